This design comes from an exercise in tuning for small area, a short achievable clock period and few clock cycles per item on the open sky130 flow, not from production work.
Only simulation tests tie the RTL to the original design; equivalence was not proved.
Order is by start time. A run may have started before the one above it ended, and the first run may already hold edits.
Not every run is shown, and edits may drop behaviour that the tests do not exercise.
Power is estimated from default activity; no workload was simulated.

==> flow/design.v <==
module pkt_crc_engine (
    input  wire        clk,
    input  wire        rst,
    input  wire        in_valid,
    output wire        in_ready,
    input  wire [1:0]  in_cmd,
    input  wire [7:0]  in_addr,
    input  wire [8:0]  in_data,
    output reg         rsp_valid,
    output reg  [2:0]  rsp_code,
    output reg  [31:0] rsp_data
);
    localparam CMD_WR    = 2'd0;
    localparam CMD_RD    = 2'd1;
    localparam CMD_SEAL  = 2'd2;
    localparam CMD_CHECK = 2'd3;
    localparam RSP_OK        = 3'd0;
    localparam RSP_TOO_LARGE = 3'd1;
    localparam RSP_FRAMING   = 3'd2;
    localparam RSP_INTEGRITY = 3'd3;
    localparam RSP_ERR_ARG   = 3'd4;
    localparam S_IDLE = 2'd0;
    localparam S_CRC  = 2'd1;
    localparam S_FIN  = 2'd2;
    reg [7:0] pbuf [0:255];
    reg [1:0]  state;
    reg        is_seal;
    reg [7:0]  addr;         
    reg [8:0]  left;         
    reg [31:0] crc;
    assign in_ready = (state == S_IDLE);
    wire accept = in_valid && in_ready;
    function [31:0] crc_step(input [31:0] c, input [7:0] b);
        integer i;
        reg [31:0] r;
        begin
            r = c ^ {24'd0, b};
            for (i = 0; i < 8; i = i + 1)
                r = r[0] ? ((r >> 1) ^ 32'hEDB88320) : (r >> 1);
            crc_step = r;
        end
    endfunction
    wire [15:0] len     = {pbuf[5], pbuf[6]};
    wire [31:0] rx_sum  = {pbuf[7], pbuf[8], pbuf[9], pbuf[10]};
    wire [31:0] crc_out = ~crc;
    always @(posedge clk) begin
        if (accept && in_cmd == CMD_WR)
            pbuf[in_addr] <= in_data[7:0];
        if (state == S_FIN && is_seal) begin
            pbuf[7]  <= crc_out[31:24];
            pbuf[8]  <= crc_out[23:16];
            pbuf[9]  <= crc_out[15:8];
            pbuf[10] <= crc_out[7:0];
        end
    end
    always @(posedge clk) begin
        if (rst) begin
            state     <= S_IDLE;
            is_seal   <= 1'b0;
            addr      <= 8'd0;
            left      <= 9'd0;
            crc       <= 32'hFFFFFFFF;
            rsp_valid <= 1'b0;
            rsp_code  <= RSP_OK;
            rsp_data  <= 32'd0;
        end else begin
            rsp_valid <= 1'b0;
            case (state)
                S_IDLE: begin
                    if (accept) begin
                        case (in_cmd)
                            CMD_WR: begin
                                rsp_valid <= 1'b1;
                                rsp_code  <= RSP_OK;
                                rsp_data  <= 32'd0;
                            end
                            CMD_RD: begin
                                rsp_valid <= 1'b1;
                                rsp_code  <= RSP_OK;
                                rsp_data  <= {24'd0, pbuf[in_addr]};
                            end
                            CMD_SEAL: begin
                                if (len > 16'd245) begin
                                    rsp_valid <= 1'b1;
                                    rsp_code  <= RSP_TOO_LARGE;
                                    rsp_data  <= 32'd0;
                                end else begin
                                    state   <= S_CRC;
                                    is_seal <= 1'b1;
                                    addr    <= 8'd0;
                                    left    <= len[8:0] + 9'd7;
                                    crc     <= 32'hFFFFFFFF;
                                end
                            end
                            default: begin  
                                if (in_data > 9'd256) begin
                                    rsp_valid <= 1'b1;
                                    rsp_code  <= RSP_ERR_ARG;
                                    rsp_data  <= 32'd0;
                                end else if (in_data < 9'd11 ||
                                             {7'd0, len} > {7'd0, in_data} - 23'd11) begin
                                    rsp_valid <= 1'b1;
                                    rsp_code  <= RSP_FRAMING;
                                    rsp_data  <= 32'd0;
                                end else begin
                                    state   <= S_CRC;
                                    is_seal <= 1'b0;
                                    addr    <= 8'd0;
                                    left    <= len[8:0] + 9'd7;
                                    crc     <= 32'hFFFFFFFF;
                                end
                            end
                        endcase
                    end
                end
                S_CRC: begin
                    crc  <= crc_step(crc, pbuf[addr]);
                    addr <= (addr == 8'd6) ? 8'd11 : addr + 8'd1;
                    left <= left - 9'd1;
                    if (left == 9'd1)
                        state <= S_FIN;
                end
                default: begin  
                    state     <= S_IDLE;
                    rsp_valid <= 1'b1;
                    rsp_data  <= crc_out;
                    if (is_seal || crc_out == rx_sum)
                        rsp_code <= RSP_OK;
                    else
                        rsp_code <= RSP_INTEGRITY;
                end
            endcase
        end
    end
endmodule
==> flow/run.sh <==
#!/bin/bash
# synth_recipe.tcl (not shown) runs the flow's synth.tcl, then flattens the netlist and writes it again
# the make line also repeats each setting of config.mk as NAME=value (left out here)
make -C /OpenROAD-flow-scripts/flow DESIGN_CONFIG=/design/flow/config.mk WORK_HOME=/design/flow/orfs CLKGATE_MAP_FILE= SYNTH_SCRIPT=/design/flow/synth_recipe.tcl finish
==> flow/config.mk <==
export PLATFORM = sky130hd
export DESIGN_NAME = pkt_crc_engine
export DESIGN_NICKNAME = pkt_crc_engine
export VERILOG_FILES = /design/flow/design.v
export SDC_FILE = /design/flow/constraint.sdc
export NUM_CORES = 4
export LEC_CHECK = 0
export CAP_MARGIN = 20
export CORE_MARGIN = 2
export CORE_UTILIZATION = 40
export SLEW_MARGIN = 20
==> flow/constraint.sdc <==
create_clock -name core_clock -period 10.0 [get_ports {clk}]
set_input_delay 2.0000 -clock core_clock [delete_from_list [all_inputs] [get_ports {clk}]]
set_output_delay 2.0000 -clock core_clock [all_outputs]
set_load 0.01 [all_outputs]
==> run_results.csv, run 1 <==
group,metric,value,unit
sta,finClkSkew,40.6,ps
worst_setup_path,path_cells,"buf_4 -> buf_4 -> mux2i_1 -> nor2_1 -> nor4_1 -> o21ai_0 -> nand2_1 -> a211o_1 -> xor2_2 -> xnor2_1 -> xnor2_1 -> xnor2_1 -> a2bb2oi_1",
detailed_routing,wirelength,330,mm
worst_setup_path,cpPeakStageDelay,890,ps
logic_synthesis,synth_cells,5247,
floorplanning,row_count,184,
worst_setup_path,cp_common_cell,"xnor2_1",
layout,fin_cells,8849,
worst_setup_path,critPathRequiredTime,10720,ps
floorplanning,ios,59,
logic_synthesis,synth-edff-count,2048,
floorplanning,die-height,507,µm
floorplanning,core,0.252,mm²
worst_setup_path,slowest_stage,"dfxtp_4",
worst_setup_path,reg2reg_depth,13,
layout,final-seq-area,0.0634,mm²
min_path,hold_depth,2,
global_route,antenna_found_initial,32,
clock_network,clock_sinks,2144,
clock_network,cts_resized,0,
logic_synthesis,synth_cell_types,70,
min_path,hold_end,"rsp_data[14]",
floorplanning,fp.dieW,507,µm
clock_network,cts_max_level,4,
clock_network,post_cts_buffers,0,
sta,max_freq,148,MHz
global_route,grt_use_total,25.3,%
clock_network,cts_tree,"built",
layout,final_cell_area,0.114,mm²
sta,finalSetupTns,0,ps
sta,finalMaxSlewViolations,0,
flow_run,drv_cap,0,
detailed_routing,num_vias,58400,
detailed_routing,drtPass1Iterations,8,
place,place_congestion,0.934,
sta,max-slew-margin-rel,18.7,%
place,dp_cells,8429,
logic_synthesis,async_reset_ff_share,0,%
worst_setup_path,path_class,"flop to flop",
place,place.port_buffers,58,
worst_setup_path,start_kind,"flop",
worst_setup_path,r2r-end,"crc[26]",
floorplanning,initial_core_util,40.3,%
place,dpl.hpwl,215,mm
logic_synthesis,synthesis.nets,5298,
power_and_ir_drop,p_per_area,174,mW/mm²
logic_synthesis,netlist_area,0.101,mm²
global_route,grt_start_max_net_pins,217,
clock_network,hold_buffers,0,
global_route,grt_overflow,0,
layout,area_growth,12.2,%
worst_setup_path,path_max_fanout,41,
detailed_routing,vias_per_cell,6.60,
layout,drive_gt1_share,32.4,%
global_route,grt_pass1_vias,57200,
worst_setup_path,reg2reg_slack,3260,ps
worst_setup_path,endpoint_kind,"flop",
layout,multiInputGateArea,0.0362,mm²
worst_setup_path,cp_data_arrival_time,7460,ps
sta,finalSetupViolCount,0,
logic_synthesis,ys_warn_count,1,
clock_network,clockBufferDepth,3,
clock_network,cts-root-buf,"clkbuf_16",
sta,tightestPinTransition,1220,ps
clock_network,cts_inserted_buffers,223,
outcome,status,"timing/DRC/antenna clean",
layout,fin_nets,5361,
layout,final_util,45.2,%
min_path,worstHoldPathType,"flop to flop",
detailed_routing,drt_iter0_markers,8992,
sta,whs,489,ps
layout,fill_cells,21100,
sta,grt_setup_unrepaired,"no",
sta,min_period,6740,ps
floorplanning,die-area,0.257,mm²
logic_synthesis,synth_area_per_cell,19.3,µm²
power_and_ir_drop,peakVddDrop,0.000137,V
global_route,grt_pass1_wl,457,mm
detailed_routing,wl_per_cell,37.3,µm
logic_synthesis,synth.yosys.seq_area_share,62.6,%
detailed_routing,drc,0,
logic_synthesis,synth-main-ff-cell,"edfxtp_1",
clock_network,clock_latency,890,ps
power_and_ir_drop,total_leakage_power,0.0337,µW
min_path,hp-start,"rsp_data[14]",
sta,hold_viol_final,0,
logic_synthesis,ys_ff_latch,2144,
sta,finalCritPeriodShare,67.4,%
detailed_routing,route.antenna.remaining_nets,0,
place,place_area,0.106,mm²
clock_network,path_clk_slew,60,ps
==> critical path: cells and delay by family, from the launching register on <==
kind	cells	cell delay [ps]
buf+inv	2	1450
mux	1	730
xor+xnor	4	1520
flops	1	890
simple gates	3	1210
compound gates	3	580
==> worst max path at each step <==
stage,startpoint,to
floorplan,state[0],pbuf[0][0]
global placement,in_data[0],left[7]
detailed placement,in_data[0],left[5]
CTS,flop,crc[26]
global route,flop,crc[25]
finish,flop,crc[26]
==> metal layers <==
metal,up-vias,track usage (%),wire [µm]
met5,-,0,119
met4,20,10.6,15600
met3,623,6.44,36700
met2,3793,38.1,150000
met1,31400,35.1,127000
li1,22600,-,-
==> synthesized netlist by cell type (all sizes together) (50+ instances only) <==
cell type,count,area [µm²]
a21oi,112,561
nor2,368,1380
clkbuf,223,837
xnor2,57,537
nor2b,50,313
mux4,1164,26200
buf,184,1050
nand3,58,290
o21ai,74,370
nand2,98,368
edfxtp,2048,61500
xor2,62,592
dfxtp,96,1920
a22oi,78,586
mux2i,166,1660
==> through the flow <==
| stage | power (µW) | setup slack [ps] |
|---|---|---|
| detailed placement | 11300 | 3510 |
| global route | 20200 | 3140 |
| floorplan | 11000 | -3330 |
| global placement | 11300 | 3520 |
| finish | 19700 | 3260 |
| CTS | 19800 | 3510 |
==> cells in the final DEF (no fill, tap or decap), types with 38 or more instances in the layout <==
master           count
edfxtp_1          2048
mux4_2            1158
nor2_1             329
clkbuf_16          229
mux2i_1            166
buf_4              166
a21oi_1            111
nand2_1             97
dfxtp_1             91
a22oi_1             78
o21ai_0             64
xor2_1              57
nand3_1             55
clkinv_1            55
xnor2_1             52
clkdlybuf4s50_1     51
o22ai_1             46
nor2b_1             45
clkbuf_1            39
nor2_2              38
clkinv_2            38
==> registers in the layout, indices dropped and copies added, names as in the netlist, named ones only <==
name,cells
rsp_data,32
addr,8
pbuf,2048
rsp_code,3
rsp_valid,1
state,2
left,9
is_seal,1
crc,32
==> logic make-up (layout without fill, tap and decap cells) <==
kind of cell	Yosys count	after routing	synth area share (%)
buf+inv	425	675	1.93
fa+ha+maj	29	29	0.358
mux	1352	1352	27.8
other cells	0	4	0
flops	2144	2144	62.6
compound gates	446	446	2.91
xor+xnor	120	120	1.14
simple gates	731	731	3.28
==> where the power goes <==
part	leakage [µW]	total [µW]	switching (µW)	internal (µW)
sequential	0.0192	9870	33.3	9840
combinational	0.0109	1290	767	524
clock	0.00363	8580	3610	4970
total	0.0337	19700	4410	15300
==> cell type report <==
cell class	instances	area share [%]
diodes	4	0.00881
clock buffers	268	5.17
clock inverters	144	1.39
inverters	18	0.0595
multi-input cells	2678	31.9
flip-flops and latches	2144	55.8
well taps	3348	3.69
repair buffers	245	1.99
Testbench counts, summed over its fixed seeds: cycles 74,404, items 192.
==> inputs of run 2 (changes only) <==
==> flow/design.v (replaced) <==
module pkt_crc_engine (
    input  wire        clk,
    input  wire        rst,
    input  wire        in_valid,
    output wire        in_ready,
    input  wire [1:0]  in_cmd,
    input  wire [7:0]  in_addr,
    input  wire [8:0]  in_data,
    output reg         rsp_valid,
    output reg  [2:0]  rsp_code,
    output reg  [31:0] rsp_data
);
    localparam CMD_WR    = 2'd0;
    localparam CMD_RD    = 2'd1;
    localparam CMD_SEAL  = 2'd2;
    localparam CMD_CHECK = 2'd3;
    localparam RSP_OK        = 3'd0;
    localparam RSP_TOO_LARGE = 3'd1;
    localparam RSP_FRAMING   = 3'd2;
    localparam RSP_INTEGRITY = 3'd3;
    localparam RSP_ERR_ARG   = 3'd4;
    localparam SRC_ZERO = 2'd0;
    localparam SRC_BUF  = 2'd1;
    localparam SRC_CRC  = 2'd2;
    reg [7:0] pbuf [0:255];
    reg        v1;
    reg [1:0]  cmd1;
    reg [7:0]  addr1;      
    reg [8:0]  data1;      
    reg [7:0]  q0, q1, q2, q3;    
    reg [1:0]  qsel;
    reg        v2;
    reg [2:0]  code2;
    reg [1:0]  src2;
    reg [8:0]  nx;         
    reg [7:0]  rem;        
    reg [31:0] crc;
    reg        busy;
    reg        eseal;
    reg        ea;         
    reg        eb;         
    reg        rdy;
    assign in_ready = rdy;
    wire accept = in_valid && rdy;
    function [31:0] crc_step(input [31:0] c, input [7:0] b);
        integer i;
        reg [31:0] r;
        begin
            r = c ^ {24'd0, b};
            for (i = 0; i < 8; i = i + 1)
                r = r[0] ? ((r >> 1) ^ 32'hEDB88320) : (r >> 1);
            crc_step = r;
        end
    endfunction
    wire [15:0] len     = {pbuf[5], pbuf[6]};
    wire [31:0] rx_sum  = {pbuf[7], pbuf[8], pbuf[9], pbuf[10]};
    wire [31:0] crc_out = ~crc;
    wire hdr_done = (nx >= 9'd11);
    wire complete = hdr_done && (rem == 8'd0);
    wire is_wr    = v1 && (cmd1 == CMD_WR);
    wire is_rd    = v1 && (cmd1 == CMD_RD);
    wire is_seal  = v1 && (cmd1 == CMD_SEAL);
    wire is_check = v1 && (cmd1 == CMD_CHECK);
    wire seal_big  = (len > 16'd245);
    wire chk_arg   = (data1 > 9'd256);
    wire chk_frame = (data1 < 9'd11) || ({7'd0, len} > {7'd0, data1} - 23'd11);
    wire seal_go  = is_seal && !seal_big;
    wire check_go = is_check && !chk_arg && !chk_frame;
    wire need_crc = seal_go || check_go;
    wire start    = need_crc && !complete;
    wire fin      = busy && complete;
    wire ans_seal = (seal_go && complete) || (fin && eseal);
    wire ans_chk  = (check_go && complete) || (fin && !eseal);
    wire [7:0] ua = addr1;
    wire [7:0] ud = data1[7:0];
    wire w_restart = is_wr && (ua == 8'd0);
    wire w_ext     = is_wr && ({1'b0, ua} == nx) && !complete;
    wire w_inval   = is_wr && ({1'b0, ua} < nx) && !(ua >= 8'd7 && ua <= 8'd10);
    wire e_ext     = busy && eb && !complete;
    reg [8:0]  nx_d;
    reg [7:0]  rem_d;
    reg [31:0] crc_d;
    always @* begin
        nx_d  = nx;
        rem_d = rem;
        crc_d = crc;
        if (w_restart) begin
            crc_d = crc_step(32'hFFFFFFFF, ud);
            nx_d  = 9'd1;
        end else if (w_ext || e_ext) begin
            crc_d = crc_step(crc, ud);
            nx_d  = (nx == 9'd6) ? 9'd11 : nx + 9'd1;
            if (nx == 9'd6)
                rem_d = ud;
            else if (hdr_done)
                rem_d = rem - 8'd1;
        end else if (w_inval) begin
            crc_d = 32'hFFFFFFFF;
            nx_d  = 9'd0;
        end
    end
    wire complete_d = (nx_d >= 9'd11) && (rem_d == 8'd0);
    always @(posedge clk) begin
        if (is_wr)
            pbuf[addr1] <= data1[7:0];
        if (ans_seal) begin
            pbuf[7]  <= crc_out[31:24];
            pbuf[8]  <= crc_out[23:16];
            pbuf[9]  <= crc_out[15:8];
            pbuf[10] <= crc_out[7:0];
        end
    end
    always @(posedge clk) begin
        q0   <= pbuf[{2'd0, addr1[5:0]}];
        q1   <= pbuf[{2'd1, addr1[5:0]}];
        q2   <= pbuf[{2'd2, addr1[5:0]}];
        q3   <= pbuf[{2'd3, addr1[5:0]}];
        qsel <= addr1[7:6];
    end
    wire [7:0] qbyte = (qsel == 2'd0) ? q0 :
                       (qsel == 2'd1) ? q1 :
                       (qsel == 2'd2) ? q2 : q3;
    always @(posedge clk) begin
        if (rst) begin
            rdy   <= 1'b1;
            v1    <= 1'b0;
            v2    <= 1'b0;
            busy  <= 1'b0;
            ea    <= 1'b0;
            eb    <= 1'b0;
            eseal <= 1'b0;
            nx    <= 9'd0;
            rem   <= 8'd0;
            crc   <= 32'hFFFFFFFF;
        end else begin
            nx  <= nx_d;
            rem <= rem_d;
            crc <= crc_d;
            v1 <= accept;
            if (accept) begin
                cmd1  <= in_cmd;
                addr1 <= in_addr;
                data1 <= in_data;
            end else if (start) begin
                addr1 <= nx[7:0];
            end else if (busy) begin
                addr1 <= (addr1 == 8'd6) ? 8'd11 : addr1 + 8'd1;
                data1 <= {1'b0, qbyte};
            end
            if (start) begin
                busy  <= 1'b1;
                eseal <= is_seal;
            end else if (fin) begin
                busy <= 1'b0;
            end
            ea <= busy && !fin;
            eb <= ea && busy && !fin;
            rdy <= !(start || (busy && !fin)) &&
                   !(accept && in_cmd[1] && !complete_d);
            v2    <= 1'b0;
            src2  <= SRC_ZERO;
            code2 <= RSP_OK;
            if (is_wr) begin
                v2 <= 1'b1;
            end else if (is_rd) begin
                v2   <= 1'b1;
                src2 <= SRC_BUF;
            end else if (is_seal && seal_big) begin
                v2    <= 1'b1;
                code2 <= RSP_TOO_LARGE;
            end else if (is_check && chk_arg) begin
                v2    <= 1'b1;
                code2 <= RSP_ERR_ARG;
            end else if (is_check && chk_frame) begin
                v2    <= 1'b1;
                code2 <= RSP_FRAMING;
            end else if (ans_seal || ans_chk) begin
                v2    <= 1'b1;
                src2  <= SRC_CRC;
                code2 <= (ans_seal || crc_out == rx_sum) ? RSP_OK : RSP_INTEGRITY;
            end
        end
    end
    always @(posedge clk) begin
        if (rst) begin
            rsp_valid <= 1'b0;
            rsp_code  <= RSP_OK;
            rsp_data  <= 32'd0;
        end else begin
            rsp_valid <= v2;
            rsp_code  <= code2;
            rsp_data  <= (src2 == SRC_BUF) ? {24'd0, qbyte} :
                         (src2 == SRC_CRC) ? crc_out : 32'd0;
        end
    end
endmodule
==> run_results.csv, run 2 <==
group,metric,value,unit
outcome,status,"timing/DRC/antenna clean",
detailed_routing,wirelength,222,mm
layout,drive_gt1_share,25.5,%
logic_synthesis,synth_top_area_share,71.4,%
logic_synthesis,ys_top_cells_by_area,"edfxtp_1 71%, mux4_2 18%, dfxtp_1 2.9%, nor2_1 1.6%, xnor2_1 0.83%",
min_path,hold_end,"eb",
detailed_routing,drc,0,
detailed_routing,drtPass1Iterations,5,
layout,top_register,"pbuf",
logic_synthesis,synth_cells,4154,
clock_network,cts_inserted_buffers,220,
logic_synthesis,synth_area_per_cell,21.0,µm²
floorplanning,die-height,471,µm
clock_network,cts_resized,0,
sta,finalCritPeriodShare,50.2,%
worst_setup_path,cp_data_arrival_time,5740,ps
power_and_ir_drop,total_leakage_power,0.0300,µW
logic_synthesis,synth_cell_types,78,
clock_network,clockBufferDepth,3,
global_route,antenna_found_initial,10,
sta,tightestPinTransition,1090,ps
clock_network,clock_latency,860,ps
layout,mostFrequentLayoutCells,"2072 x edfxtp_1, 680 x mux4_2, 346 x nor2_1",
min_path,hp-start,"ea",
layout,fin_cells,7323,
clock_network,post_cts_buffers,0,
clock_network,cts_tree,"built",
global_route,grt_overflow,0,
layout,final_util,45.4,%
layout,fin_nets,4342,
place,dpl.hpwl,132,mm
sta,min_period,5020,ps
worst_setup_path,critPathRequiredTime,10720,ps
worst_setup_path,cp_common_cell,"buf_4",
power_and_ir_drop,p_per_area,199,mW/mm²
global_route,grt_use_total,19.9,%
worst_setup_path,r2r_start,"addr1[0]",
logic_synthesis,synth_top_area_cell,"edfxtp_1",
sta,finalSetupTns,0,ps
sta,fin_ws,4980,ps
worst_setup_path,reg2reg_depth,11,
clock_network,cts-root-buf,"clkbuf_16",
floorplanning,row_count,171,
min_path,worstHoldPathType,"flop to flop",
logic_synthesis,ys_warn_count,1,
clock_network,path_clk_slew,60,ps
logic_synthesis,synthesis.nets,4216,
detailed_routing,drt_iter0_markers,5145,
power_and_ir_drop,swShare,22.0,%
min_path,hold_depth,1,
worst_setup_path,path_max_fanout,45,
layout,largest_reg_flops,2048,
worst_setup_path,slowest_stage,"clkinv_1",
worst_setup_path,cpPeakStageDelay,960,ps
clock_network,hold_buffers,0,
layout,area_growth,12.9,%
power_and_ir_drop,peakVddDrop,0.000170,V
worst_setup_path,endpoint_kind,"flop",
place,preCtsSetupSlack,5040,ps
layout,largestRegisters,"pbuf: 2048 flops, crc: 32 flops, rsp_data: 32 flops",
logic_synthesis,synth_common_cells,"2072 x edfxtp_1, 680 x mux4_2, 360 x nor2_1",
sta,grt_setup_unrepaired,"no",
floorplanning,fp.dieW,471,µm
detailed_routing,route.antenna.remaining_nets,0,
worst_setup_path,path_cells,"buf_4 -> inv_1 -> ha_1 -> nand4_1 -> buf_4 -> clkinv_1 -> nor2_4 -> nand2_1 -> a2111oi_2 -> a41oi_1 -> a211oi_2",
sta,finalSetupViolCount,0,
place,dp_cells,6912,
floorplanning,initial_core_util,40.2,%
floorplanning,core,0.217,mm²
place,place.port_buffers,58,
worst_setup_path,reg2reg_slack,4980,ps
clock_network,cts_max_level,4,
power_and_ir_drop,p_comb_share,5.9,%
logic_synthesis,ys_ff_latch,2198,
power_and_ir_drop,netSwitchingPower,4300,µW
logic_synthesis,synth.yosys.seq_area_share,74.3,%
layout,final_common_cell,"edfxtp_1",
sta,finalMaxSlewViolations,0,
sta,hold_viol_final,0,
sta,max-slew-margin-rel,26.7,%
flow_run,drv_cap,0,
floorplanning,ios,59,
worst_setup_path,path_class,"flop to flop",
worst_setup_path,start_kind,"flop",
global_route,grt_start_max_net_pins,229,
detailed_routing,num_vias,42500,
logic_synthesis,synth-main-ff-cell,"edfxtp_1",
sta,max_freq,199,MHz
worst_setup_path,r2r-end,"rdy",
global_route,grt_pass1_wl,318,mm
sta,finClkSkew,63.3,ps
clock_network,clock_sinks,2198,
detailed_routing,wl_per_cell,30.3,µm
floorplanning,die-area,0.221,mm²
power_and_ir_drop,p_int,15200,µW
global_route,grt_pass1_vias,42200,
power_and_ir_drop,pwr-share-seq,52.3,%
detailed_routing,vias_per_cell,5.80,
logic_synthesis,synth-edff-count,2072,
place,place_congestion,0.868,
logic_synthesis,netlist_area,0.0871,mm²
logic_synthesis,async_reset_ff_share,0,%
power_and_ir_drop,p_clk_share,41.8,%
logic_synthesis,yosysMostFrequentCell,"edfxtp_1",
run 2: changes by cell type after synthesis, moves of 25 or more:
| cell | delta |
|---|---|
| mux4_2 | -478 |
| dfxtp_1 | +30 |
| a21oi_1 | -77 |
| xnor2_1 | +31 |
| mux2i_1 | -166 |
| buf_2 | -56 |
| nand2b_1 | -27 |
| nand3_1 | -25 |
| clkbuf_1 | -74 |
| buf_4 | -27 |
| nor2b_1 | -33 |
| a22oi_1 | -69 |
run 2: worst max path at each step:
| stage | from | endpoint | slack, ps |
|---|---|---|---|
| 6_report | addr1[0] | rdy | 4980 |
| 2_1_floorplan | data1[2] | addr1[0] | 2870 |
| 4_1_cts | addr1[0] | q1[3] | 5030 |
| 5_1_grt | addr1[0] | rdy | 4570 |
| 3_3_place_gp | addr1[0] | q1[3] | 4970 |
| 3_5_place_dp | addr1[0] | q1[3] | 5040 |
run 2: cells by family (layout without fill, tap and decap cells):
group / after synthesis / after routing / synth area share, %
AOI/OAI and AO/OA: 234 / 234 / 1.75
buffers and inverters: 268 / 580 / 1.20
and+or+nand+nor: 572 / 572 / 2.87
adders and majority gates: 40 / 40 / 0.575
DFF: 2198 / 2198 / 74.3
other: 0 / 3 / 0
xor gates and xnor gates: 154 / 154 / 1.58
muxes: 688 / 688 / 17.7
run 2: layer usage:
metal,wire [µm],vias up,global-route usage (%)
met2,107000,1842,31.6
li1,-,17400,-
met3,15900,263,2.97
met1,93800,22900,29.0
met4,4490,2,4.58
met5,13,-,0
run 2: cell type report:
type                       count  area (µm²)
tap                         2854        3570
clock buffer                 274        5840
timing repair buffer         143        1350
multi-input combinational   1688       21400
sequential                  2198       64700
antenna                        3        7.51
clock inverter               134        1300
inverter                      29         109
fill                       18100      118000
run 2: power groups by stage:
stage	Sequential [µW]	Clock, µW	Combinational, µW
6_report	10200	8150	1150
5_1_grt	10200	8630	1220
4_1_cts	10200	8280	1170
3_5_place_dp	10400	0	1160
3_3_place_gp	10400	0	1150
2_1_floorplan	10500	0	656
run 2: critical path, delay by kind of cell, from the launching register on:
family | cells | cell delay [ps]
AOI/OAI and AO/OA | 3 | 760
adders and majority gates | 1 | 400
and+or+nand+nor | 3 | 1110
buffers and inverters | 4 | 2270
DFF | 1 | 340
run 2: through the flow:
stage	hold WS [ps]	cell area, µm²	power (µW)
after global placement	414	91100	11600
after CTS	433	98300	19700
after floorplan	406	87100	11100
after detailed placement	418	91100	11600
final	426	98300	19500
after global routing	447	98300	20100
Testbench counts for the RTL of run 2, summed over its fixed seeds: cycles 37,634, items 192.
==> inputs of run 3 (changes only) <==
--- a/flow/config.mk
+++ b/flow/config.mk
@@ -8,4 +8,5 @@
 export CAP_MARGIN = 20
 export CORE_MARGIN = 2
 export CORE_UTILIZATION = 40
-export SLEW_MARGIN = 20
+export SETUP_SLACK_MARGIN = 5
+export SLEW_MARGIN = 40
==> run_results.csv, run 3 <==
group,metric,value,unit
sta,finalSetupViolCount,0,
layout,final-seq-area,0.0647,mm²
worst_setup_path,cpPeakStageDelay,730,ps
place,place.port_buffers,58,
detailed_routing,drc,0,
place,dpl.hpwl,136,mm
logic_synthesis,synthesis.nets,4216,
sta,fin_ws,5570,ps
logic_synthesis,synth-main-ff-cell,"edfxtp_1",
sta,min_period,4430,ps
floorplanning,die-area,0.221,mm²
power_and_ir_drop,peakVddDrop,0.000195,V
worst_setup_path,path_max_fanout,10,
logic_synthesis,synthSimpleGateAreaFrac,2.87,%
clock_network,clock_sinks,2198,
logic_synthesis,yosysMostFrequentCell,"edfxtp_1",
sta,finalSetupTns,0,ps
clock_network,clock_latency,860,ps
layout,final_common_cell,"edfxtp_1",
worst_setup_path,crit_start,"data1[0]",
clock_network,cts_max_level,4,
clock_network,path_clk_slew,60,ps
floorplanning,initial_core_util,40.2,%
layout,largestRegisters,"pbuf: 2048 flops, crc: 32 flops, rsp_data: 32 flops",
worst_setup_path,path_cells,"ha_1 -> a21oi_2 -> nand2_2 -> nor4_4 -> nor2_1 -> ha_1 -> a21oi_1 -> nor2b_1 -> o21ai_1 -> a211oi_1 -> o31a_1 -> nor2_2 -> o21ai_1 -> o41ai_1",
clock_network,cts-root-buf,"clkbuf_16",
power_and_ir_drop,total_leakage_power,0.0303,µW
sta,finalCritPeriodShare,44.3,%
sta,grt_setup_unrepaired,"no",
layout,top_register,"pbuf",
sta,hold_viol_final,0,
logic_synthesis,synth_top_area_share,71.4,%
clock_network,post_cts_buffers,0,
logic_synthesis,synth_adder_area_share,0.575,%
clock_network,clockBufferDepth,3,
global_route,antenna_found_initial,4,
layout,drive_gt1_share,29.7,%
logic_synthesis,synth-edff-count,2072,
global_route,grt_pass1_vias,42000,
layout,fin_nets,4351,
logic_synthesis,synth_compound_area_share,1.75,%
clock_network,cts_inserted_buffers,218,
floorplanning,fp.dieW,471,µm
logic_synthesis,ys_warn_count,1,
worst_setup_path,reg2reg_slack,5570,ps
global_route,grt_pass1_wl,319,mm
sta,max-slew-margin-rel,41.0,%
detailed_routing,num_vias,42800,
place,place_congestion,0.842,
logic_synthesis,synth_cells,4154,
place,preCtsSetupSlack,5440,ps
worst_setup_path,cpLargestDelayFamily,"compound AO/OA/AOI/OAI gates",
worst_setup_path,endpoint_kind,"flop",
detailed_routing,wirelength,224,mm
logic_synthesis,synth_cell_types,78,
detailed_routing,drtPass1Iterations,5,
clock_network,cts_tree,"built",
logic_synthesis,synth.yosys.seq_area_share,74.3,%
detailed_routing,drt_iter0_markers,5166,
global_route,grt_start_max_net_pins,202,
logic_synthesis,async_reset_ff_share,0,%
worst_setup_path,endpoint,"code2[0]",
sta,tightestPinTransition,881,ps
sta,finClkSkew,80.7,ps
worst_setup_path,path_class,"flop to flop",
sta,whs,431,ps
floorplanning,ios,59,
layout,largest_reg_flops,2048,
sta,max_freq,226,MHz
logic_synthesis,synth_top_area_cell,"edfxtp_1",
layout,mostFrequentLayoutCells,"2072 x edfxtp_1, 680 x mux4_2, 223 x clkbuf_16",
global_route,grt_use_total,20.0,%
min_path,worstHoldPathType,"flop to flop",
worst_setup_path,r2r_start,"data1[0]",
worst_setup_path,worst-path-buf-inv,0,
worst_setup_path,worst-path-stages,14,
layout,multiInputGateArea,0.0220,mm²
layout,final_util,45.8,%
logic_synthesis,synth_common_cells,"2072 x edfxtp_1, 680 x mux4_2, 360 x nor2_1",
outcome,status,"timing/DRC/antenna clean",
worst_setup_path,critPathRequiredTime,10570,ps
detailed_routing,wl_per_cell,30.5,µm
logic_synthesis,synth_area_per_cell,21.0,µm²
logic_synthesis,muxShareOfSynthArea,17.7,%
floorplanning,core,0.217,mm²
detailed_routing,vias_per_cell,5.84,
sta,finalMaxSlewViolations,0,
logic_synthesis,synthXorXnorAreaFrac,1.58,%
worst_setup_path,start_kind,"flop",
worst_setup_path,reg2reg_depth,14,
clock_network,cts_resized,0,
global_route,grt_overflow,0,
layout,fill_cells,17800,
logic_synthesis,ys_top_cells_by_area,"edfxtp_1 71%, mux4_2 18%, dfxtp_1 2.9%, nor2_1 1.6%, xnor2_1 0.83%",
floorplanning,row_count,171,
logic_synthesis,netlist_area,0.0871,mm²
power_and_ir_drop,p_per_area,197,mW/mm²
worst_setup_path,cp_data_arrival_time,5000,ps
detailed_routing,route.antenna.remaining_nets,0,
worst_setup_path,r2r-end,"code2[0]",
worst_setup_path,slowest_stage,"edfxtp_1",
floorplanning,die-height,471,µm
logic_synthesis,ys_ff_latch,2198,
clock_network,hold_buffers,0,
layout,area_growth,14.1,%
logic_synthesis,synth_comb_area_leader,"multiplexers",
flow_run,drv_cap,0,
run 3: how the worst min path moves through the flow:
stage               depth (start not counted)  end  from  slack (ps)
detailed placement                          1   eb    ea         420
global route                                1   eb    ea         460
floorplan                                   1   eb    ea         410
finish                                      1   eb    ea         430
global placement                            1   eb    ea         410
CTS                                         1   eb    ea         440
run 3: worst register-to-register path, stage by stage (launching register included):
cell      delay (ps)
edfxtp_1         730
ha_1             420
a21oi_2          210
nand2_2          120
nor4_4           320
nor2_1            90
ha_1             300
a21oi_1          160
nor2b_1           60
o21ai_1          150
a211oi_1          90
o31a_1           400
nor2_2           410
o21ai_1          230
o41ai_1          460
run 3: per-layer routing:
metal,part of all wire (%),wire length (µm),global-route usage [%],vias to the layer above
met2,47,105000,30.6,1879
met3,8.1,18000,3.88,282
met5,0.0058,13,0,-
li1,-,-,-,17500
met1,43,95500,29.5,23200
met4,2.4,5350,5.18,2
run 3: through the flow:
| step | std cells | instance area, µm² | total power, µW |
|---|---|---|---|
| 2_1_floorplan | 4154 | 87200 | 11200 |
| 3_3_place_gp | 6911 | 91200 | 11600 |
| 3_5_place_dp | 6917 | 91800 | 11600 |
| 4_1_cts | 7322 | 99000 | 19700 |
| 5_1_grt | 7330 | 99300 | 20100 |
| 6_report | 7332 | 99300 | 19600 |
run 3: power by group:
group	internal (µW)	switching [µW]	total, µW
clock	4700	3510	8210
sequential	10200	61.6	10200
combinational	468	712	1180
total	15300	4280	19600
run 3: area by class of cell:
cell class / count / share of cell area, %
repair buffers: 154 / 1.71
flip-flops and latches: 2198 / 65.2
inverters: 29 / 0.111
well taps: 2854 / 3.59
clock buffers: 283 / 5.93
multi-input cells: 1688 / 22.1
diodes: 4 / 0.0101
clock inverters: 122 / 1.33
run 3: kinds of logic after synthesis:
group	Yosys count
AO/OA/AOI/OAI	234
XOR/XNOR	154
adder cells (fa/ha/maj)	40
buffers and inverters	268
flip-flops	2198
multiplexers	688
AND/OR/NAND/NOR	572
==> inputs of run 4 (changes only) <==
==> flow/design.v (replaced) <==
module pkt_crc_engine (
    input  wire        clk,
    input  wire        rst,
    input  wire        in_valid,
    output wire        in_ready,
    input  wire [1:0]  in_cmd,
    input  wire [7:0]  in_addr,
    input  wire [8:0]  in_data,
    output reg         rsp_valid,
    output reg  [2:0]  rsp_code,
    output reg  [31:0] rsp_data
);
    localparam CMD_WR    = 2'd0;
    localparam CMD_RD    = 2'd1;
    localparam CMD_SEAL  = 2'd2;
    localparam CMD_CHECK = 2'd3;
    localparam RSP_OK        = 3'd0;
    localparam RSP_TOO_LARGE = 3'd1;
    localparam RSP_FRAMING   = 3'd2;
    localparam RSP_INTEGRITY = 3'd3;
    localparam RSP_ERR_ARG   = 3'd4;
    localparam SRC_ZERO = 2'd0;
    localparam SRC_BUF  = 2'd1;
    localparam SRC_CRC  = 2'd2;
    reg [7:0] pbuf [0:255];
    reg        wr1, rd1, seal1, chk1;
    reg [7:0]  addr1;      
    reg [7:0]  data1;      
    reg        m_arg1;     
    reg        m_small1;   
    reg [7:0]  m_pay1;     
    reg [7:0]  q0, q1, q2, q3;    
    reg [1:0]  qsel;
    reg        v2;
    reg [2:0]  code2;
    reg [1:0]  src2;
    reg [8:0]  nx;         
    reg [7:0]  rem;        
    reg [31:0] crc;
    reg        busy;
    reg        einit;      
    reg        eseal;
    reg        ea;         
    reg        eb;         
    reg        rdy;
    assign in_ready = rdy;
    wire accept = in_valid && rdy;
    function [31:0] crc_step(input [31:0] c, input [7:0] b);
        integer i;
        reg [31:0] r;
        begin
            r = c ^ {24'd0, b};
            for (i = 0; i < 8; i = i + 1)
                r = r[0] ? ((r >> 1) ^ 32'hEDB88320) : (r >> 1);
            crc_step = r;
        end
    endfunction
    wire [31:0] rx_sum  = {pbuf[7], pbuf[8], pbuf[9], pbuf[10]};
    wire [31:0] crc_out = ~crc;
    wire        crc_eq  = (crc_out == rx_sum);
    wire hdr_done = (nx >= 9'd11);
    wire complete = hdr_done && (rem == 8'd0);
    wire len_hi   = (pbuf[5] != 8'd0);
    wire seal_big = len_hi || (pbuf[6] > 8'd245);
    wire chk_frame = m_small1 || len_hi || (pbuf[6] > m_pay1);
    wire seal_go  = seal1 && !seal_big;
    wire check_go = chk1 && !m_arg1 && !chk_frame;
    wire start    = (seal_go || check_go) && !complete;
    wire fin      = busy && !einit && complete;
    wire ans_seal = (seal_go && complete) || (fin && eseal);
    wire [7:0] ua = addr1;
    wire [7:0] ud = data1;
    wire w_restart = wr1 && (ua == 8'd0);
    wire w_ext     = wr1 && ({1'b0, ua} == nx) && !complete;
    wire w_inval   = wr1 && ({1'b0, ua} < nx) && !(ua >= 8'd7 && ua <= 8'd10);
    wire e_ext     = busy && eb && !complete;
    reg [8:0]  nx_d;
    reg [7:0]  rem_d;
    reg [31:0] crc_d;
    always @* begin
        nx_d  = nx;
        rem_d = rem;
        crc_d = crc;
        if (w_restart) begin
            crc_d = crc_step(32'hFFFFFFFF, ud);
            nx_d  = 9'd1;
        end else if (w_ext || e_ext) begin
            crc_d = crc_step(crc, ud);
            nx_d  = (nx == 9'd6) ? 9'd11 : nx + 9'd1;
            if (nx == 9'd6)
                rem_d = ud;
            else if (hdr_done)
                rem_d = rem - 8'd1;
        end else if (w_inval) begin
            crc_d = 32'hFFFFFFFF;
            nx_d  = 9'd0;
        end
    end
    wire complete_d = (nx_d >= 9'd11) && (rem_d == 8'd0);
    always @(posedge clk) begin
        if (wr1)
            pbuf[addr1] <= data1;
        if (ans_seal) begin
            pbuf[7]  <= crc_out[31:24];
            pbuf[8]  <= crc_out[23:16];
            pbuf[9]  <= crc_out[15:8];
            pbuf[10] <= crc_out[7:0];
        end
    end
    always @(posedge clk) begin
        q0   <= pbuf[{2'd0, addr1[5:0]}];
        q1   <= pbuf[{2'd1, addr1[5:0]}];
        q2   <= pbuf[{2'd2, addr1[5:0]}];
        q3   <= pbuf[{2'd3, addr1[5:0]}];
        qsel <= addr1[7:6];
    end
    wire [7:0] qbyte = (qsel == 2'd0) ? q0 :
                       (qsel == 2'd1) ? q1 :
                       (qsel == 2'd2) ? q2 : q3;
    always @(posedge clk) begin
        if (rdy) begin
            addr1    <= in_addr;
            data1    <= in_data[7:0];
            m_arg1   <= (in_data > 9'd256);
            m_small1 <= (in_data < 9'd11);
            m_pay1   <= in_data[7:0] - 8'd11;
        end else if (einit) begin
            addr1 <= nx[7:0];
        end else begin
            addr1 <= (addr1 == 8'd6) ? 8'd11 : addr1 + 8'd1;
            data1 <= qbyte;
        end
    end
    always @(posedge clk) begin
        if (rst) begin
            rdy   <= 1'b1;
            wr1   <= 1'b0;
            rd1   <= 1'b0;
            seal1 <= 1'b0;
            chk1  <= 1'b0;
            v2    <= 1'b0;
            busy  <= 1'b0;
            einit <= 1'b0;
            ea    <= 1'b0;
            eb    <= 1'b0;
            eseal <= 1'b0;
            nx    <= 9'd0;
            rem   <= 8'd0;
            crc   <= 32'hFFFFFFFF;
        end else begin
            nx  <= nx_d;
            rem <= rem_d;
            crc <= crc_d;
            wr1   <= accept && (in_cmd == CMD_WR);
            rd1   <= accept && (in_cmd == CMD_RD);
            seal1 <= accept && (in_cmd == CMD_SEAL);
            chk1  <= accept && (in_cmd == CMD_CHECK);
            if (start) begin
                busy  <= 1'b1;
                einit <= 1'b1;
                eseal <= seal1;
            end else if (fin) begin
                busy <= 1'b0;
            end else begin
                einit <= 1'b0;
            end
            ea <= busy && !einit && !fin;
            eb <= ea && busy && !fin;
            rdy <= !(start || (busy && !fin)) &&
                   !(accept && in_cmd[1] && !complete_d);
            v2 <= wr1 || rd1 ||
                  (seal1 && (seal_big || complete)) ||
                  (chk1 && (m_arg1 || chk_frame || complete)) || fin;
            src2 <= rd1 ? SRC_BUF :
                    ((seal_go || check_go) || fin) ? SRC_CRC : SRC_ZERO;
            code2 <= (seal1 && seal_big)            ? RSP_TOO_LARGE :
                     (chk1 && m_arg1)               ? RSP_ERR_ARG :
                     (chk1 && chk_frame)            ? RSP_FRAMING :
                     ((chk1 || (fin && !eseal)) && !crc_eq) ? RSP_INTEGRITY :
                     RSP_OK;
        end
    end
    always @(posedge clk) begin
        if (rst) begin
            rsp_valid <= 1'b0;
            rsp_code  <= RSP_OK;
            rsp_data  <= 32'd0;
        end else begin
            rsp_valid <= v2;
            rsp_code  <= code2;
            rsp_data  <= (src2 == SRC_BUF) ? {24'd0, qbyte} :
                         (src2 == SRC_CRC) ? crc_out : 32'd0;
        end
    end
endmodule
==> flow/flow/run.sh (new file) <==
#!/bin/bash
set -o pipefail
bash standard.sh SETUP_SLACK_MARGIN=6.5 finish > standard.log 2>&1
==> flow/standard.sh (new file) <==
#!/bin/bash
# synth_recipe.tcl (not shown) runs the flow's synth.tcl, then flattens the netlist and writes it again
# the make line also repeats each setting of config.mk as NAME=value (left out here)
make -C /OpenROAD-flow-scripts/flow DESIGN_CONFIG=/design/flow/config.mk WORK_HOME=/design/flow/orfs CLKGATE_MAP_FILE= SYNTH_SCRIPT=/design/flow/synth_recipe.tcl "${@:-finish}"
--- a/flow/config.mk
+++ b/flow/config.mk
@@ -8,5 +8,4 @@
 export CAP_MARGIN = 20
 export CORE_MARGIN = 2
 export CORE_UTILIZATION = 40
-export SETUP_SLACK_MARGIN = 5
 export SLEW_MARGIN = 40
removed: flow/run.sh
==> run_results.csv, run 4 <==
group,metric,value,unit
logic_synthesis,ys_top_cells_by_area,"edfxtp_1 72%, mux4_2 18%, dfxtp_1 3.2%, nor2_1 1.5%, xnor2_1 1.2%",
global_route,grt_use_total,19.9,%
detailed_routing,maxUsedRoutingLayer,"met5",
global_route,grt_overflow,0,
logic_synthesis,yosysMostFrequentCell,"edfxtp_1",
place,dp_cells,6887,
logic_synthesis,synth_comb_area_leader,"multiplexers",
detailed_routing,drc,0,
sta,finalCritPeriodShare,34.7,%
floorplanning,core,0.217,mm²
place,place_area,0.0916,mm²
detailed_routing,wl_per_cell,30.5,µm
worst_setup_path,critPathRequiredTime,10470,ps
floorplanning,initial_core_util,40.1,%
logic_synthesis,synth_cell_types,71,
clock_network,clock_sinks,2209,
worst_setup_path,start_kind,"flop",
logic_synthesis,synth_common_cells,"2071 x edfxtp_1, 680 x mux4_2, 348 x nor2_1",
place,place_congestion,0.832,
layout,largestRegisters,"pbuf: 2048 flops, crc: 32 flops, rsp_data: 32 flops",
place,place.port_buffers,58,
floorplanning,die-height,470,µm
layout,final_common_cell,"edfxtp_1",
power_and_ir_drop,total_leakage_power,0.0309,µW
power_and_ir_drop,swShare,22.5,%
sta,hold_viol_final,0,
global_route,grt_pass1_wl,317,mm
logic_synthesis,synth_compound_area_share,1.47,%
logic_synthesis,synth_top_area_cell,"edfxtp_1",
worst_setup_path,path_max_fanout,17,
detailed_routing,drtPass1Iterations,5,
sta,min_period,3470,ps
worst_setup_path,endpoint_kind,"flop",
global_route,antenna_found_initial,6,
logic_synthesis,synth_adder_area_share,0.360,%
worst_setup_path,cp_data_arrival_time,3940,ps
place,preCtsSetupSlack,4630,ps
power_and_ir_drop,p_per_area,202,mW/mm²
worst_setup_path,path_class,"flop to flop",
layout,top_register,"pbuf",
sta,finalSetupTns,0,ps
clock_network,cts_tree,"built",
clock_network,cts-root-buf,"clkbuf_16",
layout,fill_cells,17900,
clock_network,path_clk_slew,60,ps
floorplanning,fp.dieW,470,µm
layout,fin_cells,7332,
global_route,grt_pass1_vias,42100,
logic_synthesis,synth_top_area_share,71.6,%
clock_network,cts_inserted_buffers,217,
floorplanning,row_count,171,
logic_synthesis,synth-edff-count,2071,
clock_network,clockBufferDepth,3,
layout,area_growth,15.1,%
sta,max_freq,289,MHz
layout,drive_gt1_share,30.9,%
detailed_routing,route.antenna.remaining_nets,0,
layout,largest_reg_flops,2048,
clock_network,clock_latency,860,ps
sta,finalMaxSlewViolations,0,
detailed_routing,m1WireLength,94.2,mm
logic_synthesis,synth_cells,4133,
power_and_ir_drop,p_int,15700,µW
logic_synthesis,netlist_area,0.0869,mm²
sta,fin_ws,6530,ps
floorplanning,die-area,0.221,mm²
global_route,grt_start_max_net_pins,180,
detailed_routing,dr_wl_met3,16.9,mm
sta,max-slew-margin-rel,36.3,%
detailed_routing,wirelength,224,mm
detailed_routing,vias_per_cell,5.81,
layout,final_cell_area,0.100,mm²
detailed_routing,drt_iter0_markers,5320,
logic_synthesis,ys_ff_latch,2209,
power_and_ir_drop,netSwitchingPower,4560,µW
sta,tightestPinTransition,949,ps
sta,grt_setup_unrepaired,"yes",
power_and_ir_drop,p_comb_share,8.4,%
detailed_routing,num_vias,42600,
place,dpl.hpwl,131,mm
logic_synthesis,synthSimpleGateAreaFrac,2.89,%
detailed_routing,dr_wl_met2,107,mm
clock_network,cts_max_level,4,
logic_synthesis,synth.yosys.seq_area_share,74.7,%
logic_synthesis,synth-main-ff-cell,"edfxtp_1",
logic_synthesis,ys_warn_count,1,
logic_synthesis,synthXorXnorAreaFrac,1.67,%
layout,fin_nets,4334,
logic_synthesis,synthesis.nets,4180,
power_and_ir_drop,p_clk_share,40.4,%
power_and_ir_drop,peakVddDrop,0.000197,V
outcome,status,"timing/DRC/antenna clean",
logic_synthesis,synth_area_per_cell,21.0,µm²
layout,mostFrequentLayoutCells,"2071 x edfxtp_1, 680 x mux4_2, 225 x clkbuf_16",
sta,finClkSkew,31.8,ps
logic_synthesis,async_reset_ff_share,0,%
min_path,worstHoldPathType,"flop to flop",
power_and_ir_drop,pwr-share-seq,51.2,%
sta,finalSetupViolCount,0,
floorplanning,ios,59,
logic_synthesis,muxShareOfSynthArea,17.6,%
flow_run,drv_cap,0,
clock_network,hold_buffers,0,
run 4: changes by cell type in the layout (fill, tap and decap cells not counted), sizes merged, moves of 8 or more:
| cell | change |
|---|---|
| dfxtp | +12 |
| o21ai | -8 |
| nor4 | +9 |
| clkdlybuf4s50 | -37 |
| nor2 | -12 |
| mux2 | -8 |
| nand2 | +40 |
| bufbuf | +10 |
| buf | +12 |
| ha | -15 |
| dlygate4sd2 | +29 |
| xnor2 | +35 |
| xor2 | -25 |
run 4: power by group through the flow:
stage                     clock, µW  sequential, µW  combinational, µW
after floorplan                   0           10700                937
after global placement            0           10600               1570
after detailed placement          0           10600               1620
after global routing           8650           10400               1790
final                          8190           10400               1700
after CTS                      8300           10400               1700
run 4: critical path: stages (launching register included):
cell and delay (ps):
dfxtp_4 530, buf_16 230, ha_1 590, nand3_1 720, buf_4 460, nor2_2 520
run 4: layer usage:
metal / track usage, % / up-vias
li1: - / 17400
met5: 0 / -
met4: 5.11 / 2
met1: 28.9 / 23100
met2: 31.3 / 1843
met3: 3.54 / 276
run 4: worst paths after layout:
path | from | to | slack (ps) | cells past startpoint
worst min-delay path | code2[2] | rsp_code[2] | 460 | 1
worst min register to register | code2[2] | rsp_code[2] | 460 | 1
worst max-delay path | addr1[0] | pbuf[255][0] | 6530 | 5
worst max register to register | addr1[0] | pbuf[255][0] | 6530 | 5
run 4: cell type report:
cell class	count	area [µm²]	share of cell area (%)
clock buffers	278	5890	5.89
inverters	29	118	0.118
diodes	1	2.50	0.00250
flip-flops and latches	2209	65000	64.9
well taps	2854	3570	3.57
repair buffers	176	2460	2.46
multi-input cells	1654	21800	21.8
clock inverters	131	1240	1.24
run 4: kinds of logic (layout without fill, tap and decap cells):
family	after synthesis	in the layout
multiplexers	681	681
AO/OA/AOI/OAI	200	200
other	0	1
flip-flops	2209	2209
AND/OR/NAND/NOR	584	584
adder cells (fa/ha/maj)	25	25
XOR/XNOR	164	164
buffers and inverters	270	614
run 4: stage by stage:
stage	utilization, %	hold slack, ps	total power (µW)
6_report	46.2	460	20300
5_1_grt	46.2	473	20800
4_1_cts	46.0	455	20400
3_5_place_dp	42.3	442	12200
3_3_place_gp	42.1	430	12100
2_1_floorplan	-	367	11600
run 4: timing repair:
item,in CTS,in global routing
gates cloned,12,3
setup buffers,15,1
endpoints found under the setup margin,2038,213
pin swaps,2,1
resized for setup,153,18
Testbench counts for the RTL of run 4, summed over its fixed seeds: cycles 37,634, items 192.
==> inputs of run 5 (changes only) <==
--- a/flow/design.v
+++ b/flow/design.v
@@ -107,11 +107,23 @@
             pbuf[10] <= crc_out[7:0];
         end
     end
-    always @(posedge clk) begin
-        q0   <= pbuf[{2'd0, addr1[5:0]}];
-        q1   <= pbuf[{2'd1, addr1[5:0]}];
-        q2   <= pbuf[{2'd2, addr1[5:0]}];
-        q3   <= pbuf[{2'd3, addr1[5:0]}];
+    wire [63:0] rsel = 64'd1 << addr1[5:0];
+    reg  [7:0]  rq0, rq1, rq2, rq3;
+    integer j;
+    always @* begin
+        rq0 = 8'd0; rq1 = 8'd0; rq2 = 8'd0; rq3 = 8'd0;
+        for (j = 0; j < 64; j = j + 1) begin
+            rq0 = rq0 | (pbuf[j]       & {8{rsel[j]}});
+            rq1 = rq1 | (pbuf[64 + j]  & {8{rsel[j]}});
+            rq2 = rq2 | (pbuf[128 + j] & {8{rsel[j]}});
+            rq3 = rq3 | (pbuf[192 + j] & {8{rsel[j]}});
+        end
+    end
+    always @(posedge clk) begin
+        q0   <= rq0;
+        q1   <= rq1;
+        q2   <= rq2;
+        q3   <= rq3;
         qsel <= addr1[7:6];
     end
     wire [7:0] qbyte = (qsel == 2'd0) ? q0 :
==> run_results.csv, run 5 <==
group,metric,value,unit
outcome,status,"timing/DRC/antenna clean",
detailed_routing,drt_iter0_markers,9990,
sta,hold_viol_final,0,
floorplanning,row_count,166,
sta,tightestPinTransition,1010,ps
global_route,grt_pass1_wl,412,mm
detailed_routing,wirelength,303,mm
logic_synthesis,synth_area_per_cell,16.7,µm²
power_and_ir_drop,netSwitchingPower,4550,µW
floorplanning,die-height,458,µm
place,place_congestion,0.986,
layout,multiInputGateArea,0.0175,mm²
logic_synthesis,async_reset_ff_share,0,%
layout,final_util,46.9,%
logic_synthesis,netlist_area,0.0823,mm²
global_route,grt_use_total,28.3,%
layout,area_growth,16.6,%
worst_setup_path,path_class,"flop to flop",
logic_synthesis,synthesis.nets,4963,
worst_setup_path,cpLargestDelayFamily,"compound AO/OA/AOI/OAI gates",
layout,mostFrequentLayoutCells,"2071 x edfxtp_1, 592 x a22oi_1, 223 x clkbuf_16",
layout,largest_reg_flops,2048,
power_and_ir_drop,total_leakage_power,0.0298,µW
sta,finalSetupViolCount,0,
sta,finClkSkew,48.5,ps
detailed_routing,drc,0,
power_and_ir_drop,p_total,20000,µW
worst_setup_path,slowest_stage,"a221oi_1",
clock_network,clockBufferDepth,3,
detailed_routing,route.antenna.remaining_nets,0,
logic_synthesis,synth_top_area_cell,"edfxtp_1",
worst_setup_path,cp_data_arrival_time,4240,ps
worst_setup_path,cpPeakStageDelay,720,ps
sta,min_period,3530,ps
worst_setup_path,cp_common_cell,"nand4_1",
clock_network,clock_sinks,2209,
layout,top_register,"pbuf",
global_route,antenna_found_initial,8,
power_and_ir_drop,p_comb_share,5.8,%
global_route,grt_pass1_vias,49100,
worst_setup_path,path_max_fanout,32,
logic_synthesis,synth-main-ff-cell,"edfxtp_1",
layout,final-seq-area,0.0650,mm²
worst_setup_path,worst-path-buf-inv,2,
sta,whs,436,ps
logic_synthesis,ys_ff_latch,2209,
logic_synthesis,synth_top_area_share,75.6,%
sta,grt_setup_unrepaired,"yes",
power_and_ir_drop,peakVddDrop,0.000138,V
flow_run,drv_cap,0,
logic_synthesis,synth-edff-count,2071,
sta,max-slew-margin-rel,32.9,%
clock_network,cts_inserted_buffers,216,
clock_network,clock_latency,880,ps
sta,finalCritPeriodShare,35.3,%
layout,drive_gt1_share,17.4,%
place,dpl.hpwl,184,mm
floorplanning,fp.dieW,458,µm
worst_setup_path,critPathRequiredTime,10710,ps
power_and_ir_drop,pwr-share-seq,52.0,%
worst_setup_path,path_cells,"inv_1 -> ha_1 -> nand2_2 -> nor2_4 -> buf_4 -> a22o_1 -> a221oi_1 -> nand4_1 -> nor3_1 -> nand4_1",
logic_synthesis,synth_common_cells,"2071 x edfxtp_1, 592 x a22oi_1, 412 x nor2_1",
detailed_routing,drtPass1Iterations,6,
detailed_routing,num_vias,52800,
logic_synthesis,ys_top_cells_by_area,"edfxtp_1 76%, a22oi_1 5.4%, dfxtp_1 3.4%, a221oi_1 2.4%, a22o_1 2.4%",
logic_synthesis,synth_cells,4914,
power_and_ir_drop,p_int,15500,µW
layout,fill_cells,17100,
worst_setup_path,endpoint_kind,"flop",
floorplanning,core,0.205,mm²
layout,fin_nets,5195,
logic_synthesis,yosysMostFrequentCell,"edfxtp_1",
floorplanning,die-area,0.209,mm²
min_path,worstHoldPathType,"flop to flop",
clock_network,cts_tree,"built",
clock_network,cts_max_level,4,
global_route,grt_overflow,0,
clock_network,cts-root-buf,"clkbuf_16",
floorplanning,initial_core_util,40.2,%
sta,max_freq,283,MHz
detailed_routing,wl_per_cell,37.7,µm
power_and_ir_drop,swShare,22.7,%
sta,finalSetupTns,0,ps
clock_network,path_clk_slew,70,ps
layout,final_common_cell,"edfxtp_1",
power_and_ir_drop,p_clk_share,42.1,%
logic_synthesis,synth.yosys.seq_area_share,78.9,%
floorplanning,ios,59,
logic_synthesis,synth_cell_types,73,
global_route,grt_start_max_net_pins,186,
layout,largestRegisters,"pbuf: 2048 flops, crc: 32 flops, rsp_data: 32 flops",
power_and_ir_drop,p_per_area,208,mW/mm²
sta,finalMaxSlewViolations,0,
worst_setup_path,start_kind,"flop",
logic_synthesis,ys_warn_count,1,
detailed_routing,vias_per_cell,6.57,
place,place.port_buffers,58,
[run 5: final cells by class]
type	instances	area share (%)
Inverter	34	0.136
Antenna cell	4	0.0104
Tap cell	2688	3.50
Clock inverter	138	1.58
Sequential cell	2209	67.7
Clock buffer	272	6.04
Timing Repair Buffer	315	2.82
Multi-Input combinational cell	2370	18.2
[run 5: worst paths after layout]
kind                             endpoint      from  slack [ps]  cells past startpoint
worst min-delay path            rsp_valid        v2         440                      1
worst min register to register  rsp_valid        v2         440                      1
worst max register to register      q0[4]  addr1[0]        6470                     10
worst max-delay path                q0[4]  addr1[0]        6470                     10
[run 5: metrics by stage]
stage               area, µm²  setup WS [ps]  cells
floorplan               82500           4640   4914
global placement        87400           5590   7579
detailed placement      88000           5830   7589
CTS                     95600           6440   8012
global route            96000           6470   8027
finish                  96000           6470   8030
[run 5: power groups by stage]
stage / registers, µW / logic, µW / clock network, µW
6_report: 10400 / 1170 / 8430
5_1_grt: 10400 / 1200 / 8780
4_1_cts: 10400 / 1110 / 8430
3_5_place_dp: 10600 / 1090 / 0
3_3_place_gp: 10600 / 1060 / 0
2_1_floorplan: 10700 / 450 / 0
[run 5: kinds of logic after synthesis]
| kind of cell | share of synthesized area [%] |
|---|---|
| xor+xnor | 1.72 |
| compound gates | 11.7 |
| fa+ha+maj | 0.410 |
| flops | 78.9 |
| buf+inv | 1.61 |
| mux | 0.341 |
| simple gates | 5.30 |
[run 5: layer usage]
metal | track usage, % | share of wire (%) | vias to the layer above
met2 | 42.6 | 44 | 4529
met4 | 14.7 | 6.1 | 14
met1 | 38.2 | 36 | 26800
met3 | 6.87 | 13 | 830
li1 | - | - | 20600
met5 | 0 | 0.035 | -
[run 5: what timing repair did]
action / in CTS / in global routing
resized for setup: 83 / 28
setup buffers: 13 / 8
pin swaps: 2 / 5
hold buffers: 0 / 0
setup endpoints to repair: 66 / 26
Testbench counts for the RTL of run 5, summed over its fixed seeds: cycles 37,634, items 192.
==> inputs of run 6 (changes only) <==
--- a/flow/design.v
+++ b/flow/design.v
@@ -23,12 +23,15 @@
     localparam SRC_BUF  = 2'd1;
     localparam SRC_CRC  = 2'd2;
     reg [7:0] pbuf [0:255];
+    integer   j;
     reg        wr1, rd1, seal1, chk1;
     reg [7:0]  addr1;      
     reg [7:0]  data1;      
     reg        m_arg1;     
     reg        m_small1;   
     reg [7:0]  m_pay1;     
+    reg [15:0] whn;        
+    reg [15:0] wln;        
     reg [7:0]  q0, q1, q2, q3;    
     reg [1:0]  qsel;
     reg        v2;
@@ -74,6 +77,7 @@
     wire w_ext     = wr1 && ({1'b0, ua} == nx) && !complete;
     wire w_inval   = wr1 && ({1'b0, ua} < nx) && !(ua >= 8'd7 && ua <= 8'd10);
     wire e_ext     = busy && eb && !complete;
+    wire u_init    = (nx == 9'd0);     
     reg [8:0]  nx_d;
     reg [7:0]  rem_d;
     reg [31:0] crc_d;
@@ -85,21 +89,21 @@
             crc_d = crc_step(32'hFFFFFFFF, ud);
             nx_d  = 9'd1;
         end else if (w_ext || e_ext) begin
-            crc_d = crc_step(crc, ud);
+            crc_d = crc_step(u_init ? 32'hFFFFFFFF : crc, ud);
             nx_d  = (nx == 9'd6) ? 9'd11 : nx + 9'd1;
             if (nx == 9'd6)
                 rem_d = ud;
             else if (hdr_done)
                 rem_d = rem - 8'd1;
         end else if (w_inval) begin
-            crc_d = 32'hFFFFFFFF;
             nx_d  = 9'd0;
         end
     end
     wire complete_d = (nx_d >= 9'd11) && (rem_d == 8'd0);
     always @(posedge clk) begin
-        if (wr1)
-            pbuf[addr1] <= data1;
+        for (j = 0; j < 256; j = j + 1)
+            if (!whn[j / 16] && !wln[j % 16])
+                pbuf[j] <= data1;
         if (ans_seal) begin
             pbuf[7]  <= crc_out[31:24];
             pbuf[8]  <= crc_out[23:16];
@@ -109,7 +113,6 @@
     end
     wire [63:0] rsel = 64'd1 << addr1[5:0];
     reg  [7:0]  rq0, rq1, rq2, rq3;
-    integer j;
     always @* begin
         rq0 = 8'd0; rq1 = 8'd0; rq2 = 8'd0; rq3 = 8'd0;
         for (j = 0; j < 64; j = j + 1) begin
@@ -130,12 +133,13 @@
                        (qsel == 2'd1) ? q1 :
                        (qsel == 2'd2) ? q2 : q3;
     always @(posedge clk) begin
+        m_arg1   <= (in_data > 9'd256);
+        m_small1 <= (in_data < 9'd11);
+        m_pay1   <= in_data[7:0] - 8'd11;
+        wln      <= ~(16'd1 << in_addr[3:0]);
         if (rdy) begin
             addr1    <= in_addr;
             data1    <= in_data[7:0];
-            m_arg1   <= (in_data > 9'd256);
-            m_small1 <= (in_data < 9'd11);
-            m_pay1   <= in_data[7:0] - 8'd11;
         end else if (einit) begin
             addr1 <= nx[7:0];
         end else begin
@@ -150,27 +154,23 @@
             rd1   <= 1'b0;
             seal1 <= 1'b0;
             chk1  <= 1'b0;
+            whn   <= 16'hFFFF;
             v2    <= 1'b0;
             busy  <= 1'b0;
             einit <= 1'b0;
             ea    <= 1'b0;
             eb    <= 1'b0;
-            eseal <= 1'b0;
             nx    <= 9'd0;
-            rem   <= 8'd0;
-            crc   <= 32'hFFFFFFFF;
         end else begin
-            nx  <= nx_d;
-            rem <= rem_d;
-            crc <= crc_d;
+            nx <= nx_d;
             wr1   <= accept && (in_cmd == CMD_WR);
             rd1   <= accept && (in_cmd == CMD_RD);
             seal1 <= accept && (in_cmd == CMD_SEAL);
             chk1  <= accept && (in_cmd == CMD_CHECK);
+            whn   <= (accept && in_cmd == CMD_WR) ? ~(16'd1 << in_addr[7:4]) : 16'hFFFF;
             if (start) begin
                 busy  <= 1'b1;
                 einit <= 1'b1;
-                eseal <= seal1;
             end else if (fin) begin
                 busy <= 1'b0;
             end else begin
@@ -183,25 +183,28 @@
             v2 <= wr1 || rd1 ||
                   (seal1 && (seal_big || complete)) ||
                   (chk1 && (m_arg1 || chk_frame || complete)) || fin;
-            src2 <= rd1 ? SRC_BUF :
-                    ((seal_go || check_go) || fin) ? SRC_CRC : SRC_ZERO;
-            code2 <= (seal1 && seal_big)            ? RSP_TOO_LARGE :
-                     (chk1 && m_arg1)               ? RSP_ERR_ARG :
-                     (chk1 && chk_frame)            ? RSP_FRAMING :
-                     ((chk1 || (fin && !eseal)) && !crc_eq) ? RSP_INTEGRITY :
-                     RSP_OK;
-        end
-    end
-    always @(posedge clk) begin
-        if (rst) begin
+        end
+    end
+    always @(posedge clk) begin
+        rem <= rem_d;
+        crc <= crc_d;
+        if (start)
+            eseal <= seal1;
+        src2 <= rd1 ? SRC_BUF :
+                ((seal_go || check_go) || fin) ? SRC_CRC : SRC_ZERO;
+        code2 <= (seal1 && seal_big)            ? RSP_TOO_LARGE :
+                 (chk1 && m_arg1)               ? RSP_ERR_ARG :
+                 (chk1 && chk_frame)            ? RSP_FRAMING :
+                 ((chk1 || (fin && !eseal)) && !crc_eq) ? RSP_INTEGRITY :
+                 RSP_OK;
+    end
+    always @(posedge clk) begin
+        if (rst)
             rsp_valid <= 1'b0;
-            rsp_code  <= RSP_OK;
-            rsp_data  <= 32'd0;
-        end else begin
+        else
             rsp_valid <= v2;
-            rsp_code  <= code2;
-            rsp_data  <= (src2 == SRC_BUF) ? {24'd0, qbyte} :
-                         (src2 == SRC_CRC) ? crc_out : 32'd0;
-        end
+        rsp_code <= code2;
+        rsp_data <= (src2 == SRC_BUF) ? {24'd0, qbyte} :
+                    (src2 == SRC_CRC) ? crc_out : 32'd0;
     end
 endmodule
==> flow/flow/run.sh (replaced) <==
#!/bin/bash
set -o pipefail
bash standard.sh SETUP_SLACK_MARGIN=7 finish > standard.log 2>&1
--- a/flow/config.mk
+++ b/flow/config.mk
@@ -7,5 +7,5 @@
 export LEC_CHECK = 0
 export CAP_MARGIN = 20
 export CORE_MARGIN = 2
-export CORE_UTILIZATION = 40
+export CORE_UTILIZATION = 60
 export SLEW_MARGIN = 40
==> run_results.csv, run 6 <==
group,metric,value,unit
outcome,status,"timing/DRC/antenna clean",
clock_network,path_clk_slew,60,ps
logic_synthesis,synthesis.nets,4876,
logic_synthesis,synth_cells,4826,
layout,fin_cells,7175,
worst_setup_path,start_kind,"flop",
logic_synthesis,ys_warn_count,2,
logic_synthesis,async_reset_ff_share,0,%
sta,finalSetupViolCount,0,
logic_synthesis,ys_top_cells_by_area,"edfxtp_1 76%, a221oi_1 4.6%, a22o_1 4.6%, dfxtp_1 3.7%, nor2_1 1.9%",
sta,max-slew-margin-rel,37.4,%
detailed_routing,vias_per_cell,7.68,
logic_synthesis,ys_ff_latch,2241,
clock_network,clockBufferDepth,3,
floorplanning,die-height,376,µm
worst_setup_path,critPathRequiredTime,8000,ps
layout,largest_reg_flops,2048,
logic_synthesis,synth_area_per_cell,17.2,µm²
global_route,antenna_found_initial,19,
worst_setup_path,slowest_stage,"dfxtp_2",
floorplanning,initial_core_util,60.4,%
worst_setup_path,endpoint,"rsp_data[29]",
place,place_congestion,0.946,
logic_synthesis,synth_top_area_cell,"edfxtp_1",
sta,fin_ws,6720,ps
floorplanning,fp.dieW,376,µm
clock_network,clock_sinks,2241,
min_path,worstHoldPathType,"flop to flop",
clock_network,hold_buffers,0,
logic_synthesis,synth-main-ff-cell,"edfxtp_1",
sta,finClkSkew,36.4,ps
clock_network,cts_inserted_buffers,213,
logic_synthesis,netlist_area,0.0829,mm²
clock_network,cts_max_level,4,
power_and_ir_drop,total_leakage_power,0.0315,µW
worst_setup_path,reg2reg_slack,6880,ps
worst_setup_path,cpPeakStageDelay,320,ps
global_route,grt_start_max_net_pins,204,
worst_setup_path,reg2reg_depth,10,
worst_setup_path,cp_data_arrival_time,1280,ps
logic_synthesis,synth_top_area_share,75.6,%
layout,top_register,"pbuf",
layout,largestRegisters,"pbuf: 2048 flops, crc: 32 flops, rsp_data: 32 flops",
floorplanning,die-area,0.141,mm²
layout,fin_nets,5237,
global_route,grt_pass1_vias,50400,
layout,area_growth,18.0,%
sta,finalSetupTns,0,ps
sta,max_freq,305,MHz
floorplanning,row_count,136,
logic_synthesis,yosysMostFrequentCell,"edfxtp_1",
flow_run,drv_cap,0,
worst_setup_path,r2r_start,"addr1[1]",
worst_setup_path,worst-path-stages,1,
layout,final_cell_area,0.0979,mm²
place,place.port_buffers,58,
clock_network,clock_latency,870,ps
detailed_routing,wirelength,332,mm
worst_setup_path,path_max_fanout,1,
logic_synthesis,synth_cell_types,70,
clock_network,cts-root-buf,"clkbuf_16",
global_route,grt_pass1_wl,430,mm
worst_setup_path,cpLargestDelayFamily,"flip-flops",
layout,drive_gt1_share,21.5,%
detailed_routing,drt_iter0_markers,11400,
logic_synthesis,synth_common_cells,"2089 x edfxtp_1, 436 x a221oi_1, 435 x a22o_1",
floorplanning,ios,59,
detailed_routing,num_vias,55100,
sta,finalCritPeriodShare,32.8,%
logic_synthesis,synth.yosys.seq_area_share,79.3,%
detailed_routing,wl_per_cell,46.3,µm
global_route,grt_use_total,45.7,%
sta,grt_setup_unrepaired,"yes",
logic_synthesis,synth-edff-count,2089,
sta,finalMaxSlewViolations,0,
worst_setup_path,path_cells,"buf_6",
worst_setup_path,r2r-end,"q2[2]",
sta,min_period,3280,ps
clock_network,cts_tree,"built",
power_and_ir_drop,p_per_area,202,mW/mm²
worst_setup_path,endpoint_kind,"output port",
layout,final_common_cell,"edfxtp_1",
detailed_routing,drc,0,
place,preCtsSetupSlack,5850,ps
place,place_area,0.0880,mm²
layout,mostFrequentLayoutCells,"2089 x edfxtp_1, 434 x a22o_1, 326 x a221oi_1",
sta,tightestPinTransition,936,ps
power_and_ir_drop,peakVddDrop,0.000176,V
global_route,grt_overflow,0,
detailed_routing,route.antenna.remaining_nets,0,
sta,hold_viol_final,0,
detailed_routing,drtPass1Iterations,6,
floorplanning,core,0.137,mm²
worst_setup_path,worst-path-buf-inv,1,
worst_setup_path,path_class,"flop to output port",
place,dp_cells,6638,
place,dpl.hpwl,196,mm
worst_setup_path,crit_start,"rsp_data[29]",
[run 6: cell count changes after synthesis, moves of 26 or more]
| cell | before | now |
|---|---|---|
| o21ai_0 | 82 | 34 |
| nand4_1 | 168 | 142 |
| or4_1 | 0 | 26 |
| nand2_1 | 82 | 111 |
| a22o_1 | 221 | 435 |
| nor3_1 | 61 | 14 |
| nand3_1 | 110 | 42 |
| a22oi_1 | 592 | 155 |
| a221oi_1 | 223 | 436 |
[run 6: power breakdown]
group / total, µW / switching (µW) / internal [µW]
clock network: 8080 / 3590 / 4490
registers: 10600 / 131 / 10400
logic: 1150 / 808 / 346
total: 19800 / 4530 / 15300
[run 6: worst min path at each step]
stage	start	endpoint	depth (start not counted)
after floorplan	code2[0]	rsp_code[0]	0
after global placement	code2[1]	rsp_code[1]	0
after detailed placement	code2[0]	rsp_code[0]	0
after CTS	code2[1]	rsp_code[1]	0
after global routing	code2[1]	rsp_code[1]	0
final	code2[1]	rsp_code[1]	0
[run 6: logic make-up after synthesis]
group | count (synthesis) | synth area share (%)
AOI/OAI and AO/OA | 1195 | 11.9
xor gates and xnor gates | 166 | 1.80
adders and majority gates | 28 | 0.422
buffers and inverters | 337 | 1.57
DFF | 2241 | 79.3
muxes | 9 | 0.229
and+or+nand+nor | 850 | 4.79
[run 6: per-layer routing]
layer / part of all wire, % / vias to the layer above / GRT usage, %
li1: - / 20600 / -
met1: 34 / 27500 / 61.8
met2: 42 / 5748 / 64.6
met3: 17 / 1252 / 16.1
met4: 7.6 / 22 / 26.4
met5: 0.11 / - / 0
[run 6: area by class of cell]
cell class              instances  area (µm²)
flip-flops and latches       2241       65800
fillers                      8708       39400
multi-input cells            2248       18100
clock buffers                 279        5860
repair buffers                452        4660
well taps                    1794        2240
clock inverters               123        1080
inverters                      31         128
diodes                          7        17.5
[run 6: stage by stage]
step           util, %  total power (µW)  hold slack, ps
2_1_floorplan        -             11200             310
3_3_place_gp      63.5             11700             312
3_5_place_dp      64.1             11800             314
4_1_cts           70.0             19600             327
5_1_grt           71.3             20100             333
6_report          71.3             19800             325
[run 6: repair_timing]
item	CTS	global route
pin swaps	34	42
resized for setup	363	127
setup buffers	41	73
endpoints found under the hold margin	0	0
endpoints found under the setup margin	93	76
gates cloned	0	9
Testbench counts for the RTL of run 6, summed over its fixed seeds: cycles 37,634, items 192.
==> inputs of run 7 (changes only) <==
--- a/flow/design.v
+++ b/flow/design.v
@@ -26,6 +26,8 @@
     integer   j;
     reg        wr1, rd1, seal1, chk1;
     reg [7:0]  addr1;      
+    reg [7:0]  rlo;        
+    reg [7:0]  rmid;       
     reg [7:0]  data1;      
     reg        m_arg1;     
     reg        m_small1;   
@@ -111,7 +113,13 @@
             pbuf[10] <= crc_out[7:0];
         end
     end
-    wire [63:0] rsel = 64'd1 << addr1[5:0];
+    wire [63:0] rsel;
+    genvar g;
+    generate
+        for (g = 0; g < 64; g = g + 1) begin : g_rsel
+            assign rsel[g] = rmid[g / 8] & rlo[g % 8];
+        end
+    endgenerate
     reg  [7:0]  rq0, rq1, rq2, rq3;
     always @* begin
         rq0 = 8'd0; rq1 = 8'd0; rq2 = 8'd0; rq3 = 8'd0;
@@ -132,20 +140,21 @@
     wire [7:0] qbyte = (qsel == 2'd0) ? q0 :
                        (qsel == 2'd1) ? q1 :
                        (qsel == 2'd2) ? q2 : q3;
+    wire [7:0] addr1_d = rdy   ? in_addr :
+                         einit ? nx[7:0] :
+                         (addr1 == 8'd6) ? 8'd11 : addr1 + 8'd1;
     always @(posedge clk) begin
         m_arg1   <= (in_data > 9'd256);
         m_small1 <= (in_data < 9'd11);
         m_pay1   <= in_data[7:0] - 8'd11;
         wln      <= ~(16'd1 << in_addr[3:0]);
-        if (rdy) begin
-            addr1    <= in_addr;
-            data1    <= in_data[7:0];
-        end else if (einit) begin
-            addr1 <= nx[7:0];
-        end else begin
-            addr1 <= (addr1 == 8'd6) ? 8'd11 : addr1 + 8'd1;
+        addr1 <= addr1_d;
+        rlo   <= 8'd1 << addr1_d[2:0];
+        rmid  <= 8'd1 << addr1_d[5:3];
+        if (rdy)
+            data1 <= in_data[7:0];
+        else if (!einit)
             data1 <= qbyte;
-        end
     end
     always @(posedge clk) begin
         if (rst) begin
==> flow/flow/run.sh (replaced) <==
#!/bin/bash
set -o pipefail
bash standard.sh SETUP_SLACK_MARGIN=6.7 finish > standard.log 2>&1
==> run_results.csv, run 7 <==
group,metric,value,unit
logic_synthesis,synth_top_area_cell,"edfxtp_1",
logic_synthesis,netlist_area,0.0836,mm²
floorplanning,ios,59,
worst_setup_path,cp_data_arrival_time,4150,ps
worst_setup_path,critPathRequiredTime,10680,ps
global_route,busiest_layer,"met2",
global_route,grt_overflow,0,
place,place.port_buffers,58,
sta,finalSetupTns,0,ps
layout,drive_gt1_share,16.4,%
power_and_ir_drop,total_leakage_power,0.0304,µW
detailed_routing,num_vias,53900,
layout,top_register,"pbuf",
sta,whs,326,ps
power_and_ir_drop,netSwitchingPower,4370,µW
logic_synthesis,ys_top_cells_by_area,"edfxtp_1 75%, a22o_1 5.4%, a221oi_1 5.4%, dfxtp_1 4.0%, nor2_1 1.6%",
global_route,met1_usage,60.8,%
logic_synthesis,yosysMostFrequentCell,"edfxtp_1",
min_path,hp-start,"code2[0]",
global_route,antenna_found_initial,19,
detailed_routing,drtPass1Iterations,9,
power_and_ir_drop,p_per_area,207,mW/mm²
layout,largest_reg_flops,2048,
layout,area_growth,13.4,%
flow_run,drv_cap,0,
min_path,worstHoldPathType,"flop to flop",
sta,finClkSkew,27.4,ps
power_and_ir_drop,p_comb_share,5.5,%
sta,hold_viol_final,0,
place,place_congestion,0.956,
layout,fin_nets,5096,
worst_setup_path,r2r_start,"rlo[7]",
detailed_routing,wl_per_cell,45.4,µm
logic_synthesis,synth_cell_types,67,
sta,finalMaxSlewViolations,0,
sta,grt_setup_unrepaired,"yes",
worst_setup_path,start_kind,"flop",
logic_synthesis,async_reset_ff_share,0,%
logic_synthesis,synth_common_cells,"2089 x edfxtp_1, 513 x a22o_1, 512 x a221oi_1",
sta,max-slew-margin-rel,26.5,%
layout,mostFrequentLayoutCells,"2089 x edfxtp_1, 513 x a22o_1, 510 x a221oi_1",
detailed_routing,route.antenna.remaining_nets,0,
worst_setup_path,path_class,"flop to flop",
clock_network,clockBufferDepth,3,
detailed_routing,drc,0,
logic_synthesis,synth_cells,4869,
layout,largestRegisters,"pbuf: 2048 flops, crc: 32 flops, rsp_data: 32 flops",
logic_synthesis,ys_warn_count,2,
logic_synthesis,synth.yosys.seq_area_share,79.0,%
logic_synthesis,synth_area_per_cell,17.2,µm²
detailed_routing,wirelength,320,mm
layout,final_cell_area,0.0948,mm²
power_and_ir_drop,peakVddDrop,0.000191,V
power_and_ir_drop,p_int,15200,µW
detailed_routing,vias_per_cell,7.66,
logic_synthesis,ys_ff_latch,2257,
floorplanning,core,0.138,mm²
power_and_ir_drop,pwr-share-seq,54.1,%
sta,finalCritPeriodShare,34.6,%
logic_synthesis,synth-main-ff-cell,"edfxtp_1",
logic_synthesis,synth-edff-count,2089,
layout,final_common_cell,"edfxtp_1",
clock_network,cts_max_level,4,
power_and_ir_drop,p_clk_share,40.5,%
place,dpl.hpwl,193,mm
global_route,grt_pass1_wl,423,mm
sta,min_period,3460,ps
place,place_area,0.0879,mm²
outcome,status,"timing/DRC/antenna clean",
worst_setup_path,path_max_fanout,17,
power_and_ir_drop,swShare,22.3,%
worst_setup_path,endpoint_kind,"flop",
worst_setup_path,crit_start,"rlo[7]",
clock_network,cts-root-buf,"clkbuf_16",
detailed_routing,drt_iter0_markers,10900,
floorplanning,die-height,377,µm
clock_network,cts_tree,"built",
clock_network,clock_sinks,2257,
clock_network,cts_inserted_buffers,217,
floorplanning,row_count,136,
floorplanning,initial_core_util,60.7,%
logic_synthesis,synth_top_area_share,75.0,%
global_route,grtUsageMet2,63.6,%
floorplanning,die-area,0.142,mm²
global_route,grt_pass1_vias,49000,
global_route,grt_start_max_net_pins,162,
floorplanning,fp.dieW,377,µm
clock_network,clock_latency,860,ps
sta,max_freq,289,MHz
sta,finalSetupViolCount,0,
global_route,use_met3,15.1,%
clock_network,path_clk_slew,60,ps
logic_synthesis,synthesis.nets,4916,
global_route,grt_use_total,44.8,%
sta,tightestPinTransition,1100,ps
-- run 7: power by group through the flow --
| stage | clock network, µW | registers (µW) | logic [µW] |
|---|---|---|---|
| 4_1_cts | 7900 | 10600 | 999 |
| 3_5_place_dp | 0 | 10800 | 999 |
| 2_1_floorplan | 0 | 10900 | 408 |
| 3_3_place_gp | 0 | 10800 | 965 |
| 5_1_grt | 8260 | 10600 | 1080 |
| 6_report | 7930 | 10600 | 1070 |
-- run 7: stage by stage --
step	util, %	setup slack (ps)	power (µW)	instances
floorplan	-	4780	11300	4869
global placement	63.3	5590	11800	6597
detailed placement	63.8	5610	11800	6611
CTS	68.6	6640	19500	7016
global route	68.8	6600	19900	7029
finish	68.8	6540	19600	7034
-- run 7: area by class of cell --
type | count | area, µm²
antenna | 7 | 17.5
clock buffer | 301 | 5960
clock inverter | 102 | 790
fill | 9304 | 43000
inverter | 37 | 139
multi-input combinational | 2210 | 16800
sequential | 2257 | 66100
tap | 1794 | 2240
timing repair buffer | 326 | 2700
-- run 7: worst max-delay path: stages, from the launching register on --
cell and delay [ps]:
dfxtp_1 400, and2_2 550, a22o_1 370, a221oi_1 860, nand4_1 360, or4_1 750
-- run 7: final timing paths --
kind / endpoint / slack, ps / depth (start not counted)
setup reg to reg: q0[5] / 6540 / 5
setup / recovery: q0[5] / 6540 / 5
hold / removal: rsp_code[0] / 330 / 0
hold reg to reg: rsp_code[0] / 330 / 0
-- run 7: kinds of logic after synthesis --
kind of cell / synth area share, %
fa+ha+maj: 0.374
flops: 79.0
xor+xnor: 1.88
buf+inv: 1.84
mux: 0.227
compound gates: 11.9
simple gates: 4.71
-- run 7: what timing repair did --
item,4_1_cts,5_1_grt
hold buffers,0,0
setup buffers,2,4
cloned,0,0
endpoints found under the hold margin,0,0
pin swaps,1,2
resized for setup,163,12
endpoints found under the setup margin,46,14
-- run 7: per-layer routing --
metal / routed length (µm) / share of wire (%) / vias to the layer above
li1: - / - / 20300
met4: 22300 / 7.0 / 18
met1: 111000 / 35 / 27300
met2: 136000 / 42 / 5172
met3: 50400 / 16 / 1063
met5: 122 / 0.038 / -
Testbench counts for the RTL of run 7, summed over its fixed seeds: cycles 37,634, items 192.
==> inputs of run 8 (changes only) <==
--- a/flow/config.mk
+++ b/flow/config.mk
@@ -8,4 +8,6 @@
 export CAP_MARGIN = 20
 export CORE_MARGIN = 2
 export CORE_UTILIZATION = 60
+export CTS_CLUSTER_DIAMETER = 80
+export CTS_CLUSTER_SIZE = 25
 export SLEW_MARGIN = 40
==> run_results.csv, run 8 <==
group,metric,value,unit
sta,finalSetupViolCount,0,
worst_setup_path,critPathRequiredTime,10630,ps
layout,area_growth,9.06,%
layout,drive_gt1_share,14.1,%
clock_network,clock_sinks,2257,
power_and_ir_drop,p_total,16700,µW
global_route,antenna_found_initial,21,
detailed_routing,wirelength,317,mm
logic_synthesis,synth_top_area_share,75.0,%
sta,finalSetupTns,0,ps
floorplanning,initial_core_util,60.7,%
clock_network,cts_inserted_buffers,105,
worst_setup_path,start_kind,"flop",
sta,max-slew-margin-rel,34.1,%
detailed_routing,drt_iter0_markers,10700,
logic_synthesis,synth_cell_types,67,
floorplanning,core,0.138,mm²
sta,tightestPinTransition,988,ps
sta,hold_viol_final,0,
detailed_routing,num_vias,53000,
logic_synthesis,netlist_area,0.0836,mm²
detailed_routing,wl_per_cell,46.5,µm
floorplanning,row_count,136,
clock_network,cts_tree,"built",
clock_network,clockBufferDepth,3,
global_route,grt_pass1_wl,419,mm
detailed_routing,vias_per_cell,7.78,
global_route,grt_start_max_net_pins,162,
worst_setup_path,cp_data_arrival_time,4000,ps
min_path,hold_depth,0,
layout,largest_reg_flops,2048,
worst_setup_path,reg2reg_depth,6,
sta,max_freq,298,MHz
sta,finalMaxSlewViolations,0,
detailed_routing,route.antenna.remaining_nets,0,
min_path,worstHoldPathType,"flop to flop",
logic_synthesis,synth_top_area_cell,"edfxtp_1",
clock_network,clock_latency,790,ps
global_route,grt_pass1_vias,47900,
logic_synthesis,synth_area_per_cell,17.2,µm²
logic_synthesis,ys_warn_count,2,
worst_setup_path,path_max_fanout,21,
flow_run,drv_cap,0,
clock_network,path_clk_slew,90,ps
place,dpl.hpwl,193,mm
sta,min_period,3360,ps
floorplanning,ios,59,
logic_synthesis,ys_ff_latch,2257,
outcome,status,"timing/DRC/antenna clean",
logic_synthesis,synthesis.nets,4916,
logic_synthesis,yosysMostFrequentCell,"edfxtp_1",
floorplanning,die-area,0.142,mm²
clock_network,cts-root-buf,"clkbuf_16",
logic_synthesis,ys_top_cells_by_area,"edfxtp_1 75%, a22o_1 5.4%, a221oi_1 5.4%, dfxtp_1 4.0%, nor2_1 1.6%",
logic_synthesis,synth.yosys.seq_area_share,79.0,%
layout,largestRegisters,"pbuf: 2048 flops, crc: 32 flops, rsp_data: 32 flops",
worst_setup_path,endpoint_kind,"flop",
logic_synthesis,synth-edff-count,2089,
global_route,grt_overflow,0,
place,place_congestion,0.956,
layout,top_register,"pbuf",
sta,finClkSkew,23.6,ps
layout,fin_nets,4983,
global_route,grt_use_total,44.4,%
logic_synthesis,async_reset_ff_share,0,%
power_and_ir_drop,p_per_area,184,mW/mm²
floorplanning,fp.dieW,377,µm
layout,final_common_cell,"edfxtp_1",
power_and_ir_drop,total_leakage_power,0.0287,µW
floorplanning,die-height,377,µm
sta,grt_setup_unrepaired,"yes",
logic_synthesis,synth-main-ff-cell,"edfxtp_1",
place,place.port_buffers,58,
layout,mostFrequentLayoutCells,"2089 x edfxtp_1, 513 x a22o_1, 510 x a221oi_1",
logic_synthesis,synth_common_cells,"2089 x edfxtp_1, 513 x a22o_1, 512 x a221oi_1",
detailed_routing,drtPass1Iterations,6,
sta,finalCritPeriodShare,33.6,%
logic_synthesis,synth_cells,4869,
detailed_routing,drc,0,
power_and_ir_drop,peakVddDrop,0.000178,V
worst_setup_path,path_class,"flop to flop",
clock_network,cts_max_level,3,
## run 8: timing repair
| item | CTS | global route |
|---|---|---|
| pin swaps | 1 | 2 |
| hold buffers | 0 | 0 |
| endpoints found under the setup margin | 54 | 6 |
| setup buffers | 2 | 4 |
| gates resized for setup | 158 | 4 |
## run 8: cells by family (layout without fill, tap and decap cells)
| family | count (synthesis) | in the layout | synth area share [%] |
|---|---|---|---|
| compound gates | 1188 | 1188 | 11.9 |
| xor+xnor | 177 | 177 | 1.88 |
| buf+inv | 402 | 543 | 1.84 |
| other cells | 0 | 8 | 0 |
| mux | 9 | 9 | 0.227 |
| fa+ha+maj | 25 | 25 | 0.374 |
| simple gates | 811 | 811 | 4.71 |
| flops | 2257 | 2257 | 79.0 |
## run 8: final cells by class
class | count | area, µm²
Antenna cell | 8 | 20.0
Clock buffer | 156 | 2910
Clock inverter | 25 | 293
Fill cell | 9634 | 46600
Inverter | 37 | 139
Multi-Input combinational cell | 2210 | 16800
Sequential cell | 2257 | 66100
Tap cell | 1794 | 2240
Timing Repair Buffer | 325 | 2650
## run 8: where the power goes
group	leakage (µW)	internal, µW	total, µW	switching (µW)
sequential	0.0202	10500	10600	78.9
combinational	0.00693	283	1070	790
clock	0.00154	2120	5100	2970
total	0.0287	12900	16700	3840
## run 8: worst max-delay path, stage by stage, from the launching register on
cell	delay [ps]
dfxtp_1	420
and2_2	430
buf_4	400
a22o_1	250
a221oi_1	480
nand4_1	520
or4_1	680
## run 8: metrics by stage
step / instances / cell area, µm² / utilization [%] / worst slack (ps) / hold slack [ps]
global route: 6807 / 91200 / 66.2 / 6590 / 335
detailed placement: 6611 / 87900 / 63.8 / 5610 / 315
floorplan: 4869 / 83800 / - / 4780 / 310
global placement: 6597 / 87300 / 63.3 / 5590 / 310
finish: 6812 / 91200 / 66.2 / 6640 / 332
CTS: 6794 / 91000 / 66.0 / 6600 / 333
## run 8: worst paths after layout
kind | from | end | slack [ps]
worst min register to register | code2[2] | rsp_code[2] | 330
worst max register to register | rlo[7] | q2[2] | 6640
worst min-delay path | code2[2] | rsp_code[2] | 330
worst max-delay path | rlo[7] | q2[2] | 6640
## run 8: metal layers
metal | global-route usage [%] | share of wire, %
met4 | 24.7 | 7.0
met5 | 0 | 0.038
met3 | 12.9 | 15
met2 | 63.8 | 43
met1 | 61.2 | 35
==> inputs of run 9 (changes only) <==
==> flow/flow/run.sh (replaced) <==
#!/bin/bash
set -o pipefail
bash standard.sh SETUP_SLACK_MARGIN=7 finish > standard.log 2>&1
==> run_results.csv, run 9 <==
group,metric,value,unit
logic_synthesis,synth_cell_types,67,
power_and_ir_drop,total_leakage_power,0.0289,µW
floorplanning,row_count,136,
logic_synthesis,synth_top_area_share,75.0,%
sta,finalMaxSlewViolations,0,
worst_setup_path,path_cells,"buf_6",
logic_synthesis,synth_common_cells,"2089 x edfxtp_1, 513 x a22o_1, 512 x a221oi_1",
floorplanning,core,0.138,mm²
flow_run,drv_cap,0,
power_and_ir_drop,p_per_area,184,mW/mm²
logic_synthesis,ys_ff_latch,2257,
logic_synthesis,netlist_area,0.0836,mm²
worst_setup_path,cp_data_arrival_time,1230,ps
layout,largest_reg_flops,2048,
floorplanning,die-area,0.142,mm²
outcome,status,"timing/DRC/antenna clean",
detailed_routing,wirelength,320,mm
layout,fill_cells,9345,
logic_synthesis,synth_comb_area_leader,"compound AO/OA/AOI/OAI gates",
worst_setup_path,endpoint_kind,"output port",
layout,final_cell_area,0.0919,mm²
sta,fin_ws,6770,ps
sta,finClkSkew,43.0,ps
sta,tightestPinTransition,987,ps
layout,mostFrequentLayoutCells,"2089 x edfxtp_1, 513 x a22o_1, 473 x a221oi_1",
worst_setup_path,start_kind,"flop",
detailed_routing,drtPass1Iterations,6,
detailed_routing,vias_per_cell,7.78,
worst_setup_path,worst-path-buf-inv,1,
detailed_routing,num_vias,53100,
place,place.port_buffers,58,
clock_network,clockBufferDepth,3,
sta,hold_viol_final,0,
sta,max_freq,309,MHz
floorplanning,ios,59,
floorplanning,fp.dieW,377,µm
logic_synthesis,synthSimpleGateAreaFrac,4.71,%
place,dpl.hpwl,195,mm
logic_synthesis,ys_warn_count,2,
logic_synthesis,yosysMostFrequentCell,"edfxtp_1",
layout,largestRegisters,"pbuf: 2048 flops, crc: 32 flops, rsp_data: 32 flops",
worst_setup_path,path_class,"flop to output port",
clock_network,cts_max_level,3,
sta,grt_setup_unrepaired,"yes",
logic_synthesis,ys_top_cells_by_area,"edfxtp_1 75%, a22o_1 5.4%, a221oi_1 5.4%, dfxtp_1 4.0%, nor2_1 1.6%",
sta,finalSetupViolCount,0,
place,preCtsSetupSlack,5970,ps
clock_network,clock_latency,790,ps
worst_setup_path,worst-path-stages,1,
logic_synthesis,synthesis.nets,4916,
sta,min_period,3230,ps
layout,area_growth,9.89,%
global_route,grt_pass1_wl,421,mm
layout,final_common_cell,"edfxtp_1",
layout,fin_nets,4994,
detailed_routing,drc,0,
sta,finalSetupTns,0,ps
layout,top_register,"pbuf",
clock_network,path_clk_slew,100,ps
place,place_area,0.0880,mm²
worst_setup_path,reg2reg_depth,7,
floorplanning,die-height,377,µm
clock_network,clock_sinks,2257,
clock_network,cts-root-buf,"clkbuf_16",
logic_synthesis,synthXorXnorAreaFrac,1.88,%
sta,finalCritPeriodShare,32.3,%
floorplanning,initial_core_util,60.7,%
detailed_routing,drt_iter0_markers,10900,
logic_synthesis,synth_adder_area_share,0.374,%
place,place_congestion,0.944,
global_route,grt_overflow,0,
worst_setup_path,cpPeakStageDelay,340,ps
clock_network,cts_tree,"built",
logic_synthesis,synth_compound_area_share,11.9,%
min_path,worstHoldPathType,"flop to flop",
logic_synthesis,synth_top_area_cell,"edfxtp_1",
worst_setup_path,slowest_stage,"dfxtp_2",
sta,max-slew-margin-rel,34.2,%
min_path,hold_depth,0,
clock_network,hold_buffers,0,
logic_synthesis,async_reset_ff_share,0,%
worst_setup_path,cpLargestDelayFamily,"flip-flops",
logic_synthesis,synth_cells,4869,
global_route,grt_start_max_net_pins,168,
logic_synthesis,muxShareOfSynthArea,0.227,%
detailed_routing,route.antenna.remaining_nets,0,
global_route,grt_pass1_vias,47900,
power_and_ir_drop,peakVddDrop,0.000196,V
worst_setup_path,path_max_fanout,2,
global_route,grt_use_total,44.8,%
logic_synthesis,synth-main-ff-cell,"edfxtp_1",
global_route,antenna_found_initial,17,
logic_synthesis,synth_area_per_cell,17.2,µm²
worst_setup_path,critPathRequiredTime,8000,ps
layout,drive_gt1_share,15.5,%
detailed_routing,wl_per_cell,46.8,µm
logic_synthesis,synth-edff-count,2089,
logic_synthesis,synth.yosys.seq_area_share,79.0,%
clock_network,cts_inserted_buffers,106,
run 9: cell counts after synthesis:
Identical to the previous run, type by type.
run 9: routing by layer:
layer | GRT usage [%] | share of wire, % | up-vias
li1 | - | - | 20000
met5 | 0.343 | 0.072 | -
met2 | 63.6 | 42 | 5311
met4 | 24.4 | 6.8 | 22
met3 | 15.0 | 16 | 1075
met1 | 61.4 | 35 | 26700
run 9: cell families after synthesis:
group | count (synthesis)
xor+xnor | 177
flops | 2257
compound gates | 1188
simple gates | 811
fa+ha+maj | 25
mux | 9
buf+inv | 402
run 9: where the power goes:
| group | total, µW | leakage (µW) | switching [µW] | internal (µW) |
|---|---|---|---|---|
| Clock | 5190 | 0.00160 | 2990 | 2200 |
| Combinational | 1100 | 0.00714 | 792 | 304 |
| Sequential | 10600 | 0.0202 | 89.3 | 10500 |
run 9: path summary, 6_finish.rpt:
path	slack, ps	to	startpoint
setup / recovery	6770	in_ready	rdy
hold / removal	340	rsp_code[1]	code2[1]
setup reg to reg	6880	q0[0]	rmid[1]
hold reg to reg	340	rsp_code[1]	code2[1]
run 9: what timing repair did:
| action | CTS | global route |
|---|---|---|
| setup buffers | 4 | 8 |
| setup endpoints to repair | 115 | 110 |
| pin swaps | 5 | 16 |
| cloned | 0 | 0 |
| resized for setup | 204 | 59 |
run 9: area by class of cell:
| type | instances | area [µm²] | area share, % |
|---|---|---|---|
| sequential | 2257 | 66100 | 72.0 |
| multi-input combinational | 2210 | 17200 | 18.7 |
| antenna | 11 | 27.5 | 0.0300 |
| clock buffer | 159 | 2950 | 3.20 |
| inverter | 37 | 139 | 0.151 |
| timing repair buffer | 335 | 2880 | 3.14 |
| tap | 1794 | 2240 | 2.44 |
| clock inverter | 30 | 367 | 0.399 |
run 9: metrics by stage:
| step | cells | power (µW) | hold WS (ps) | utilization [%] |
|---|---|---|---|---|
| final | 6833 | 16900 | 337 | 66.7 |
| after detailed placement | 6615 | 11800 | 313 | 63.8 |
| after global routing | 6822 | 17100 | 351 | 66.7 |
| after global placement | 6606 | 11800 | 311 | 63.4 |
| after floorplan | 4869 | 11300 | 310 | - |
| after CTS | 6808 | 16700 | 337 | 66.3 |
==> inputs of run 10 (changes only) <==
--- a/flow/config.mk
+++ b/flow/config.mk
@@ -7,7 +7,7 @@
 export LEC_CHECK = 0
 export CAP_MARGIN = 20
 export CORE_MARGIN = 2
-export CORE_UTILIZATION = 60
+export CORE_UTILIZATION = 70
 export CTS_CLUSTER_DIAMETER = 80
 export CTS_CLUSTER_SIZE = 25
 export SLEW_MARGIN = 40
==> run_results.csv, run 10 <==
group,metric,value,unit
outcome,status,"timing/DRC/antenna clean",
detailed_routing,wl_per_cell,46.0,µm
sta,finalMaxSlewViolations,0,
global_route,antenna_found_initial,19,
logic_synthesis,synthXorXnorAreaFrac,1.88,%
logic_synthesis,synthesis.nets,4916,
layout,largest_reg_flops,2048,
logic_synthesis,synth_adder_area_share,0.374,%
clock_network,clock_latency,790,ps
worst_setup_path,worst-path-buf-inv,1,
logic_synthesis,ys_warn_count,2,
worst_setup_path,path_max_fanout,2,
logic_synthesis,synth-edff-count,2089,
power_and_ir_drop,p_per_area,182,mW/mm²
logic_synthesis,ys_ff_latch,2257,
sta,finClkSkew,38.8,ps
worst_setup_path,r2r_start,"rmid[2]",
detailed_routing,drc,0,
worst_setup_path,path_cells,"buf_6",
worst_setup_path,critPathRequiredTime,8000,ps
layout,fill_cells,6678,
logic_synthesis,netlist_area,0.0836,mm²
logic_synthesis,yosysMostFrequentCell,"edfxtp_1",
layout,fin_nets,4970,
layout,mostFrequentLayoutCells,"2089 x edfxtp_1, 513 x a22o_1, 485 x a221oi_1",
detailed_routing,route.antenna.remaining_nets,0,
detailed_routing,drtPass1Iterations,8,
logic_synthesis,synth_comb_area_leader,"compound AO/OA/AOI/OAI gates",
power_and_ir_drop,netSwitchingPower,3770,µW
power_and_ir_drop,total_leakage_power,0.0286,µW
logic_synthesis,synth_top_area_share,75.0,%
clock_network,cts_inserted_buffers,102,
power_and_ir_drop,peakVddDrop,0.000214,V
layout,largestRegisters,"pbuf: 2048 flops, crc: 32 flops, rsp_data: 32 flops",
logic_synthesis,synth_top_area_cell,"edfxtp_1",
layout,multiInputGateArea,0.0170,mm²
sta,grt_setup_unrepaired,"yes",
layout,area_growth,8.83,%
logic_synthesis,async_reset_ff_share,0,%
layout,drive_gt1_share,14.6,%
worst_setup_path,endpoint_kind,"output port",
global_route,grt_pass1_vias,49100,
logic_synthesis,synth-main-ff-cell,"edfxtp_1",
logic_synthesis,synth_cell_types,67,
floorplanning,initial_core_util,70.7,%
detailed_routing,vias_per_cell,8.25,
min_path,worstHoldPathType,"flop to flop",
floorplanning,ios,59,
worst_setup_path,slowest_stage,"dfxtp_2",
global_route,grt_overflow,0,
power_and_ir_drop,swShare,22.8,%
sta,fin_ws,6780,ps
worst_setup_path,path_class,"flop to output port",
sta,whs,339,ps
worst_setup_path,cpLargestDelayFamily,"flip-flops",
place,preCtsSetupSlack,6230,ps
logic_synthesis,synth.yosys.seq_area_share,79.0,%
floorplanning,core,0.118,mm²
min_path,hold_end,"rsp_code[0]",
logic_synthesis,synthSimpleGateAreaFrac,4.71,%
layout,final_common_cell,"edfxtp_1",
sta,tightestPinTransition,971,ps
clock_network,clock_sinks,2257,
logic_synthesis,muxShareOfSynthArea,0.227,%
floorplanning,fp.dieW,350,µm
sta,max-slew-margin-rel,35.2,%
power_and_ir_drop,p_clk_share,29.6,%
logic_synthesis,synth_area_per_cell,17.2,µm²
sta,hold_viol_final,0,
layout,final-seq-area,0.0661,mm²
min_path,hold_depth,0,
sta,finalSetupViolCount,0,
clock_network,cts_tree,"built",
power_and_ir_drop,p_int,12800,µW
worst_setup_path,cpPeakStageDelay,340,ps
global_route,grt_pass1_wl,402,mm
sta,finalCritPeriodShare,32.2,%
floorplanning,die-height,350,µm
global_route,grt_start_max_net_pins,178,
detailed_routing,wirelength,302,mm
floorplanning,row_count,126,
clock_network,cts_max_level,3,
place,place.port_buffers,58,
clock_network,path_clk_slew,100,ps
sta,max_freq,310,MHz
floorplanning,die-area,0.122,mm²
place,place_congestion,1.00,
worst_setup_path,reg2reg_slack,6850,ps
min_path,hp-start,"code2[0]",
clock_network,clockBufferDepth,3,
worst_setup_path,start_kind,"flop",
sta,finalSetupTns,0,ps
worst_setup_path,r2r-end,"q2[5]",
detailed_routing,num_vias,54100,
place,dpl.hpwl,182,mm
detailed_routing,drt_iter0_markers,13200,
global_route,grt_use_total,49.4,%
logic_synthesis,synth_compound_area_share,11.9,%
logic_synthesis,synth_cells,4869,
logic_synthesis,ys_top_cells_by_area,"edfxtp_1 75%, a22o_1 5.4%, a221oi_1 5.4%, dfxtp_1 4.0%, nor2_1 1.6%",
layout,top_register,"pbuf",
power_and_ir_drop,pwr-share-seq,64.0,%
clock_network,hold_buffers,0,
clock_network,cts-root-buf,"clkbuf_16",
sta,min_period,3220,ps
worst_setup_path,cp_data_arrival_time,1220,ps
flow_run,drv_cap,0,
logic_synthesis,synth_common_cells,"2089 x edfxtp_1, 513 x a22o_1, 512 x a221oi_1",
worst_setup_path,reg2reg_depth,6,
layout,final_util,77.0,%
power_and_ir_drop,p_comb_share,6.4,%
==> run 10: cell counts after synthesis <==
No cell type changed its count.
==> run 10: kinds of logic (layout without fill, tap and decap cells) <==
| family | count (synthesis) | in the layout |
|---|---|---|
| fa+ha+maj | 25 | 25 |
| buf+inv | 402 | 541 |
| other cells | 0 | 14 |
| xor+xnor | 177 | 177 |
| flops | 2257 | 2257 |
| compound gates | 1188 | 1188 |
| simple gates | 811 | 811 |
| mux | 9 | 9 |
==> run 10: timing repair <==
action | in CTS | in global routing
resized for setup | 200 | 55
setup endpoints to repair | 57 | 77
pin swaps | 6 | 10
cloned | 0 | 1
hold endpoints to repair | 0 | 0
setup buffers | 7 | 4
==> run 10: worst max-delay path by stage <==
stage                     depth (start not counted)          end   startpoint  slack [ps]
after floorplan                                   6      crc[20]     data1[0]        4780
after global placement                            6       whn[5]          rst        6270
after detailed placement                          6       whn[5]          rst        6230
after CTS                                         1  rsp_data[2]  rsp_data[2]        6780
after global routing                              1  rsp_code[1]  rsp_code[1]        6760
final                                             1     in_ready          rdy        6780
==> run 10: metal layers <==
metal  vias to the layer above  track usage [%]  routed length, µm
li1                      19900                -                  -
met1                     26300             64.9              94200
met2                      6323             67.5             123000
met3                      1491             21.0              57300
met4                        34             33.6              26700
met5                         -                0                323
==> run 10: final cells by class <==
cell class | instances | share of cell area (%)
antenna | 14 | 0.0385
clock buffer | 174 | 3.15
clock inverter | 15 | 0.183
inverter | 37 | 0.153
multi-input combinational | 2210 | 18.6
sequential | 2257 | 72.7
tap | 1536 | 2.11
timing repair buffer | 315 | 3.05
==> run 10: stage by stage <==
| step | instance area (µm²) | instances | total power [µW] |
|---|---|---|---|
| finish | 91000 | 6558 | 16600 |
| global route | 91000 | 6544 | 16800 |
| CTS | 90500 | 6530 | 16400 |
| detailed placement | 87400 | 6334 | 11800 |
| global placement | 86800 | 6327 | 11700 |
| floorplan | 83800 | 4869 | 11300 |
==> run 10: power groups by stage <==
stage	Sequential [µW]	Clock (µW)	Combinational, µW
floorplan	10900	0	408
global placement	10800	0	927
detailed placement	10800	0	961
CTS	10600	4820	967
global route	10600	5130	1060
finish	10600	4900	1060
==> inputs of run 11 (changes only) <==
--- a/flow/design.v
+++ b/flow/design.v
@@ -27,15 +27,15 @@
     reg        wr1, rd1, seal1, chk1;
     reg [7:0]  addr1;      
     reg [7:0]  rlo;        
-    reg [7:0]  rmid;       
+    reg [3:0]  rmid;       
     reg [7:0]  data1;      
     reg        m_arg1;     
     reg        m_small1;   
     reg [7:0]  m_pay1;     
     reg [15:0] whn;        
     reg [15:0] wln;        
-    reg [7:0]  q0, q1, q2, q3;    
-    reg [1:0]  qsel;
+    reg [63:0] qg;         
+    reg [2:0]  qsel;
     reg        v2;
     reg [2:0]  code2;
     reg [1:0]  src2;
@@ -113,33 +113,24 @@
             pbuf[10] <= crc_out[7:0];
         end
     end
-    wire [63:0] rsel;
+    wire [31:0] rsel;
     genvar g;
     generate
-        for (g = 0; g < 64; g = g + 1) begin : g_rsel
+        for (g = 0; g < 32; g = g + 1) begin : g_rsel
             assign rsel[g] = rmid[g / 8] & rlo[g % 8];
         end
     endgenerate
-    reg  [7:0]  rq0, rq1, rq2, rq3;
+    reg [63:0] rq;
     always @* begin
-        rq0 = 8'd0; rq1 = 8'd0; rq2 = 8'd0; rq3 = 8'd0;
-        for (j = 0; j < 64; j = j + 1) begin
-            rq0 = rq0 | (pbuf[j]       & {8{rsel[j]}});
-            rq1 = rq1 | (pbuf[64 + j]  & {8{rsel[j]}});
-            rq2 = rq2 | (pbuf[128 + j] & {8{rsel[j]}});
-            rq3 = rq3 | (pbuf[192 + j] & {8{rsel[j]}});
-        end
-    end
-    always @(posedge clk) begin
-        q0   <= rq0;
-        q1   <= rq1;
-        q2   <= rq2;
-        q3   <= rq3;
-        qsel <= addr1[7:6];
-    end
-    wire [7:0] qbyte = (qsel == 2'd0) ? q0 :
-                       (qsel == 2'd1) ? q1 :
-                       (qsel == 2'd2) ? q2 : q3;
+        rq = 64'd0;
+        for (j = 0; j < 256; j = j + 1)
+            rq[8 * (j / 32) +: 8] = rq[8 * (j / 32) +: 8] | (pbuf[j] & {8{rsel[j % 32]}});
+    end
+    always @(posedge clk) begin
+        qg   <= rq;
+        qsel <= addr1[7:5];
+    end
+    wire [7:0] qbyte = qg[8 * qsel +: 8];
     wire [7:0] addr1_d = rdy   ? in_addr :
                          einit ? nx[7:0] :
                          (addr1 == 8'd6) ? 8'd11 : addr1 + 8'd1;
@@ -150,7 +141,7 @@
         wln      <= ~(16'd1 << in_addr[3:0]);
         addr1 <= addr1_d;
         rlo   <= 8'd1 << addr1_d[2:0];
-        rmid  <= 8'd1 << addr1_d[5:3];
+        rmid  <= 4'd1 << addr1_d[4:3];
         if (rdy)
             data1 <= in_data[7:0];
         else if (!einit)
--- a/flow/config.mk
+++ b/flow/config.mk
@@ -7,7 +7,7 @@
 export LEC_CHECK = 0
 export CAP_MARGIN = 20
 export CORE_MARGIN = 2
-export CORE_UTILIZATION = 70
+export CORE_UTILIZATION = 60
 export CTS_CLUSTER_DIAMETER = 80
 export CTS_CLUSTER_SIZE = 25
 export SLEW_MARGIN = 40
==> run_results.csv, run 11 <==
group,metric,value,unit
outcome,status,"timing/DRC/antenna clean",
sta,whs,335,ps
layout,fin_nets,5040,
layout,top_register,"pbuf",
floorplanning,core,0.139,mm²
layout,fin_cells,6948,
worst_setup_path,path_class,"flop to output port",
sta,max-slew-margin-rel,34.5,%
flow_run,drv_cap,0,
sta,tightestPinTransition,983,ps
logic_synthesis,ys_warn_count,2,
clock_network,cts_tree,"built",
floorplanning,die-area,0.143,mm²
global_route,grt_overflow,0,
clock_network,cts_max_level,3,
detailed_routing,drt_iter0_markers,8419,
place,place_congestion,0.908,
layout,largestRegisters,"pbuf: 2048 flops, qg: 64 flops",
layout,diodes,0,
clock_network,clockBufferDepth,3,
place,dpl.hpwl,160,mm
logic_synthesis,netlist_area,0.0842,mm²
place,dp_cells,6737,
floorplanning,initial_core_util,60.4,%
sta,finClkSkew,32.3,ps
sta,hold_viol_final,0,
power_and_ir_drop,p_per_area,187,mW/mm²
sta,finalSetupViolCount,0,
floorplanning,fp.dieW,379,µm
detailed_routing,drc,0,
layout,final_common_cell,"edfxtp_1",
detailed_routing,route.antenna.remaining_nets,0,
worst_setup_path,path_cells,"buf_6",
detailed_routing,drtPass1Iterations,5,
logic_synthesis,synth-edff-count,2089,
detailed_routing,wl_per_cell,39.2,µm
logic_synthesis,async_reset_ff_share,0,%
floorplanning,ios,59,
place,place.port_buffers,58,
logic_synthesis,synth_common_cells,"2089 x edfxtp_1, 633 x a22oi_1, 371 x nor2_1",
worst_setup_path,path_max_fanout,1,
sta,finalCritPeriodShare,32.1,%
worst_setup_path,worst-path-buf-inv,1,
logic_synthesis,synth_cells,4979,
worst_setup_path,start_kind,"flop",
detailed_routing,wirelength,272,mm
layout,drive_gt1_share,13.7,%
clock_network,cts-root-buf,"clkbuf_16",
worst_setup_path,cpLargestDelayFamily,"flip-flops",
power_and_ir_drop,peakVddDrop,0.000158,V
worst_setup_path,cpPeakStageDelay,340,ps
sta,finalSetupTns,0,ps
floorplanning,die-height,379,µm
sta,max_freq,312,MHz
floorplanning,row_count,137,
min_path,hold_depth,0,
logic_synthesis,synth_top_area_cell,"edfxtp_1",
worst_setup_path,cp_data_arrival_time,1210,ps
clock_network,path_clk_slew,100,ps
clock_network,clock_sinks,2286,
detailed_routing,vias_per_cell,7.21,
logic_synthesis,synth-main-ff-cell,"edfxtp_1",
global_route,antenna_found_initial,6,
logic_synthesis,yosysMostFrequentCell,"edfxtp_1",
clock_network,clock_latency,770,ps
worst_setup_path,slowest_stage,"dfxtp_2",
logic_synthesis,synth_top_area_share,74.5,%
power_and_ir_drop,total_leakage_power,0.0282,µW
layout,mostFrequentLayoutCells,"2089 x edfxtp_1, 633 x a22oi_1, 196 x a22o_1",
logic_synthesis,ys_ff_latch,2286,
logic_synthesis,synthesis.nets,5026,
sta,finalMaxSlewViolations,0,
logic_synthesis,ys_top_cells_by_area,"edfxtp_1 74%, a22oi_1 5.6%, dfxtp_1 4.7%, a221oi_1 2.1%, a22o_1 2.0%",
worst_setup_path,endpoint_kind,"output port",
clock_network,hold_buffers,0,
worst_setup_path,reg2reg_slack,6850,ps
worst_setup_path,critPathRequiredTime,8000,ps
global_route,grt_pass1_vias,46200,
layout,largest_reg_flops,2048,
clock_network,cts_inserted_buffers,107,
layout,area_growth,8.66,%
worst_setup_path,worst-path-stages,1,
global_route,grt_start_max_net_pins,210,
logic_synthesis,synth_area_per_cell,16.9,µm²
logic_synthesis,synth_cell_types,67,
sta,min_period,3210,ps
sta,grt_setup_unrepaired,"yes",
worst_setup_path,reg2reg_depth,7,
logic_synthesis,synth.yosys.seq_area_share,79.2,%
min_path,worstHoldPathType,"flop to flop",
global_route,grt_pass1_wl,371,mm
global_route,grt_use_total,37.8,%
layout,fill_cells,9679,
detailed_routing,num_vias,50100,
-- run 11: cell types whose count changed after synthesis, sizes merged, moves of 30 or more --
cell | before | now
clkbuf | 340 | 238
buf | 25 | 101
nand3 | 21 | 100
and2 | 65 | 35
nand2 | 116 | 72
a22o | 513 | 196
a22oi | 0 | 633
or3 | 2 | 32
a221oi | 512 | 199
-- run 11: area by class of cell --
cell class / instances / area, µm² / share of cell area [%]
sequential: 2286 / 66800 / 73.0
tap: 1876 / 2350 / 2.57
multi-input combinational: 2324 / 16900 / 18.5
clock buffer: 161 / 2950 / 3.23
clock inverter: 27 / 248 / 0.271
inverter: 32 / 120 / 0.131
timing repair buffer: 242 / 2150 / 2.35
-- run 11: through the flow --
stage	instance area (µm²)	power (µW)	utilization (%)	setup slack [ps]
floorplan	84300	11600	-	4840
global placement	87300	12200	62.6	5570
detailed placement	87900	12200	63.1	5530
CTS	91100	17100	65.4	6740
global route	91500	17400	65.7	6760
finish	91500	17100	65.7	6790
-- run 11: per-layer routing --
metal  vias up  global-route usage [%]  wire length (µm)
met5         -                       0                50
met4         8                    14.2             11900
met3       573                    7.21             34100
met2      3731                    57.8            124000
met1     25700                    54.8            102000
li1      20100                       -                 -
-- run 11: final timing paths --
kind | from | end
min reg2reg | code2[0] | rsp_code[0]
max | rsp_data[2] | rsp_data[2]
min | code2[0] | rsp_code[0]
max reg2reg | rmid[2] | qg[19]
-- run 11: kinds of logic after synthesis --
kind of cell             after synthesis  share of synthesized area (%)
flip-flops                          2286                           79.2
AO/OA/AOI/OAI                       1198                           11.0
AND/OR/NAND/NOR                      893                           5.27
buffers and inverters                371                           1.66
XOR/XNOR                             174                           1.91
multiplexers                          32                          0.639
adder cells (fa/ha/maj)               25                          0.371
-- run 11: what timing repair did --
action | CTS | global route
pin swaps | 3 | 6
gates cloned | 0 | 2
setup endpoints to repair | 75 | 100
gates resized for setup | 178 | 35
setup buffers | 4 | 13
-- run 11: power by group --
part | switching (µW) | internal [µW] | total [µW]
Clock | 2960 | 2110 | 5070
Combinational | 883 | 377 | 1260
Sequential | 116 | 10700 | 10800
Testbench counts for the RTL of run 11, summed over its fixed seeds: cycles 37,634, items 192.
==> inputs of run 12 (changes only) <==
--- a/flow/config.mk
+++ b/flow/config.mk
@@ -7,7 +7,7 @@
 export LEC_CHECK = 0
 export CAP_MARGIN = 20
 export CORE_MARGIN = 2
-export CORE_UTILIZATION = 60
+export CORE_UTILIZATION = 70
 export CTS_CLUSTER_DIAMETER = 80
 export CTS_CLUSTER_SIZE = 25
-export SLEW_MARGIN = 40
+export SLEW_MARGIN = 20
==> run_results.csv, run 12 <==
group,metric,value,unit
clock_network,cts_tree,"built",
sta,finalCritPeriodShare,33.4,%
worst_setup_path,r2r_start,"rmid[1]",
power_and_ir_drop,total_leakage_power,0.0279,µW
min_path,hp-start,"code2[2]",
global_route,antenna_found_initial,16,
clock_network,clock_sinks,2286,
clock_network,path_clk_slew,100,ps
detailed_routing,route.antenna.remaining_nets,0,
layout,largest_reg_flops,2048,
worst_setup_path,endpoint_kind,"output port",
detailed_routing,vias_per_cell,7.68,
min_path,worstHoldPathType,"flop to flop",
floorplanning,initial_core_util,70.4,%
sta,finClkSkew,38.5,ps
worst_setup_path,start_kind,"flop",
sta,hold_viol_final,0,
logic_synthesis,synth_area_per_cell,16.9,µm²
layout,multiInputGateArea,0.0166,mm²
sta,tightestPinTransition,1340,ps
layout,final_common_cell,"edfxtp_1",
layout,area_growth,7.14,%
layout,final-seq-area,0.0667,mm²
clock_network,clock_latency,760,ps
logic_synthesis,ys_warn_count,2,
worst_setup_path,cp_data_arrival_time,1340,ps
detailed_routing,num_vias,51000,
global_route,grt_pass1_wl,358,mm
sta,max-slew-margin-rel,10.6,%
logic_synthesis,synth-main-ff-cell,"edfxtp_1",
logic_synthesis,ys_ff_latch,2286,
worst_setup_path,endpoint,"in_ready",
logic_synthesis,synth-edff-count,2089,
floorplanning,core,0.120,mm²
clock_network,cts_max_level,3,
worst_setup_path,r2r-end,"qg[0]",
logic_synthesis,ys_top_cells_by_area,"edfxtp_1 74%, a22oi_1 5.6%, dfxtp_1 4.7%, a221oi_1 2.1%, a22o_1 2.0%",
worst_setup_path,cpPeakStageDelay,360,ps
worst_setup_path,path_max_fanout,2,
power_and_ir_drop,peakVddDrop,0.000204,V
logic_synthesis,yosysMostFrequentCell,"edfxtp_1",
power_and_ir_drop,p_per_area,188,mW/mm²
sta,finalMaxSlewViolations,0,
logic_synthesis,async_reset_ff_share,0,%
outcome,status,"timing/DRC/antenna clean",
global_route,grt_start_max_net_pins,253,
detailed_routing,drt_iter0_markers,9955,
layout,final_util,75.4,%
place,place_congestion,0.919,
place,dpl.hpwl,151,mm
logic_synthesis,synth_common_cells,"2089 x edfxtp_1, 633 x a22oi_1, 371 x nor2_1",
detailed_routing,drc,0,
logic_synthesis,synth_top_area_cell,"edfxtp_1",
detailed_routing,wl_per_cell,39.5,µm
power_and_ir_drop,p_total,16900,µW
global_route,grt_use_total,42.4,%
layout,drive_gt1_share,9.49,%
place,place.port_buffers,58,
layout,fill_cells,7058,
detailed_routing,wirelength,262,mm
global_route,grt_pass1_vias,47000,
clock_network,cts_inserted_buffers,103,
worst_setup_path,reg2reg_slack,6910,ps
layout,fin_nets,4983,
logic_synthesis,netlist_area,0.0842,mm²
sta,min_period,3340,ps
worst_setup_path,path_cells,"buf_12 -> buf_6",
worst_setup_path,path_class,"flop to output port",
layout,top_register,"pbuf",
sta,finalSetupTns,0,ps
worst_setup_path,critPathRequiredTime,8000,ps
detailed_routing,drtPass1Iterations,8,
layout,largestRegisters,"pbuf: 2048 flops, qg: 64 flops",
floorplanning,die-height,351,µm
layout,mostFrequentLayoutCells,"2089 x edfxtp_1, 633 x a22oi_1, 317 x nor2_1",
logic_synthesis,synthesis.nets,5026,
logic_synthesis,synth_cells,4979,
worst_setup_path,crit_start,"rdy",
worst_setup_path,slowest_stage,"dfxtp_4",
floorplanning,die-area,0.123,mm²
clock_network,cts-root-buf,"clkbuf_16",
sta,grt_setup_unrepaired,"yes",
sta,max_freq,300,MHz
global_route,grt_overflow,0,
sta,finalSetupViolCount,0,
floorplanning,row_count,127,
logic_synthesis,synth.yosys.seq_area_share,79.2,%
logic_synthesis,synth_cell_types,67,
clock_network,clockBufferDepth,3,
logic_synthesis,synth_top_area_share,74.5,%
worst_setup_path,reg2reg_depth,6,
floorplanning,fp.dieW,351,µm
flow_run,drv_cap,0,
floorplanning,ios,59,
[run 12: timing repair]
| action | in CTS | in global routing |
|---|---|---|
| gates cloned | 1 | 0 |
| pin swaps | 2 | 8 |
| setup buffers | 4 | 13 |
| gates resized for setup | 211 | 31 |
| setup endpoints to repair | 140 | 112 |
| hold buffers | 0 | 0 |
[run 12: per-layer routing]
metal | track usage [%] | wire [µm] | up-vias
met5 | 0 | 100 | -
met4 | 18.1 | 14400 | 14
met3 | 11.5 | 40400 | 889
met2 | 64.1 | 118000 | 4759
met1 | 59.2 | 89500 | 25400
li1 | - | - | 20000
[run 12: cells by family (layout without fill, tap and decap cells)]
logic type	after synthesis	in the layout	synth area share [%]
adders and majority gates	25	25	0.371
muxes	32	32	0.639
DFF	2286	2286	79.2
buffers and inverters	371	416	1.66
xor gates and xnor gates	174	174	1.91
AOI/OAI and AO/OA	1198	1198	11.0
other	0	8	0
and+or+nand+nor	893	893	5.27
[run 12: worst max-delay path, delay by kind of cell, from the launching register on]
family | cells | cell delay, ps
flops | 1 | 360
buf+inv | 2 | 230
[run 12: metrics by stage]
step / worst slack, ps / hold WS (ps) / instances / cell area (µm²)
final: 6660 / 339 / 6644 / 90200
after CTS: 6630 / 342 / 6615 / 89800
after floorplan: 4840 / 310 / 4979 / 84300
after detailed placement: 5730 / 319 / 6417 / 86700
after global placement: 5750 / 314 / 6411 / 86500
after global routing: 6640 / 347 / 6638 / 90200
[run 12: worst min path at each step]
stage / endpoint / slack (ps) / depth (start not counted)
CTS: rsp_code[1] / 340 / 0
global placement: rsp_code[2] / 310 / 0
finish: rsp_code[2] / 340 / 0
global route: rsp_code[2] / 350 / 0
detailed placement: rsp_code[2] / 320 / 0
floorplan: rsp_code[0] / 310 / 0
[run 12: area by class of cell]
type / count / area share [%]
clock inverters: 15 / 0.169
inverters: 32 / 0.133
diodes: 8 / 0.0222
clock buffers: 178 / 3.22
repair buffers: 191 / 1.88
multi-input cells: 2322 / 18.4
flip-flops and latches: 2286 / 74.0
well taps: 1612 / 2.24
[run 12: where the power goes]
part	total [µW]	switching (µW)	internal, µW
registers	10800	99.2	10700
clock network	4920	2880	2040
logic	1240	878	357
==> inputs of run 13 (changes only) <==
--- a/flow/config.mk
+++ b/flow/config.mk
@@ -7,7 +7,7 @@
 export LEC_CHECK = 0
 export CAP_MARGIN = 20
 export CORE_MARGIN = 2
-export CORE_UTILIZATION = 70
+export CORE_UTILIZATION = 78
 export CTS_CLUSTER_DIAMETER = 80
 export CTS_CLUSTER_SIZE = 25
-export SLEW_MARGIN = 20
+export SLEW_MARGIN = 40
==> run_results.csv, run 13 <==
group,metric,value,unit
logic_synthesis,ys_top_cells_by_area,"edfxtp_1 74%, a22oi_1 5.6%, dfxtp_1 4.7%, a221oi_1 2.1%, a22o_1 2.0%",
place,dpl.hpwl,150,mm
clock_network,path_clk_slew,100,ps
logic_synthesis,synth_top_area_share,74.5,%
sta,tightestPinTransition,944,ps
detailed_routing,wl_per_cell,40.6,µm
min_path,worstHoldPathType,"flop to flop",
global_route,grt_use_total,47.1,%
clock_network,cts_tree,"built",
layout,drive_gt1_share,12.9,%
sta,grt_setup_unrepaired,"yes",
logic_synthesis,yosysMostFrequentCell,"edfxtp_1",
clock_network,cts_inserted_buffers,101,
sta,finalSetupTns,0,ps
sta,finalCritPeriodShare,33.3,%
floorplanning,row_count,120,
sta,max_freq,300,MHz
logic_synthesis,ys_ff_latch,2286,
floorplanning,fp.dieW,333,µm
sta,finalSetupViolCount,0,
power_and_ir_drop,total_leakage_power,0.0277,µW
layout,multiInputGateArea,0.0170,mm²
floorplanning,die-height,333,µm
floorplanning,initial_core_util,78.7,%
logic_synthesis,synth_top_area_cell,"edfxtp_1",
logic_synthesis,synth-main-ff-cell,"edfxtp_1",
floorplanning,ios,59,
sta,finalMaxSlewViolations,0,
flow_run,drv_cap,0,
worst_setup_path,cpPeakStageDelay,370,ps
detailed_routing,num_vias,52400,
power_and_ir_drop,peakVddDrop,0.000196,V
worst_setup_path,path_max_fanout,2,
clock_network,clock_latency,760,ps
layout,final_common_cell,"edfxtp_1",
logic_synthesis,synthesis.nets,5026,
place,place_area,0.0869,mm²
logic_synthesis,netlist_area,0.0842,mm²
floorplanning,core,0.107,mm²
place,place_congestion,0.935,
logic_synthesis,async_reset_ff_share,0,%
power_and_ir_drop,p_total,16800,µW
worst_setup_path,path_cells,"buf_12 -> buf_6",
detailed_routing,drc,0,
logic_synthesis,synth.yosys.seq_area_share,79.2,%
layout,area_growth,7.06,%
global_route,grt_start_max_net_pins,219,
layout,largestRegisters,"pbuf: 2048 flops, qg: 64 flops",
sta,min_period,3330,ps
logic_synthesis,synth_area_per_cell,16.9,µm²
worst_setup_path,cp_data_arrival_time,1330,ps
clock_network,cts-root-buf,"clkbuf_16",
clock_network,clock_sinks,2286,
layout,fill_cells,4866,
power_and_ir_drop,p_per_area,186,mW/mm²
sta,hold_viol_final,0,
place,place.port_buffers,58,
detailed_routing,drtPass1Iterations,11,
layout,final_cell_area,0.0901,mm²
logic_synthesis,ys_warn_count,2,
logic_synthesis,synth_common_cells,"2089 x edfxtp_1, 633 x a22oi_1, 371 x nor2_1",
detailed_routing,drt_iter0_markers,11500,
clock_network,hold_buffers,0,
worst_setup_path,start_kind,"flop",
logic_synthesis,synth_cell_types,67,
global_route,grt_overflow,0,
worst_setup_path,endpoint_kind,"output port",
sta,finClkSkew,20.9,ps
detailed_routing,vias_per_cell,8.18,
detailed_routing,route.antenna.remaining_nets,0,
worst_setup_path,path_class,"flop to output port",
layout,top_register,"pbuf",
logic_synthesis,synth-edff-count,2089,
clock_network,clockBufferDepth,3,
layout,final-seq-area,0.0667,mm²
outcome,status,"timing/DRC/antenna clean",
global_route,grt_pass1_wl,360,mm
logic_synthesis,synth_cells,4979,
floorplanning,die-area,0.111,mm²
global_route,antenna_found_initial,17,
layout,mostFrequentLayoutCells,"2089 x edfxtp_1, 633 x a22oi_1, 227 x nor2_2",
layout,fin_nets,4972,
clock_network,cts_max_level,3,
worst_setup_path,slowest_stage,"dfxtp_4",
sta,max-slew-margin-rel,37.1,%
global_route,grt_pass1_vias,49800,
layout,largest_reg_flops,2048,
detailed_routing,wirelength,260,mm
worst_setup_path,critPathRequiredTime,8000,ps
run 13: changes by cell type in the layout (fill, tap and decap cells not counted), sizes merged:
cell    before  now
clkbuf     178  161
buf        169  160
clkinv       9    3
inv         37   35
bufinv       1    0
diode        8    7
run 13: routing by layer:
layer	wire [µm]	global-route usage, %
met1	79700	62.9
met2	113000	68.3
met3	45600	15.0
met4	21200	29.8
met5	212	0.608
run 13: path summary, 6_finish.rpt:
check	depth (start not counted)	from	slack [ps]	to
setup / recovery	2	rdy	6670	in_ready
hold / removal	0	code2[2]	330	rsp_code[2]
setup reg to reg	7	rmid[3]	6940	qg[63]
hold reg to reg	0	code2[2]	330	rsp_code[2]
run 13: cells by family after synthesis:
family,after synthesis,synth area share (%)
buffers and inverters,371,1.66
DFF,2286,79.2
adders and majority gates,25,0.371
xor gates and xnor gates,174,1.91
and+or+nand+nor,893,5.27
AOI/OAI and AO/OA,1198,11.0
muxes,32,0.639
run 13: final cells by class:
type                            instances  area share (%)
Inverter                               32           0.133
Antenna cell                            7          0.0194
Sequential cell                      2286            74.0
Tap cell                             1403            1.95
Timing Repair Buffer                  182            1.84
Multi-Input combinational cell       2322            18.9
Clock inverter                          6          0.0749
Clock buffer                          161            3.09
run 13: critical path: cells and delay by family (launching register included):
kind                   cells  cell delay [ps]
DFF                        1              370
buffers and inverters      2              230
run 13: power by group:
part,internal [µW],leakage (µW),switching [µW]
Combinational,364,0.00594,890
Clock,1930,0.00137,2780
Sequential,10700,0.0204,112
run 13: through the flow:
step           cells  util (%)  hold WS, ps  setup slack, ps
2_1_floorplan   4979         -          310             4840
3_3_place_gp    6205      80.6          311             5930
3_5_place_dp    6208      81.2          312             5950
4_1_cts         6379      83.9          335             6650
5_1_grt         6392      84.2          346             6650
6_report        6399      84.2          335             6670
run 13: timing repair:
action                     4_1_cts  5_1_grt
setup endpoints to repair      212      128
setup buffers                    3       12
cloned                           1        0
pin swaps                        2        6
resized for setup              195       40
==> inputs of run 14 (changes only) <==
--- a/flow/design.v
+++ b/flow/design.v
@@ -48,8 +48,10 @@
     reg        ea;         
     reg        eb;         
     reg        rdy;
+    reg        nrdy;
     assign in_ready = rdy;
-    wire accept = in_valid && rdy;
+    wire accept = in_valid && !nrdy;
+    wire rdy_d;
     function [31:0] crc_step(input [31:0] c, input [7:0] b);
         integer i;
         reg [31:0] r;
@@ -131,7 +133,7 @@
         qsel <= addr1[7:5];
     end
     wire [7:0] qbyte = qg[8 * qsel +: 8];
-    wire [7:0] addr1_d = rdy   ? in_addr :
+    wire [7:0] addr1_d = !nrdy ? in_addr :
                          einit ? nx[7:0] :
                          (addr1 == 8'd6) ? 8'd11 : addr1 + 8'd1;
     always @(posedge clk) begin
@@ -142,14 +144,17 @@
         addr1 <= addr1_d;
         rlo   <= 8'd1 << addr1_d[2:0];
         rmid  <= 4'd1 << addr1_d[4:3];
-        if (rdy)
+        if (!nrdy)
             data1 <= in_data[7:0];
         else if (!einit)
             data1 <= qbyte;
     end
+    assign rdy_d = !(start || (busy && !fin)) &&
+                   !(accept && in_cmd[1] && !complete_d);
     always @(posedge clk) begin
         if (rst) begin
             rdy   <= 1'b1;
+            nrdy  <= 1'b0;
             wr1   <= 1'b0;
             rd1   <= 1'b0;
             seal1 <= 1'b0;
@@ -178,8 +183,8 @@
             end
             ea <= busy && !einit && !fin;
             eb <= ea && busy && !fin;
-            rdy <= !(start || (busy && !fin)) &&
-                   !(accept && in_cmd[1] && !complete_d);
+            rdy  <= rdy_d;
+            nrdy <= !rdy_d;
             v2 <= wr1 || rd1 ||
                   (seal1 && (seal_big || complete)) ||
                   (chk1 && (m_arg1 || chk_frame || complete)) || fin;
--- a/flow/config.mk
+++ b/flow/config.mk
@@ -7,7 +7,7 @@
 export LEC_CHECK = 0
 export CAP_MARGIN = 20
 export CORE_MARGIN = 2
-export CORE_UTILIZATION = 78
+export CORE_UTILIZATION = 70
 export CTS_CLUSTER_DIAMETER = 80
 export CTS_CLUSTER_SIZE = 25
-export SLEW_MARGIN = 40
+export SLEW_MARGIN = 20
==> run_results.csv, run 14 <==
group,metric,value,unit
logic_synthesis,ys_top_cells_by_area,"edfxtp_1 75%, a22oi_1 5.5%, dfxtp_1 4.7%, a221oi_1 2.1%, a22o_1 2.1%",
global_route,grt_pass1_wl,358,mm
clock_network,path_clk_slew,90,ps
logic_synthesis,yosysMostFrequentCell,"edfxtp_1",
layout,largest_reg_flops,2048,
worst_setup_path,endpoint_kind,"output port",
detailed_routing,drt_iter0_markers,9624,
worst_setup_path,worst-path-buf-inv,1,
sta,grt_setup_unrepaired,"yes",
layout,fill_cells,7035,
logic_synthesis,synth_top_area_cell,"edfxtp_1",
floorplanning,initial_core_util,70.4,%
place,dpl.hpwl,153,mm
place,preCtsSetupSlack,5750,ps
layout,final-seq-area,0.0667,mm²
sta,finalMaxSlewViolations,0,
layout,top_register,"pbuf",
worst_setup_path,cpPeakStageDelay,340,ps
clock_network,clockBufferDepth,3,
logic_synthesis,synth_common_cells,"2089 x edfxtp_1, 617 x a22oi_1, 381 x nor2_1",
logic_synthesis,synth_top_area_share,74.6,%
floorplanning,die-height,351,µm
floorplanning,ios,59,
logic_synthesis,ys_warn_count,2,
clock_network,cts_tree,"built",
logic_synthesis,ys_ff_latch,2287,
clock_network,cts_max_level,3,
sta,finalSetupTns,0,ps
worst_setup_path,path_class,"flop to output port",
global_route,grt_use_total,42.5,%
power_and_ir_drop,total_leakage_power,0.0280,µW
global_route,grt_overflow,0,
detailed_routing,vias_per_cell,7.60,
floorplanning,die-area,0.123,mm²
layout,largestRegisters,"pbuf: 2048 flops, qg: 64 flops",
clock_network,cts-root-buf,"clkbuf_16",
worst_setup_path,path_cells,"buf_6",
min_path,worstHoldPathType,"flop to flop",
floorplanning,fp.dieW,351,µm
logic_synthesis,synth_cell_types,68,
worst_setup_path,path_max_fanout,1,
layout,mostFrequentLayoutCells,"2089 x edfxtp_1, 617 x a22oi_1, 321 x nor2_1",
floorplanning,core,0.119,mm²
logic_synthesis,synth-edff-count,2089,
place,place.port_buffers,58,
logic_synthesis,synth_area_per_cell,16.9,µm²
layout,fin_nets,5015,
detailed_routing,wirelength,262,mm
detailed_routing,num_vias,50700,
sta,min_period,3180,ps
detailed_routing,drtPass1Iterations,6,
clock_network,clock_latency,760,ps
clock_network,cts_inserted_buffers,103,
sta,finClkSkew,47.7,ps
global_route,grt_start_max_net_pins,189,
logic_synthesis,synth_cells,4975,
layout,area_growth,7.54,%
place,place_congestion,0.911,
global_route,grt_pass1_vias,46500,
sta,fin_ws,6820,ps
sta,hold_viol_final,0,
sta,finalCritPeriodShare,31.8,%
sta,finalSetupViolCount,0,
layout,drive_gt1_share,9.83,%
clock_network,clock_sinks,2287,
logic_synthesis,synth.yosys.seq_area_share,79.3,%
worst_setup_path,cpLargestDelayFamily,"flip-flops",
detailed_routing,drc,0,
global_route,antenna_found_initial,15,
floorplanning,row_count,127,
layout,multiInputGateArea,0.0166,mm²
sta,max-slew-margin-rel,14.8,%
detailed_routing,route.antenna.remaining_nets,0,
logic_synthesis,synth-main-ff-cell,"edfxtp_1",
worst_setup_path,start_kind,"flop",
power_and_ir_drop,p_total,16900,µW
sta,tightestPinTransition,1270,ps
logic_synthesis,synthesis.nets,5022,
worst_setup_path,slowest_stage,"dfxtp_2",
power_and_ir_drop,peakVddDrop,0.000187,V
sta,max_freq,315,MHz
clock_network,hold_buffers,0,
flow_run,drv_cap,0,
detailed_routing,wl_per_cell,39.3,µm
outcome,status,"timing/DRC/antenna clean",
logic_synthesis,netlist_area,0.0841,mm²
power_and_ir_drop,p_per_area,187,mW/mm²
layout,final_common_cell,"edfxtp_1",
logic_synthesis,async_reset_ff_share,0,%
worst_setup_path,cp_data_arrival_time,1180,ps
worst_setup_path,critPathRequiredTime,8000,ps
run 14: cell count changes after synthesis, sizes merged, moves of 7 or more:
cell / previous run / this run
nand3: 100 / 115
a221oi: 199 / 207
nand2b: 13 / 6
a21oi: 73 / 87
nor2: 371 / 381
a22oi: 633 / 617
clkbuf: 238 / 216
nand2: 72 / 59
mux2: 14 / 0
buf: 101 / 117
a22o: 196 / 205
o22ai: 4 / 12
mux2i: 2 / 9
run 14: final cells by class:
class                   instances  area share, %
flip-flops and latches       2287           73.8
multi-input cells            2321           18.4
clock buffers                 187           3.32
well taps                    1612           2.23
repair buffers                219           1.98
inverters                      36          0.149
clock inverters                 8          0.113
diodes                          6         0.0166
run 14: stage by stage:
step,hold WS [ps],instances,instance area [µm²],util (%)
global placement,312,6453,86800,72.7
CTS,335,6660,90100,75.4
floorplan,310,4975,84300,-
global route,344,6673,90400,75.7
detailed placement,314,6457,87000,72.8
finish,335,6676,90400,75.7
run 14: power breakdown:
group | leakage [µW] | switching [µW] | total, µW | internal (µW)
logic | 0.00616 | 857 | 1200 | 341
registers | 0.0204 | 107 | 10800 | 10700
clock network | 0.00147 | 2880 | 4950 | 2060
total | 0.0280 | 3850 | 16900 | 13100
run 14: kinds of logic after synthesis:
| kind of cell | after synthesis | synth area share (%) |
|---|---|---|
| AO/OA/AOI/OAI | 1207 | 11.0 |
| adder cells (fa/ha/maj) | 25 | 0.372 |
| XOR/XNOR | 172 | 1.82 |
| buffers and inverters | 369 | 1.67 |
| flip-flops | 2287 | 79.3 |
| AND/OR/NAND/NOR | 890 | 5.25 |
| multiplexers | 25 | 0.536 |
run 14: path summary, 6_finish.rpt:
check,from,depth (start not counted),slack (ps),to
setup / recovery,rdy,1,6820,in_ready
hold / removal,code2[0],0,330,rsp_code[0]
setup reg to reg,rmid[3],6,6920,qg[53]
hold reg to reg,code2[0],0,330,rsp_code[0]
run 14: metal layers:
layer	wire (µm)	vias to the layer above	global-route usage (%)
li1	-	20000	-
met1	90100	25200	59.7
met3	40500	786	11.4
met2	117000	4681	63.0
met4	14200	14	20.1
met5	156	-	0
run 14: repair_timing:
action | 4_1_cts | 5_1_grt
setup endpoints to repair | 77 | 179
pin swaps | 5 | 5
setup buffers | 7 | 3
endpoints found under the hold margin | 0 | 0
resized for setup | 178 | 53
gates cloned | 1 | 1
Testbench counts for the RTL of run 14, summed over its fixed seeds: cycles 37,634, items 192.
==> inputs of run 15 (changes only) <==
--- a/flow/config.mk
+++ b/flow/config.mk
@@ -7,7 +7,7 @@
 export LEC_CHECK = 0
 export CAP_MARGIN = 20
 export CORE_MARGIN = 2
-export CORE_UTILIZATION = 70
+export CORE_UTILIZATION = 78
 export CTS_CLUSTER_DIAMETER = 80
 export CTS_CLUSTER_SIZE = 25
 export SLEW_MARGIN = 20
==> run_results.csv, run 15 <==
group,metric,value,unit
detailed_routing,wirelength,256,mm
floorplanning,ios,59,
power_and_ir_drop,peakVddDrop,0.000183,V
sta,finClkSkew,44.7,ps
sta,finalMaxSlewViolations,0,
layout,largest_reg_flops,2048,
detailed_routing,route.antenna.remaining_nets,0,
power_and_ir_drop,p_per_area,187,mW/mm²
logic_synthesis,synth_top_area_share,74.6,%
flow_run,drv_cap,0,
sta,grt_setup_unrepaired,"yes",
layout,top_register,"pbuf",
logic_synthesis,async_reset_ff_share,0,%
power_and_ir_drop,total_leakage_power,0.0278,µW
layout,fin_nets,4970,
clock_network,clockBufferDepth,3,
worst_setup_path,crit_start,"rsp_data[15]",
place,place_congestion,0.928,
logic_synthesis,synth_common_cells,"2089 x edfxtp_1, 617 x a22oi_1, 381 x nor2_1",
sta,finalSetupViolCount,0,
layout,mostFrequentLayoutCells,"2089 x edfxtp_1, 617 x a22oi_1, 325 x nor2_1",
layout,area_growth,6.76,%
sta,max_freq,315,MHz
logic_synthesis,ys_ff_latch,2287,
worst_setup_path,slowest_stage,"dfxtp_1",
logic_synthesis,synthesis.nets,5022,
clock_network,clock_sinks,2287,
clock_network,clock_latency,750,ps
clock_network,cts_inserted_buffers,102,
min_path,worstHoldPathType,"flop to flop",
logic_synthesis,netlist_area,0.0841,mm²
worst_setup_path,r2r_start,"rmid[3]",
logic_synthesis,synth_area_per_cell,16.9,µm²
sta,tightestPinTransition,1310,ps
global_route,antenna_found_initial,22,
worst_setup_path,path_class,"flop to output port",
sta,max-slew-margin-rel,12.1,%
clock_network,cts_tree,"built",
logic_synthesis,synth_cells,4975,
worst_setup_path,worst-path-buf-inv,1,
place,dpl.hpwl,147,mm
worst_setup_path,path_max_fanout,1,
worst_setup_path,cp_data_arrival_time,1170,ps
clock_network,path_clk_slew,100,ps
logic_synthesis,synth_top_area_cell,"edfxtp_1",
sta,min_period,3170,ps
logic_synthesis,synth-main-ff-cell,"edfxtp_1",
global_route,grt_pass1_vias,49100,
logic_synthesis,synth-edff-count,2089,
detailed_routing,drt_iter0_markers,11600,
floorplanning,die-area,0.110,mm²
logic_synthesis,synth_cell_types,68,
sta,finalCritPeriodShare,31.7,%
worst_setup_path,cpPeakStageDelay,320,ps
clock_network,cts-root-buf,"clkbuf_16",
clock_network,hold_buffers,0,
global_route,grt_start_max_net_pins,181,
worst_setup_path,critPathRequiredTime,8000,ps
outcome,status,"timing/DRC/antenna clean",
layout,fill_cells,5016,
detailed_routing,vias_per_cell,8.10,
sta,hold_viol_final,0,
global_route,grt_overflow,0,
logic_synthesis,synth.yosys.seq_area_share,79.3,%
worst_setup_path,cpLargestDelayFamily,"flip-flops",
power_and_ir_drop,p_total,16800,µW
worst_setup_path,path_cells,"buf_2",
sta,finalSetupTns,0,ps
floorplanning,initial_core_util,78.5,%
logic_synthesis,ys_warn_count,2,
global_route,grt_use_total,46.4,%
worst_setup_path,start_kind,"flop",
floorplanning,fp.dieW,332,µm
floorplanning,die-height,332,µm
logic_synthesis,ys_top_cells_by_area,"edfxtp_1 75%, a22oi_1 5.5%, dfxtp_1 4.7%, a221oi_1 2.1%, a22o_1 2.1%",
global_route,grt_pass1_wl,355,mm
floorplanning,row_count,120,
layout,largestRegisters,"pbuf: 2048 flops, qg: 64 flops",
logic_synthesis,yosysMostFrequentCell,"edfxtp_1",
detailed_routing,num_vias,52000,
place,place.port_buffers,58,
layout,multiInputGateArea,0.0166,mm²
min_path,hp-start,"code2[1]",
layout,drive_gt1_share,8.84,%
floorplanning,core,0.107,mm²
detailed_routing,wl_per_cell,39.9,µm
clock_network,cts_max_level,3,
place,place_area,0.0864,mm²
layout,final_cell_area,0.0898,mm²
worst_setup_path,endpoint_kind,"output port",
detailed_routing,drtPass1Iterations,9,
layout,final_common_cell,"edfxtp_1",
layout,final-seq-area,0.0667,mm²
detailed_routing,drc,0,
[run 15: cell count changes in the layout (fill, tap and decap cells not counted), sizes merged]
cell    change
clkbuf      -1
buf        -42
and2        -1
diode       +4
inv         -3
clkinv      +1
[run 15: power by group]
| part | leakage [µW] | switching [µW] | internal (µW) |
|---|---|---|---|
| logic | 0.00591 | 873 | 340 |
| clock network | 0.00144 | 2830 | 2030 |
| registers | 0.0204 | 97.1 | 10700 |
[run 15: cell type report]
type,count,area share (%)
Antenna cell,10,0.0279
Clock buffer,187,3.29
Clock inverter,6,0.0976
Inverter,36,0.151
Multi-Input combinational cell,2320,18.5
Sequential cell,2287,74.3
Tap cell,1403,1.96
Timing Repair Buffer,176,1.66
[run 15: metal layers]
layer  GRT usage (%)  routed length, µm
met1            62.9              79300
met5               0                195
met4            27.4              18500
met2            68.0             113000
met3            14.1              45400
[run 15: repair_timing]
item,CTS,global route
setup buffers,9,4
gates resized for setup,181,52
pin swaps,4,5
setup endpoints to repair,206,253
endpoints found under the hold margin,0,0
gates cloned,1,0
[run 15: per-stage QoR]
stage	hold slack [ps]	instances	utilization [%]	setup slack, ps
finish	375	6425	83.9	6830
global route	360	6422	83.8	6800
global placement	350	6203	80.6	5810
detailed placement	346	6205	80.7	5760
floorplan	310	4975	-	4350
CTS	366	6408	83.5	6790
[run 15: worst paths after layout]
check | end | slack, ps | depth (start not counted)
worst min register to register | rsp_code[1] | 370 | 0
worst max-delay path | rsp_data[15] | 6830 | 1
worst max register to register | qg[53] | 6880 | 6
worst min-delay path | rsp_code[1] | 370 | 0
[run 15: kinds of logic after synthesis]
family / Yosys count / synth area share [%]
flops: 2287 / 79.3
compound gates: 1207 / 11.0
simple gates: 890 / 5.25
buf+inv: 369 / 1.67
xor+xnor: 172 / 1.82
mux: 25 / 0.536
fa+ha+maj: 25 / 0.372
==> inputs of run 16 (changes only) <==
--- a/flow/design.v
+++ b/flow/design.v
@@ -27,15 +27,15 @@
     reg        wr1, rd1, seal1, chk1;
     reg [7:0]  addr1;      
     reg [7:0]  rlo;        
-    reg [3:0]  rmid;       
+    reg [7:0]  rmid;       
     reg [7:0]  data1;      
     reg        m_arg1;     
     reg        m_small1;   
     reg [7:0]  m_pay1;     
     reg [15:0] whn;        
     reg [15:0] wln;        
-    reg [63:0] qg;         
-    reg [2:0]  qsel;
+    reg [7:0]  q0, q1, q2, q3;    
+    reg [1:0]  qsel;
     reg        v2;
     reg [2:0]  code2;
     reg [1:0]  src2;
@@ -115,24 +115,33 @@
             pbuf[10] <= crc_out[7:0];
         end
     end
-    wire [31:0] rsel;
+    wire [63:0] rsel;
     genvar g;
     generate
-        for (g = 0; g < 32; g = g + 1) begin : g_rsel
+        for (g = 0; g < 64; g = g + 1) begin : g_rsel
             assign rsel[g] = rmid[g / 8] & rlo[g % 8];
         end
     endgenerate
-    reg [63:0] rq;
+    reg  [7:0]  rq0, rq1, rq2, rq3;
     always @* begin
-        rq = 64'd0;
-        for (j = 0; j < 256; j = j + 1)
-            rq[8 * (j / 32) +: 8] = rq[8 * (j / 32) +: 8] | (pbuf[j] & {8{rsel[j % 32]}});
-    end
-    always @(posedge clk) begin
-        qg   <= rq;
-        qsel <= addr1[7:5];
-    end
-    wire [7:0] qbyte = qg[8 * qsel +: 8];
+        rq0 = 8'd0; rq1 = 8'd0; rq2 = 8'd0; rq3 = 8'd0;
+        for (j = 0; j < 64; j = j + 1) begin
+            rq0 = rq0 | (pbuf[j]       & {8{rsel[j]}});
+            rq1 = rq1 | (pbuf[64 + j]  & {8{rsel[j]}});
+            rq2 = rq2 | (pbuf[128 + j] & {8{rsel[j]}});
+            rq3 = rq3 | (pbuf[192 + j] & {8{rsel[j]}});
+        end
+    end
+    always @(posedge clk) begin
+        q0   <= rq0;
+        q1   <= rq1;
+        q2   <= rq2;
+        q3   <= rq3;
+        qsel <= addr1[7:6];
+    end
+    wire [7:0] qbyte = (qsel == 2'd0) ? q0 :
+                       (qsel == 2'd1) ? q1 :
+                       (qsel == 2'd2) ? q2 : q3;
     wire [7:0] addr1_d = !nrdy ? in_addr :
                          einit ? nx[7:0] :
                          (addr1 == 8'd6) ? 8'd11 : addr1 + 8'd1;
@@ -143,7 +152,7 @@
         wln      <= ~(16'd1 << in_addr[3:0]);
         addr1 <= addr1_d;
         rlo   <= 8'd1 << addr1_d[2:0];
-        rmid  <= 4'd1 << addr1_d[4:3];
+        rmid  <= 8'd1 << addr1_d[5:3];
         if (!nrdy)
             data1 <= in_data[7:0];
         else if (!einit)
--- a/flow/config.mk
+++ b/flow/config.mk
@@ -7,7 +7,7 @@
 export LEC_CHECK = 0
 export CAP_MARGIN = 20
 export CORE_MARGIN = 2
-export CORE_UTILIZATION = 78
+export CORE_UTILIZATION = 70
 export CTS_CLUSTER_DIAMETER = 80
 export CTS_CLUSTER_SIZE = 25
 export SLEW_MARGIN = 20
==> run_results.csv, run 16 <==
group,metric,value,unit
outcome,status,"timing/DRC/antenna clean",
logic_synthesis,netlist_area,0.0838,mm²
place,place.port_buffers,58,
worst_setup_path,cpLargestDelayFamily,"flip-flops",
layout,area_growth,8.82,%
detailed_routing,drc,0,
sta,tightestPinTransition,1380,ps
sta,grt_setup_unrepaired,"yes",
logic_synthesis,synth_top_area_share,74.9,%
layout,final_common_cell,"edfxtp_1",
layout,drive_gt1_share,14.4,%
clock_network,cts_tree,"built",
logic_synthesis,synth_area_per_cell,17.2,µm²
worst_setup_path,path_max_fanout,1,
min_path,hold_depth,0,
layout,largestRegisters,"pbuf: 2048 flops, crc: 32 flops, rsp_data: 32 flops",
worst_setup_path,worst-path-stages,1,
logic_synthesis,synth_common_cells,"2089 x edfxtp_1, 512 x a221oi_1, 512 x a22o_1",
worst_setup_path,endpoint_kind,"output port",
floorplanning,ios,59,
global_route,grt_use_total,50.6,%
clock_network,clockBufferDepth,3,
floorplanning,die-area,0.122,mm²
detailed_routing,vias_per_cell,8.21,
sta,whs,333,ps
sta,hold_viol_final,0,
logic_synthesis,synth-main-ff-cell,"edfxtp_1",
sta,finalMaxSlewViolations,0,
worst_setup_path,cpPeakStageDelay,340,ps
layout,top_register,"pbuf",
worst_setup_path,reg2reg_slack,6810,ps
worst_setup_path,critPathRequiredTime,8000,ps
floorplanning,row_count,126,
worst_setup_path,worst-path-buf-inv,1,
worst_setup_path,path_cells,"buf_6",
logic_synthesis,synthesis.nets,4910,
flow_run,drv_cap,0,
logic_synthesis,yosysMostFrequentCell,"edfxtp_1",
global_route,grt_pass1_wl,410,mm
worst_setup_path,endpoint,"rsp_data[2]",
detailed_routing,wl_per_cell,46.7,µm
power_and_ir_drop,peakVddDrop,0.000197,V
detailed_routing,num_vias,54500,
clock_network,path_clk_slew,110,ps
clock_network,clock_sinks,2258,
layout,mostFrequentLayoutCells,"2089 x edfxtp_1, 512 x a22o_1, 473 x a221oi_1",
worst_setup_path,start_kind,"flop",
power_and_ir_drop,p_per_area,182,mW/mm²
worst_setup_path,path_class,"flop to output port",
logic_synthesis,synth-edff-count,2089,
sta,max-slew-margin-rel,7.79,%
place,dp_cells,6414,
floorplanning,core,0.118,mm²
worst_setup_path,slowest_stage,"dfxtp_2",
min_path,worstHoldPathType,"flop to flop",
worst_setup_path,r2r_start,"rmid[6]",
clock_network,clock_latency,790,ps
logic_synthesis,ys_ff_latch,2258,
layout,fill_cells,6710,
logic_synthesis,ys_top_cells_by_area,"edfxtp_1 75%, a221oi_1 5.4%, a22o_1 5.4%, dfxtp_1 4.0%, nor2_1 1.7%",
worst_setup_path,reg2reg_depth,6,
logic_synthesis,synth_cells,4863,
floorplanning,die-height,350,µm
logic_synthesis,synth_top_area_cell,"edfxtp_1",
worst_setup_path,r2r-end,"q3[2]",
global_route,antenna_found_initial,33,
layout,largest_reg_flops,2048,
power_and_ir_drop,total_leakage_power,0.0288,µW
layout,fin_nets,5001,
clock_network,cts_inserted_buffers,102,
detailed_routing,drt_iter0_markers,13200,
clock_network,cts_max_level,3,
sta,finalCritPeriodShare,32.3,%
logic_synthesis,async_reset_ff_share,0,%
detailed_routing,route.antenna.remaining_nets,0,
floorplanning,fp.dieW,350,µm
global_route,grt_overflow,0,
worst_setup_path,crit_start,"rsp_data[2]",
worst_setup_path,cp_data_arrival_time,1230,ps
min_path,hp-start,"code2[2]",
place,dpl.hpwl,186,mm
global_route,grt_start_max_net_pins,110,
sta,min_period,3230,ps
layout,fin_cells,6638,
logic_synthesis,ys_warn_count,2,
sta,finalSetupViolCount,0,
global_route,grt_pass1_vias,49700,
detailed_routing,drtPass1Iterations,9,
clock_network,cts-root-buf,"clkbuf_16",
logic_synthesis,synth_cell_types,73,
logic_synthesis,synth.yosys.seq_area_share,78.9,%
place,place_congestion,1.00,
sta,finalSetupTns,0,ps
sta,max_freq,309,MHz
detailed_routing,wirelength,310,mm
floorplanning,initial_core_util,70.7,%
sta,finClkSkew,27.6,ps
run 16: changes by cell type after synthesis, sizes merged, moves of 80 or more:
cell	before	now
a22oi	617	1
nand3	115	23
a221oi	207	512
buf	117	37
a22o	205	512
clkbuf	216	331
run 16: cell families (layout without fill, tap and decap cells):
group	Yosys count	count (layout)	share of synthesized area (%)
adders and majority gates	25	25	0.373
other	0	17	0
DFF	2258	2258	78.9
buffers and inverters	402	555	1.84
AOI/OAI and AO/OA	1190	1194	11.9
xor gates and xnor gates	168	168	1.82
muxes	18	18	0.344
and+or+nand+nor	802	803	4.75
run 16: metrics by stage:
stage | utilization (%) | setup WS (ps) | power (µW) | area [µm²]
after floorplan | - | 4780 | 11400 | 84000
after global placement | 73.6 | 6070 | 11800 | 87200
after detailed placement | 73.7 | 6020 | 11800 | 87300
after CTS | 76.5 | 6760 | 16400 | 90500
after global routing | 77.0 | 6760 | 16800 | 91100
final | 77.0 | 6770 | 16600 | 91100
run 16: worst register-to-register path, cell delays in order (launching register included):
cell and delay, ps:
dfxtp_1 410, and2_2 390, buf_4 310, buf_4 350, a221oi_1 710, nand4_1 360, or4_1 550
run 16: layout make-up:
class	count	area, µm²	area share [%]
Antenna cell	17	42.5	0.0467
Clock buffer	156	2810	3.08
Timing Repair Buffer	350	2820	3.09
Clock inverter	15	163	0.178
Inverter	34	128	0.140
Multi-Input combinational cell	2208	17000	18.7
Tap cell	1600	2000	2.20
Sequential cell	2258	66200	72.6
run 16: timing repair:
item | CTS | global route
gates cloned | 5 | 0
setup buffers | 11 | 13
pin swaps | 8 | 18
hold buffers | 0 | 0
endpoints found under the setup margin | 422 | 485
resized for setup | 227 | 98
run 16: metal layers:
| metal | wire, µm | global-route usage (%) |
|---|---|---|
| met3 | 60000 | 22.9 |
| met4 | 26100 | 31.8 |
| met1 | 95500 | 65.5 |
| met5 | 451 | 1.06 |
| met2 | 128000 | 69.9 |
run 16: how the worst min path moves through the flow:
stage	to
6_report	rsp_code[2]
5_1_grt	rsp_code[2]
4_1_cts	rsp_code[2]
3_5_place_dp	rsp_code[2]
3_3_place_gp	rsp_code[0]
2_1_floorplan	rsp_code[0]
run 16: power breakdown:
group          switching, µW  leakage [µW]  internal, µW  total, µW
combinational            820       0.00719           294       1110
clock                   2890       0.00143          1980       4870
sequential              89.3        0.0202         10500      10600
total                   3800        0.0288         12800      16600
Testbench counts for the RTL of run 16, summed over its fixed seeds: cycles 37,634, items 192.

-- static timing again, ports no longer ideal --
Ports are ideal in the flow. The routed layouts listed here were re-timed in OpenROAD. Step 1 sets driving cells, clkbuf_16 on the clock port and buf_2 on the other inputs (assumed; they add their load-dependent delay and slew). Step 2, shift: input delay + t, output delay - t, t = (earliest + latest rising clock arrival at the registers) / 2. This alone moves slack from input paths to output paths. Three values: ideal ports, drivers, drivers and shift; two values: the first two.
| run | t, ns | setup slack, ns | worst register clock-pin slew, ns |
|---|---|---|---|
| run 1 | 0.966 | 3.258 / 3.258 / 3.258 | 0.07 / 0.07 |
| run 2 | 0.912 | 4.979 / 4.979 / 4.979 | 0.07 / 0.07 |
| run 3 | 0.912 | 5.571 / 5.571 / 5.571 | 0.07 / 0.07 |
| run 4 | 0.933 | 6.534 / 6.462 / 5.828 | 0.07 / 0.07 |
| run 5 | 0.944 | 6.473 / 6.442 / 6.090 | 0.07 / 0.07 |
| run 6 | 0.940 | 6.718 / 6.629 / 6.308 | 0.07 / 0.07 |
| run 7 | 0.933 | 6.537 / 6.537 / 6.122 | 0.07 / 0.07 |
| run 8 | 0.853 | 6.639 / 6.639 / 6.123 | 0.11 / 0.11 |
| run 9 | 0.849 | 6.767 / 6.688 / 6.397 | 0.10 / 0.10 |
| run 10 | 0.850 | 6.778 / 6.704 / 6.257 | 0.11 / 0.11 |
| run 11 | 0.838 | 6.792 / 6.707 / 6.430 | 0.11 / 0.11 |
| run 12 | 0.829 | 6.661 / 6.574 / 6.376 | 0.11 / 0.11 |
| run 13 | 0.823 | 6.668 / 6.589 / 6.392 | 0.10 / 0.10 |
| run 14 | 0.819 | 6.824 / 6.744 / 6.341 | 0.11 / 0.11 |
| run 15 | 0.808 | 6.830 / 6.750 / 6.337 | 0.10 / 0.10 |
| run 16 | 0.855 | 6.769 / 6.688 / 6.352 | 0.11 / 0.11 |
After both steps setup and hold are still met in every run listed. For run 4, which loses most, drivers alone change the setup slack by -0.072 ns; drivers and shift together by -0.706 ns.
